Source: an optimization exercise on an open RTL-to-GDS flow (aim: small area and few clock cycles). Production flows keep margins and buffers that such runs may drop.
Function was checked by simulation only, so behaviour that the tests miss may differ from the original.
Runs are listed by start time; runs that overlapped did not see each other's results, and the first one shown may already differ from the original design.
Some runs may be left out. An edit can pass the tests and still lose a function that they never use.

==> design/flow/design.v <==
module tap_rom (
    input  wire [3:0] from_state,
    input  wire [3:0] to_state,
    output wire [3:0] count,
    output wire [7:0] pattern
);
    reg [11:0] entry;
    always @(*) begin
        case ({from_state, to_state})
            8'h00: entry = {4'd1, 8'h01};
            8'h01: entry = {4'd1, 8'h00};
            8'h02: entry = {4'd2, 8'h02};
            8'h03: entry = {4'd3, 8'h02};
            8'h04: entry = {4'd4, 8'h02};
            8'h05: entry = {4'd4, 8'h0A};
            8'h06: entry = {4'd5, 8'h0A};
            8'h07: entry = {4'd6, 8'h2A};
            8'h08: entry = {4'd5, 8'h1A};
            8'h09: entry = {4'd3, 8'h06};
            8'h0A: entry = {4'd4, 8'h06};
            8'h0B: entry = {4'd5, 8'h06};
            8'h0C: entry = {4'd5, 8'h16};
            8'h0D: entry = {4'd6, 8'h16};
            8'h0E: entry = {4'd7, 8'h56};
            8'h0F: entry = {4'd6, 8'h36};
            8'h10: entry = {4'd3, 8'h07};
            8'h11: entry = {4'd1, 8'h00};
            8'h12: entry = {4'd1, 8'h01};
            8'h13: entry = {4'd2, 8'h01};
            8'h14: entry = {4'd3, 8'h01};
            8'h15: entry = {4'd3, 8'h05};
            8'h16: entry = {4'd4, 8'h05};
            8'h17: entry = {4'd5, 8'h15};
            8'h18: entry = {4'd4, 8'h0D};
            8'h19: entry = {4'd2, 8'h03};
            8'h1A: entry = {4'd3, 8'h03};
            8'h1B: entry = {4'd4, 8'h03};
            8'h1C: entry = {4'd4, 8'h0B};
            8'h1D: entry = {4'd5, 8'h0B};
            8'h1E: entry = {4'd6, 8'h2B};
            8'h1F: entry = {4'd5, 8'h1B};
            8'h20: entry = {4'd2, 8'h03};
            8'h21: entry = {4'd3, 8'h03};
            8'h22: entry = {4'd4, 8'h0E};
            8'h23: entry = {4'd1, 8'h00};
            8'h24: entry = {4'd2, 8'h00};
            8'h25: entry = {4'd2, 8'h02};
            8'h26: entry = {4'd3, 8'h02};
            8'h27: entry = {4'd4, 8'h0A};
            8'h28: entry = {4'd3, 8'h06};
            8'h29: entry = {4'd1, 8'h01};
            8'h2A: entry = {4'd2, 8'h01};
            8'h2B: entry = {4'd3, 8'h01};
            8'h2C: entry = {4'd3, 8'h05};
            8'h2D: entry = {4'd4, 8'h05};
            8'h2E: entry = {4'd5, 8'h15};
            8'h2F: entry = {4'd4, 8'h0D};
            8'h30: entry = {4'd5, 8'h1F};
            8'h31: entry = {4'd3, 8'h03};
            8'h32: entry = {4'd3, 8'h07};
            8'h33: entry = {4'd4, 8'h07};
            8'h34: entry = {4'd1, 8'h00};
            8'h35: entry = {4'd1, 8'h01};
            8'h36: entry = {4'd2, 8'h01};
            8'h37: entry = {4'd3, 8'h05};
            8'h38: entry = {4'd2, 8'h03};
            8'h39: entry = {4'd4, 8'h0F};
            8'h3A: entry = {4'd5, 8'h0F};
            8'h3B: entry = {4'd6, 8'h0F};
            8'h3C: entry = {4'd6, 8'h2F};
            8'h3D: entry = {4'd7, 8'h2F};
            8'h3E: entry = {4'd8, 8'hAF};
            8'h3F: entry = {4'd7, 8'h6F};
            8'h40: entry = {4'd5, 8'h1F};
            8'h41: entry = {4'd3, 8'h03};
            8'h42: entry = {4'd3, 8'h07};
            8'h43: entry = {4'd4, 8'h07};
            8'h44: entry = {4'd1, 8'h00};
            8'h45: entry = {4'd1, 8'h01};
            8'h46: entry = {4'd2, 8'h01};
            8'h47: entry = {4'd3, 8'h05};
            8'h48: entry = {4'd2, 8'h03};
            8'h49: entry = {4'd4, 8'h0F};
            8'h4A: entry = {4'd5, 8'h0F};
            8'h4B: entry = {4'd6, 8'h0F};
            8'h4C: entry = {4'd6, 8'h2F};
            8'h4D: entry = {4'd7, 8'h2F};
            8'h4E: entry = {4'd8, 8'hAF};
            8'h4F: entry = {4'd7, 8'h6F};
            8'h50: entry = {4'd4, 8'h0F};
            8'h51: entry = {4'd2, 8'h01};
            8'h52: entry = {4'd2, 8'h03};
            8'h53: entry = {4'd3, 8'h03};
            8'h54: entry = {4'd3, 8'h02};
            8'h55: entry = {4'd4, 8'h0A};
            8'h56: entry = {4'd1, 8'h00};
            8'h57: entry = {4'd2, 8'h02};
            8'h58: entry = {4'd1, 8'h01};
            8'h59: entry = {4'd3, 8'h07};
            8'h5A: entry = {4'd4, 8'h07};
            8'h5B: entry = {4'd5, 8'h07};
            8'h5C: entry = {4'd5, 8'h17};
            8'h5D: entry = {4'd6, 8'h17};
            8'h5E: entry = {4'd7, 8'h57};
            8'h5F: entry = {4'd6, 8'h37};
            8'h60: entry = {4'd5, 8'h1F};
            8'h61: entry = {4'd3, 8'h03};
            8'h62: entry = {4'd3, 8'h07};
            8'h63: entry = {4'd4, 8'h07};
            8'h64: entry = {4'd2, 8'h01};
            8'h65: entry = {4'd3, 8'h05};
            8'h66: entry = {4'd1, 8'h00};
            8'h67: entry = {4'd1, 8'h01};
            8'h68: entry = {4'd2, 8'h03};
            8'h69: entry = {4'd4, 8'h0F};
            8'h6A: entry = {4'd5, 8'h0F};
            8'h6B: entry = {4'd6, 8'h0F};
            8'h6C: entry = {4'd6, 8'h2F};
            8'h6D: entry = {4'd7, 8'h2F};
            8'h6E: entry = {4'd8, 8'hAF};
            8'h6F: entry = {4'd7, 8'h6F};
            8'h70: entry = {4'd4, 8'h0F};
            8'h71: entry = {4'd2, 8'h01};
            8'h72: entry = {4'd2, 8'h03};
            8'h73: entry = {4'd3, 8'h03};
            8'h74: entry = {4'd1, 8'h00};
            8'h75: entry = {4'd2, 8'h02};
            8'h76: entry = {4'd3, 8'h02};
            8'h77: entry = {4'd4, 8'h0A};
            8'h78: entry = {4'd1, 8'h01};
            8'h79: entry = {4'd3, 8'h07};
            8'h7A: entry = {4'd4, 8'h07};
            8'h7B: entry = {4'd5, 8'h07};
            8'h7C: entry = {4'd5, 8'h17};
            8'h7D: entry = {4'd6, 8'h17};
            8'h7E: entry = {4'd7, 8'h57};
            8'h7F: entry = {4'd6, 8'h37};
            8'h80: entry = {4'd3, 8'h07};
            8'h81: entry = {4'd1, 8'h00};
            8'h82: entry = {4'd1, 8'h01};
            8'h83: entry = {4'd2, 8'h01};
            8'h84: entry = {4'd3, 8'h01};
            8'h85: entry = {4'd3, 8'h05};
            8'h86: entry = {4'd4, 8'h05};
            8'h87: entry = {4'd5, 8'h15};
            8'h88: entry = {4'd4, 8'h0D};
            8'h89: entry = {4'd2, 8'h03};
            8'h8A: entry = {4'd3, 8'h03};
            8'h8B: entry = {4'd4, 8'h03};
            8'h8C: entry = {4'd4, 8'h0B};
            8'h8D: entry = {4'd5, 8'h0B};
            8'h8E: entry = {4'd6, 8'h2B};
            8'h8F: entry = {4'd5, 8'h1B};
            8'h90: entry = {4'd1, 8'h01};
            8'h91: entry = {4'd2, 8'h01};
            8'h92: entry = {4'd3, 8'h05};
            8'h93: entry = {4'd4, 8'h05};
            8'h94: entry = {4'd5, 8'h05};
            8'h95: entry = {4'd5, 8'h15};
            8'h96: entry = {4'd6, 8'h15};
            8'h97: entry = {4'd7, 8'h55};
            8'h98: entry = {4'd6, 8'h35};
            8'h99: entry = {4'd4, 8'h0D};
            8'h9A: entry = {4'd1, 8'h00};
            8'h9B: entry = {4'd2, 8'h00};
            8'h9C: entry = {4'd2, 8'h02};
            8'h9D: entry = {4'd3, 8'h02};
            8'h9E: entry = {4'd4, 8'h0A};
            8'h9F: entry = {4'd3, 8'h06};
            8'hA0: entry = {4'd5, 8'h1F};
            8'hA1: entry = {4'd3, 8'h03};
            8'hA2: entry = {4'd3, 8'h07};
            8'hA3: entry = {4'd4, 8'h07};
            8'hA4: entry = {4'd5, 8'h07};
            8'hA5: entry = {4'd5, 8'h17};
            8'hA6: entry = {4'd6, 8'h17};
            8'hA7: entry = {4'd7, 8'h57};
            8'hA8: entry = {4'd6, 8'h37};
            8'hA9: entry = {4'd4, 8'h0F};
            8'hAA: entry = {4'd5, 8'h0F};
            8'hAB: entry = {4'd1, 8'h00};
            8'hAC: entry = {4'd1, 8'h01};
            8'hAD: entry = {4'd2, 8'h01};
            8'hAE: entry = {4'd3, 8'h05};
            8'hAF: entry = {4'd2, 8'h03};
            8'hB0: entry = {4'd5, 8'h1F};
            8'hB1: entry = {4'd3, 8'h03};
            8'hB2: entry = {4'd3, 8'h07};
            8'hB3: entry = {4'd4, 8'h07};
            8'hB4: entry = {4'd5, 8'h07};
            8'hB5: entry = {4'd5, 8'h17};
            8'hB6: entry = {4'd6, 8'h17};
            8'hB7: entry = {4'd7, 8'h57};
            8'hB8: entry = {4'd6, 8'h37};
            8'hB9: entry = {4'd4, 8'h0F};
            8'hBA: entry = {4'd5, 8'h0F};
            8'hBB: entry = {4'd1, 8'h00};
            8'hBC: entry = {4'd1, 8'h01};
            8'hBD: entry = {4'd2, 8'h01};
            8'hBE: entry = {4'd3, 8'h05};
            8'hBF: entry = {4'd2, 8'h03};
            8'hC0: entry = {4'd4, 8'h0F};
            8'hC1: entry = {4'd2, 8'h01};
            8'hC2: entry = {4'd2, 8'h03};
            8'hC3: entry = {4'd3, 8'h03};
            8'hC4: entry = {4'd4, 8'h03};
            8'hC5: entry = {4'd4, 8'h0B};
            8'hC6: entry = {4'd5, 8'h0B};
            8'hC7: entry = {4'd6, 8'h2B};
            8'hC8: entry = {4'd5, 8'h1B};
            8'hC9: entry = {4'd3, 8'h07};
            8'hCA: entry = {4'd4, 8'h07};
            8'hCB: entry = {4'd3, 8'h02};
            8'hCC: entry = {4'd4, 8'h0A};
            8'hCD: entry = {4'd1, 8'h00};
            8'hCE: entry = {4'd2, 8'h02};
            8'hCF: entry = {4'd1, 8'h01};
            8'hD0: entry = {4'd5, 8'h1F};
            8'hD1: entry = {4'd3, 8'h03};
            8'hD2: entry = {4'd3, 8'h07};
            8'hD3: entry = {4'd4, 8'h07};
            8'hD4: entry = {4'd5, 8'h07};
            8'hD5: entry = {4'd5, 8'h17};
            8'hD6: entry = {4'd6, 8'h17};
            8'hD7: entry = {4'd7, 8'h57};
            8'hD8: entry = {4'd6, 8'h37};
            8'hD9: entry = {4'd4, 8'h0F};
            8'hDA: entry = {4'd5, 8'h0F};
            8'hDB: entry = {4'd2, 8'h01};
            8'hDC: entry = {4'd3, 8'h05};
            8'hDD: entry = {4'd1, 8'h00};
            8'hDE: entry = {4'd1, 8'h01};
            8'hDF: entry = {4'd2, 8'h03};
            8'hE0: entry = {4'd4, 8'h0F};
            8'hE1: entry = {4'd2, 8'h01};
            8'hE2: entry = {4'd2, 8'h03};
            8'hE3: entry = {4'd3, 8'h03};
            8'hE4: entry = {4'd4, 8'h03};
            8'hE5: entry = {4'd4, 8'h0B};
            8'hE6: entry = {4'd5, 8'h0B};
            8'hE7: entry = {4'd6, 8'h2B};
            8'hE8: entry = {4'd5, 8'h1B};
            8'hE9: entry = {4'd3, 8'h07};
            8'hEA: entry = {4'd4, 8'h07};
            8'hEB: entry = {4'd1, 8'h00};
            8'hEC: entry = {4'd2, 8'h02};
            8'hED: entry = {4'd3, 8'h02};
            8'hEE: entry = {4'd4, 8'h0A};
            8'hEF: entry = {4'd1, 8'h01};
            8'hF0: entry = {4'd3, 8'h07};
            8'hF1: entry = {4'd1, 8'h00};
            8'hF2: entry = {4'd1, 8'h01};
            8'hF3: entry = {4'd2, 8'h01};
            8'hF4: entry = {4'd3, 8'h01};
            8'hF5: entry = {4'd3, 8'h05};
            8'hF6: entry = {4'd4, 8'h05};
            8'hF7: entry = {4'd5, 8'h15};
            8'hF8: entry = {4'd4, 8'h0D};
            8'hF9: entry = {4'd2, 8'h03};
            8'hFA: entry = {4'd3, 8'h03};
            8'hFB: entry = {4'd4, 8'h03};
            8'hFC: entry = {4'd4, 8'h0B};
            8'hFD: entry = {4'd5, 8'h0B};
            8'hFE: entry = {4'd6, 8'h2B};
            8'hFF: entry = {4'd5, 8'h1B};
            default: entry = 12'h000;
        endcase
    end
    assign count   = entry[11:8];
    assign pattern = entry[7:0];
endmodule
module jtag_shift_engine (
    input  wire        clk,
    input  wire        rst,
    input  wire        go,
    input  wire        mode_data,
    input  wire [5:0]  bit_count,    
    input  wire [31:0] pattern,
    output reg         done,         
    output reg  [31:0] read_value,   
    output reg         tck,
    output reg         tms,
    output reg         tdi,
    input  wire        tdo
);
    localparam E_IDLE = 2'd0;
    localparam E_LOW  = 2'd1;
    localparam E_HIGH = 2'd2;
    reg [1:0]  state;
    reg        data_mode;
    reg [5:0]  count;
    reg [5:0]  idx;
    reg [31:0] bits;
    always @(posedge clk) begin
        if (rst) begin
            state      <= E_IDLE;
            done       <= 1'b0;
            read_value <= 32'd0;
            tck        <= 1'b0;
            tms        <= 1'b1;
            tdi        <= 1'b0;
            data_mode  <= 1'b0;
            count      <= 6'd0;
            idx        <= 6'd0;
            bits       <= 32'd0;
        end else begin
            done <= 1'b0;
            case (state)
                E_IDLE: begin
                    if (go) begin
                        data_mode <= mode_data;
                        count     <= bit_count;
                        idx       <= 6'd0;
                        bits      <= pattern;
                        if (mode_data) begin
                            read_value <= 32'd0;
                            tms        <= 1'b0;
                            tdi        <= pattern[0];
                        end else begin
                            tms        <= pattern[0];
                        end
                        state <= E_LOW;
                    end
                end
                E_LOW: begin
                    tck <= 1'b1;
                    if (data_mode)
                        read_value[idx[4:0]] <= tdo;
                    state <= E_HIGH;
                end
                E_HIGH: begin
                    tck <= 1'b0;
                    if (idx == count - 6'd1) begin
                        done  <= 1'b1;
                        state <= E_IDLE;
                    end else begin
                        idx  <= idx + 6'd1;
                        bits <= bits >> 1;
                        if (data_mode)
                            tdi <= bits[1];
                        else
                            tms <= bits[1];
                        state <= E_LOW;
                    end
                end
                default: state <= E_IDLE;
            endcase
        end
    end
endmodule
module akjtag_core (
    input  wire        clk,
    input  wire        rst,           
    input  wire        start,
    output reg         busy,
    output reg  [2:0]  halt_cause,
    output reg  [7:0]  req_pos,
    output reg  [5:0]  resp_pos,
    output wire        req_rd,
    output wire [6:0]  req_addr,
    input  wire [31:0] req_rdata,
    output wire        resp_we,
    output wire [4:0]  resp_addr,
    output wire [31:0] resp_wdata,
    output wire        tck,
    output wire        tms,
    output wire        tdi,
    output wire        ntrst,
    input  wire        tdo
);
    localparam [7:0]  REQ_WORDS        = 8'd128;
    localparam [5:0]  RESP_WORDS       = 6'd32;
    localparam [31:0] FIRMWARE_VERSION = 32'h414B_0007;
    localparam [5:0]  RESET_CLOCKS     = 6'd5;
    localparam [2:0] H_NONE     = 3'd0;
    localparam [2:0] H_RUNNING  = 3'd1;
    localparam [2:0] H_END      = 3'd2;
    localparam [2:0] H_FAILURE  = 3'd3;
    localparam [2:0] H_REQ_OOB  = 3'd4;
    localparam [2:0] H_RESP_OOB = 3'd5;
    localparam [2:0] H_STATE_ID = 3'd6;
    localparam [2:0] H_LENGTH   = 3'd7;
    localparam [3:0] TLR = 4'd0;
    localparam [3:0] RTI = 4'd1;
    localparam [3:0] SDR = 4'd4;
    localparam [3:0] SIR = 4'd11;
    localparam [3:0] S_IDLE      = 4'd0;
    localparam [3:0] S_FETCH     = 4'd1;
    localparam [3:0] S_OPWAIT    = 4'd2;
    localparam [3:0] S_DECODE    = 4'd3;
    localparam [3:0] S_ARG       = 4'd4;
    localparam [3:0] S_ARGWAIT   = 4'd5;
    localparam [3:0] S_EXEC      = 4'd6;
    localparam [3:0] S_PING      = 4'd7;
    localparam [3:0] S_RESET     = 4'd8;
    localparam [3:0] S_MOVE      = 4'd9;
    localparam [3:0] S_SHIFTWAIT = 4'd10;
    localparam [3:0] S_RUNTEST   = 4'd11;
    localparam [3:0] S_SCANDATA  = 4'd12;
    localparam [3:0] S_SCANRESP  = 4'd13;
    reg  [3:0]  state;
    reg  [3:0]  ret_state;       
    reg  [3:0]  cur;
    reg  [3:0]  default_end;
    reg  [31:0] ir_len;
    reg  [31:0] dr_len;
    reg  [7:0]  op;
    reg  [1:0]  arg_idx;
    reg  [31:0] arg0, arg1, arg2;
    reg  [3:0]  target;
    reg  [31:0] run_count;
    reg  [5:0]  scan_len;
    reg  [3:0]  scan_end;
    reg  [31:0] scan_data;
    wire        is_end     = (op == 8'h00);
    wire        is_ping    = (op == 8'h01);
    wire        is_simple1 = (op >= 8'h02) && (op <= 8'h07);
    wire        is_scan    = op[7] && (op[3:0] < 4'd2);
    wire        scan_ir    = op[5];
    wire        scan_rw    = ~op[4];
    wire        scan_glob  = op[6];
    wire        scan_expl  = op[0];
    wire [1:0]  num_args   = is_scan ? (2'd1 + {1'b0, ~scan_glob} + {1'b0, scan_expl})
                                     : 2'd1;
    wire [31:0] eff_len    = scan_glob ? (scan_ir ? ir_len : dr_len) : arg1;
    wire [31:0] end_word   = scan_glob ? arg1 : arg2;
    wire        len_ok     = (eff_len >= 32'd1) && (eff_len <= 32'd32);
    wire [3:0]  rom_count;
    wire [7:0]  rom_pattern;
    reg         eng_go;
    reg         eng_data;
    reg  [5:0]  eng_count;
    reg  [31:0] eng_pattern;
    wire        eng_done;
    wire [31:0] eng_read;
    tap_rom u_rom (
        .from_state (cur),
        .to_state   (target),
        .count      (rom_count),
        .pattern    (rom_pattern)
    );
    jtag_shift_engine u_shift (
        .clk        (clk),
        .rst        (rst),
        .go         (eng_go),
        .mode_data  (eng_data),
        .bit_count  (eng_count),
        .pattern    (eng_pattern),
        .done       (eng_done),
        .read_value (eng_read),
        .tck        (tck),
        .tms        (tms),
        .tdi        (tdi),
        .tdo        (tdo)
    );
    always @(*) begin
        eng_go      = 1'b0;
        eng_data    = 1'b0;
        eng_count   = 6'd0;
        eng_pattern = 32'd0;
        case (state)
            S_RESET: begin
                eng_go      = 1'b1;
                eng_count   = RESET_CLOCKS;
                eng_pattern = 32'hFFFF_FFFF;
            end
            S_MOVE: begin
                eng_go      = 1'b1;
                eng_count   = {2'b00, rom_count};
                eng_pattern = {24'd0, rom_pattern};
            end
            S_SCANDATA: begin
                eng_go      = 1'b1;
                eng_data    = 1'b1;
                eng_count   = scan_len;
                eng_pattern = scan_data;
            end
            default: ;
        endcase
    end
    assign req_rd     = ((state == S_FETCH) || (state == S_ARG)) && (req_pos < REQ_WORDS);
    assign req_addr   = req_pos[6:0];
    assign resp_we    = ((state == S_PING) || ((state == S_SCANRESP) && scan_rw)) && (resp_pos < RESP_WORDS);
    assign resp_addr  = resp_pos[4:0];
    assign resp_wdata = (state == S_PING) ? FIRMWARE_VERSION : eng_read;
    assign ntrst      = 1'b1;
    always @(posedge clk) begin
        if (rst) begin
            state       <= S_IDLE;
            ret_state   <= S_IDLE;
            busy        <= 1'b0;
            halt_cause  <= H_NONE;
            req_pos     <= 8'd0;
            resp_pos    <= 6'd0;
            cur         <= TLR;
            default_end <= RTI;
            ir_len      <= 32'd0;
            dr_len      <= 32'd0;
            op          <= 8'd0;
            arg_idx     <= 2'd0;
            arg0        <= 32'd0;
            arg1        <= 32'd0;
            arg2        <= 32'd0;
            target      <= TLR;
            run_count   <= 32'd0;
            scan_len    <= 6'd0;
            scan_end    <= TLR;
            scan_data   <= 32'd0;
        end else begin
            case (state)
                S_IDLE: begin
                    if (start && !halt_cause[2]) begin
                        busy       <= 1'b1;
                        halt_cause <= H_RUNNING;
                        req_pos    <= 8'd0;
                        resp_pos   <= 6'd0;
                        state      <= S_FETCH;
                    end
                end
                S_FETCH: begin
                    if (req_pos >= REQ_WORDS) begin
                        halt_cause <= H_REQ_OOB;
                        busy       <= 1'b0;
                        state      <= S_IDLE;
                    end else begin
                        state <= S_OPWAIT;
                    end
                end
                S_OPWAIT: begin
                    op      <= req_rdata[7:0];
                    req_pos <= req_pos + 8'd1;
                    state   <= S_DECODE;
                end
                S_DECODE: begin
                    if (is_end) begin
                        halt_cause <= H_END;
                        busy       <= 1'b0;
                        state      <= S_IDLE;
                    end else if (is_ping) begin
                        state <= S_PING;
                    end else if (is_simple1 || is_scan) begin
                        arg_idx <= 2'd0;
                        state   <= S_ARG;
                    end else begin
                        halt_cause <= H_FAILURE;
                        busy       <= 1'b0;
                        state      <= S_IDLE;
                    end
                end
                S_ARG: begin
                    if (req_pos >= REQ_WORDS) begin
                        halt_cause <= H_REQ_OOB;
                        busy       <= 1'b0;
                        state      <= S_IDLE;
                    end else begin
                        state <= S_ARGWAIT;
                    end
                end
                S_ARGWAIT: begin
                    case (arg_idx)
                        2'd0:    arg0 <= req_rdata;
                        2'd1:    arg1 <= req_rdata;
                        default: arg2 <= req_rdata;
                    endcase
                    req_pos <= req_pos + 8'd1;
                    arg_idx <= arg_idx + 2'd1;
                    if (arg_idx + 2'd1 == num_args)
                        state <= S_EXEC;
                    else
                        state <= S_ARG;
                end
                S_EXEC: begin
                    if (is_scan) begin
                        if (!len_ok) begin
                            halt_cause <= H_LENGTH;
                            busy       <= 1'b0;
                            state      <= S_IDLE;
                        end else if (scan_expl && (end_word >= 32'd16)) begin
                            halt_cause <= H_STATE_ID;
                            busy       <= 1'b0;
                            state      <= S_IDLE;
                        end else begin
                            scan_len  <= eff_len[5:0];
                            scan_end  <= scan_expl ? end_word[3:0] : default_end;
                            scan_data <= arg0;
                            target    <= scan_ir ? SIR : SDR;
                            ret_state <= S_SCANDATA;
                            state     <= S_MOVE;
                        end
                    end else begin
                        case (op[2:0])
                            3'd2: state <= S_RESET;                  
                            3'd3: begin                              
                                if (arg0 >= 32'd16) begin
                                    halt_cause <= H_STATE_ID;
                                    busy       <= 1'b0;
                                    state      <= S_IDLE;
                                end else begin
                                    default_end <= arg0[3:0];
                                    state       <= S_FETCH;
                                end
                            end
                            3'd4: begin                              
                                if (arg0 >= 32'd16) begin
                                    halt_cause <= H_STATE_ID;
                                    busy       <= 1'b0;
                                    state      <= S_IDLE;
                                end else begin
                                    target    <= arg0[3:0];
                                    ret_state <= S_FETCH;
                                    state     <= S_MOVE;
                                end
                            end
                            3'd5: begin                              
                                run_count <= arg0;
                                state     <= S_RUNTEST;
                            end
                            3'd6: begin                              
                                ir_len <= arg0;
                                state  <= S_FETCH;
                            end
                            default: begin                           
                                dr_len <= arg0;
                                state  <= S_FETCH;
                            end
                        endcase
                    end
                end
                S_PING: begin
                    if (resp_pos >= RESP_WORDS) begin
                        halt_cause <= H_RESP_OOB;
                        busy       <= 1'b0;
                        state      <= S_IDLE;
                    end else begin
                        resp_pos <= resp_pos + 6'd1;
                        state    <= S_FETCH;
                    end
                end
                S_RESET: begin
                    ret_state <= S_FETCH;
                    state     <= S_SHIFTWAIT;
                end
                S_MOVE: begin
                    cur   <= target;
                    state <= S_SHIFTWAIT;
                end
                S_SHIFTWAIT: begin
                    if (eng_done)
                        state <= ret_state;
                end
                S_RUNTEST: begin
                    if (run_count == 32'd0) begin
                        state <= S_FETCH;
                    end else begin
                        run_count <= run_count - 32'd1;
                        target    <= RTI;
                        ret_state <= S_RUNTEST;
                        state     <= S_MOVE;
                    end
                end
                S_SCANDATA: begin
                    ret_state <= S_SCANRESP;
                    state     <= S_SHIFTWAIT;
                end
                S_SCANRESP: begin
                    if (scan_rw) begin
                        if (resp_pos >= RESP_WORDS) begin
                            halt_cause <= H_RESP_OOB;
                            busy       <= 1'b0;
                            state      <= S_IDLE;
                        end else begin
                            resp_pos  <= resp_pos + 6'd1;
                            target    <= scan_end;
                            ret_state <= S_FETCH;
                            state     <= S_MOVE;
                        end
                    end else begin
                        target    <= scan_end;
                        ret_state <= S_FETCH;
                        state     <= S_MOVE;
                    end
                end
                default: state <= S_IDLE;
            endcase
        end
    end
endmodule
==> design/flow/run.sh <==
#!/bin/bash
# synth_recipe.tcl (not shown) runs the flow's synth.tcl, then flattens the netlist and writes it again
# the make line also repeats each setting of config.mk as NAME=value (left out here)
make -C /OpenROAD-flow-scripts/flow DESIGN_CONFIG=/design/flow/config.mk WORK_HOME=/design/flow/orfs CLKGATE_MAP_FILE= SYNTH_SCRIPT=/design/flow/synth_recipe.tcl finish
==> design/flow/config.mk <==
export PLATFORM = sky130hd
export DESIGN_NAME = akjtag_core
export DESIGN_NICKNAME = akjtag_core
export VERILOG_FILES = /design/flow/design.v
export SDC_FILE = /design/flow/constraint.sdc
export NUM_CORES = 4
export LEC_CHECK = 0
export CAP_MARGIN = 20
export CORE_MARGIN = 2
export CORE_UTILIZATION = 40
export SLEW_MARGIN = 20
==> design/flow/constraint.sdc <==
create_clock -name core_clock -period 10.0 [get_ports {clk}]
set_input_delay 2.0000 -clock core_clock [delete_from_list [all_inputs] [get_ports {clk}]]
set_output_delay 2.0000 -clock core_clock [all_outputs]
set_load 0.01 [all_outputs]
==> flow_summary_export.csv, run 1 <==
group,metric,value,unit
global_route,grt_use_total,23.5,%
clocking,cts.sinks,364,
sta,drv_slew,0,
clocking,cts_tree,"done",
worst_setup_path,crit_chain,"buf_4, nor2b_1, nand3_2, o21a_1, nor2_1, clkdlybuf4s50_1",
worst_setup_path,crit_path_end_kind,"output port",
global_route,grt_pass1_vias,16800,
sta,period_minus_slack,5.28,ns
cells_and_area,fillCellCount,4697,
worst_setup_path,arrival,3.28,ns
place,postPlaceCellArea,20100,um2
detailed_routing,drt-vias-per-instance,5.77,
detailed_routing,wire_per_inst,18.8,um
floorplanning,fp.dieH,222,um
floorplanning,design.core.area,46700,um2
worst_setup_path,cpPeakStageDelay,0.56,ns
yosys,yosys.area.top_type_share,38.4,%
yosys,syn-cell-area,19000,um2
yosys,ys_top_cells_by_area,"dfxtp_1, nand2_1, a21oi_1",
yosys,synth_nets,2647,
run,maxCapViolCount,0,
yosys,synth_top_area_cell,"dfxtp_1",
clocking,postCtsSetupBuffers,0,
clocking,numCtsBuffers,41,
sta,relSlewSlack,29.3,%
yosys,synth_async_sr_flop_share,0,%
yosys,seq_area_frac_synth,38.4,%
place,hpwl,39.7,mm
status,outcome,"timing/DRC/antenna clean",
global_route,grt_max_degree,227,
sta,fmax,189,MHz
cells_and_area,stdcell_area,21500,um2
clocking,clk_path_buf_depth,3,
cells_and_area,nets,2601,
yosys,syn_avg_cell_area,7.34,um2
worst_setup_path,worst-path-max-fanout,59,
detailed_routing,antenna_left,0,
detailed_routing,firstDrtPassIters,5,
floorplanning,dieArea,49200,um2
sta,setup_violations,0,
worst_setup_path,cp.required,8.00,ns
yosys,synth_cells,2585,
global_route,antenna_found_initial,0,
worst_setup_path,path_class,"register to output port",
clocking,clk_pin_slew,0.05,ns
sta,clock_skew,0.0329,ns
global_route,grt_pass1_wl,94.8,mm
detailed_routing,drt_iter0_markers,1798,
yosys,synthFlopType,"dfxtp_1",
clocking,cts_max_level,2,
floorplanning,die_w,222,um
sta,finalSetupTns,0,ns
detailed_routing,drc,0,
worst_setup_path,cpMaxStageDelayCell,"nand3_2",
detailed_routing,finalWirelength,59.8,mm
yosys,ys_warn_count,3,
place,gp_congestion,0.902,
cells_and_area,antenna_cells,0,
yosys,synth_edf_count,0,
floorplanning,ios,104,
sta,hold_viol,0,
global_route,grt-ovfl-total,0,
floorplanning,start_util,40.7,%
clocking,cts_resized,0,
cells_and_area,areaGrowthSynthToFinish,13.1,%
place,port-buffer-count,102,
clocking,cts-root-buf,"clkbuf_16",
sta,rsz0062_at_grt,"no",
sta,tightest_slew,1.06,ns
cells_and_area,layout-drive-gt1-share,5.10,%
worst_setup_path,worstSetupStartpointType,"register",
yosys,yosys_register_bits,364,
detailed_routing,vias,18300,
min_path,min_path_type,"register to register",
clocking,hold_buffers,0,
sta,min_period_over_period,52.8,%
clocking,clock_latency,0.58,ns
cells_and_area,postLayoutCoreUtil,46.0,%
floorplanning,fp-row-count,79,
yosys,synth.distinct_cells,89,
## cell type report
| class | instances | area, um2 | share of cell area (%) |
|---|---|---|---|
| Clock inverter | 10 | 178 | 0.827 |
| Sequential cell | 364 | 7290 | 33.9 |
| Multi-Input combinational cell | 1948 | 10600 | 49.4 |
| Inverter | 52 | 195 | 0.909 |
| Tap cell | 607 | 759 | 3.54 |
| Timing Repair Buffer | 132 | 1260 | 5.88 |
| Clock buffer | 62 | 1170 | 5.47 |
## worst paths after layout
path                               start             end  slack, ns  depth (start not counted)
worst min register to register   arg2[3]         arg2[3]       0.45                          2
worst max-delay path            state[2]         resp_we       4.72                          6
worst min-delay path             arg2[3]         arg2[3]       0.45                          2
worst max register to register  state[3]  u_shift.idx[5]       6.13                          8
## synthesized netlist by cell type, types with 6 or more instances
master,n
a211oi_1,64
nor3b_1,6
buf_4,16
nand2b_1,36
a21o_1,13
o21a_1,6
dfxtp_1,364
o21ai_0,117
nand3_1,40
o22ai_1,10
clkbuf_1,166
nor4b_1,6
buf_2,18
xnor2_1,12
o311ai_0,6
and3_1,11
or3_1,17
a22oi_1,26
nor2b_1,49
a311oi_1,14
ha_1,26
a21oi_1,396
nor3_1,63
nand2_1,564
o32ai_1,13
and2_1,29
o211ai_1,22
nor2_1,162
inv_1,50
a221oi_1,6
nor4_1,44
a31oi_1,22
a211o_1,9
nand4_1,17
xor2_1,20
buf_1,16
mux2i_1,27
## metrics by stage
step | hold slack [ns] | instances | setup slack, ns
final | 0.453 | 3175 | 4.72
after global routing | 0.471 | 3175 | 4.48
after CTS | 0.454 | 3175 | 4.29
after detailed placement | 0.446 | 3103 | 4.89
after global placement | 0.440 | 3103 | 5.05
after floorplan | 0.431 | 2585 | 6.37
## layer usage
layer | global-route usage, % | share of wire (%) | up-vias
met4 | 6.23 | 2.1 | 0
met5 | 0 | 0 | -
met3 | 3.33 | 5.5 | 76
met2 | 38.4 | 47 | 565
met1 | 32.5 | 46 | 8739
li1 | - | - | 8954
## flip-flops by register name (all words and copies together) (netlist names), 6 cells and up
signal              cells
op                      8
u_shift.count           6
resp_pos                6
run_count              32
ir_len                 32
req_pos                 8
dr_len                 32
arg2                   32
arg0                   32
scan_len                6
arg1                   32
u_shift.idx             6
scan_data              32
u_shift.read_value     32
u_shift.bits           31
## worst max-delay path, delay by kind of cell (launching register included)
kind	cells	cell delay (ns)
AND/OR/NAND/NOR	3	1.09
AO/OA/AOI/OAI	1	0.31
buffers and inverters	2	0.98
flip-flops	1	0.31
## logic make-up (layout without fill, tap and decap cells)
kind of cell	Yosys count	after routing	synth area share [%]
AO/OA/AOI/OAI	783	783	24.9
XOR/XNOR	32	32	1.48
adder cells (fa/ha/maj)	26	26	1.71
buffers and inverters	273	256	6.03
flip-flops	364	364	38.4
multiplexers	30	30	1.66
other	1	1	0.0198
AND/OR/NAND/NOR	1076	1076	25.8
## placed cells by master (no fill, tap or decap), types with 41 or more instances in the layout
master and n:
nor4_1 43, dfxtp_1 361, a21oi_1 396, o21ai_0 117, inv_1 50, nor3_1 61, nand2_1 564, clkdlybuf4s50_1 101
nor2_1 161, clkbuf_16 41, a211oi_1 63, nor2b_1 49
Testbench counts, summed over its fixed seeds: cycles 163,177.
Power of run 1 is not shown: the default activity estimate is doubtful for this run.
==> inputs of run 2 (changes only) <==
==> design/flow/design.v (replaced) <==
module tap_rom (
    input  wire [3:0] from_state,
    input  wire [3:0] to_state,
    output reg        tms_bit,      
    output wire [3:0] next_state    
);
    always @(*) begin
        case ({from_state, to_state})
            8'h00: tms_bit = 1'b1;
            8'h10, 8'h12, 8'h13, 8'h14, 8'h15, 8'h16, 8'h17, 8'h18, 8'h19, 8'h1A, 8'h1B, 8'h1C, 8'h1D, 8'h1E, 8'h1F: tms_bit = 1'b1;
            8'h20, 8'h21, 8'h29, 8'h2A, 8'h2B, 8'h2C, 8'h2D, 8'h2E, 8'h2F: tms_bit = 1'b1;
            8'h30, 8'h31, 8'h32, 8'h33, 8'h35, 8'h36, 8'h37, 8'h38, 8'h39, 8'h3A, 8'h3B, 8'h3C, 8'h3D, 8'h3E, 8'h3F: tms_bit = 1'b1;
            8'h40, 8'h41, 8'h42, 8'h43, 8'h45, 8'h46, 8'h47, 8'h48, 8'h49, 8'h4A, 8'h4B, 8'h4C, 8'h4D, 8'h4E, 8'h4F: tms_bit = 1'b1;
            8'h50, 8'h51, 8'h52, 8'h53, 8'h58, 8'h59, 8'h5A, 8'h5B, 8'h5C, 8'h5D, 8'h5E, 8'h5F: tms_bit = 1'b1;
            8'h60, 8'h61, 8'h62, 8'h63, 8'h64, 8'h65, 8'h67, 8'h68, 8'h69, 8'h6A, 8'h6B, 8'h6C, 8'h6D, 8'h6E, 8'h6F: tms_bit = 1'b1;
            8'h70, 8'h71, 8'h72, 8'h73, 8'h78, 8'h79, 8'h7A, 8'h7B, 8'h7C, 8'h7D, 8'h7E, 8'h7F: tms_bit = 1'b1;
            8'h80, 8'h82, 8'h83, 8'h84, 8'h85, 8'h86, 8'h87, 8'h88, 8'h89, 8'h8A, 8'h8B, 8'h8C, 8'h8D, 8'h8E, 8'h8F: tms_bit = 1'b1;
            8'h90, 8'h91, 8'h92, 8'h93, 8'h94, 8'h95, 8'h96, 8'h97, 8'h98, 8'h99: tms_bit = 1'b1;
            8'hA0, 8'hA1, 8'hA2, 8'hA3, 8'hA4, 8'hA5, 8'hA6, 8'hA7, 8'hA8, 8'hA9, 8'hAA, 8'hAC, 8'hAD, 8'hAE, 8'hAF: tms_bit = 1'b1;
            8'hB0, 8'hB1, 8'hB2, 8'hB3, 8'hB4, 8'hB5, 8'hB6, 8'hB7, 8'hB8, 8'hB9, 8'hBA, 8'hBC, 8'hBD, 8'hBE, 8'hBF: tms_bit = 1'b1;
            8'hC0, 8'hC1, 8'hC2, 8'hC3, 8'hC4, 8'hC5, 8'hC6, 8'hC7, 8'hC8, 8'hC9, 8'hCA, 8'hCF: tms_bit = 1'b1;
            8'hD0, 8'hD1, 8'hD2, 8'hD3, 8'hD4, 8'hD5, 8'hD6, 8'hD7, 8'hD8, 8'hD9, 8'hDA, 8'hDB, 8'hDC, 8'hDE, 8'hDF: tms_bit = 1'b1;
            8'hE0, 8'hE1, 8'hE2, 8'hE3, 8'hE4, 8'hE5, 8'hE6, 8'hE7, 8'hE8, 8'hE9, 8'hEA, 8'hEF: tms_bit = 1'b1;
            8'hF0, 8'hF2, 8'hF3, 8'hF4, 8'hF5, 8'hF6, 8'hF7, 8'hF8, 8'hF9, 8'hFA, 8'hFB, 8'hFC, 8'hFD, 8'hFE, 8'hFF: tms_bit = 1'b1;
            default: tms_bit = 1'b0;
        endcase
    end
    tap_next u_next (.state(from_state), .tms(tms_bit), .next_state(next_state));
endmodule
module tap_next (
    input  wire [3:0] state,
    input  wire       tms,
    output reg  [3:0] next_state
);
    always @(*) begin
        case ({state, tms})
            5'h00: next_state = 4'd1;
            5'h01: next_state = 4'd0;
            5'h02: next_state = 4'd1;
            5'h03: next_state = 4'd2;
            5'h04: next_state = 4'd3;
            5'h05: next_state = 4'd9;
            5'h06: next_state = 4'd4;
            5'h07: next_state = 4'd5;
            5'h08: next_state = 4'd4;
            5'h09: next_state = 4'd5;
            5'h0A: next_state = 4'd6;
            5'h0B: next_state = 4'd8;
            5'h0C: next_state = 4'd6;
            5'h0D: next_state = 4'd7;
            5'h0E: next_state = 4'd4;
            5'h0F: next_state = 4'd8;
            5'h10: next_state = 4'd1;
            5'h11: next_state = 4'd2;
            5'h12: next_state = 4'd10;
            5'h13: next_state = 4'd0;
            5'h14: next_state = 4'd11;
            5'h15: next_state = 4'd12;
            5'h16: next_state = 4'd11;
            5'h17: next_state = 4'd12;
            5'h18: next_state = 4'd13;
            5'h19: next_state = 4'd15;
            5'h1A: next_state = 4'd13;
            5'h1B: next_state = 4'd14;
            5'h1C: next_state = 4'd11;
            5'h1D: next_state = 4'd15;
            5'h1E: next_state = 4'd1;
            5'h1F: next_state = 4'd2;
            default: next_state = 4'd0;
        endcase
    end
endmodule
module akjtag_core (
    input  wire        clk,
    input  wire        rst,           
    input  wire        start,
    output reg         busy,
    output wire [2:0]  halt_cause,
    output reg  [7:0]  req_pos,
    output reg  [5:0]  resp_pos,
    output wire        req_rd,
    output wire [6:0]  req_addr,
    input  wire [31:0] req_rdata,
    output wire        resp_we,
    output wire [4:0]  resp_addr,
    output wire [31:0] resp_wdata,
    output reg         tck,
    output reg         tms,
    output reg         tdi,
    output wire        ntrst,
    input  wire        tdo
);
    localparam [31:0] FIRMWARE_VERSION = 32'h414B_0007;
    localparam [2:0] H_NONE     = 3'd0;
    localparam [2:0] H_END      = 3'd2;
    localparam [2:0] H_FAILURE  = 3'd3;
    localparam [2:0] H_REQ_OOB  = 3'd4;
    localparam [2:0] H_RESP_OOB = 3'd5;
    localparam [2:0] H_STATE_ID = 3'd6;
    localparam [2:0] H_LENGTH   = 3'd7;
    localparam [3:0] TLR = 4'd0;
    localparam [3:0] RTI = 4'd1;
    localparam [3:0] SDR = 4'd4;
    localparam [3:0] SIR = 4'd11;
    localparam [2:0] F_STOP  = 3'd0;    
    localparam [2:0] F_ISSUE = 3'd1;    
    localparam [2:0] F_OP    = 3'd2;    
    localparam [2:0] F_ARG   = 3'd3;    
    localparam [2:0] F_LEN   = 3'd4;    
    localparam [2:0] F_END   = 3'd5;    
    localparam [2:0] F_PEND  = 3'd6;    
    localparam [1:0] K_MOVE = 2'd0;
    localparam [1:0] K_RST  = 2'd1;
    localparam [1:0] K_RUN  = 2'd2;
    localparam [1:0] K_SCAN = 2'd3;
    localparam [2:0] B_IDLE  = 3'd0;
    localparam [2:0] B_MOVE  = 3'd1;    
    localparam [2:0] B_RST   = 3'd2;    
    localparam [2:0] B_MVSH  = 3'd4;    
    localparam [2:0] B_SHIFT = 3'd5;    
    localparam [2:0] B_RUN   = 3'd6;    
    reg  [2:0]  fst;
    reg  [1:0]  pk;            
    reg  [4:0]  flg;           
    reg  [2:0]  hc;            
    reg  [3:0]  def_end;
    reg  [4:0]  ir_m1, dr_m1;  
    reg         ir_bad, dr_bad;
    reg  [2:0]  bst;
    reg  [3:0]  cur, tgt, endst;
    reg  [4:0]  len_m1;
    reg         len_bad;
    reg  [4:0]  cnt;
    reg  [31:0] sr;            
    assign halt_cause = busy ? 3'd1 : hc;
    assign ntrst      = 1'b1;
    wire [31:0] w        = req_rdata;
    wire [7:0]  op       = w[7:0];
    wire        w_sbad   = |w[31:4];
    wire        w_lok    = ~|w[31:6] & (w[5] ? ~|w[4:0] : |w[4:0]);
    wire [4:0]  w_m1     = w[4:0] - 5'd1;
    wire        op_scan  = op[7] & ~|op[3:1];
    wire        op_simp  = ~|op[7:3] & (op[2] | op[1]);
    wire        s_g      = flg[3];
    wire        s_i      = flg[2];
    wire        s_w      = flg[1];
    wire        s_e      = flg[0];
    wire        fin_st   = (bst == B_MOVE) || (bst == B_RST);
    wire        b_free   = (bst == B_IDLE) || fin_st;    
    wire        mv_done  = (cur == tgt);
    wire        sh_done  = (cnt == len_m1);
    wire        rs_done  = cnt[2];
    wire        sr_one   = (sr == 32'd1);
    wire        rw_oob   = s_w ? 1'b0 : resp_pos[5];
    wire        b_end    = (bst == B_IDLE) ||
                           (tck && (((bst == B_MOVE) && mv_done) ||
                                    ((bst == B_RST) && rs_done)));
    reg         want_rd;
    reg         stop_now;
    reg  [2:0]  stop_code;
    reg         ping_we;
    always @(*) begin
        want_rd   = 1'b0;
        stop_now  = 1'b0;
        stop_code = H_END;
        ping_we   = 1'b0;
        case (fst)
            F_ISSUE: want_rd = b_free;
            F_OP: begin
                if (op == 8'h00) begin
                    stop_now = 1'b1;
                end else if (op == 8'h01) begin
                    if (resp_pos[5]) begin
                        stop_now  = 1'b1;
                        stop_code = H_RESP_OOB;
                    end else begin
                        ping_we = 1'b1;
                        want_rd = 1'b1;
                    end
                end else if (op_simp || op_scan) begin
                    want_rd = 1'b1;
                end else begin
                    stop_now  = 1'b1;
                    stop_code = H_FAILURE;
                end
            end
            F_ARG: begin
                if (flg[4]) begin
                    if (!s_g) begin
                        want_rd = 1'b1;    
                    end else begin
                        want_rd = s_e;
                        if (!s_e && (s_i ? ir_bad : dr_bad)) begin
                            stop_now  = 1'b1;
                            stop_code = H_LENGTH;
                        end
                    end
                end else begin
                    case (flg[2:0])
                        3'd3, 3'd4: if (w_sbad) begin
                            stop_now  = 1'b1;
                            stop_code = H_STATE_ID;
                        end else if (!flg[2]) begin
                            want_rd = 1'b1;
                        end
                        3'd5:       want_rd = ~|w;
                        3'd6, 3'd7: want_rd = 1'b1;
                        default:    ;
                    endcase
                end
            end
            F_LEN: begin
                want_rd = s_e;
                if (!s_e && !w_lok) begin
                    stop_now  = 1'b1;
                    stop_code = H_LENGTH;
                end
            end
            F_END: begin
                if (len_bad) begin
                    stop_now  = 1'b1;
                    stop_code = H_LENGTH;
                end else if (w_sbad) begin
                    stop_now  = 1'b1;
                    stop_code = H_STATE_ID;
                end
            end
            default: ;
        endcase
        if (want_rd && req_pos[7]) begin
            want_rd   = 1'b0;
            stop_now  = 1'b1;
            stop_code = H_REQ_OOB;
        end
    end
    wire        sh_we    = (bst == B_SHIFT) && tck && sh_done && !s_w && !resp_pos[5];
    assign req_rd     = want_rd;
    assign req_addr   = req_pos[6:0];
    assign resp_we    = ping_we | sh_we;
    assign resp_addr  = resp_pos[4:0];
    assign resp_wdata = (fst == F_OP) ? FIRMWARE_VERSION : sr;
    reg  [3:0]  walk_to;
    wire        nb_tms;
    wire [3:0]  nx_state;
    tap_rom u_rom (
        .from_state (cur),
        .to_state   (walk_to),
        .tms_bit    (nb_tms),
        .next_state ()
    );
    tap_next u_next (.state(cur), .tms(tms), .next_state(nx_state));
    wire        take     = (fst == F_PEND) && b_end;
    always @(*) begin
        walk_to = tgt;
        if (take) begin
            case (pk)
                K_MOVE:  walk_to = endst;
                K_RUN:   walk_to = RTI;
                default: walk_to = s_i ? SIR : SDR;
            endcase
        end else if (bst == B_SHIFT) begin
            walk_to = endst;
        end
    end
    reg  [31:0] sr_shift;
    integer j;
    always @(*) begin
        for (j = 0; j < 32; j = j + 1) begin
            if (j[4:0] == len_m1)
                sr_shift[j] = tdo;
            else if (j[4:0] < len_m1)
                sr_shift[j] = (j < 31) ? sr[(j + 1) % 32] : 1'b0;
            else
                sr_shift[j] = 1'b0;
        end
    end
    always @(posedge clk) begin
        if (rst) begin
            busy     <= 1'b0;
            hc       <= H_NONE;
            req_pos  <= 8'd0;
            resp_pos <= 6'd0;
            fst      <= F_STOP;
            bst      <= B_IDLE;
            cur      <= TLR;
            def_end  <= RTI;
            ir_bad   <= 1'b1;
            dr_bad   <= 1'b1;
            tck      <= 1'b0;
            tms      <= 1'b1;
            tdi      <= 1'b0;
        end else begin
            if (!busy) begin
                if (start && !hc[2]) begin
                    busy     <= 1'b1;
                    req_pos  <= 8'd0;
                    resp_pos <= 6'd0;
                    fst      <= F_ISSUE;
                end
            end else begin
                if (want_rd)
                    req_pos <= req_pos + 8'd1;
                if (ping_we)
                    resp_pos <= resp_pos + 6'd1;
                case (fst)
                    F_ISSUE: if (want_rd) fst <= F_OP;
                    F_OP: begin
                        flg <= {op_scan, op[6], op[5], op[4], op[0]};
                        if (!op_scan)
                            flg[2:0] <= op[2:0];
                        fst <= (op_scan || op_simp) ? F_ARG : F_OP;
                    end
                    F_ARG: begin
                        if (flg[4]) begin
                            sr <= w;
                            if (s_g) begin
                                len_m1  <= s_i ? ir_m1 : dr_m1;
                                len_bad <= s_i ? ir_bad : dr_bad;
                                endst   <= def_end;
                                fst     <= s_e ? F_END : F_PEND;
                            end else begin
                                fst <= F_LEN;
                            end
                            pk <= K_SCAN;
                        end else begin
                            case (flg[2:0])
                                3'd2: begin pk <= K_RST; fst <= F_PEND; end
                                3'd3: begin def_end <= w[3:0]; fst <= F_OP; end
                                3'd4: begin endst <= w[3:0]; pk <= K_MOVE; fst <= F_PEND; end
                                3'd5: begin
                                    sr  <= w;
                                    pk  <= K_RUN;
                                    fst <= (|w) ? F_PEND : F_OP;
                                end
                                3'd6: begin ir_m1 <= w_m1; ir_bad <= ~w_lok; fst <= F_OP; end
                                default: begin dr_m1 <= w_m1; dr_bad <= ~w_lok; fst <= F_OP; end
                            endcase
                        end
                    end
                    F_LEN: begin
                        len_m1  <= w_m1;
                        len_bad <= ~w_lok;
                        endst   <= def_end;
                        fst     <= s_e ? F_END : F_PEND;
                    end
                    F_END: begin
                        endst <= w[3:0];
                        fst   <= F_PEND;
                    end
                    F_PEND: if (take) fst <= F_ISSUE;
                    default: ;
                endcase
                if (stop_now) begin
                    fst <= F_STOP;
                    hc  <= stop_code;
                end
                if (bst != B_IDLE && !tck) begin
                    tck <= 1'b1;
                    if (bst != B_RST)
                        cur <= nx_state;
                    if (bst == B_SHIFT)
                        sr <= sr_shift;
                end else begin
                    tck <= 1'b0;
                    if (b_end) begin
                        if (take) begin
                            cnt <= 5'd0;
                            tgt <= walk_to;
                            case (pk)
                                K_MOVE: begin bst <= B_MOVE; tms <= nb_tms; end
                                K_RST:  begin bst <= B_RST;  tms <= 1'b1;   end
                                K_RUN:  begin
                                    bst <= sr_one ? B_MOVE : B_RUN;
                                    sr  <= sr - 32'd1;
                                    tms <= nb_tms;
                                end
                                default: begin bst <= B_MVSH; tms <= nb_tms; end
                            endcase
                        end else begin
                            bst <= B_IDLE;
                            if (fst == F_STOP || stop_now)
                                busy <= 1'b0;
                        end
                    end else begin
                        case (bst)
                            B_MOVE: tms <= nb_tms;
                            B_RST: begin
                                cnt <= cnt + 5'd1;
                                tms <= 1'b1;
                            end
                            B_MVSH: begin
                                tms <= nb_tms;
                                if (mv_done) begin
                                    bst <= B_SHIFT;
                                    tms <= 1'b0;
                                    tdi <= sr[0];
                                end
                            end
                            B_RUN: begin
                                tms <= nb_tms;
                                if (mv_done) begin
                                    bst <= sr_one ? B_MOVE : B_RUN;
                                    sr  <= sr - 32'd1;
                                end
                            end
                            B_SHIFT: begin
                                if (sh_done) begin
                                    if (rw_oob) begin
                                        busy <= 1'b0;
                                        hc   <= H_RESP_OOB;
                                        fst  <= F_STOP;
                                        bst  <= B_IDLE;
                                    end else begin
                                        if (!s_w)
                                            resp_pos <= resp_pos + 6'd1;
                                        tgt <= endst;
                                        tms <= nb_tms;
                                        bst <= B_MOVE;
                                    end
                                end else begin
                                    cnt <= cnt + 5'd1;
                                    tdi <= sr[0];
                                end
                            end
                            default: bst <= B_IDLE;
                        endcase
                    end
                end
            end
        end
    end
endmodule
==> flow_summary_export.csv, run 2 <==
group,metric,value,unit
status,outcome,"timing/DRC/antenna clean",
clocking,clock_latency,0.36,ns
clocking,hold_buffers,0,
cells_and_area,areaGrowthSynthToFinish,15.4,%
yosys,synth_top_area_cell,"edfxtp_1",
detailed_routing,drt_iter0_markers,1069,
yosys,synth_xor_area_share,3.26,%
yosys,yosys.area.top_type_share,23.0,%
yosys,ys_top_cells_by_area,"edfxtp_1, dfxtp_1, mux2i_1",
global_route,grt-ovfl-total,0,
clocking,cts_tree,"done",
cells_and_area,top_register,"sr",
detailed_routing,wire_per_inst,19.7,um
place,port-buffer-count,102,
place,hpwl,19.5,mm
detailed_routing,highest-signal-layer,"met4",
detailed_routing,met1_length,13.0,mm
cells_and_area,final_common_cell,"nand2_1",
sta,finalSetupTns,0,ns
yosys,seq_area_frac_synth,31.4,%
sta,fmax,139,MHz
detailed_routing,routed-wl-met3,2.14,mm
worst_setup_path,reg2regPathDepth,9,
global_route,grt_pass1_vias,8101,
cells_and_area,top_regs,"sr: 32 flops, req_pos: 8 flops, resp_pos: 6 flops",
floorplanning,fp-row-count,54,
sta,setup_violations,0,
clocking,clk_path_buf_depth,2,
global_route,grt_use_total,23.7,%
worst_setup_path,rr_startpoint,"cur[1]",
floorplanning,dieArea,23400,um2
min_path,min_from,"dr_bad",
cells_and_area,largest_reg_flops,32,
yosys,ys_warn_count,3,
detailed_routing,drt-vias-per-instance,6.08,
clocking,numCtsBuffers,9,
global_route,grt_pass1_wl,45.5,mm
yosys,synthFlopType,"edfxtp_1",
yosys,synth_common_cells,"nand2_1, nor2_1, o21ai_0, clkbuf_1, edfxtp_1",
run,maxCapViolCount,0,
worst_setup_path,cp.required,8.00,ns
yosys,yosys-mux-area-fraction,7.06,%
clocking,clk_pin_slew,0.08,ns
yosys,synth-compound-area-share,23.6,%
clocking,cts_resized,0,
cells_and_area,final_cell_mix,"nand2_1, nor2_1, clkdlybuf4s50_1",
worst_setup_path,arrival,5.21,ns
sta,period_minus_slack,7.21,ns
min_path,min_path_type,"register to register",
yosys,synthSimpleGateAreaFrac,26.1,%
worst_setup_path,crit_path_end_kind,"output port",
yosys,synth_comb_area_leader,"simple AND/OR/NAND/NOR gates",
yosys,synth_most_common_cell,"nand2_1",
floorplanning,fp.dieH,153,um
yosys,synth_async_sr_flop_share,0,%
detailed_routing,firstDrtPassIters,6,
worst_setup_path,worst-path-max-fanout,4,
yosys,synth_cells,1138,
clocking,cts.sinks,105,
yosys,synthAdderAreaFrac,1.83,%
yosys,synth.distinct_cells,84,
place,gp_congestion,0.887,
floorplanning,start_util,40.7,%
worst_setup_path,path_class,"input pin to output port",
cells_and_area,layout-drive-gt1-share,5.94,%
min_path,whs_path_depth,1,
yosys,syn-cell-area,8880,um2
floorplanning,design.core.area,21800,um2
yosys,synth_nets,1187,
global_route,grt_max_degree,54,
detailed_routing,vias,8774,
yosys,synth_edf_count,68,
detailed_routing,dr_wl_met2,12.7,mm
sta,clock_skew,0.0107,ns
sta,tightest_slew,1.00,ns
worst_setup_path,crit_path_start,"req_rdata[8]",
floorplanning,die_w,153,um
yosys,syn_avg_cell_area,7.80,um2
clocking,postCtsSetupBuffers,0,
clocking,cts-root-buf,"clkbuf_16",
sta,min_period_over_period,72.1,%
yosys,yosys_register_bits,105,
sta,rsz0062_at_grt,"no",
sta,drv_slew,0,
detailed_routing,drc,0,
floorplanning,ios,104,
global_route,antenna_found_initial,0,
detailed_routing,antenna_left,0,
worst_setup_path,worstSetupStartpointType,"input pin",
detailed_routing,finalWirelength,28.4,mm
sta,relSlewSlack,33.1,%
sta,hold_viol,0,
cells_and_area,antenna_cells,0,
clocking,cts_max_level,3,
cells_and_area,nets,1206,
run 2: changes by cell type in the layout (fill, tap and decap cells not counted), moves of 30 or more:
| cell | before | now |
|---|---|---|
| nor2b_1 | 49 | 13 |
| nor2_1 | 161 | 118 |
| edfxtp_1 | 0 | 68 |
| dfxtp_1 | 361 | 37 |
| a211oi_1 | 63 | 17 |
| a21oi_1 | 396 | 66 |
| clkbuf_16 | 41 | 11 |
| nand2_1 | 564 | 131 |
run 2: final timing paths:
path	end	slack (ns)
worst min-delay path	dr_bad	0.47
worst max-delay path	req_rd	2.79
worst max register to register	sr[4]	6.13
worst min register to register	dr_bad	0.47
run 2: critical path: stages:
cell,delay (ns)
clkdlybuf4s50_1,0.43
nor4_1,0.83
and4_1,0.54
nor4bb_1,0.32
o21ai_0,0.23
a21oi_1,0.28
clkdlybuf4s50_1,0.58
run 2: logic make-up (layout without fill, tap and decap cells):
group / count (synthesis) / count (layout)
other: 1 / 1
and+or+nand+nor: 468 / 468
xor gates and xnor gates: 33 / 33
buffers and inverters: 142 / 166
adders and majority gates: 13 / 13
muxes: 60 / 60
AOI/OAI and AO/OA: 316 / 316
DFF: 105 / 105
run 2: area by class of cell:
cell class	count	area (um2)
clock buffers	12	289
clock inverters	4	37.5
fillers	2183	11600
inverters	31	116
multi-input cells	891	5520
flip-flops and latches	105	2780
well taps	280	350
repair buffers	119	1150
run 2: metal layers:
| layer | track usage [%] | vias up |
|---|---|---|
| li1 | - | 4201 |
| met1 | 34.6 | 4147 |
| met5 | 0 | - |
| met4 | 6.53 | 0 |
| met3 | 3.52 | 39 |
| met2 | 36.5 | 387 |
run 2: through the flow:
step / utilization, % / instances / hold WS [ns] / setup WS, ns / area (um2)
4_1_cts: 46.9 / 1442 / 0.476 / 2.89 / 10200
5_1_grt: 46.9 / 1442 / 0.507 / 2.73 / 10200
2_1_floorplan: - / 1138 / 0.431 / 4.55 / 8880
3_3_place_gp: 45.4 / 1426 / 0.449 / 2.92 / 9910
6_report: 46.9 / 1442 / 0.474 / 2.79 / 10200
3_5_place_dp: 45.4 / 1426 / 0.459 / 2.90 / 9910
Testbench counts for the RTL of run 2, summed over its fixed seeds: cycles 115,421.
Power of run 2 is not shown: the default activity estimate is doubtful for this run.
==> inputs of run 3 (changes only) <==
==> design/flow/design.v (replaced) <==
module tap_rom (
    input  wire [3:0] from_state,
    input  wire [3:0] to_state,
    output reg        tms_bit,      
    output wire [3:0] next_state    
);
    always @(*) begin
        case ({from_state, to_state})
            8'h00: tms_bit = 1'b1;
            8'h10, 8'h12, 8'h13, 8'h14, 8'h15, 8'h16, 8'h17, 8'h18, 8'h19, 8'h1A, 8'h1B, 8'h1C, 8'h1D, 8'h1E, 8'h1F: tms_bit = 1'b1;
            8'h20, 8'h21, 8'h29, 8'h2A, 8'h2B, 8'h2C, 8'h2D, 8'h2E, 8'h2F: tms_bit = 1'b1;
            8'h30, 8'h31, 8'h32, 8'h33, 8'h35, 8'h36, 8'h37, 8'h38, 8'h39, 8'h3A, 8'h3B, 8'h3C, 8'h3D, 8'h3E, 8'h3F: tms_bit = 1'b1;
            8'h40, 8'h41, 8'h42, 8'h43, 8'h45, 8'h46, 8'h47, 8'h48, 8'h49, 8'h4A, 8'h4B, 8'h4C, 8'h4D, 8'h4E, 8'h4F: tms_bit = 1'b1;
            8'h50, 8'h51, 8'h52, 8'h53, 8'h58, 8'h59, 8'h5A, 8'h5B, 8'h5C, 8'h5D, 8'h5E, 8'h5F: tms_bit = 1'b1;
            8'h60, 8'h61, 8'h62, 8'h63, 8'h64, 8'h65, 8'h67, 8'h68, 8'h69, 8'h6A, 8'h6B, 8'h6C, 8'h6D, 8'h6E, 8'h6F: tms_bit = 1'b1;
            8'h70, 8'h71, 8'h72, 8'h73, 8'h78, 8'h79, 8'h7A, 8'h7B, 8'h7C, 8'h7D, 8'h7E, 8'h7F: tms_bit = 1'b1;
            8'h80, 8'h82, 8'h83, 8'h84, 8'h85, 8'h86, 8'h87, 8'h88, 8'h89, 8'h8A, 8'h8B, 8'h8C, 8'h8D, 8'h8E, 8'h8F: tms_bit = 1'b1;
            8'h90, 8'h91, 8'h92, 8'h93, 8'h94, 8'h95, 8'h96, 8'h97, 8'h98, 8'h99: tms_bit = 1'b1;
            8'hA0, 8'hA1, 8'hA2, 8'hA3, 8'hA4, 8'hA5, 8'hA6, 8'hA7, 8'hA8, 8'hA9, 8'hAA, 8'hAC, 8'hAD, 8'hAE, 8'hAF: tms_bit = 1'b1;
            8'hB0, 8'hB1, 8'hB2, 8'hB3, 8'hB4, 8'hB5, 8'hB6, 8'hB7, 8'hB8, 8'hB9, 8'hBA, 8'hBC, 8'hBD, 8'hBE, 8'hBF: tms_bit = 1'b1;
            8'hC0, 8'hC1, 8'hC2, 8'hC3, 8'hC4, 8'hC5, 8'hC6, 8'hC7, 8'hC8, 8'hC9, 8'hCA, 8'hCF: tms_bit = 1'b1;
            8'hD0, 8'hD1, 8'hD2, 8'hD3, 8'hD4, 8'hD5, 8'hD6, 8'hD7, 8'hD8, 8'hD9, 8'hDA, 8'hDB, 8'hDC, 8'hDE, 8'hDF: tms_bit = 1'b1;
            8'hE0, 8'hE1, 8'hE2, 8'hE3, 8'hE4, 8'hE5, 8'hE6, 8'hE7, 8'hE8, 8'hE9, 8'hEA, 8'hEF: tms_bit = 1'b1;
            8'hF0, 8'hF2, 8'hF3, 8'hF4, 8'hF5, 8'hF6, 8'hF7, 8'hF8, 8'hF9, 8'hFA, 8'hFB, 8'hFC, 8'hFD, 8'hFE, 8'hFF: tms_bit = 1'b1;
            default: tms_bit = 1'b0;
        endcase
    end
    tap_next u_next (.state(from_state), .tms(tms_bit), .next_state(next_state));
endmodule
module tap_next (
    input  wire [3:0] state,
    input  wire       tms,
    output reg  [3:0] next_state
);
    always @(*) begin
        case ({state, tms})
            5'h00: next_state = 4'd1;
            5'h01: next_state = 4'd0;
            5'h02: next_state = 4'd1;
            5'h03: next_state = 4'd2;
            5'h04: next_state = 4'd3;
            5'h05: next_state = 4'd9;
            5'h06: next_state = 4'd4;
            5'h07: next_state = 4'd5;
            5'h08: next_state = 4'd4;
            5'h09: next_state = 4'd5;
            5'h0A: next_state = 4'd6;
            5'h0B: next_state = 4'd8;
            5'h0C: next_state = 4'd6;
            5'h0D: next_state = 4'd7;
            5'h0E: next_state = 4'd4;
            5'h0F: next_state = 4'd8;
            5'h10: next_state = 4'd1;
            5'h11: next_state = 4'd2;
            5'h12: next_state = 4'd10;
            5'h13: next_state = 4'd0;
            5'h14: next_state = 4'd11;
            5'h15: next_state = 4'd12;
            5'h16: next_state = 4'd11;
            5'h17: next_state = 4'd12;
            5'h18: next_state = 4'd13;
            5'h19: next_state = 4'd15;
            5'h1A: next_state = 4'd13;
            5'h1B: next_state = 4'd14;
            5'h1C: next_state = 4'd11;
            5'h1D: next_state = 4'd15;
            5'h1E: next_state = 4'd1;
            5'h1F: next_state = 4'd2;
            default: next_state = 4'd0;
        endcase
    end
endmodule
module akjtag_core (
    input  wire        clk,
    input  wire        rst,           
    input  wire        start,
    output wire        busy,
    output wire [2:0]  halt_cause,
    output reg  [7:0]  req_pos,
    output reg  [5:0]  resp_pos,
    output wire        req_rd,
    output wire [6:0]  req_addr,
    input  wire [31:0] req_rdata,
    output wire        resp_we,
    output wire [4:0]  resp_addr,
    output wire [31:0] resp_wdata,
    output reg         tck,
    output reg         tms,
    output reg         tdi,
    output wire        ntrst,
    input  wire        tdo
);
    localparam [31:0] FIRMWARE_VERSION = 32'h414B_0007;
    localparam [2:0] H_NONE     = 3'd0;
    localparam [2:0] H_END      = 3'd2;
    localparam [2:0] H_FAILURE  = 3'd3;
    localparam [2:0] H_REQ_OOB  = 3'd4;
    localparam [2:0] H_RESP_OOB = 3'd5;
    localparam [2:0] H_STATE_ID = 3'd6;
    localparam [2:0] H_LENGTH   = 3'd7;
    localparam [3:0] TLR = 4'd0;
    localparam [3:0] RTI = 4'd1;
    localparam [3:0] SDR = 4'd4;
    localparam [3:0] SIR = 4'd11;
    localparam [2:0] F_STOP  = 3'd0;    
    localparam [2:0] F_ISSUE = 3'd1;    
    localparam [2:0] F_OP    = 3'd2;    
    localparam [2:0] F_ARG   = 3'd3;    
    localparam [2:0] F_LEN   = 3'd4;    
    localparam [2:0] F_END   = 3'd5;    
    localparam [2:0] F_PEND  = 3'd6;    
    localparam [2:0] B_IDLE  = 3'd0;
    localparam [2:0] B_MOVE  = 3'd1;    
    localparam [2:0] B_RST   = 3'd2;    
    localparam [2:0] B_RUNF  = 3'd3;    
    localparam [2:0] B_MVSH  = 3'd4;    
    localparam [2:0] B_SHIFT = 3'd5;    
    localparam [2:0] B_RUN   = 3'd6;    
    localparam [2:0] B_BRW   = 3'd7;    
    reg  [2:0]  fst;
    reg  [4:0]  flg;           
    reg  [2:0]  hc;            
    reg  [3:0]  def_end;
    reg  [4:0]  ir_m1, dr_m1;  
    reg         ir_bad, dr_bad;
    reg  [2:0]  bst;
    reg  [3:0]  cur, endst;
    reg  [4:0]  len_m1;
    reg  [4:0]  cnt;
    reg  [31:0] sr;            
    reg         bw;            
    assign busy       = (fst != F_STOP) || (bst != B_IDLE);
    assign halt_cause = busy ? 3'd1 : hc;
    assign ntrst      = 1'b1;
    wire [31:0] w        = req_rdata;
    wire [7:0]  op       = w[7:0];
    wire        w_sbad   = |w[31:4];
    wire        w_lok    = ~|w[31:6] & (w[5] ? ~|w[4:0] : |w[4:0]);
    wire [4:0]  w_m1     = w[4:0] - 5'd1;
    wire        op_scan  = op[7] & ~|op[3:1];
    wire        op_simp  = ~|op[7:3] & (op[2] | op[1]);
    wire        s_g      = flg[3];
    wire        s_i      = flg[2];
    wire        s_w      = flg[1];
    wire        s_e      = flg[0];
    wire        g_bad    = s_i ? ir_bad : dr_bad;
    wire [3:0]  sh_st    = s_i ? SIR : SDR;
    wire        b_free   = ~bst[2];
    wire [3:0]  cur_tgt  = (bst == B_MOVE) ? cnt[3:0] : (bst == B_MVSH) ? sh_st : RTI;
    wire        mv_done  = (cur == cur_tgt);
    wire        sh_done  = (cnt == len_m1);
    wire        rs_done  = cnt[2];
    wire        hz       = ~|sr[31:5];
    wire        rw_oob   = ~s_w & resp_pos[5];
    wire        b_end    = (bst == B_IDLE) ||
                           (tck && ((((bst == B_MOVE) || (bst == B_RUNF)) && mv_done) ||
                                    ((bst == B_RST) && rs_done)));
    reg         want_rd;
    reg         stop_now;
    reg  [2:0]  stop_code;
    reg         ping_we;
    always @(*) begin
        want_rd   = 1'b0;
        stop_now  = 1'b0;
        stop_code = H_END;
        ping_we   = 1'b0;
        case (fst)
            F_ISSUE: want_rd = b_free;
            F_OP: begin
                if (op == 8'h00) begin
                    stop_now = 1'b1;
                end else if (op == 8'h01) begin
                    if (resp_pos[5]) begin
                        stop_now  = 1'b1;
                        stop_code = H_RESP_OOB;
                    end else begin
                        ping_we = 1'b1;
                        want_rd = 1'b1;
                    end
                end else if (op_simp || op_scan) begin
                    want_rd = 1'b1;
                end else begin
                    stop_now  = 1'b1;
                    stop_code = H_FAILURE;
                end
            end
            F_ARG: begin
                if (flg[4]) begin
                    want_rd = ~s_g | s_e;
                    if (s_g && g_bad) begin
                        stop_now  = 1'b1;
                        stop_code = H_LENGTH;
                    end
                end else begin
                    case (flg[2:0])
                        3'd3, 3'd4: if (w_sbad) begin
                            stop_now  = 1'b1;
                            stop_code = H_STATE_ID;
                        end else begin
                            want_rd = ~flg[2];
                        end
                        3'd5:       want_rd = ~|w;
                        3'd6, 3'd7: want_rd = 1'b1;
                        default:    ;
                    endcase
                end
            end
            F_LEN: begin
                want_rd = s_e;
                if (!w_lok) begin
                    stop_now  = 1'b1;
                    stop_code = H_LENGTH;
                end
            end
            F_END: begin
                if (w_sbad) begin
                    stop_now  = 1'b1;
                    stop_code = H_STATE_ID;
                end
            end
            default: ;
        endcase
        if (want_rd && req_pos[7]) begin
            want_rd   = 1'b0;
            stop_now  = 1'b1;
            stop_code = H_REQ_OOB;
        end
    end
    wire        sh_we    = (bst == B_SHIFT) && tck && sh_done && !rw_oob && !s_w;
    assign req_rd     = want_rd;
    assign req_addr   = req_pos[6:0];
    assign resp_we    = ping_we | sh_we;
    assign resp_addr  = resp_pos[4:0];
    assign resp_wdata = (fst == F_OP) ? FIRMWARE_VERSION : sr;
    wire        take     = (fst == F_PEND) && b_end;
    wire        k_scan   = flg[4];
    wire        k_move   = ~flg[4] & flg[2] & ~flg[0];    
    wire        k_rst    = ~flg[4] & ~flg[2];             
    reg  [3:0]  walk_to;
    wire        nb_tms;
    wire [3:0]  nx_state;
    always @(*) begin
        if (take)
            walk_to = k_scan ? sh_st : k_move ? endst : RTI;
        else if (bst == B_SHIFT)
            walk_to = endst;
        else
            walk_to = cur_tgt;
    end
    tap_rom u_rom (
        .from_state (cur),
        .to_state   (walk_to),
        .tms_bit    (nb_tms),
        .next_state ()
    );
    tap_next u_next (.state(cur), .tms(tms), .next_state(nx_state));
    wire        brw      = (bst == B_BRW);
    wire [4:0]  m        = len_m1 | {5{brw}};
    wire        bw_eff   = bw | (cnt == 5'd4);     
    wire        ins      = brw ? (sr[0] ^ bw_eff) : tdo;
    reg  [31:0] sr_shift;
    integer j;
    always @(*) begin
        for (j = 0; j < 32; j = j + 1) begin
            if (j[4:0] == m)
                sr_shift[j] = ins;
            else if (j[4:0] < m)
                sr_shift[j] = (j < 31) ? sr[(j + 1) % 32] : 1'b0;
            else
                sr_shift[j] = 1'b0;
        end
    end
    always @(posedge clk) begin
        if (rst) begin
            hc       <= H_NONE;
            req_pos  <= 8'd0;
            resp_pos <= 6'd0;
            fst      <= F_STOP;
            bst      <= B_IDLE;
            cur      <= TLR;
            def_end  <= RTI;
            ir_bad   <= 1'b1;
            dr_bad   <= 1'b1;
            tck      <= 1'b0;
            tms      <= 1'b1;
            tdi      <= 1'b0;
        end else begin
            if (!busy && start && !hc[2]) begin
                req_pos  <= 8'd0;
                resp_pos <= 6'd0;
                fst      <= F_ISSUE;
            end
            if (want_rd)
                req_pos <= req_pos + 8'd1;
            if (ping_we)
                resp_pos <= resp_pos + 6'd1;
            case (fst)
                F_ISSUE: if (want_rd) fst <= F_OP;
                F_OP: begin
                    flg <= {op_scan, op[6], op[5], op[4], op[0]};
                    if (!op_scan)
                        flg[2:0] <= op[2:0];
                    fst <= (op_scan || op_simp) ? F_ARG : F_OP;
                end
                F_ARG: begin
                    if (flg[4]) begin
                        sr <= w;
                        if (s_g) begin
                            len_m1 <= s_i ? ir_m1 : dr_m1;
                            endst  <= def_end;
                            fst    <= s_e ? F_END : F_PEND;
                        end else begin
                            fst <= F_LEN;
                        end
                    end else begin
                        case (flg[2:0])
                            3'd2: fst <= F_PEND;
                            3'd3: begin def_end <= w[3:0]; fst <= F_OP; end
                            3'd4: begin endst <= w[3:0]; fst <= F_PEND; end
                            3'd5: begin
                                sr  <= w;
                                fst <= (|w) ? F_PEND : F_OP;
                            end
                            3'd6: begin ir_m1 <= w_m1; ir_bad <= ~w_lok; fst <= F_OP; end
                            default: begin dr_m1 <= w_m1; dr_bad <= ~w_lok; fst <= F_OP; end
                        endcase
                    end
                end
                F_LEN: begin
                    len_m1 <= w_m1;
                    endst  <= def_end;
                    fst    <= s_e ? F_END : F_PEND;
                end
                F_END: begin
                    endst <= w[3:0];
                    fst   <= F_PEND;
                end
                F_PEND: if (take) fst <= F_ISSUE;
                default: ;
            endcase
            if (stop_now) begin
                fst <= F_STOP;
                hc  <= stop_code;
            end
            if (brw) begin
                sr  <= sr_shift;
                bw  <= bw_eff & ~sr[0];
                cnt <= cnt + 5'd1;
                if (cnt == 5'd30) begin
                    tms <= nb_tms;
                    bst <= B_RUN;
                end
            end else if (bst != B_IDLE && !tck) begin
                tck <= 1'b1;
                if (bst != B_RST)
                    cur <= nx_state;
                if (bst == B_SHIFT)
                    sr <= sr_shift;
            end else begin
                tck <= 1'b0;
                if (b_end) begin
                    if (take) begin
                        if (k_scan) begin
                            bst <= B_MVSH;
                            tms <= nb_tms;
                        end else if (k_rst) begin
                            cnt <= 5'd0;
                            bst <= B_RST;
                            tms <= 1'b1;
                        end else if (k_move) begin
                            cnt <= {1'b0, endst};
                            bst <= B_MOVE;
                            tms <= nb_tms;
                        end else begin
                            cnt <= ~sr[4:0];
                            if (sr[4:0] == 5'd0) begin
                                bw  <= 1'b0;
                                bst <= B_BRW;
                            end else begin
                                tms <= nb_tms;
                                bst <= (sr[4:0] == 5'd1 && hz) ? B_RUNF : B_RUN;
                            end
                        end
                    end else begin
                        bst <= B_IDLE;
                    end
                end else begin
                    case (bst)
                        B_MVSH: begin
                            tms <= nb_tms;
                            if (mv_done) begin
                                bst <= B_SHIFT;
                                cnt <= 5'd0;
                                tms <= 1'b0;
                                tdi <= sr[0];
                            end
                        end
                        B_SHIFT: begin
                            if (sh_done) begin
                                if (rw_oob) begin
                                    hc  <= H_RESP_OOB;
                                    fst <= F_STOP;
                                    bst <= B_IDLE;
                                end else begin
                                    if (!s_w)
                                        resp_pos <= resp_pos + 6'd1;
                                    cnt <= {1'b0, endst};
                                    tms <= nb_tms;
                                    bst <= B_MOVE;
                                end
                            end else begin
                                cnt <= cnt + 5'd1;
                                tdi <= sr[0];
                            end
                        end
                        B_RUN: begin
                            tms <= nb_tms;
                            if (mv_done) begin
                                if (cnt == 5'd30) begin
                                    tms <= tms;
                                    cnt <= 5'd31;
                                    bw  <= 1'b0;
                                    bst <= B_BRW;
                                end else begin
                                    cnt <= cnt + 5'd1;
                                    if (cnt == 5'd29 && hz)
                                        bst <= B_RUNF;
                                end
                            end
                        end
                        B_RST: cnt <= cnt + 5'd1;
                        default: tms <= nb_tms;    
                    endcase
                end
            end
        end
    end
endmodule
==> flow_summary_export.csv, run 3 <==
group,metric,value,unit
yosys,synthFlopType,"edfxtp_1",
worst_setup_path,crit_path_start,"req_rdata[8]",
sta,period_minus_slack,7.48,ns
worst_setup_path,rr_startpoint,"bst[0]",
yosys,synth_top_area_cell,"edfxtp_1",
cells_and_area,nets,1056,
sta,drv_slew,0,
yosys,synth_async_sr_flop_share,0,%
yosys,syn_avg_cell_area,7.83,um2
yosys,seq_area_frac_synth,34.3,%
sta,setup_violations,0,
worst_setup_path,r2r_slack,6.01,ns
yosys,synth_cells,960,
cells_and_area,top_register,"sr",
detailed_routing,drc,0,
detailed_routing,drt-vias-per-instance,6.08,
floorplanning,fp.dieH,141,um
yosys,syn-cell-area,7520,um2
floorplanning,fp-row-count,50,
floorplanning,design.core.area,18600,um2
yosys,ys_warn_count,3,
yosys,synthAdderAreaFrac,2.50,%
yosys,synth_xor_area_share,1.86,%
clocking,numCtsBuffers,9,
cells_and_area,areaGrowthSynthToFinish,17.9,%
yosys,synth_most_common_cell,"nand2_1",
worst_setup_path,cp.required,8.00,ns
floorplanning,dieArea,19900,um2
clocking,cts.sinks,98,
clocking,clk_pin_slew,0.07,ns
yosys,ys_top_cells_by_area,"edfxtp_1, dfxtp_1, nand2_1",
place,gp_congestion,0.915,
place,hpwl,17.3,mm
cells_and_area,largest_reg_flops,32,
detailed_routing,met1_length,11.0,mm
yosys,synth.distinct_cells,69,
global_route,grt-ovfl-total,0,
global_route,antenna_found_initial,0,
min_path,whs_path_depth,2,
detailed_routing,dr_wl_met2,10.7,mm
worst_setup_path,reg2regPathDepth,9,
detailed_routing,finalWirelength,23.9,mm
floorplanning,die_w,141,um
detailed_routing,routed-wl-met3,1.70,mm
run,maxCapViolCount,0,
sta,min_period_over_period,74.8,%
clocking,cts_tree,"done",
clocking,cts-root-buf,"clkbuf_16",
detailed_routing,wire_per_inst,19.2,um
floorplanning,ios,104,
status,outcome,"timing/DRC/antenna clean",
worst_setup_path,worstSetupStartpointType,"input pin",
yosys,synth_edf_count,62,
cells_and_area,final_cell_count_no_fill,1244,
sta,clock_skew,0.0155,ns
global_route,grt_pass1_vias,6797,
worst_setup_path,r2r_end,"tms",
clocking,hold_buffers,0,
detailed_routing,vias,7563,
cells_and_area,top_regs,"sr: 32 flops, req_pos: 8 flops, resp_pos: 6 flops",
worst_setup_path,worst-path-max-fanout,11,
worst_setup_path,path_class,"input pin to output port",
sta,relSlewSlack,29.6,%
yosys,yosys_register_bits,98,
yosys,yosys.area.top_type_share,24.8,%
place,port-buffer-count,102,
sta,fmax,134,MHz
yosys,synth_common_cells,"nand2_1, nor2_1, edfxtp_1, clkbuf_1, o21ai_0",
sta,tightest_slew,1.05,ns
min_path,min_path_type,"register to register",
cells_and_area,fillCellCount,1852,
detailed_routing,drt_iter0_markers,889,
detailed_routing,antenna_left,0,
detailed_routing,firstDrtPassIters,6,
sta,finalSetupTns,0,ns
worst_setup_path,arrival,5.48,ns
global_route,grt_max_degree,46,
detailed_routing,highest-signal-layer,"met4",
global_route,grt_use_total,23.7,%
clocking,clock_latency,0.36,ns
clocking,clk_path_buf_depth,2,
cells_and_area,layout-drive-gt1-share,5.25,%
yosys,synth_comb_area_leader,"simple AND/OR/NAND/NOR gates",
floorplanning,start_util,40.5,%
cells_and_area,final_common_cell,"nand2_1",
worst_setup_path,crit_path_end_kind,"output port",
clocking,cts_resized,0,
cells_and_area,antenna_cells,0,
clocking,postCtsSetupBuffers,0,
yosys,synth-compound-area-share,22.7,%
yosys,yosys-mux-area-fraction,5.19,%
place,placedCellCount,1228,
cells_and_area,final_cell_mix,"nand2_1, clkdlybuf4s50_1, nor2_1",
global_route,grt_pass1_wl,37.7,mm
sta,hold_viol,0,
min_path,min_from,"dr_bad",
clocking,cts_max_level,3,
sta,rsz0062_at_grt,"no",
min_path,min_to,"dr_bad",
yosys,synthSimpleGateAreaFrac,27.1,%
yosys,synth_nets,1011,
-- run 3: stage by stage --
step                utilization, %  hold slack [ns]  cell area (um2)  setup slack (ns)
CTS                           47.7            0.481             8860              2.56
detailed placement            46.2            0.465             8580              2.57
floorplan                        -            0.439             7520              4.31
global route                  47.7            0.498             8860              2.43
finish                        47.7            0.478             8860              2.52
global placement              46.2            0.458             8580              2.63
-- run 3: final cells by class --
| class | instances | area, um2 | share of cell area (%) |
|---|---|---|---|
| Inverter | 32 | 120 | 1.36 |
| Sequential cell | 98 | 2580 | 29.1 |
| Clock buffer | 9 | 225 | 2.54 |
| Multi-Input combinational cell | 751 | 4480 | 50.5 |
| Clock inverter | 7 | 61.3 | 0.692 |
| Tap cell | 234 | 293 | 3.30 |
| Timing Repair Buffer | 113 | 1100 | 12.5 |
-- run 3: worst max path at each step --
stage | to | slack (ns) | cells past startpoint
final | req_rd | 2.52 | 10
after global routing | req_rd | 2.43 | 10
after CTS | req_rd | 2.56 | 10
after detailed placement | req_rd | 2.57 | 10
after global placement | req_rd | 2.63 | 10
after floorplan | req_rd | 4.31 | 9
-- run 3: worst max-delay path: stages --
cell and delay, ns:
clkdlybuf4s50_1 0.44, nor4_1 0.61, nand4_1 0.33, nor4_1 0.40, o21ai_0 0.17, a211o_1 0.32, nand2_1 0.15, nand2_1 0.16
inv_1 0.28, clkdlybuf4s50_1 0.60
-- run 3: cell families (layout without fill, tap and decap cells) --
family                     count (synthesis)  after routing
xor gates and xnor gates                  16             16
adders and majority gates                 15             15
and+or+nand+nor                          421            421
buffers and inverters                    111            161
DFF                                       98             98
other                                      1              1
muxes                                     38             38
AOI/OAI and AO/OA                        260            260
-- run 3: metal layers --
metal | GRT usage [%] | vias to the layer above
met5 | 0 | -
met4 | 6.11 | 0
met3 | 4.76 | 38
li1 | - | 3607
met1 | 34.9 | 3627
met2 | 35.6 | 291
Testbench counts for the RTL of run 3, summed over its fixed seeds: cycles 115,421.
Power of run 3 is not shown: the default activity estimate is doubtful for this run.
==> inputs of run 4 (changes only) <==
==> design/flow/flow/run.sh (new file) <==
#!/bin/bash
# Layout: the standard flow (standard.sh) with two changes.
#  - Synthesis runs the same script (synth_recipe.tcl), but ABC maps the
#    combinational logic with an area-oriented script (flow/abc_area.script).
#    Flip-flops are mapped before ABC runs, so the registers are the standard
#    synthesis's (same names, count and cells).
#  - buffer_ports gives every input and output port a sky130_fd_sc_hd__buf_1.
# Each tool's full output is in orfs/logs/; make's output is in standard.log.
set -uo pipefail
HERE=$(pwd)
export MY_ABC_SCRIPT=$HERE/flow/abc_area.script
export FLOW_SYNTH_TCL=$HERE/synth_recipe.tcl
bash standard.sh finish SYNTH_SCRIPT=$HERE/flow/synth_area.tcl \
  "BUFFER_PORTS_ARGS=-buffer_cell sky130_fd_sc_hd__buf_1" > standard.log 2>&1
==> design/flow/flow/abc_area.script (new file) <==
strash
&get -n
&deepsyn -T 30
&put
dch -f
map -a
strash
dch -f
map -a
topo
==> design/flow/flow/synth_area.tcl (new file) <==
# The standard flow's synthesis script (synth_recipe.tcl) with ABC's script for the
# combinational logic replaced by flow/abc_area.script.
proc abc {args} {
  set i [lsearch -exact $args -script]
  if {$i >= 0} {
    lset args [expr {$i + 1}] $::env(MY_ABC_SCRIPT)
  }
  yosys abc {*}$args
}
source $::env(FLOW_SYNTH_TCL)
==> design/flow/standard.sh (new file) <==
#!/bin/bash
# synth_recipe.tcl (not shown) runs the flow's synth.tcl, then flattens the netlist and writes it again
# the make line also repeats each setting of config.mk as NAME=value (left out here)
make -C /OpenROAD-flow-scripts/flow DESIGN_CONFIG=/design/flow/config.mk WORK_HOME=/design/flow/orfs CLKGATE_MAP_FILE= SYNTH_SCRIPT=/design/flow/synth_recipe.tcl "${@:-finish}"
--- a/design/flow/config.mk
+++ b/design/flow/config.mk
@@ -5,6 +5,7 @@
 export SDC_FILE = /design/flow/constraint.sdc
 export NUM_CORES = 4
 export LEC_CHECK = 0
+export ABC_AREA = 1
 export CAP_MARGIN = 20
 export CORE_MARGIN = 2
 export CORE_UTILIZATION = 40
removed: design/flow/run.sh
==> flow_summary_export.csv, run 4 <==
group,metric,value,unit
cells_and_area,nets,1002,
place,port-buffer-count,102,
detailed_routing,wire_per_inst,17.8,um
floorplanning,fp.dieH,130,um
clocking,cts-root-buf,"clkbuf_16",
worst_setup_path,cp_num_buf_inv,3,
worst_setup_path,path_class,"input pin to output port",
run,maxCapViolCount,0,
yosys,syn_avg_cell_area,7.51,um2
yosys,synthAdderAreaFrac,2.96,%
clocking,clk_pin_slew,0.07,ns
yosys,syn-cell-area,6340,um2
worst_setup_path,cpMaxStageDelayCell,"nor3_1",
floorplanning,start_util,40.4,%
worst_setup_path,cpPeakStageDelay,0.41,ns
detailed_routing,drt-vias-per-instance,5.61,
yosys,synth_most_common_cell,"clkinv_1",
clocking,cts_max_level,3,
detailed_routing,drt_iter0_markers,716,
worst_setup_path,arrival,4.20,ns
place,gp_congestion,1.05,
clocking,clock_latency,0.35,ns
cells_and_area,regArea,2580,um2
cells_and_area,top_regs,"sr: 32 flops, req_pos: 8 flops, resp_pos: 6 flops",
yosys,yosys-mux-area-fraction,0.158,%
worst_setup_path,cp.required,8.00,ns
sta,rsz0062_at_grt,"no",
sta,relSlewSlack,44.7,%
global_route,grt_use_total,24.8,%
floorplanning,ios,104,
yosys,synthSimpleGateAreaFrac,20.6,%
yosys,yosys.area.top_type_share,29.3,%
floorplanning,dieArea,16900,um2
worst_setup_path,worst-path-max-fanout,6,
status,outcome,"timing/DRC/antenna clean",
clocking,postCtsSetupBuffers,0,
floorplanning,die_w,130,um
yosys,synth_async_sr_flop_share,0,%
worst_setup_path,r2r_slack,5.60,ns
floorplanning,design.core.area,15700,um2
worst_setup_path,worstSetupStartpointType,"input pin",
clocking,numCtsBuffers,9,
yosys,synth_nets,896,
clocking,clk_path_buf_depth,2,
global_route,grt_pass1_vias,6009,
place,placedCellCount,1156,
sta,tightest_slew,0.827,ns
cells_and_area,antenna_cells,0,
worst_setup_path,crit_path_end_kind,"output port",
sta,min_period_over_period,62.0,%
min_path,min_path_type,"register to register",
detailed_routing,finalWirelength,20.8,mm
cells_and_area,largest_reg_flops,32,
global_route,grt_pass1_wl,32.3,mm
cells_and_area,final_cell_mix,"clkinv_1, nor2_1, buf_1",
yosys,synth_xor_area_share,0.828,%
yosys,ys_warn_count,3,
yosys,synth_edf_count,62,
cells_and_area,layout-drive-gt1-share,3.66,%
yosys,synth_top_area_cell,"edfxtp_1",
sta,hold_slack,0.442,ns
yosys,synth_cells,845,
sta,fmax,161,MHz
global_route,antenna_found_initial,0,
detailed_routing,vias,6574,
yosys,synth_common_cells,"clkinv_1, nor2_1, a21oi_1, nand2_1, edfxtp_1",
sta,drv_slew,0,
sta,clock_skew,0.00863,ns
sta,finalSetupTns,0,ns
yosys,yosys_register_bits,98,
floorplanning,fp-row-count,46,
sta,setup_violations,0,
global_route,grt_max_degree,34,
cells_and_area,areaGrowthSynthToFinish,14.2,%
yosys,ys_top_cells_by_area,"edfxtp_1, dfxtp_1, clkinv_1",
cells_and_area,final_cell_count_no_fill,1172,
yosys,synthFlopType,"edfxtp_1",
detailed_routing,drc,0,
detailed_routing,antenna_left,0,
yosys,synth_comb_area_leader,"compound AO/OA/AOI/OAI gates",
place,hpwl,15.9,mm
cells_and_area,top_register,"sr",
worst_setup_path,crit_chain,"buf_1, nor2_1, clkinv_1, nor3_1, a31oi_1, a21oi_1, nand2_1, o2111ai_1, a31oi_1, nor2_1, buf_1",
worst_setup_path,path_delay_family,"simple AND/OR/NAND/NOR gates",
cells_and_area,fillCellCount,1670,
sta,hold_viol,0,
cells_and_area,final_common_cell,"clkinv_1",
sta,period_minus_slack,6.20,ns
cells_and_area,multiInputGateArea,3060,um2
global_route,grt-ovfl-total,0,
yosys,seq_area_frac_synth,40.7,%
yosys,synth.distinct_cells,38,
clocking,cts.sinks,98,
yosys,synth-compound-area-share,23.4,%
clocking,hold_buffers,0,
clocking,cts_resized,0,
detailed_routing,firstDrtPassIters,5,
clocking,cts_tree,"done",
[run 4: cell count changes after synthesis, moves of 13 or more]
cell and delta:
a21oi_1 +24, nor2b_1 -33, a31oi_1 -19, inv_1 -32, a221oi_1 -13, clkinv_1 +164
or3_1 -13, o221ai_1 +16, clkbuf_1 -60, nand2_1 -72, nor2_1 +56, a22oi_1 +15
mux2i_1 -29
[run 4: path summary, 6_finish.rpt]
check	endpoint	depth (start not counted)	from
worst max-delay path	req_rd	11	req_rdata[4]
worst min-delay path	hc[1]	2	hc[1]
worst max register to register	tms	22	cur[0]
worst min register to register	hc[1]	2	hc[1]
[run 4: layer usage]
metal	routed length [um]	share of wire, %	vias to the layer above	GRT usage, %
li1	-	-	3193	-
met1	9620	46	3035	36.3
met2	8880	43	307	36.2
met3	1810	8.7	39	5.04
met4	533	2.6	0	9.23
met5	0	0	-	0
[run 4: worst register-to-register path: stages, from the launching register on]
cell	delay [ns]
dfxtp_1	0.44
clkinv_1	0.39
o2111ai_1	0.33
o211ai_1	0.13
nand3_1	0.17
nand3_1	0.09
clkinv_1	0.11
nor2_1	0.09
nor2_1	0.24
clkinv_1	0.27
a21oi_1	0.28
clkinv_1	0.10
a21oi_1	0.26
clkinv_1	0.18
nor2_1	0.16
clkinv_1	0.09
or2_2	0.30
nor2_1	0.13
a21oi_1	0.06
nor2_1	0.09
o21ai_0	0.10
a32oi_1	0.19
o21ai_0	0.09
[run 4: per-stage QoR]
step	utilization, %	setup slack, ns	cell area, um2
2_1_floorplan	-	4.49	6340
3_3_place_gp	44.2	3.93	6950
3_5_place_dp	44.2	3.82	6950
4_1_cts	46.1	3.83	7240
5_1_grt	46.1	3.56	7250
6_report	46.1	3.80	7250
[run 4: cells by family (layout without fill, tap and decap cells)]
logic type,count (synthesis),after routing
flops,98,98
simple gates,307,307
other cells,1,1
xor+xnor,6,6
buf+inv,177,288
mux,1,1
fa+ha+maj,15,15
compound gates,240,240
[run 4: final cells by class]
type / instances / area share, %
repair buffers: 108 / 5.90
inverters: 164 / 8.49
flip-flops and latches: 98 / 35.6
clock inverters: 7 / 0.915
multi-input cells: 570 / 42.2
clock buffers: 9 / 3.11
well taps: 216 / 3.73
Power of run 4 is not shown: the default activity estimate is doubtful for this run.
==> inputs of run 5 (changes only) <==
--- a/design/flow/config.mk
+++ b/design/flow/config.mk
@@ -8,5 +8,6 @@
 export ABC_AREA = 1
 export CAP_MARGIN = 20
 export CORE_MARGIN = 2
-export CORE_UTILIZATION = 40
+export CORE_UTILIZATION = 55
+export CTS_BUF_LIST = sky130_fd_sc_hd__clkbuf_4 sky130_fd_sc_hd__clkbuf_8
 export SLEW_MARGIN = 20
==> flow_summary_export.csv, run 5 <==
group,metric,value,unit
status,outcome,"timing/DRC/antenna clean",
yosys,ys_top_cells_by_area,"edfxtp_1, dfxtp_1, clkinv_1",
cells_and_area,areaGrowthSynthToFinish,11.3,%
yosys,syn-cell-area,6320,um2
yosys,yosys.area.top_type_share,29.4,%
yosys,synth_nets,889,
worst_setup_path,arrival,4.58,ns
cells_and_area,nets,994,
yosys,synth_cells,838,
floorplanning,fp-row-count,39,
sta,hold_slack,0.466,ns
sta,rsz0062_at_grt,"no",
global_route,grt_pass1_vias,6410,
clocking,numCtsBuffers,9,
detailed_routing,wire_per_inst,18.7,um
detailed_routing,antenna_left,0,
detailed_routing,finalWirelength,20.4,mm
sta,drv_slew,0,
yosys,ys_warn_count,3,
sta,period_minus_slack,6.58,ns
place,port-buffer-count,102,
floorplanning,ios,104,
worst_setup_path,cp.required,8.00,ns
yosys,synth_comb_area_leader,"compound AO/OA/AOI/OAI gates",
sta,relSlewSlack,33.0,%
min_path,min_from,"hc[1]",
yosys,synthSimpleGateAreaFrac,21.8,%
floorplanning,design.core.area,11300,um2
yosys,seq_area_frac_synth,40.8,%
clocking,clock_latency,0.40,ns
sta,min_period_over_period,65.8,%
detailed_routing,drt-vias-per-instance,6.27,
yosys,yosys-mux-area-fraction,0,%
place,postPlaceCellArea,6830,um2
yosys,synth_xor_area_share,0.554,%
floorplanning,fp.dieH,111,um
global_route,antenna_found_initial,0,
clocking,cts_max_level,3,
cells_and_area,layout-drive-gt1-share,3.80,%
detailed_routing,drt_iter0_markers,804,
clocking,cts-root-buf,"clkbuf_8",
detailed_routing,vias,6845,
cells_and_area,antenna_cells,0,
cells_and_area,top_regs,"sr: 32 flops, req_pos: 8 flops, resp_pos: 6 flops",
run,maxCapViolCount,0,
cells_and_area,final_cell_mix,"clkinv_1, nor2_1, buf_1",
cells_and_area,top_register,"sr",
detailed_routing,drc,0,
yosys,synthFlopType,"edfxtp_1",
sta,fin_ws,3.42,ns
yosys,syn_avg_cell_area,7.54,um2
global_route,grt_use_total,33.2,%
yosys,synth_top_area_cell,"edfxtp_1",
worst_setup_path,rr_startpoint,"bst[1]",
sta,fmax,152,MHz
cells_and_area,stdcell_area,7040,um2
yosys,synth_common_cells,"clkinv_1, nor2_1, nand2_1, edfxtp_1, o21ai_0",
yosys,yosys_register_bits,98,
clocking,postCtsSetupBuffers,0,
clocking,cts_resized,0,
cells_and_area,final_common_cell,"clkinv_1",
yosys,synth_most_common_cell,"clkinv_1",
clocking,clk_pin_slew,0.10,ns
yosys,synth_edf_count,62,
worst_setup_path,path_class,"input pin to output port",
floorplanning,start_util,55.8,%
clocking,clk_path_buf_depth,2,
yosys,synthAdderAreaFrac,2.97,%
clocking,cts_tree,"done",
global_route,grt_max_degree,28,
sta,tightest_slew,0.996,ns
sta,setup_violations,0,
global_route,grt-ovfl-total,0,
clocking,hold_buffers,0,
min_path,min_path_type,"register to register",
cells_and_area,largest_reg_flops,32,
worst_setup_path,worst-path-max-fanout,7,
yosys,synth.distinct_cells,41,
yosys,synth_async_sr_flop_share,0,%
floorplanning,dieArea,12400,um2
place,gp_congestion,0.978,
sta,hold_viol,0,
sta,clock_skew,0.0198,ns
sta,finalSetupTns,0,ns
place,place_ws,3.53,ns
yosys,synth-compound-area-share,22.9,%
worst_setup_path,worstSetupStartpointType,"input pin",
global_route,grt_pass1_wl,33.0,mm
clocking,cts.sinks,98,
detailed_routing,firstDrtPassIters,8,
worst_setup_path,crit_path_start,"req_rdata[7]",
floorplanning,die_w,111,um
place,hpwl,15.6,mm
worst_setup_path,crit_path_end_kind,"output port",
run 5: through the flow:
step | util [%] | cells
after floorplan | - | 838
final | 62.1 | 1091
after global routing | 62.1 | 1091
after global placement | 60.3 | 1075
after detailed placement | 60.3 | 1075
after CTS | 62.1 | 1091
run 5: worst paths after layout:
path,cells after the start,slack [ns],to
hold / removal,2,0.47,hc[1]
setup reg to reg,21,5.57,tms
setup / recovery,10,3.42,req_rd
hold reg to reg,2,0.47,hc[1]
run 5: layout make-up:
class                      instances  area (um2)
clock inverter                     7        82.6
multi-input combinational        569        3050
inverter                         158         593
clock buffer                       9         124
sequential                        98        2580
timing repair buffer             107         420
tap                              143         179
fill                            1085        4290
run 5: cell families (layout without fill, tap and decap cells):
kind of cell    count (synthesis)  count (layout)
xor+xnor                        4               4
simple gates                  323             323
other cells                     1               1
flops                          98              98
buf+inv                       171             281
compound gates                226             226
fa+ha+maj                      15              15
run 5: critical path, stage by stage:
cell and delay (ns):
buf_1 0.10, nor4_1 0.38, nand3_1 0.14, nor4_1 0.41, nand4_1 0.38, o21a_1 0.30
nor3_1 0.24, nor2_1 0.11, nor2_1 0.33, buf_1 0.20
run 5: layer usage:
layer	vias up	wire (um)	GRT usage, %
met1	3172	8410	46.5
met3	51	2190	5.25
met4	0	516	11.5
li1	3167	-	-
met5	-	0	0
met2	455	9280	52.5
Power of run 5 is not shown: the default activity estimate is doubtful for this run.
==> inputs of run 6 (changes only) <==
--- a/design/flow/design.v
+++ b/design/flow/design.v
@@ -106,6 +106,7 @@
     localparam [2:0] F_ISSUE = 3'd1;    
     localparam [2:0] F_OP    = 3'd2;    
     localparam [2:0] F_ARG   = 3'd3;    
+    localparam [2:0] F_ARGG  = 3'd7;    
     localparam [2:0] F_LEN   = 3'd4;    
     localparam [2:0] F_END   = 3'd5;    
     localparam [2:0] F_PEND  = 3'd6;    
@@ -118,7 +119,7 @@
     localparam [2:0] B_RUN   = 3'd6;    
     localparam [2:0] B_BRW   = 3'd7;    
     reg  [2:0]  fst;
-    reg  [4:0]  flg;           
+    reg  [3:0]  flg;           
     reg  [2:0]  hc;            
     reg  [3:0]  def_end;
     reg  [4:0]  ir_m1, dr_m1;  
@@ -128,7 +129,6 @@
     reg  [4:0]  len_m1;
     reg  [4:0]  cnt;
     reg  [31:0] sr;            
-    reg         bw;            
     assign busy       = (fst != F_STOP) || (bst != B_IDLE);
     assign halt_cause = busy ? 3'd1 : hc;
     assign ntrst      = 1'b1;
@@ -139,7 +139,6 @@
     wire [4:0]  w_m1     = w[4:0] - 5'd1;
     wire        op_scan  = op[7] & ~|op[3:1];
     wire        op_simp  = ~|op[7:3] & (op[2] | op[1]);
-    wire        s_g      = flg[3];
     wire        s_i      = flg[2];
     wire        s_w      = flg[1];
     wire        s_e      = flg[0];
@@ -184,13 +183,16 @@
                     stop_code = H_FAILURE;
                 end
             end
+            F_ARGG: begin
+                want_rd = s_e;
+                if (g_bad) begin
+                    stop_now  = 1'b1;
+                    stop_code = H_LENGTH;
+                end
+            end
             F_ARG: begin
-                if (flg[4]) begin
-                    want_rd = ~s_g | s_e;
-                    if (s_g && g_bad) begin
-                        stop_now  = 1'b1;
-                        stop_code = H_LENGTH;
-                    end
+                if (flg[3]) begin
+                    want_rd = 1'b1;    
                 end else begin
                     case (flg[2:0])
                         3'd3, 3'd4: if (w_sbad) begin
@@ -232,10 +234,14 @@
     assign resp_we    = ping_we | sh_we;
     assign resp_addr  = resp_pos[4:0];
     assign resp_wdata = (fst == F_OP) ? FIRMWARE_VERSION : sr;
-    wire        take     = (fst == F_PEND) && b_end;
-    wire        k_scan   = flg[4];
-    wire        k_move   = ~flg[4] & flg[2] & ~flg[0];    
-    wire        k_rst    = ~flg[4] & ~flg[2];             
+    wire        prod_now = ((fst == F_ARGG) && !s_e && !g_bad) ||
+                           ((fst == F_LEN) && !s_e && w_lok) ||
+                           ((fst == F_END) && !w_sbad) ||
+                           ((fst == F_ARG) && (flg == 4'd2));
+    wire        take     = ((fst == F_PEND) || prod_now) && b_end;
+    wire        k_scan   = flg[3];
+    wire        k_move   = ~flg[3] & flg[2] & ~flg[0];    
+    wire        k_rst    = ~flg[3] & ~flg[2];             
     reg  [3:0]  walk_to;
     wire        nb_tms;
     wire [3:0]  nx_state;
@@ -256,7 +262,7 @@
     tap_next u_next (.state(cur), .tms(tms), .next_state(nx_state));
     wire        brw      = (bst == B_BRW);
     wire [4:0]  m        = len_m1 | {5{brw}};
-    wire        bw_eff   = bw | (cnt == 5'd4);     
+    wire        bw_eff   = len_m1[0] | (cnt == 5'd4);     
     wire        ins      = brw ? (sr[0] ^ bw_eff) : tdo;
     reg  [31:0] sr_shift;
     integer j;
@@ -297,21 +303,21 @@
             case (fst)
                 F_ISSUE: if (want_rd) fst <= F_OP;
                 F_OP: begin
-                    flg <= {op_scan, op[6], op[5], op[4], op[0]};
+                    flg <= {op_scan, op[5], op[4], op[0]};
                     if (!op_scan)
                         flg[2:0] <= op[2:0];
-                    fst <= (op_scan || op_simp) ? F_ARG : F_OP;
+                    fst <= (op_scan && op[6]) ? F_ARGG : (op_scan || op_simp) ? F_ARG : F_OP;
+                end
+                F_ARGG: begin
+                    sr     <= w;
+                    len_m1 <= s_i ? ir_m1 : dr_m1;
+                    endst  <= def_end;
+                    fst    <= s_e ? F_END : F_PEND;
                 end
                 F_ARG: begin
-                    if (flg[4]) begin
-                        sr <= w;
-                        if (s_g) begin
-                            len_m1 <= s_i ? ir_m1 : dr_m1;
-                            endst  <= def_end;
-                            fst    <= s_e ? F_END : F_PEND;
-                        end else begin
-                            fst <= F_LEN;
-                        end
+                    if (flg[3]) begin
+                        sr  <= w;
+                        fst <= F_LEN;
                     end else begin
                         case (flg[2:0])
                             3'd2: fst <= F_PEND;
@@ -335,16 +341,17 @@
                     endst <= w[3:0];
                     fst   <= F_PEND;
                 end
-                F_PEND: if (take) fst <= F_ISSUE;
                 default: ;
             endcase
+            if (take)
+                fst <= F_ISSUE;
             if (stop_now) begin
                 fst <= F_STOP;
                 hc  <= stop_code;
             end
             if (brw) begin
                 sr  <= sr_shift;
-                bw  <= bw_eff & ~sr[0];
+                len_m1[0] <= bw_eff & ~sr[0];
                 cnt <= cnt + 5'd1;
                 if (cnt == 5'd30) begin
                     tms <= nb_tms;
@@ -374,7 +381,7 @@
                         end else begin
                             cnt <= ~sr[4:0];
                             if (sr[4:0] == 5'd0) begin
-                                bw  <= 1'b0;
+                                len_m1[0] <= 1'b0;
                                 bst <= B_BRW;
                             end else begin
                                 tms <= nb_tms;
@@ -419,7 +426,7 @@
                                 if (cnt == 5'd30) begin
                                     tms <= tms;
                                     cnt <= 5'd31;
-                                    bw  <= 1'b0;
+                                    len_m1[0] <= 1'b0;
                                     bst <= B_BRW;
                                 end else begin
                                     cnt <= cnt + 5'd1;
--- a/design/flow/flow/run.sh
+++ b/design/flow/flow/run.sh
@@ -5,10 +5,13 @@
 #    Flip-flops are mapped before ABC runs, so the registers are the standard
 #    synthesis's (same names, count and cells).
 #  - buffer_ports gives every input and output port a sky130_fd_sc_hd__buf_1.
+#  - clock tree synthesis inserts no dummy loads.
 # Each tool's full output is in orfs/logs/; make's output is in standard.log.
 set -uo pipefail
 HERE=$(pwd)
 export MY_ABC_SCRIPT=$HERE/flow/abc_area.script
 export FLOW_SYNTH_TCL=$HERE/synth_recipe.tcl
 bash standard.sh finish SYNTH_SCRIPT=$HERE/flow/synth_area.tcl \
-  "BUFFER_PORTS_ARGS=-buffer_cell sky130_fd_sc_hd__buf_1" > standard.log 2>&1
+  "BUFFER_PORTS_ARGS=-buffer_cell sky130_fd_sc_hd__buf_1" \
+  "CTS_ARGS=-sink_clustering_enable -repair_clock_nets -dont_use_dummy_load -buf_list {sky130_fd_sc_hd__clkbuf_4 sky130_fd_sc_hd__clkbuf_8} -sink_clustering_size 25" \
+  > standard.log 2>&1
==> design/flow/flow/abc_area.script (replaced) <==
strash
&get -n
&deepsyn -T 30
&dch -f
&nf -a -R 1000 -p
&put
topo
==> flow_summary_export.csv, run 6 <==
group,metric,value,unit
cells_and_area,largest_reg_flops,32,
worst_setup_path,arrival,4.45,ns
place,gp_congestion,0.931,
yosys,yosys.area.top_type_share,28.9,%
detailed_routing,antenna_left,0,
detailed_routing,highest-signal-layer,"met4",
detailed_routing,met1_length,7.97,mm
cells_and_area,layout-drive-gt1-share,2.15,%
clocking,cts.sinks,96,
worst_setup_path,path_delay_family,"simple AND/OR/NAND/NOR gates",
yosys,synth.distinct_cells,57,
sta,relSlewSlack,38.2,%
detailed_routing,drt_iter0_markers,833,
sta,setup_violations,0,
detailed_routing,finalWirelength,18.6,mm
yosys,ys_warn_count,3,
yosys,synth_common_cells,"nand2_1, nor2_1, edfxtp_1, o21ai_0, a21oi_1",
detailed_routing,drc,0,
sta,hold_viol,0,
yosys,synth_async_sr_flop_share,0,%
yosys,synth_nets,785,
clocking,hold_buffers,0,
global_route,grt_pass1_vias,5808,
worst_setup_path,crit_path_end_kind,"output port",
yosys,ys_top_cells_by_area,"edfxtp_1, dfxtp_1, nand2_1",
cells_and_area,final_cell_count_no_fill,977,
clocking,cts-root-buf,"clkbuf_8",
yosys,synth_cells,733,
floorplanning,fp.dieH,110,um
worst_setup_path,cpMaxStageDelayCell,"nor4_1",
cells_and_area,final_cell_mix,"buf_1, nand2_1, nor2_1",
cells_and_area,final_common_cell,"buf_1",
sta,drv_slew,0,
floorplanning,ios,104,
sta,clock_skew,0.0306,ns
place,hpwl,13.6,mm
cells_and_area,postLayoutCoreUtil,62.8,%
floorplanning,die_w,110,um
place,placedCellCount,968,
cells_and_area,stdcell_area,6870,um2
detailed_routing,vias,6339,
clocking,clk_path_buf_depth,2,
sta,rsz0062_at_grt,"no",
cells_and_area,areaGrowthSynthToFinish,10.3,%
worst_setup_path,path_class,"input pin to output port",
global_route,grt_pass1_wl,30.2,mm
global_route,grt_use_total,30.3,%
clocking,cts_tree,"done",
sta,min_period_over_period,64.5,%
floorplanning,design.core.area,10900,um2
floorplanning,dieArea,12200,um2
worst_setup_path,worstSetupStartpointType,"input pin",
sta,finalSetupTns,0,ns
global_route,grt_max_degree,38,
clocking,numCtsBuffers,9,
clocking,clk_pin_slew,0.08,ns
sta,fmax,155,MHz
worst_setup_path,cp_num_buf_inv,2,
yosys,seq_area_frac_synth,40.5,%
yosys,synth_top_area_cell,"edfxtp_1",
worst_setup_path,worst-path-max-fanout,9,
yosys,synth_most_common_cell,"nand2_1",
yosys,syn-cell-area,6230,um2
yosys,synth_edf_count,60,
yosys,syn_avg_cell_area,8.50,um2
status,outcome,"timing/DRC/antenna clean",
detailed_routing,dr_wl_met2,8.46,mm
cells_and_area,antenna_cells,0,
sta,tightest_slew,0.917,ns
floorplanning,fp-row-count,38,
place,port-buffer-count,102,
detailed_routing,firstDrtPassIters,8,
clocking,postCtsSetupBuffers,0,
min_path,min_path_type,"register to register",
cells_and_area,top_register,"sr",
detailed_routing,wire_per_inst,19.1,um
global_route,grt-ovfl-total,0,
floorplanning,start_util,56.9,%
worst_setup_path,crit_chain,"buf_1, nor4_1, nand4_1, nor4_1, nand4_1, nand2_1, a31o_1, nor2b_1, buf_1",
place,postPlaceCellArea,6740,um2
detailed_routing,routed-wl-met3,1.77,mm
run,maxCapViolCount,0,
cells_and_area,top_regs,"sr: 32 flops, req_pos: 8 flops, resp_pos: 6 flops",
clocking,cts_max_level,3,
clocking,clock_latency,0.39,ns
detailed_routing,drt-vias-per-instance,6.49,
worst_setup_path,cpPeakStageDelay,0.58,ns
worst_setup_path,cp.required,8.00,ns
cells_and_area,nets,891,
yosys,synthFlopType,"edfxtp_1",
sta,period_minus_slack,6.45,ns
clocking,cts_resized,0,
yosys,yosys_register_bits,96,
global_route,antenna_found_initial,0,
## run 6: changes by cell type after synthesis, sizes merged, moves of 8 or more
cell,delta
a22oi,+9
clkinv,-135
or2,+9
a222oi,+11
a21oi,-12
nand2b,+8
and3,+13
o22ai,-9
nor2,-54
nor2b,+40
o221ai,-24
## run 6: cell type report
class / instances / area [um2]
fillers: 1014 / 4070
multi-input cells: 601 / 3530
flip-flops and latches: 96 / 2520
repair buffers: 108 / 428
well taps: 140 / 175
clock buffers: 9 / 124
inverters: 23 / 86.3
## run 6: cells by family (layout without fill, tap and decap cells)
kind of cell / count (synthesis) / count (layout) / share of synthesized area [%]
simple gates: 355 / 355 / 28.0
compound gates: 208 / 208 / 22.1
flops: 96 / 96 / 40.5
buf+inv: 36 / 140 / 2.95
fa+ha+maj: 16 / 16 / 3.21
xor+xnor: 14 / 14 / 1.97
mux: 7 / 7 / 1.13
other cells: 1 / 1 / 0.0602
## run 6: stage by stage
stage	hold WS, ns	setup WS [ns]
4_1_cts	0.482	3.58
2_1_floorplan	0.432	4.37
3_5_place_dp	0.462	3.60
6_report	0.479	3.55
5_1_grt	0.504	3.36
3_3_place_gp	0.455	3.66
## run 6: per-layer routing
metal  track usage [%]  vias to the layer above
met2              46.4                      354
met4              10.7                        0
met5                 0                        -
met3              5.98                       32
met1              43.0                     2972
li1                  -                     2981
## run 6: final timing paths
path,startpoint,to,slack [ns],depth (start not counted)
worst max-delay path,req_rdata[16],req_rd,3.55,9
worst min-delay path,dr_bad,dr_bad,0.48,2
worst max register to register,flg[2],tms,5.63,17
worst min register to register,dr_bad,dr_bad,0.48,2
## run 6: tightest hold or removal path: cells and delay by family (launching register included)
kind               cells  cell delay (ns)
DFF                    1             0.33
AOI/OAI and AO/OA      2             0.12
Testbench counts for the RTL of run 6, summed over its fixed seeds: cycles 114,576.
Power of run 6 is not shown: the default activity estimate is doubtful for this run.
==> inputs of run 7 (changes only) <==
--- a/design/flow/design.v
+++ b/design/flow/design.v
@@ -119,8 +119,8 @@
     localparam [2:0] B_RUN   = 3'd6;    
     localparam [2:0] B_BRW   = 3'd7;    
     reg  [2:0]  fst;
-    reg  [3:0]  flg;           
-    reg  [2:0]  hc;            
+    reg  [3:0]  flg;
+    wire [2:0]  hc       = flg[2:0];
     reg  [3:0]  def_end;
     reg  [4:0]  ir_m1, dr_m1;  
     reg         ir_bad, dr_bad;
@@ -278,7 +278,7 @@
     end
     always @(posedge clk) begin
         if (rst) begin
-            hc       <= H_NONE;
+            flg      <= {1'b0, H_NONE};
             req_pos  <= 8'd0;
             resp_pos <= 6'd0;
             fst      <= F_STOP;
@@ -346,8 +346,8 @@
             if (take)
                 fst <= F_ISSUE;
             if (stop_now) begin
-                fst <= F_STOP;
-                hc  <= stop_code;
+                fst      <= F_STOP;
+                flg[2:0] <= stop_code;
             end
             if (brw) begin
                 sr  <= sr_shift;
@@ -405,8 +405,8 @@
                         B_SHIFT: begin
                             if (sh_done) begin
                                 if (rw_oob) begin
-                                    hc  <= H_RESP_OOB;
-                                    fst <= F_STOP;
+                                    flg[2:0] <= H_RESP_OOB;
+                                    fst      <= F_STOP;
                                     bst <= B_IDLE;
                                 end else begin
                                     if (!s_w)
--- a/design/flow/flow/run.sh
+++ b/design/flow/flow/run.sh
@@ -1,5 +1,5 @@
 #!/bin/bash
-# Layout: the standard flow (standard.sh) with two changes.
+# Layout: the standard flow (standard.sh) with these changes.
 #  - Synthesis runs the same script (synth_recipe.tcl), but ABC maps the
 #    combinational logic with an area-oriented script (flow/abc_area.script).
 #    Flip-flops are mapped before ABC runs, so the registers are the standard
--- a/design/flow/config.mk
+++ b/design/flow/config.mk
@@ -6,8 +6,8 @@
 export NUM_CORES = 4
 export LEC_CHECK = 0
 export ABC_AREA = 1
-export CAP_MARGIN = 20
+export CAP_MARGIN = 0
 export CORE_MARGIN = 2
 export CORE_UTILIZATION = 55
 export CTS_BUF_LIST = sky130_fd_sc_hd__clkbuf_4 sky130_fd_sc_hd__clkbuf_8
-export SLEW_MARGIN = 20
+export SLEW_MARGIN = 0
==> flow_summary_export.csv, run 7 <==
group,metric,value,unit
floorplanning,die_w,109,um
detailed_routing,antenna_left,0,
yosys,syn-cell-area,6090,um2
status,outcome,"timing/DRC/antenna clean",
global_route,antenna_found_initial,0,
worst_setup_path,worst-path-max-fanout,10,
global_route,grt_pass1_wl,29.7,mm
worst_setup_path,path_class,"input pin to output port",
sta,fmax,151,MHz
clocking,cts_tree,"done",
floorplanning,start_util,56.2,%
cells_and_area,layout-drive-gt1-share,1.94,%
yosys,yosys.area.top_type_share,27.6,%
sta,finalSetupTns,0,ns
clocking,clk_path_buf_depth,2,
worst_setup_path,cpPeakStageDelay,0.70,ns
worst_setup_path,reg2regPathDepth,22,
worst_setup_path,arrival,4.64,ns
cells_and_area,final_cell_mix,"buf_1, nor2_1, a21oi_1, o21ai_0, nand2_1",
cells_and_area,nets,877,
yosys,ys_top_cells_by_area,"edfxtp_1, dfxtp_1, a21oi_1",
detailed_routing,wire_per_inst,19.7,um
detailed_routing,vias,6300,
place,gp_congestion,0.966,
yosys,synth_edf_count,56,
clocking,cts.sinks,93,
detailed_routing,drc,0,
sta,min_period_over_period,66.4,%
cells_and_area,largest_reg_flops,32,
global_route,grt_pass1_vias,5839,
place,hpwl,14.0,mm
worst_setup_path,crit_path_end_kind,"output port",
cells_and_area,final_common_cell,"buf_1",
place,port-buffer-count,102,
sta,drv_slew,0,
cells_and_area,antenna_cells,0,
sta,hold_viol,0,
yosys,synth_async_sr_flop_share,0,%
detailed_routing,finalWirelength,19.0,mm
global_route,groute.layer.met3.usage,5.50,%
yosys,ys_warn_count,3,
run,maxCapViolCount,0,
sta,period_minus_slack,6.64,ns
cells_and_area,top_regs,"sr: 32 flops, req_pos: 8 flops, resp_pos: 6 flops",
yosys,yosys_register_bits,93,
min_path,min_to,"def_end[1]",
yosys,synth.distinct_cells,55,
worst_setup_path,cpMaxStageDelayCell,"nor4_1",
global_route,top_usage_layer,"met2",
global_route,grt-ovfl-total,0,
yosys,syn_avg_cell_area,8.45,um2
yosys,synth_top_area_cell,"edfxtp_1",
sta,setup_violations,0,
cells_and_area,top_register,"sr",
global_route,grt_use_total,32.1,%
sta,rsz0062_at_grt,"no",
global_route,grtUsageMet2,52.4,%
detailed_routing,firstDrtPassIters,5,
cells_and_area,areaGrowthSynthToFinish,10.2,%
worst_setup_path,cp.required,8.00,ns
worst_setup_path,r2r_slack,4.80,ns
yosys,synthFlopType,"edfxtp_1",
sta,clock_skew,0.0293,ns
worst_setup_path,worstSetupStartpointType,"input pin",
clocking,cts_max_level,3,
clocking,hold_buffers,0,
clocking,clk_pin_slew,0.08,ns
sta,relSlewSlack,13.3,%
floorplanning,design.core.area,10800,um2
detailed_routing,drt-vias-per-instance,6.54,
yosys,synth_nets,773,
worst_setup_path,r2r_end,"tms",
detailed_routing,drt_iter0_markers,743,
clocking,clock_latency,0.37,ns
floorplanning,fp.dieH,109,um
worst_setup_path,crit_chain,"buf_1, nor4_1, nand3_1, nor4_1, nand3_1, a21oi_1, or3_1, nor2b_1, buf_1",
min_path,whs_path_depth,1,
yosys,seq_area_frac_synth,39.7,%
min_path,min_path_type,"register to register",
floorplanning,fp-row-count,38,
yosys,synth_most_common_cell,"nor2_1",
worst_setup_path,path_delay_family,"simple AND/OR/NAND/NOR gates",
floorplanning,dieArea,11900,um2
worst_setup_path,rr_startpoint,"bst[2]",
clocking,numCtsBuffers,9,
yosys,synth_common_cells,"nor2_1, a21oi_1, o21ai_0, nand2_1, edfxtp_1",
worst_setup_path,cp_num_buf_inv,2,
sta,tightest_slew,1.28,ns
global_route,use_met1,42.0,%
clocking,cts_resized,0,
yosys,synth_cells,721,
min_path,min_from,"def_end[1]",
clocking,postCtsSetupBuffers,0,
clocking,cts-root-buf,"clkbuf_8",
floorplanning,ios,104,
global_route,grt_max_degree,38,
## run 7: how the worst max path moves through the flow
stage / start / end / depth (start not counted)
after floorplan: req_rdata[24] / req_rd / 7
after global placement: req_rdata[28] / req_rd / 9
after detailed placement: req_rdata[28] / req_rd / 9
after CTS: req_rdata[28] / req_rd / 9
after global routing: req_rdata[20] / req_rd / 9
final: req_rdata[20] / req_rd / 9
## run 7: logic make-up (layout without fill, tap and decap cells)
| logic type | Yosys count | in the layout | synth area share, % |
|---|---|---|---|
| compound gates | 248 | 248 | 25.8 |
| xor+xnor | 12 | 12 | 1.72 |
| fa+ha+maj | 16 | 16 | 3.28 |
| buf+inv | 35 | 137 | 2.96 |
| flops | 93 | 93 | 39.7 |
| mux | 6 | 6 | 1.19 |
| other cells | 1 | 1 | 0.0615 |
| simple gates | 310 | 310 | 25.3 |
## run 7: per-stage QoR
step                setup WS [ns]  instances  instance area (um2)  hold slack (ns)  utilization (%)
CTS                          3.38        963                 6710            0.488             61.9
global route                 3.15        963                 6710            0.513             61.9
detailed placement           3.40        954                 6590            0.464             60.8
global placement             3.47        954                 6590            0.463             60.8
floorplan                    4.43        721                 6090            0.443                -
finish                       3.36        963                 6710            0.485             61.9
## run 7: final cells by class
cell class,instances,area (um2)
Inverter,22,82.6
Tap cell,140,175
Sequential cell,93,2420
Clock buffer,9,124
Fill cell,971,4130
Timing Repair Buffer,106,413
Multi-Input combinational cell,593,3500
## run 7: routing by layer
metal,wire length (um),share of wire [%],up-vias
met5,0,0,-
met4,645,3.4,0
met3,1490,7.9,50
met2,8750,46,330
met1,8090,43,2956
li1,-,-,2964
Testbench counts for the RTL of run 7, summed over its fixed seeds: cycles 114,576.
Power of run 7 is not shown: the default activity estimate is doubtful for this run.
==> inputs of run 8 (changes only) <==
--- a/design/flow/flow/run.sh
+++ b/design/flow/flow/run.sh
@@ -13,5 +13,5 @@
 export FLOW_SYNTH_TCL=$HERE/synth_recipe.tcl
 bash standard.sh finish SYNTH_SCRIPT=$HERE/flow/synth_area.tcl \
   "BUFFER_PORTS_ARGS=-buffer_cell sky130_fd_sc_hd__buf_1" \
-  "CTS_ARGS=-sink_clustering_enable -repair_clock_nets -dont_use_dummy_load -buf_list {sky130_fd_sc_hd__clkbuf_4 sky130_fd_sc_hd__clkbuf_8} -sink_clustering_size 25" \
+  "CTS_ARGS=-sink_clustering_enable -repair_clock_nets -dont_use_dummy_load -buf_list {sky130_fd_sc_hd__clkbuf_4 sky130_fd_sc_hd__clkbuf_8} -root_buf sky130_fd_sc_hd__clkbuf_8 -sink_clustering_buffer sky130_fd_sc_hd__clkbuf_4 -sink_clustering_size 12" \
   > standard.log 2>&1
==> flow_summary_export.csv, run 8 <==
group,metric,value,unit
yosys,synthAdderAreaFrac,3.28,%
sta,min_period_over_period,66.4,%
clocking,cts-root-buf,"clkbuf_8",
detailed_routing,drt_iter0_markers,743,
floorplanning,fp.dieH,109,um
detailed_routing,finalWirelength,19.0,mm
yosys,synth-compound-area-share,25.8,%
yosys,synth_most_common_cell,"nor2_1",
yosys,ys_top_cells_by_area,"edfxtp_1, dfxtp_1, a21oi_1",
sta,period_minus_slack,6.64,ns
yosys,synthFlopType,"edfxtp_1",
worst_setup_path,path_class,"input pin to output port",
worst_setup_path,reg2regPathDepth,22,
sta,tightest_slew,1.28,ns
global_route,antenna_found_initial,0,
place,port-buffer-count,102,
sta,hold_viol,0,
cells_and_area,nets,877,
yosys,synth_nets,773,
detailed_routing,drc,0,
global_route,grt-ovfl-total,0,
yosys,synth_cells,721,
clocking,cts_resized,0,
cells_and_area,largest_reg_flops,32,
floorplanning,die_w,109,um
yosys,yosys_register_bits,93,
clocking,cts.sinks,93,
sta,clock_skew,0.0293,ns
sta,drv_slew,0,
worst_setup_path,crit_path_end_kind,"output port",
yosys,synth_xor_area_share,1.72,%
yosys,synth_top_area_cell,"edfxtp_1",
cells_and_area,final_cell_mix,"buf_1, nor2_1, a21oi_1, o21ai_0, nand2_1",
sta,finalSetupTns,0,ns
worst_setup_path,r2r_end,"tms",
floorplanning,ios,104,
global_route,grt_pass1_vias,5839,
clocking,clk_pin_slew,0.08,ns
sta,relSlewSlack,13.3,%
yosys,ys_warn_count,3,
detailed_routing,antenna_left,0,
yosys,synth_common_cells,"nor2_1, a21oi_1, o21ai_0, nand2_1, edfxtp_1",
yosys,seq_area_frac_synth,39.7,%
detailed_routing,drt-vias-per-instance,6.54,
floorplanning,dieArea,11900,um2
clocking,clk_path_buf_depth,2,
sta,fmax,151,MHz
worst_setup_path,critPathCapture,"req_rd",
cells_and_area,stdcell_area,6710,um2
cells_and_area,postLayoutCoreUtil,61.9,%
min_path,min_path_type,"register to register",
yosys,yosys.area.top_type_share,27.6,%
place,place_ws,3.40,ns
detailed_routing,vias,6300,
yosys,synth_async_sr_flop_share,0,%
global_route,grt_use_total,32.1,%
clocking,cts_max_level,3,
cells_and_area,antenna_cells,0,
worst_setup_path,crit_path_start,"req_rdata[20]",
worst_setup_path,arrival,4.64,ns
sta,fin_ws,3.36,ns
cells_and_area,final_common_cell,"buf_1",
cells_and_area,layout-drive-gt1-share,1.94,%
cells_and_area,top_register,"sr",
detailed_routing,firstDrtPassIters,5,
yosys,syn_avg_cell_area,8.45,um2
worst_setup_path,rr_startpoint,"bst[2]",
clocking,numCtsBuffers,9,
clocking,hold_buffers,0,
run,maxCapViolCount,0,
sta,setup_violations,0,
worst_setup_path,r2r_slack,4.80,ns
clocking,cts_tree,"done",
yosys,synthSimpleGateAreaFrac,25.3,%
floorplanning,start_util,56.2,%
worst_setup_path,cp.required,8.00,ns
cells_and_area,areaGrowthSynthToFinish,10.2,%
clocking,clock_latency,0.37,ns
worst_setup_path,worstSetupStartpointType,"input pin",
place,gp_congestion,0.966,
floorplanning,fp-row-count,38,
yosys,synth_comb_area_leader,"compound AO/OA/AOI/OAI gates",
worst_setup_path,worst-path-max-fanout,10,
global_route,grt_pass1_wl,29.7,mm
yosys,yosys-mux-area-fraction,1.19,%
detailed_routing,wire_per_inst,19.7,um
place,postPlaceCellArea,6590,um2
clocking,postCtsSetupBuffers,0,
status,outcome,"timing/DRC/antenna clean",
sta,rsz0062_at_grt,"no",
yosys,synth.distinct_cells,55,
yosys,synth_edf_count,56,
yosys,syn-cell-area,6090,um2
global_route,grt_max_degree,38,
place,hpwl,14.0,mm
floorplanning,design.core.area,10800,um2
cells_and_area,top_regs,"sr: 32 flops, req_pos: 8 flops, resp_pos: 6 flops",
## run 8: cell counts after synthesis
Identical to the previous run, type by type.
## run 8: per-layer routing
metal	part of all wire, %	wire [um]	global-route usage (%)	vias up
li1	-	-	-	2964
met1	43	8090	42.0	2956
met2	46	8750	52.4	330
met3	7.9	1490	5.50	50
met4	3.4	645	14.0	0
met5	0	0	0	-
## run 8: worst max-delay path, cell delays in order
cell and delay, ns:
buf_1 0.09, nor4_1 0.38, nand3_1 0.21, nor4_1 0.70, nand3_1 0.20, a21oi_1 0.18
or3_1 0.12, nor2b_1 0.54, buf_1 0.21
## run 8: cells by family (layout without fill, tap and decap cells)
family / Yosys count / in the layout
AOI/OAI and AO/OA: 248 / 248
xor gates and xnor gates: 12 / 12
adders and majority gates: 16 / 16
buffers and inverters: 35 / 137
DFF: 93 / 93
muxes: 6 / 6
other: 1 / 1
and+or+nand+nor: 310 / 310
## run 8: how the worst min path moves through the flow
stage                            end        from  slack, ns  cells past startpoint
after global placement    def_end[3]  def_end[3]       0.46                      1
after floorplan           def_end[1]  def_end[1]       0.44                      1
final                     def_end[1]  def_end[1]       0.48                      1
after CTS                 def_end[1]  def_end[1]       0.49                      1
after global routing      def_end[1]  def_end[1]       0.51                      1
after detailed placement  def_end[1]  def_end[1]       0.46                      1
## run 8: stage by stage
stage / instances / hold slack [ns]
3_3_place_gp: 954 / 0.463
3_5_place_dp: 954 / 0.464
4_1_cts: 963 / 0.488
5_1_grt: 963 / 0.513
6_report: 963 / 0.485
2_1_floorplan: 721 / 0.443
## run 8: cell type report
class	count	area, um2
fillers	971	4130
multi-input cells	593	3500
flip-flops and latches	93	2420
repair buffers	106	413
well taps	140	175
clock buffers	9	124
inverters	22	82.6
Power of run 8 is not shown: the default activity estimate is doubtful for this run.
==> inputs of run 9 (changes only) <==
--- a/design/flow/flow/run.sh
+++ b/design/flow/flow/run.sh
@@ -13,5 +13,5 @@
 export FLOW_SYNTH_TCL=$HERE/synth_recipe.tcl
 bash standard.sh finish SYNTH_SCRIPT=$HERE/flow/synth_area.tcl \
   "BUFFER_PORTS_ARGS=-buffer_cell sky130_fd_sc_hd__buf_1" \
-  "CTS_ARGS=-sink_clustering_enable -repair_clock_nets -dont_use_dummy_load -buf_list {sky130_fd_sc_hd__clkbuf_4 sky130_fd_sc_hd__clkbuf_8} -root_buf sky130_fd_sc_hd__clkbuf_8 -sink_clustering_buffer sky130_fd_sc_hd__clkbuf_4 -sink_clustering_size 12" \
+  "CTS_ARGS=-sink_clustering_enable -repair_clock_nets -dont_use_dummy_load -buf_list {sky130_fd_sc_hd__clkbuf_4 sky130_fd_sc_hd__clkbuf_8} -sink_clustering_size 25" \
   > standard.log 2>&1
==> design/flow/flow/abc_area.script (replaced) <==
strash
dch -f
map -a
strash
&get -n
&deepsyn -T 30
&dch -f -r
&nf -a -R 1000 -p
&put
topo
==> flow_summary_export.csv, run 9 <==
group,metric,value,unit
status,outcome,"timing/DRC/antenna clean",
min_path,min_path_type,"register to register",
clocking,clock_latency,0.38,ns
yosys,yosys.area.top_type_share,27.8,%
floorplanning,ios,104,
worst_setup_path,path_class,"input pin to output port",
run,maxCapViolCount,0,
clocking,cts-root-buf,"clkbuf_8",
global_route,grt_pass1_wl,28.3,mm
yosys,synth_cells,704,
cells_and_area,final_cell_mix,"buf_1, nand2_1, nor2_1",
yosys,synth_async_sr_flop_share,0,%
worst_setup_path,cp.required,8.00,ns
yosys,synthFlopType,"edfxtp_1",
detailed_routing,finalWirelength,18.1,mm
floorplanning,dieArea,11900,um2
cells_and_area,fillCellCount,1001,
sta,hold_slack,0.474,ns
sta,tightest_slew,1.22,ns
global_route,grt-ovfl-total,0,
yosys,synth_common_cells,"nand2_1, nor2_1, edfxtp_1, o21ai_0, a21oi_1",
cells_and_area,final_common_cell,"buf_1",
sta,min_period_over_period,64.1,%
worst_setup_path,crit_chain,"buf_1, clkinv_1, ha_1, nand2b_1, nor3_1, o31ai_1, a21boi_0, a221o_1, nor2b_1, buf_1",
cells_and_area,largest_reg_flops,32,
clocking,cts.sinks,93,
floorplanning,fp.dieH,109,um
floorplanning,design.core.area,10800,um2
worst_setup_path,cpMaxStageDelayCell,"o31ai_1",
cells_and_area,top_regs,"sr: 32 flops, req_pos: 8 flops, resp_pos: 6 flops",
worst_setup_path,worstSetupStartpointType,"input pin",
floorplanning,start_util,56.1,%
sta,rsz0062_at_grt,"no",
cells_and_area,final_cell_count_no_fill,948,
detailed_routing,antenna_left,0,
worst_setup_path,crit_path_end_kind,"output port",
sta,finalSetupTns,0,ns
clocking,cts_max_level,3,
worst_setup_path,arrival,4.41,ns
place,port-buffer-count,102,
yosys,synth_nets,756,
global_route,antenna_found_initial,0,
detailed_routing,wire_per_inst,19.1,um
sta,period_minus_slack,6.41,ns
detailed_routing,vias,6107,
floorplanning,fp-row-count,38,
detailed_routing,drc,0,
cells_and_area,areaGrowthSynthToFinish,10.4,%
yosys,synth_top_area_cell,"edfxtp_1",
yosys,synth_most_common_cell,"nand2_1",
global_route,grt_pass1_vias,5533,
sta,hold_viol,0,
worst_setup_path,worst-path-max-fanout,8,
global_route,grt_max_degree,43,
clocking,cts_resized,0,
detailed_routing,drt-vias-per-instance,6.44,
cells_and_area,top_register,"sr",
place,gp_congestion,0.937,
detailed_routing,drt_iter0_markers,614,
floorplanning,die_w,109,um
yosys,syn_avg_cell_area,8.59,um2
place,placedCellCount,939,
sta,setup_violations,0,
sta,relSlewSlack,18.9,%
sta,drv_slew,0,
yosys,syn-cell-area,6050,um2
clocking,clk_pin_slew,0.08,ns
yosys,ys_top_cells_by_area,"edfxtp_1, dfxtp_1, nand2_1",
clocking,cts_tree,"done",
cells_and_area,antenna_cells,0,
place,hpwl,13.1,mm
worst_setup_path,cpPeakStageDelay,0.41,ns
cells_and_area,layout-drive-gt1-share,1.98,%
sta,fmax,156,MHz
yosys,seq_area_frac_synth,40.0,%
yosys,synth_edf_count,56,
clocking,hold_buffers,0,
global_route,grt_use_total,30.8,%
clocking,numCtsBuffers,9,
sta,clock_skew,0.0268,ns
yosys,yosys_register_bits,93,
clocking,clk_path_buf_depth,2,
yosys,ys_warn_count,3,
yosys,synth.distinct_cells,55,
detailed_routing,firstDrtPassIters,5,
clocking,postCtsSetupBuffers,0,
worst_setup_path,cpMostUsedCell,"buf_1",
cells_and_area,nets,862,
## run 9: cell count changes in the layout (fill, tap and decap cells not counted), moves of 11 or more
cell | before | now
o211ai_1 | 1 | 12
a21oi_1 | 70 | 45
nand2_1 | 62 | 83
o21ai_0 | 70 | 46
nor2_1 | 79 | 65
## run 9: routing by layer
metal,wire length (um),GRT usage (%),part of all wire (%),vias up
met5,0,0,0,-
met4,394,12.7,2.2,0
li1,-,-,-,2894
met2,8160,46.3,45,317
met3,1490,4.96,8.2,42
met1,8090,43.9,45,2854
## run 9: cells by family (layout without fill, tap and decap cells)
logic type / count (synthesis) / count (layout) / share of synthesized area, %
xor gates and xnor gates: 13 / 13 / 1.88
DFF: 93 / 93 / 40.0
other: 1 / 1 / 0.0620
muxes: 6 / 6 / 1.03
AOI/OAI and AO/OA: 218 / 218 / 24.3
buffers and inverters: 35 / 139 / 2.98
and+or+nand+nor: 322 / 322 / 26.4
adders and majority gates: 16 / 16 / 3.31
## run 9: worst max-delay path, delay by kind of cell
| kind | cells | cell delay [ns] |
|---|---|---|
| compound gates | 3 | 0.86 |
| buf+inv | 3 | 0.66 |
| simple gates | 3 | 0.57 |
| fa+ha+maj | 1 | 0.30 |
## run 9: area by class of cell
cell class	instances	area (um2)	share of cell area [%]
clock buffer	9	124	1.85
inverter	22	82.6	1.24
multi-input combinational	576	3450	51.6
sequential	93	2420	36.2
tap	140	175	2.62
timing repair buffer	108	428	6.40
## run 9: final timing paths
path	cells after the start	startpoint	endpoint	slack, ns
max reg2reg	17	bst[1]	tms	5.35
max	10	req_rdata[0]	req_rd	3.59
min	2	def_end[0]	def_end[0]	0.47
min reg2reg	2	def_end[0]	def_end[0]	0.47
## run 9: metrics by stage
| step | utilization, % | worst slack (ns) | cell area, um2 |
|---|---|---|---|
| floorplan | - | 4.37 | 6050 |
| detailed placement | 60.8 | 3.65 | 6560 |
| global route | 61.9 | 3.30 | 6680 |
| CTS | 61.9 | 3.63 | 6680 |
| global placement | 60.8 | 3.80 | 6560 |
| finish | 61.9 | 3.59 | 6680 |
Power of run 9 is not shown: the default activity estimate is doubtful for this run.
==> inputs of run 10 (changes only) <==
--- a/design/flow/design.v
+++ b/design/flow/design.v
@@ -277,169 +277,168 @@
         end
     end
     always @(posedge clk) begin
-        if (rst) begin
-            flg      <= {1'b0, H_NONE};
+        if (!busy && start && !hc[2]) begin
             req_pos  <= 8'd0;
             resp_pos <= 6'd0;
+            fst      <= F_ISSUE;
+        end
+        if (want_rd)
+            req_pos <= req_pos + 8'd1;
+        if (ping_we)
+            resp_pos <= resp_pos + 6'd1;
+        case (fst)
+            F_ISSUE: if (want_rd) fst <= F_OP;
+            F_OP: begin
+                flg <= {op_scan, op[5], op[4], op[0]};
+                if (!op_scan)
+                    flg[2:0] <= op[2:0];
+                fst <= (op_scan && op[6]) ? F_ARGG : (op_scan || op_simp) ? F_ARG : F_OP;
+            end
+            F_ARGG: begin
+                sr     <= w;
+                len_m1 <= s_i ? ir_m1 : dr_m1;
+                endst  <= def_end;
+                fst    <= s_e ? F_END : F_PEND;
+            end
+            F_ARG: begin
+                if (flg[3]) begin
+                    sr  <= w;
+                    fst <= F_LEN;
+                end else begin
+                    case (flg[2:0])
+                        3'd2: fst <= F_PEND;
+                        3'd3: begin def_end <= w[3:0]; fst <= F_OP; end
+                        3'd4: begin endst <= w[3:0]; fst <= F_PEND; end
+                        3'd5: begin
+                            sr  <= w;
+                            fst <= (|w) ? F_PEND : F_OP;
+                        end
+                        3'd6: begin ir_m1 <= w_m1; ir_bad <= ~w_lok; fst <= F_OP; end
+                        default: begin dr_m1 <= w_m1; dr_bad <= ~w_lok; fst <= F_OP; end
+                    endcase
+                end
+            end
+            F_LEN: begin
+                len_m1 <= w_m1;
+                endst  <= def_end;
+                fst    <= s_e ? F_END : F_PEND;
+            end
+            F_END: begin
+                endst <= w[3:0];
+                fst   <= F_PEND;
+            end
+            default: ;
+        endcase
+        if (take)
+            fst <= F_ISSUE;
+        if (stop_now) begin
             fst      <= F_STOP;
-            bst      <= B_IDLE;
-            cur      <= TLR;
-            def_end  <= RTI;
-            ir_bad   <= 1'b1;
-            dr_bad   <= 1'b1;
-            tck      <= 1'b0;
-            tms      <= 1'b1;
-            tdi      <= 1'b0;
+            flg[2:0] <= stop_code;
+        end
+        if (brw) begin
+            sr  <= sr_shift;
+            len_m1[0] <= bw_eff & ~sr[0];
+            cnt <= cnt + 5'd1;
+            if (cnt == 5'd30) begin
+                tms <= nb_tms;
+                bst <= B_RUN;
+            end
+        end else if (bst != B_IDLE && !tck) begin
+            tck <= 1'b1;
+            if (bst != B_RST)
+                cur <= nx_state;
+            if (bst == B_SHIFT)
+                sr <= sr_shift;
         end else begin
-            if (!busy && start && !hc[2]) begin
-                req_pos  <= 8'd0;
-                resp_pos <= 6'd0;
-                fst      <= F_ISSUE;
-            end
-            if (want_rd)
-                req_pos <= req_pos + 8'd1;
-            if (ping_we)
-                resp_pos <= resp_pos + 6'd1;
-            case (fst)
-                F_ISSUE: if (want_rd) fst <= F_OP;
-                F_OP: begin
-                    flg <= {op_scan, op[5], op[4], op[0]};
-                    if (!op_scan)
-                        flg[2:0] <= op[2:0];
-                    fst <= (op_scan && op[6]) ? F_ARGG : (op_scan || op_simp) ? F_ARG : F_OP;
-                end
-                F_ARGG: begin
-                    sr     <= w;
-                    len_m1 <= s_i ? ir_m1 : dr_m1;
-                    endst  <= def_end;
-                    fst    <= s_e ? F_END : F_PEND;
-                end
-                F_ARG: begin
-                    if (flg[3]) begin
-                        sr  <= w;
-                        fst <= F_LEN;
+            tck <= 1'b0;
+            if (b_end) begin
+                if (take) begin
+                    if (k_scan) begin
+                        bst <= B_MVSH;
+                        tms <= nb_tms;
+                    end else if (k_rst) begin
+                        cnt <= 5'd0;
+                        bst <= B_RST;
+                        tms <= 1'b1;
+                    end else if (k_move) begin
+                        cnt <= {1'b0, endst};
+                        bst <= B_MOVE;
+                        tms <= nb_tms;
                     end else begin
-                        case (flg[2:0])
-                            3'd2: fst <= F_PEND;
-                            3'd3: begin def_end <= w[3:0]; fst <= F_OP; end
-                            3'd4: begin endst <= w[3:0]; fst <= F_PEND; end
-                            3'd5: begin
-                                sr  <= w;
-                                fst <= (|w) ? F_PEND : F_OP;
-                            end
-                            3'd6: begin ir_m1 <= w_m1; ir_bad <= ~w_lok; fst <= F_OP; end
-                            default: begin dr_m1 <= w_m1; dr_bad <= ~w_lok; fst <= F_OP; end
-                        endcase
+                        cnt <= ~sr[4:0];
+                        if (sr[4:0] == 5'd0) begin
+                            len_m1[0] <= 1'b0;
+                            bst <= B_BRW;
+                        end else begin
+                            tms <= nb_tms;
+                            bst <= (sr[4:0] == 5'd1 && hz) ? B_RUNF : B_RUN;
+                        end
                     end
+                end else begin
+                    bst <= B_IDLE;
                 end
-                F_LEN: begin
-                    len_m1 <= w_m1;
-                    endst  <= def_end;
-                    fst    <= s_e ? F_END : F_PEND;
-                end
-                F_END: begin
-                    endst <= w[3:0];
-                    fst   <= F_PEND;
-                end
-                default: ;
-            endcase
-            if (take)
-                fst <= F_ISSUE;
-            if (stop_now) begin
-                fst      <= F_STOP;
-                flg[2:0] <= stop_code;
-            end
-            if (brw) begin
-                sr  <= sr_shift;
-                len_m1[0] <= bw_eff & ~sr[0];
-                cnt <= cnt + 5'd1;
-                if (cnt == 5'd30) begin
-                    tms <= nb_tms;
-                    bst <= B_RUN;
-                end
-            end else if (bst != B_IDLE && !tck) begin
-                tck <= 1'b1;
-                if (bst != B_RST)
-                    cur <= nx_state;
-                if (bst == B_SHIFT)
-                    sr <= sr_shift;
             end else begin
-                tck <= 1'b0;
-                if (b_end) begin
-                    if (take) begin
-                        if (k_scan) begin
-                            bst <= B_MVSH;
-                            tms <= nb_tms;
-                        end else if (k_rst) begin
+                case (bst)
+                    B_MVSH: begin
+                        tms <= nb_tms;
+                        if (mv_done) begin
+                            bst <= B_SHIFT;
                             cnt <= 5'd0;
-                            bst <= B_RST;
-                            tms <= 1'b1;
-                        end else if (k_move) begin
-                            cnt <= {1'b0, endst};
-                            bst <= B_MOVE;
-                            tms <= nb_tms;
-                        end else begin
-                            cnt <= ~sr[4:0];
-                            if (sr[4:0] == 5'd0) begin
-                                len_m1[0] <= 1'b0;
-                                bst <= B_BRW;
+                            tms <= 1'b0;
+                            tdi <= sr[0];
+                        end
+                    end
+                    B_SHIFT: begin
+                        if (sh_done) begin
+                            if (rw_oob) begin
+                                flg[2:0] <= H_RESP_OOB;
+                                fst      <= F_STOP;
+                                bst <= B_IDLE;
                             end else begin
+                                if (!s_w)
+                                    resp_pos <= resp_pos + 6'd1;
+                                cnt <= {1'b0, endst};
                                 tms <= nb_tms;
-                                bst <= (sr[4:0] == 5'd1 && hz) ? B_RUNF : B_RUN;
+                                bst <= B_MOVE;
                             end
+                        end else begin
+                            cnt <= cnt + 5'd1;
+                            tdi <= sr[0];
                         end
-                    end else begin
-                        bst <= B_IDLE;
                     end
-                end else begin
-                    case (bst)
-                        B_MVSH: begin
-                            tms <= nb_tms;
-                            if (mv_done) begin
-                                bst <= B_SHIFT;
-                                cnt <= 5'd0;
-                                tms <= 1'b0;
-                                tdi <= sr[0];
-                            end
-                        end
-                        B_SHIFT: begin
-                            if (sh_done) begin
-                                if (rw_oob) begin
-                                    flg[2:0] <= H_RESP_OOB;
-                                    fst      <= F_STOP;
-                                    bst <= B_IDLE;
-                                end else begin
-                                    if (!s_w)
-                                        resp_pos <= resp_pos + 6'd1;
-                                    cnt <= {1'b0, endst};
-                                    tms <= nb_tms;
-                                    bst <= B_MOVE;
-                                end
+                    B_RUN: begin
+                        tms <= nb_tms;
+                        if (mv_done) begin
+                            if (cnt == 5'd30) begin
+                                tms <= tms;
+                                cnt <= 5'd31;
+                                len_m1[0] <= 1'b0;
+                                bst <= B_BRW;
                             end else begin
                                 cnt <= cnt + 5'd1;
-                                tdi <= sr[0];
+                                if (cnt == 5'd29 && hz)
+                                    bst <= B_RUNF;
                             end
                         end
-                        B_RUN: begin
-                            tms <= nb_tms;
-                            if (mv_done) begin
-                                if (cnt == 5'd30) begin
-                                    tms <= tms;
-                                    cnt <= 5'd31;
-                                    len_m1[0] <= 1'b0;
-                                    bst <= B_BRW;
-                                end else begin
-                                    cnt <= cnt + 5'd1;
-                                    if (cnt == 5'd29 && hz)
-                                        bst <= B_RUNF;
-                                end
-                            end
-                        end
-                        B_RST: cnt <= cnt + 5'd1;
-                        default: tms <= nb_tms;    
-                    endcase
-                end
+                    end
+                    B_RST: cnt <= cnt + 5'd1;
+                    default: tms <= nb_tms;    
+                endcase
             end
         end
+        if (rst) begin
+            flg      <= {1'b0, H_NONE};
+            req_pos  <= 8'd0;
+            resp_pos <= 6'd0;
+            fst      <= F_STOP;
+            bst      <= B_IDLE;
+            cur      <= TLR;
+            def_end  <= RTI;
+            ir_bad   <= 1'b1;
+            dr_bad   <= 1'b1;
+            tck      <= 1'b0;
+            tms      <= 1'b1;
+            tdi      <= 1'b0;
+        end
     end
 endmodule
==> flow_summary_export.csv, run 10 <==
group,metric,value,unit
clocking,clock_latency,0.38,ns
detailed_routing,wire_per_inst,18.9,um
yosys,synth_edf_count,23,
global_route,grt-ovfl-total,0,
sta,finalSetupTns,0,ns
clocking,postCtsSetupBuffers,0,
yosys,seq_area_frac_synth,36.1,%
sta,relSlewSlack,26.4,%
cells_and_area,areaGrowthSynthToFinish,10.8,%
worst_setup_path,crit_chain,"buf_1, clkinv_1, ha_1, nor4b_1, nand3_1, nand2_1, nand2_1, a31oi_1, buf_1",
detailed_routing,drt_iter0_markers,691,
floorplanning,ios,104,
worst_setup_path,cpMaxStageDelayCell,"a31oi_1",
floorplanning,die_w,107,um
floorplanning,fp.dieH,107,um
yosys,synth_most_common_cell,"nor2_1",
floorplanning,start_util,56.5,%
cells_and_area,final_common_cell,"buf_1",
clocking,cts_max_level,3,
sta,hold_viol,0,
global_route,grt_use_total,32.6,%
worst_setup_path,cpPeakStageDelay,0.60,ns
worst_setup_path,worstSetupStartpointType,"input pin",
sta,tightest_slew,1.10,ns
detailed_routing,firstDrtPassIters,5,
clocking,numCtsBuffers,9,
global_route,grt_max_degree,35,
clocking,cts-root-buf,"clkbuf_8",
yosys,synth_async_sr_flop_share,0,%
cells_and_area,nets,899,
yosys,synth_cells,741,
place,port-buffer-count,102,
yosys,yosys.area.top_type_share,24.1,%
worst_setup_path,cp.required,8.00,ns
floorplanning,fp-row-count,37,
yosys,yosys_register_bits,93,
yosys,syn-cell-area,5800,um2
cells_and_area,regArea,2090,um2
yosys,ys_warn_count,3,
min_path,min_path_type,"register to register",
yosys,synth_nets,793,
yosys,synth_common_cells,"nor2_1, nand2_1, dfxtp_1, a21oi_1, o21ai_0",
global_route,grt_pass1_vias,5824,
floorplanning,design.core.area,10300,um2
floorplanning,dieArea,11400,um2
sta,fmax,154,MHz
worst_setup_path,path_delay_family,"simple AND/OR/NAND/NOR gates",
place,hpwl,13.6,mm
cells_and_area,antenna_cells,0,
clocking,cts_resized,0,
worst_setup_path,path_class,"input pin to output port",
worst_setup_path,crit_path_end_kind,"output port",
clocking,clk_pin_slew,0.08,ns
clocking,cts_tree,"done",
global_route,antenna_found_initial,0,
sta,rsz0062_at_grt,"no",
clocking,clk_path_buf_depth,2,
global_route,grt_pass1_wl,29.8,mm
cells_and_area,fillCellCount,973,
worst_setup_path,arrival,4.50,ns
sta,clock_skew,0.0352,ns
yosys,synth.distinct_cells,57,
sta,min_period_over_period,65.0,%
yosys,ys_top_cells_by_area,"dfxtp_1, edfxtp_1, a21oi_1",
run,maxCapViolCount,0,
cells_and_area,top_register,"sr",
detailed_routing,finalWirelength,18.5,mm
detailed_routing,drt-vias-per-instance,6.52,
yosys,synthFlopType,"dfxtp_1",
detailed_routing,antenna_left,0,
cells_and_area,largest_reg_flops,32,
status,outcome,"timing/DRC/antenna clean",
worst_setup_path,worst-path-max-fanout,9,
cells_and_area,final_cell_mix,"buf_1, nor2_1, nand2_1",
cells_and_area,layout-drive-gt1-share,1.78,%
sta,setup_violations,0,
place,gp_congestion,0.970,
cells_and_area,multiInputGateArea,3500,um2
cells_and_area,top_regs,"sr: 32 flops, req_pos: 8 flops, resp_pos: 6 flops",
clocking,cts.sinks,93,
sta,drv_slew,0,
yosys,syn_avg_cell_area,7.83,um2
worst_setup_path,cp_num_buf_inv,3,
clocking,hold_buffers,0,
yosys,synth_top_area_cell,"dfxtp_1",
sta,period_minus_slack,6.50,ns
detailed_routing,drc,0,
detailed_routing,vias,6400,
==> run 10: cell count changes after synthesis, moves of 8 or more <==
cell / change
dfxtp_1: +33
edfxtp_1: -33
a21oi_1: +19
o21ai_0: +18
nor2_1: +16
nand3_1: +9
clkinv_1: +8
o211ai_1: -8
==> run 10: logic make-up (layout without fill, tap and decap cells) <==
kind of cell	count (synthesis)	in the layout	synth area share (%)
AOI/OAI and AO/OA	240	240	26.2
xor gates and xnor gates	8	8	1.21
adders and majority gates	16	16	3.45
buffers and inverters	43	147	3.62
DFF	93	93	36.0
muxes	7	7	1.27
other	1	1	0.0646
and+or+nand+nor	333	333	28.2
==> run 10: per-stage QoR <==
step	util, %	instances	instance area, um2	setup slack [ns]	hold WS [ns]
after floorplan	-	741	5800	4.44	0.435
after global placement	61.3	972	6300	3.65	0.454
after detailed placement	61.3	972	6300	3.54	0.461
after CTS	62.5	981	6430	3.54	0.476
after global routing	62.5	981	6430	3.16	0.494
final	62.5	981	6430	3.50	0.474
==> run 10: area by class of cell <==
cell class	count	share of cell area, %
Multi-Input combinational cell	605	54.5
Clock buffer	9	1.93
Tap cell	136	2.65
Inverter	30	1.75
Timing Repair Buffer	108	6.66
Sequential cell	93	32.5
==> run 10: worst reg2reg max path, delay by kind of cell (launching register included) <==
kind | cells | cell delay [ns]
and+or+nand+nor | 5 | 1.84
buffers and inverters | 3 | 0.76
DFF | 1 | 0.74
AOI/OAI and AO/OA | 11 | 2.36
==> run 10: worst paths after layout <==
check,start,endpoint,slack (ns),depth (start not counted)
min reg2reg,def_end[0],def_end[0],0.47,2
max,req_rdata[0],req_rd,3.50,9
max reg2reg,bst[1],tms,4.21,19
min,def_end[0],def_end[0],0.47,2
==> run 10: per-layer routing <==
| metal | share of wire [%] | vias to the layer above | GRT usage (%) |
|---|---|---|---|
| met2 | 45 | 381 | 49.6 |
| met4 | 2.0 | 0 | 10.4 |
| met3 | 10 | 37 | 5.84 |
| met5 | 0 | - | 0 |
| met1 | 43 | 2980 | 46.9 |
| li1 | - | 3002 | - |
Testbench counts for the RTL of run 10, summed over its fixed seeds: cycles 114,576.
Power of run 10 is not shown: the default activity estimate is doubtful for this run.
==> inputs of run 11 (changes only) <==
==> design/flow/flow/abc_area.script (replaced) <==
strash
&get -n
&deepsyn -T 30
&dch -f
&nf -a -R 1000 -p
&put
topo
==> flow_summary_export.csv, run 11 <==
group,metric,value,unit
yosys,seq_area_frac_synth,36.4,%
yosys,synth_async_sr_flop_share,0,%
cells_and_area,antenna_cells,0,
detailed_routing,routed-wl-met3,1.70,mm
place,gp_congestion,0.967,
place,placedCellCount,951,
cells_and_area,final_common_cell,"buf_1",
clocking,hold_buffers,0,
detailed_routing,highest-signal-layer,"met4",
clocking,clock_latency,0.37,ns
detailed_routing,wire_per_inst,18.2,um
worst_setup_path,cpPeakStageDelay,0.58,ns
detailed_routing,vias,6197,
sta,fmax,154,MHz
global_route,grt_pass1_vias,5730,
sta,tightest_slew,1.00,ns
status,outcome,"timing/DRC/antenna clean",
cells_and_area,final_cell_count_no_fill,960,
global_route,grt_pass1_wl,28.5,mm
worst_setup_path,cpMostUsedCell,"buf_1",
worst_setup_path,worstSetupStartpointType,"input pin",
detailed_routing,dr_wl_met2,7.90,mm
detailed_routing,drt-vias-per-instance,6.46,
detailed_routing,drc,0,
yosys,synth_most_common_cell,"nor2_1",
yosys,yosys.area.top_type_share,24.4,%
floorplanning,start_util,56.1,%
cells_and_area,areaGrowthSynthToFinish,10.9,%
detailed_routing,finalWirelength,17.5,mm
sta,setup_violations,0,
sta,period_minus_slack,6.51,ns
worst_setup_path,cpMaxStageDelayCell,"nor2b_1",
yosys,synth.distinct_cells,55,
yosys,ys_top_cells_by_area,"dfxtp_1, edfxtp_1, o21ai_0",
cells_and_area,top_regs,"sr: 32 flops, req_pos: 8 flops, resp_pos: 6 flops",
sta,drv_slew,0,
clocking,clk_pin_slew,0.08,ns
sta,hold_viol,0,
yosys,yosys_register_bits,93,
cells_and_area,layout-drive-gt1-share,1.94,%
floorplanning,die_w,106,um
yosys,synth_nets,772,
yosys,synthFlopType,"dfxtp_1",
clocking,clk_path_buf_depth,2,
yosys,synth_common_cells,"nor2_1, nand2_1, dfxtp_1, o21ai_0, a21oi_1",
worst_setup_path,arrival,4.51,ns
worst_setup_path,cp.required,8.00,ns
floorplanning,design.core.area,10200,um2
yosys,synth_edf_count,23,
clocking,cts_tree,"done",
detailed_routing,drt_iter0_markers,671,
yosys,synth_top_area_cell,"dfxtp_1",
cells_and_area,largest_reg_flops,32,
yosys,syn-cell-area,5740,um2
place,port-buffer-count,102,
worst_setup_path,crit_chain,"buf_1, nor4_1, nand3_1, nor2_1, nand2_1, o21ai_0, a21oi_1, o31ai_1, nor2b_1, buf_1",
worst_setup_path,worst-path-max-fanout,9,
detailed_routing,antenna_left,0,
place,hpwl,12.9,mm
clocking,cts_max_level,3,
floorplanning,fp.dieH,106,um
sta,rsz0062_at_grt,"no",
clocking,cts_resized,0,
yosys,syn_avg_cell_area,7.98,um2
cells_and_area,top_register,"sr",
yosys,synth_comb_area_leader,"simple AND/OR/NAND/NOR gates",
sta,finalSetupTns,0,ns
worst_setup_path,path_class,"input pin to output port",
global_route,antenna_found_initial,0,
worst_setup_path,crit_path_end_kind,"output port",
floorplanning,fp-row-count,37,
min_path,min_path_type,"register to register",
sta,min_period_over_period,65.1,%
global_route,grt-ovfl-total,0,
yosys,yosys-mux-area-fraction,2.18,%
clocking,cts-root-buf,"clkbuf_8",
yosys,synth_cells,720,
clocking,numCtsBuffers,9,
yosys,synth-compound-area-share,25.1,%
yosys,ys_warn_count,3,
global_route,grt_max_degree,38,
sta,relSlewSlack,32.4,%
clocking,postCtsSetupBuffers,0,
yosys,synthSimpleGateAreaFrac,28.0,%
cells_and_area,final_cell_mix,"buf_1, nor2_1, nand2_1",
cells_and_area,nets,878,
floorplanning,dieArea,11300,um2
floorplanning,ios,104,
detailed_routing,firstDrtPassIters,7,
yosys,synth_xor_area_share,1.83,%
sta,clock_skew,0.0242,ns
detailed_routing,met1_length,7.49,mm
global_route,grt_use_total,31.4,%
clocking,cts.sinks,93,
run,maxCapViolCount,0,
yosys,synthAdderAreaFrac,3.49,%
==> run 11: cell types whose count changed after synthesis, moves of 4 or more <==
| cell | change |
|---|---|
| clkinv_1 | -10 |
| mux2i_1 | +4 |
| a21oi_1 | -6 |
| a22oi_1 | +4 |
| a211oi_1 | -5 |
| nand3_1 | -8 |
| nand4_1 | -5 |
| nor3_1 | +11 |
| a31oi_1 | -4 |
==> run 11: per-layer routing <==
layer	track usage [%]	vias up
met5	0	-
met4	11.6	0
met3	4.84	38
met2	48.7	349
met1	44.4	2903
li1	-	2907
==> run 11: area by class of cell <==
class / instances / area (um2)
fillers: 982 / 3860
clock buffers: 9 / 124
repair buffers: 108 / 428
flip-flops and latches: 93 / 2090
multi-input cells: 594 / 3480
well taps: 136 / 170
inverters: 20 / 75.1
==> run 11: cell families (layout without fill, tap and decap cells) <==
logic type,count (synthesis),after routing
AOI/OAI and AO/OA,225,225
xor gates and xnor gates,12,12
adders and majority gates,16,16
buffers and inverters,33,137
DFF,93,93
muxes,11,11
other,1,1
and+or+nand+nor,329,329
==> run 11: through the flow <==
step | utilization, % | cell area (um2) | hold WS, ns | worst slack (ns)
after floorplan | - | 5740 | 0.430 | 4.40
after global placement | 61.0 | 6240 | 0.450 | 3.71
after global routing | 62.2 | 6370 | 0.481 | 3.22
after detailed placement | 61.0 | 6240 | 0.451 | 3.60
final | 62.2 | 6370 | 0.460 | 3.49
after CTS | 62.2 | 6370 | 0.464 | 3.57
==> run 11: final timing paths <==
| kind | cells after the start | startpoint | slack (ns) | endpoint |
|---|---|---|---|---|
| setup / recovery | 10 | req_rdata[20] | 3.49 | req_rd |
| hold / removal | 2 | def_end[0] | 0.46 | def_end[0] |
| setup reg to reg | 21 | bst[1] | 5.50 | tms |
| hold reg to reg | 2 | def_end[0] | 0.46 | def_end[0] |
==> run 11: worst max-delay path: cells and delay by family <==
family	cells	cell delay (ns)
buffers and inverters	2	0.31
AOI/OAI and AO/OA	3	0.69
and+or+nand+nor	5	1.50
Power of run 11 is not shown: the default activity estimate is doubtful for this run.
==> inputs of run 12 (changes only) <==
--- a/design/flow/config.mk
+++ b/design/flow/config.mk
@@ -8,6 +8,8 @@
 export ABC_AREA = 1
 export CAP_MARGIN = 0
 export CORE_MARGIN = 2
-export CORE_UTILIZATION = 55
+export CORE_UTILIZATION = 65
 export CTS_BUF_LIST = sky130_fd_sc_hd__clkbuf_4 sky130_fd_sc_hd__clkbuf_8
+export GPL_ROUTABILITY_DRIVEN = 0
+export GPL_TIMING_DRIVEN = 0
 export SLEW_MARGIN = 0
==> flow_summary_export.csv, run 12 <==
group,metric,value,unit
sta,hold_viol,0,
floorplanning,design.core.area,8640,um2
clocking,clk_pin_slew,0.08,ns
yosys,synth_common_cells,"nand2_1, nor2_1, dfxtp_1, o21ai_0, a21oi_1",
worst_setup_path,worst-path-max-fanout,9,
detailed_routing,vias,6329,
sta,period_minus_slack,6.85,ns
yosys,synth_cells,721,
global_route,grt_max_degree,29,
place,port-buffer-count,102,
cells_and_area,top_regs,"sr: 32 flops, req_pos: 8 flops, resp_pos: 6 flops",
detailed_routing,drt_iter0_markers,599,
yosys,syn-cell-area,5750,um2
yosys,synth.distinct_cells,54,
yosys,yosys_register_bits,93,
global_route,grt-ovfl-total,0,
sta,clock_skew,0.0285,ns
yosys,synth_edf_count,23,
detailed_routing,drt-vias-per-instance,6.71,
cells_and_area,final_cell_mix,"buf_1, nand2_1, nor2_1",
sta,min_period_over_period,68.5,%
floorplanning,start_util,66.5,%
clocking,clk_path_buf_depth,2,
clocking,clock_latency,0.36,ns
global_route,antenna_found_initial,0,
place,hpwl,13.1,mm
yosys,synth_top_area_cell,"dfxtp_1",
clocking,postCtsSetupBuffers,0,
cells_and_area,nets,889,
floorplanning,fp.dieH,98.0,um
sta,fmax,146,MHz
clocking,cts_tree,"done",
worst_setup_path,worstSetupStartpointType,"input pin",
sta,relSlewSlack,33.7,%
cells_and_area,stdcell_area,6450,um2
detailed_routing,wire_per_inst,18.5,um
clocking,hold_buffers,0,
cells_and_area,final_common_cell,"buf_1",
floorplanning,die_w,98.0,um
cells_and_area,layout-drive-gt1-share,3.35,%
cells_and_area,antenna_cells,0,
yosys,synthFlopType,"dfxtp_1",
worst_setup_path,path_class,"input pin to output port",
sta,tightest_slew,0.993,ns
floorplanning,ios,104,
worst_setup_path,crit_path_end_kind,"output port",
place,postPlaceCellArea,6330,um2
sta,setup_violations,0,
run,maxCapViolCount,0,
min_path,min_path_type,"register to register",
detailed_routing,finalWirelength,17.5,mm
global_route,grt_pass1_wl,28.2,mm
global_route,grt_pass1_vias,5842,
worst_setup_path,arrival,4.85,ns
status,outcome,"timing/DRC/antenna clean",
yosys,ys_warn_count,3,
global_route,groute.layer.met3.usage,6.73,%
floorplanning,fp-row-count,34,
clocking,cts-root-buf,"clkbuf_8",
worst_setup_path,cp.required,8.00,ns
yosys,ys_top_cells_by_area,"dfxtp_1, edfxtp_1, nand2_1",
detailed_routing,drc,0,
global_route,grt_use_total,35.8,%
cells_and_area,top_register,"sr",
clocking,numCtsBuffers,9,
yosys,yosys.area.top_type_share,24.4,%
global_route,use_met1,44.1,%
sta,drv_slew,0,
yosys,syn_avg_cell_area,7.97,um2
yosys,seq_area_frac_synth,36.4,%
sta,finalSetupTns,0,ns
yosys,synth_most_common_cell,"nand2_1",
global_route,grtUsageMet2,60.9,%
detailed_routing,antenna_left,0,
detailed_routing,firstDrtPassIters,6,
clocking,cts.sinks,93,
cells_and_area,largest_reg_flops,32,
global_route,top_usage_layer,"met2",
floorplanning,dieArea,9610,um2
yosys,synth_async_sr_flop_share,0,%
sta,rsz0062_at_grt,"no",
yosys,synth_nets,773,
clocking,cts_max_level,3,
cells_and_area,areaGrowthSynthToFinish,12.3,%
clocking,cts_resized,0,
## run 12: cell types whose count changed after synthesis, moves of 4 or more
| cell | change |
|---|---|
| o2111ai_1 | +4 |
| nand3b_1 | +4 |
| and2_0 | +4 |
| nand2_1 | +7 |
| a21o_1 | +4 |
| or2_0 | -4 |
| a21oi_1 | -7 |
| nor3_1 | +8 |
| nor2_1 | -4 |
## run 12: worst max-delay path: stages
cell and delay, ns:
buf_1 0.27, clkinv_1 0.29, ha_1 0.32, or4b_1 0.57, o21ai_0 0.33, a221oi_1 0.09, o21ai_0 0.17, nor2b_1 0.59
buf_1 0.22
## run 12: cell type report
type                    count  area (um2)
multi-input cells         596        3490
flip-flops and latches     93        2090
inverters                  19        71.3
repair buffers            105         440
fillers                   708        2180
well taps                 108         135
plain buffers              13        97.6
clock buffers               9         124
## run 12: cells by family after synthesis
group | count (synthesis) | share of synthesized area, %
AOI/OAI and AO/OA | 215 | 24.1
other | 1 | 0.0653
DFF | 93 | 36.4
xor gates and xnor gates | 15 | 2.29
muxes | 8 | 1.65
and+or+nand+nor | 341 | 29.1
adders and majority gates | 16 | 3.48
buffers and inverters | 32 | 2.94
## run 12: per-layer routing
layer | vias up | routed length (um)
li1 | 2919 | -
met3 | 82 | 1780
met2 | 441 | 8370
met4 | 0 | 755
met1 | 2887 | 6580
met5 | - | 0
## run 12: metrics by stage
step / utilization (%) / hold WS, ns / setup WS [ns] / cells
detailed placement: 73.3 / 0.439 / 3.24 / 934
global placement: 72.5 / 0.434 / 3.26 / 931
floorplan: - / 0.431 / 4.18 / 721
CTS: 74.7 / 0.453 / 3.21 / 943
finish: 74.7 / 0.457 / 3.15 / 943
global route: 74.7 / 0.473 / 2.96 / 943
## run 12: path summary, 6_finish.rpt
path / start / endpoint / slack (ns) / depth (start not counted)
max: req_rdata[0] / req_rd / 3.15 / 9
min: tdi / tdi / 0.46 / 2
max reg2reg: flg[2] / tms / 5.41 / 16
min reg2reg: tdi / tdi / 0.46 / 2
Power of run 12 is not shown: the default activity estimate is doubtful for this run.
==> inputs of run 13 (changes only) <==
--- a/design/flow/config.mk
+++ b/design/flow/config.mk
@@ -8,8 +8,7 @@
 export ABC_AREA = 1
 export CAP_MARGIN = 0
 export CORE_MARGIN = 2
-export CORE_UTILIZATION = 65
+export CORE_UTILIZATION = 55
 export CTS_BUF_LIST = sky130_fd_sc_hd__clkbuf_4 sky130_fd_sc_hd__clkbuf_8
-export GPL_ROUTABILITY_DRIVEN = 0
 export GPL_TIMING_DRIVEN = 0
 export SLEW_MARGIN = 0
==> flow_summary_export.csv, run 13 <==
group,metric,value,unit
yosys,yosys-mux-area-fraction,1.65,%
clocking,numCtsBuffers,9,
yosys,synthSimpleGateAreaFrac,29.1,%
sta,tightest_slew,1.03,ns
yosys,syn-cell-area,5750,um2
floorplanning,die_w,106,um
yosys,ys_warn_count,3,
yosys,synth_xor_area_share,2.29,%
cells_and_area,final_common_cell,"buf_1",
sta,clock_skew,0.0184,ns
place,place_ws,3.23,ns
detailed_routing,drc,0,
sta,relSlewSlack,31.3,%
detailed_routing,finalWirelength,17.5,mm
worst_setup_path,crit_cells,9,
yosys,synth_cells,721,
global_route,grt-ovfl-total,0,
worst_setup_path,path_class,"input pin to output port",
clocking,cts_max_level,3,
floorplanning,fp.dieH,106,um
sta,min_period_over_period,68.6,%
yosys,synthFlopType,"dfxtp_1",
worst_setup_path,path_delay_family,"simple AND/OR/NAND/NOR gates",
yosys,yosys.area.top_type_share,24.4,%
worst_setup_path,worst-path-max-fanout,9,
global_route,grt_use_total,31.1,%
cells_and_area,final_cell_count_no_fill,971,
detailed_routing,firstDrtPassIters,6,
floorplanning,start_util,56.2,%
worst_setup_path,crit_path_start,"req_rdata[0]",
place,port-buffer-count,102,
place,placedCellCount,962,
worst_setup_path,reg2regPathDepth,18,
detailed_routing,drt-vias-per-instance,6.41,
sta,hold_viol,0,
clocking,cts-root-buf,"clkbuf_8",
worst_setup_path,cp.required,8.00,ns
worst_setup_path,cpPeakStageDelay,0.59,ns
worst_setup_path,r2r_end,"tms",
worst_setup_path,critPathCapture,"req_rd",
yosys,yosys_register_bits,93,
floorplanning,ios,104,
detailed_routing,vias,6224,
yosys,synth_top_area_cell,"dfxtp_1",
sta,finalSetupTns,0,ns
global_route,grt_pass1_vias,5727,
status,outcome,"timing/DRC/antenna clean",
yosys,ys_top_cells_by_area,"dfxtp_1, edfxtp_1, nand2_1",
worst_setup_path,r2r_slack,5.28,ns
cells_and_area,final_cell_mix,"buf_1, nand2_1, nor2_1",
cells_and_area,antenna_cells,0,
worst_setup_path,cp_num_buf_inv,3,
floorplanning,dieArea,11300,um2
worst_setup_path,worstSetupStartpointType,"input pin",
cells_and_area,top_regs,"sr: 32 flops, req_pos: 8 flops, resp_pos: 6 flops",
yosys,synth_async_sr_flop_share,0,%
cells_and_area,postLayoutCoreUtil,63.4,%
yosys,synthAdderAreaFrac,3.48,%
yosys,synth_edf_count,23,
yosys,syn_avg_cell_area,7.97,um2
global_route,antenna_found_initial,0,
sta,fmax,146,MHz
cells_and_area,fillCellCount,979,
yosys,synth_nets,773,
yosys,seq_area_frac_synth,36.4,%
cells_and_area,top_register,"sr",
worst_setup_path,crit_path_end_kind,"output port",
sta,setup_violations,0,
clocking,clock_latency,0.37,ns
cells_and_area,layout-drive-gt1-share,3.35,%
sta,period_minus_slack,6.86,ns
cells_and_area,areaGrowthSynthToFinish,12.9,%
global_route,grt_pass1_wl,28.2,mm
worst_setup_path,crit_chain,"buf_1, clkinv_1, ha_1, or4b_1, o21ai_0, a221oi_1, o21ai_0, nor2b_1, buf_1",
global_route,grt_max_degree,35,
run,maxCapViolCount,0,
yosys,synth.distinct_cells,54,
clocking,cts.sinks,93,
floorplanning,fp-row-count,37,
floorplanning,design.core.area,10200,um2
clocking,cts_tree,"done",
clocking,hold_buffers,0,
clocking,clk_path_buf_depth,2,
min_path,min_path_type,"register to register",
detailed_routing,wire_per_inst,18.0,um
place,gp_congestion,0.961,
yosys,synth_common_cells,"nand2_1, nor2_1, dfxtp_1, o21ai_0, a21oi_1",
worst_setup_path,arrival,4.86,ns
detailed_routing,drt_iter0_markers,467,
sta,rsz0062_at_grt,"no",
detailed_routing,antenna_left,0,
cells_and_area,nets,889,
sta,fin_ws,3.14,ns
yosys,synth_comb_area_leader,"simple AND/OR/NAND/NOR gates",
worst_setup_path,cpMaxStageDelayCell,"nor2b_1",
clocking,clk_pin_slew,0.09,ns
place,hpwl,13.0,mm
worst_setup_path,rr_startpoint,"flg[2]",
sta,drv_slew,0,
yosys,synth_most_common_cell,"nand2_1",
yosys,synth-compound-area-share,24.1,%
clocking,cts_resized,0,
clocking,postCtsSetupBuffers,0,
cells_and_area,largest_reg_flops,32,
## run 13: cell counts after synthesis
Identical to the previous run, type by type.
## run 13: cell families (layout without fill, tap and decap cells)
family                   after synthesis  in the layout
XOR/XNOR                              15             15
adder cells (fa/ha/maj)               16             16
buffers and inverters                 32            146
AO/OA/AOI/OAI                        215            215
other                                  1              1
flip-flops                            93             93
AND/OR/NAND/NOR                      341            341
multiplexers                           8              8
## run 13: worst min path at each step
stage                             to  slack, ns  cells past startpoint       start
after detailed placement         tdi       0.44                      2         tdi
after floorplan               dr_bad       0.43                      2      dr_bad
after global placement           tdi       0.44                      2         tdi
after CTS                        tdi       0.46                      2         tdi
after global routing      def_end[0]       0.50                      2  def_end[0]
final                            tdi       0.46                      2         tdi
## run 13: layer usage
metal  track usage, %  up-vias  part of all wire (%)
li1                 -     2934                     -
met1             41.5     2885                    43
met2             50.7      358                    46
met3             4.60       47                   8.5
met4             12.7        0                   2.7
met5                0        -                     0
## run 13: stage by stage
step                      area (um2)  hold slack [ns]
final                           6490            0.456
after global routing            6490            0.497
after CTS                       6490            0.458
after detailed placement        6360            0.439
after global placement          6300            0.439
after floorplan                 5750            0.431
## run 13: area by class of cell
class | count | area (um2) | share of cell area [%]
Inverter | 19 | 71.3 | 1.10
Tap cell | 136 | 170 | 2.62
Buffer | 13 | 97.6 | 1.50
Sequential cell | 93 | 2090 | 32.3
Timing Repair Buffer | 105 | 440 | 6.79
Multi-Input combinational cell | 596 | 3490 | 53.8
Clock buffer | 9 | 124 | 1.91
## run 13: worst register-to-register path: stages (launching register included)
cell      delay [ns]
dfxtp_1         1.01
nor2b_1         0.28
a21oi_1         0.06
nor2_1          0.19
xnor2_1         0.16
nor4_1          0.10
and2_0          0.18
a21oi_1         0.50
or2_0           0.62
nand2_1         0.12
nand3_1         0.10
o21ai_0         0.23
a22oi_1         0.22
nor3_1          0.06
a211oi_1        0.28
o21ai_0         0.15
a21oi_1         0.21
nor2_1          0.05
o21ai_0         0.14
Power of run 13 is not shown: the default activity estimate is doubtful for this run.
==> inputs of run 14 (changes only) <==
==> design/flow/flow/abc_area.script (replaced) <==
strash
&get -n
&deepsyn -T 30
&dch -f
&nf -a -R 1000 -p -F 20 -A 20
&put
topo
--- a/design/flow/config.mk
+++ b/design/flow/config.mk
@@ -10,5 +10,4 @@
 export CORE_MARGIN = 2
 export CORE_UTILIZATION = 55
 export CTS_BUF_LIST = sky130_fd_sc_hd__clkbuf_4 sky130_fd_sc_hd__clkbuf_8
-export GPL_TIMING_DRIVEN = 0
 export SLEW_MARGIN = 0
==> flow_summary_export.csv, run 14 <==
group,metric,value,unit
detailed_routing,antenna_left,0,
global_route,grt_max_degree,34,
yosys,ys_warn_count,3,
worst_setup_path,r2r_slack,5.58,ns
worst_setup_path,rr_startpoint,"bst[1]",
clocking,clk_pin_slew,0.07,ns
clocking,clk_path_buf_depth,2,
cells_and_area,largest_reg_flops,32,
detailed_routing,drt-vias-per-instance,6.53,
worst_setup_path,worst-path-max-fanout,10,
worst_setup_path,r2r_end,"tms",
yosys,synth_top_area_cell,"dfxtp_1",
global_route,grt_use_total,31.2,%
floorplanning,start_util,56.0,%
cells_and_area,final_common_cell,"buf_1",
clocking,clock_latency,0.37,ns
yosys,synth_async_sr_flop_share,0,%
min_path,whs_path_depth,2,
global_route,grt-ovfl-total,0,
sta,min_period_over_period,63.9,%
worst_setup_path,path_class,"input pin to output port",
sta,setup_violations,0,
yosys,yosys_register_bits,93,
yosys,synth_common_cells,"nor2_1, nand2_1, dfxtp_1, o21ai_0, a21oi_1",
cells_and_area,top_regs,"sr: 32 flops, req_pos: 8 flops, resp_pos: 6 flops",
detailed_routing,drt_iter0_markers,686,
detailed_routing,wire_per_inst,18.2,um
yosys,ys_top_cells_by_area,"dfxtp_1, edfxtp_1, o21ai_0",
worst_setup_path,worstSetupStartpointType,"input pin",
min_path,min_path_type,"register to register",
worst_setup_path,cp.required,8.00,ns
clocking,cts_resized,0,
global_route,antenna_found_initial,0,
floorplanning,dieArea,11300,um2
clocking,cts_max_level,3,
sta,clock_skew,0.0237,ns
cells_and_area,areaGrowthSynthToFinish,11.0,%
detailed_routing,firstDrtPassIters,8,
place,gp_congestion,0.913,
worst_setup_path,arrival,4.39,ns
cells_and_area,layout-drive-gt1-share,2.07,%
sta,relSlewSlack,33.9,%
sta,period_minus_slack,6.39,ns
cells_and_area,nets,876,
place,port-buffer-count,102,
sta,tightest_slew,0.983,ns
yosys,seq_area_frac_synth,36.5,%
status,outcome,"timing/DRC/antenna clean",
worst_setup_path,crit_path_end_kind,"output port",
floorplanning,design.core.area,10200,um2
yosys,synth_cells,717,
clocking,hold_buffers,0,
floorplanning,fp-row-count,37,
floorplanning,ios,104,
cells_and_area,top_register,"sr",
clocking,cts_tree,"done",
clocking,cts.sinks,93,
floorplanning,die_w,106,um
detailed_routing,vias,6257,
sta,drv_slew,0,
detailed_routing,finalWirelength,17.4,mm
min_path,min_from,"tdi",
yosys,syn_avg_cell_area,7.99,um2
clocking,postCtsSetupBuffers,0,
yosys,syn-cell-area,5730,um2
sta,rsz0062_at_grt,"no",
yosys,yosys.area.top_type_share,24.5,%
place,hpwl,12.8,mm
sta,hold_viol,0,
worst_setup_path,crit_path_start,"req_rdata[28]",
run,maxCapViolCount,0,
cells_and_area,antenna_cells,0,
yosys,synth_edf_count,23,
clocking,cts-root-buf,"clkbuf_8",
min_path,min_to,"tdi",
floorplanning,fp.dieH,106,um
clocking,numCtsBuffers,9,
yosys,synth_nets,769,
yosys,synth_most_common_cell,"nor2_1",
cells_and_area,final_cell_mix,"buf_1, nor2_1, nand2_1",
sta,finalSetupTns,0,ns
global_route,grt_pass1_vias,5633,
yosys,synth.distinct_cells,54,
sta,fmax,156,MHz
global_route,grt_pass1_wl,28.4,mm
yosys,synthFlopType,"dfxtp_1",
detailed_routing,drc,0,
worst_setup_path,reg2regPathDepth,19,
run 14: cell types whose count changed in the layout (fill, tap and decap cells not counted), moves of 5 or more:
cell,previous run,this run
o31ai_1,2,7
a21oi_1,51,56
and2_0,34,27
o21ai_0,59,67
nand2_1,85,72
nand4_1,2,7
nor2_1,73,80
buf_4,13,7
nor3_1,49,40
run 14: how the worst max path moves through the flow:
stage                     cells past startpoint      to  slack (ns)
after floorplan                               8  req_rd        4.42
after global placement                       10  req_rd        3.74
after detailed placement                     10  req_rd        3.65
after CTS                                    10  req_rd        3.65
after global routing                         10  req_rd        3.31
final                                        10  req_rd        3.61
run 14: cells by family after synthesis:
| logic type | share of synthesized area, % |
|---|---|
| simple gates | 27.2 |
| compound gates | 26.0 |
| mux | 1.66 |
| xor+xnor | 1.83 |
| other cells | 0.0654 |
| flops | 36.5 |
| buf+inv | 3.21 |
| fa+ha+maj | 3.49 |
run 14: through the flow:
| step | hold slack (ns) | cell area [um2] | util [%] | instances | worst slack, ns |
|---|---|---|---|---|---|
| after global placement | 0.436 | 6240 | 61.0 | 949 | 3.74 |
| final | 0.455 | 6360 | 62.2 | 958 | 3.61 |
| after floorplan | 0.430 | 5730 | - | 717 | 4.42 |
| after CTS | 0.460 | 6360 | 62.2 | 958 | 3.65 |
| after global routing | 0.478 | 6360 | 62.2 | 958 | 3.31 |
| after detailed placement | 0.449 | 6240 | 61.0 | 949 | 3.65 |
run 14: area by class of cell:
class,count,area [um2]
inverter,23,86.3
sequential,93,2090
timing repair buffer,109,435
clock buffer,9,124
fill,941,3870
tap,136,170
multi-input combinational,588,3460
run 14: per-layer routing:
layer,part of all wire (%),up-vias,track usage (%)
met5,0,-,0
met4,2.0,0,9.77
met3,11,43,5.09
met2,44,400,47.4
met1,43,2904,45.3
li1,-,2910,-
run 14: worst max-delay path, cell delays in order:
cell and delay (ns):
buf_1 0.09, nor4_1 0.31, nand3_1 0.20, nor2_1 0.24, nand2_1 0.14, o21ai_0 0.25, a21oi_1 0.10, o31ai_1 0.30
nor2b_1 0.55, buf_1 0.21
Power of run 14 is not shown: the default activity estimate is doubtful for this run.
==> inputs of run 15 (changes only) <==
==> design/flow/flow/abc_area.script (replaced) <==
strash
&get -n
&deepsyn -T 30
&dch -f
&nf -a -R 1000 -p
&put
strash
&get -n
&deepsyn -T 30
&dch -f
&nf -a -R 1000 -p
&put
topo
==> flow_summary_export.csv, run 15 <==
group,metric,value,unit
sta,tightest_slew,0.942,ns
sta,drv_slew,0,
global_route,grt_max_degree,38,
sta,min_period_over_period,64.7,%
yosys,syn-cell-area,5740,um2
cells_and_area,final_cell_mix,"buf_1, dfxtp_1, nand2_1",
cells_and_area,top_register,"sr",
yosys,synth_nets,758,
detailed_routing,wire_per_inst,18.2,um
worst_setup_path,cpMostUsedCell,"buf_1",
sta,relSlewSlack,35.6,%
worst_setup_path,rr_startpoint,"flg[2]",
clocking,numCtsBuffers,9,
worst_setup_path,arrival,4.47,ns
cells_and_area,postLayoutCoreUtil,62.2,%
detailed_routing,drc,0,
global_route,antenna_found_initial,0,
clocking,cts_resized,0,
place,placedCellCount,938,
cells_and_area,final_common_cell,"buf_1",
min_path,min_path_type,"register to register",
cells_and_area,nets,865,
place,hpwl,12.8,mm
yosys,yosys_register_bits,93,
cells_and_area,top_regs,"sr: 32 flops, req_pos: 8 flops, resp_pos: 6 flops",
clocking,postCtsSetupBuffers,0,
sta,rsz0062_at_grt,"no",
clocking,hold_buffers,0,
yosys,yosys.area.top_type_share,24.4,%
yosys,ys_top_cells_by_area,"dfxtp_1, edfxtp_1, o21ai_0",
sta,fmax,155,MHz
clocking,cts.sinks,93,
global_route,grt_pass1_vias,5500,
floorplanning,ios,104,
yosys,synth_cells,706,
floorplanning,dieArea,11300,um2
yosys,synth_async_sr_flop_share,0,%
worst_setup_path,cpPeakStageDelay,0.49,ns
place,postPlaceCellArea,6240,um2
floorplanning,start_util,56.1,%
cells_and_area,largest_reg_flops,32,
place,gp_congestion,0.949,
worst_setup_path,worst-path-max-fanout,9,
cells_and_area,final_cell_count_no_fill,947,
floorplanning,fp.dieH,106,um
cells_and_area,stdcell_area,6370,um2
min_path,min_to,"def_end[0]",
yosys,syn_avg_cell_area,8.12,um2
worst_setup_path,worstSetupStartpointType,"input pin",
sta,hold_viol,0,
clocking,clk_pin_slew,0.09,ns
yosys,seq_area_frac_synth,36.5,%
clocking,cts-root-buf,"clkbuf_8",
yosys,synth_most_common_cell,"dfxtp_1",
yosys,synth.distinct_cells,56,
sta,period_minus_slack,6.47,ns
yosys,synth_common_cells,"dfxtp_1, nand2_1, nor2_1, o21ai_0, a21oi_1",
yosys,synth_top_area_cell,"dfxtp_1",
clocking,cts_tree,"done",
detailed_routing,drt_iter0_markers,613,
detailed_routing,vias,6086,
sta,finalSetupTns,0,ns
global_route,grt-ovfl-total,0,
cells_and_area,layout-drive-gt1-share,2.10,%
detailed_routing,firstDrtPassIters,5,
global_route,grt_pass1_wl,27.6,mm
detailed_routing,drt-vias-per-instance,6.43,
worst_setup_path,cp.required,8.00,ns
cells_and_area,fillCellCount,961,
floorplanning,fp-row-count,37,
floorplanning,design.core.area,10200,um2
cells_and_area,areaGrowthSynthToFinish,11.0,%
clocking,clk_path_buf_depth,2,
floorplanning,die_w,106,um
sta,clock_skew,0.0217,ns
yosys,ys_warn_count,3,
min_path,min_from,"def_end[0]",
place,port-buffer-count,102,
worst_setup_path,r2r_slack,4.96,ns
yosys,synthFlopType,"dfxtp_1",
run,maxCapViolCount,0,
detailed_routing,antenna_left,0,
min_path,whs_path_depth,2,
worst_setup_path,r2r_end,"tms",
clocking,cts_max_level,3,
status,outcome,"timing/DRC/antenna clean",
worst_setup_path,crit_chain,"buf_1, nor4_1, nand3_1, nor2_1, nand2_1, a2111oi_0, a311oi_1, a21oi_1, a211o_1, nor2b_1, buf_1",
global_route,grt_use_total,30.5,%
detailed_routing,finalWirelength,17.3,mm
worst_setup_path,reg2regPathDepth,17,
cells_and_area,antenna_cells,0,
worst_setup_path,cpMaxStageDelayCell,"nor2b_1",
sta,setup_violations,0,
clocking,clock_latency,0.37,ns
yosys,synth_edf_count,23,
worst_setup_path,crit_path_end_kind,"output port",
worst_setup_path,path_class,"input pin to output port",
[run 15: changes by cell type in the layout (fill, tap and decap cells not counted), moves of 6 or more]
| cell | delta |
|---|---|
| a2111oi_0 | +6 |
| a221oi_1 | -6 |
| a31oi_1 | +6 |
| nand2_1 | -7 |
| nor2_1 | -19 |
| o21ai_0 | -9 |
[run 15: final cells by class]
| type | count | area, um2 | area share (%) |
|---|---|---|---|
| Timing Repair Buffer | 109 | 435 | 6.84 |
| Clock buffer | 9 | 124 | 1.95 |
| Sequential cell | 93 | 2090 | 32.9 |
| Multi-Input combinational cell | 573 | 3440 | 54.1 |
| Tap cell | 136 | 170 | 2.67 |
| Inverter | 27 | 101 | 1.59 |
[run 15: worst max path at each step]
stage                              from      to  slack, ns  cells past startpoint
after floorplan            req_rdata[6]  req_rd       4.36                      9
after global placement    req_rdata[28]  req_rd       3.66                     11
after detailed placement  req_rdata[24]  req_rd       3.58                     11
after CTS                 req_rdata[24]  req_rd       3.58                     11
after global routing      req_rdata[20]  req_rd       3.27                     11
final                     req_rdata[24]  req_rd       3.53                     11
[run 15: critical path: cells and delay by family]
| kind | cells | cell delay [ns] |
|---|---|---|
| buffers and inverters | 2 | 0.30 |
| AND/OR/NAND/NOR | 5 | 1.41 |
| AO/OA/AOI/OAI | 4 | 0.75 |
[run 15: kinds of logic (layout without fill, tap and decap cells)]
| family | Yosys count | count (layout) | synth area share, % |
|---|---|---|---|
| simple gates | 312 | 312 | 27.8 |
| compound gates | 222 | 222 | 24.8 |
| flops | 93 | 93 | 36.5 |
| buf+inv | 40 | 145 | 3.47 |
| fa+ha+maj | 16 | 16 | 3.49 |
| xor+xnor | 12 | 12 | 1.83 |
| mux | 10 | 10 | 2.01 |
| other cells | 1 | 1 | 0.0654 |
[run 15: per-stage QoR]
stage,setup WS [ns],hold slack [ns]
2_1_floorplan,4.36,0.430
3_3_place_gp,3.66,0.444
3_5_place_dp,3.58,0.453
4_1_cts,3.58,0.468
5_1_grt,3.27,0.482
6_report,3.53,0.468
[run 15: metal layers]
| layer | wire [um] | track usage, % | vias to the layer above |
|---|---|---|---|
| met5 | 0 | 0 | - |
| met4 | 281 | 8.55 | 0 |
| met3 | 1560 | 4.29 | 35 |
| met2 | 7710 | 47.5 | 332 |
| met1 | 7710 | 44.4 | 2833 |
| li1 | - | - | 2886 |
Power of run 15 is not shown: the default activity estimate is doubtful for this run.

==> static timing again, ports no longer ideal <==
Ports are ideal in the flow. The routed layouts listed here were re-timed in OpenROAD.
Step 1: set_driving_cell puts a clkbuf_16 on clk and a buf_2 on each other input, an assumption about the parent block.
Step 2 also shifts input and output timing later by t, the mid clock arrival at the registers, as if the neighbouring blocks saw the same clock.
Three values: ideal ports, drivers, drivers and shift; two values: the first two.
| run | shift t [ns] | setup WS [ns] | latest minus earliest clock arrival (ns) |
|---|---|---|---|
| run 1 | 0.623 | 4.720 / 4.665 / 5.288 | 0.033 / 0.033 |
| run 2 | 0.405 | 2.787 / 2.763 / 2.763 | 0.010 / 0.010 |
| run 3 | 0.393 | 2.517 / 2.487 / 2.487 | 0.016 / 0.015 |
| run 4 | 0.394 | 3.801 / 3.781 / 3.781 | 0.009 / 0.010 |
| run 5 | 0.422 | 3.415 / 3.396 / 3.396 | 0.020 / 0.021 |
| run 6 | 0.406 | 3.552 / 3.531 / 3.531 | 0.032 / 0.031 |
| run 7 | 0.395 | 3.360 / 3.339 / 3.339 | 0.030 / 0.030 |
| run 8 | 0.395 | 3.360 / 3.339 / 3.339 | 0.030 / 0.030 |
| run 9 | 0.402 | 3.593 / 3.573 / 3.444 | 0.027 / 0.027 |
| run 10 | 0.399 | 3.495 / 3.473 / 3.346 | 0.036 / 0.036 |
| run 11 | 0.389 | 3.488 / 3.468 / 3.468 | 0.024 / 0.024 |
| run 12 | 0.385 | 3.154 / 3.130 / 3.130 | 0.029 / 0.028 |
| run 13 | 0.400 | 3.144 / 3.121 / 3.121 | 0.018 / 0.019 |
| run 14 | 0.389 | 3.609 / 3.584 / 3.584 | 0.024 / 0.024 |
| run 15 | 0.392 | 3.534 / 3.514 / 3.514 | 0.021 / 0.021 |
After both steps every run listed still meets setup and hold.
